What follows belongs to an exercise in optimizing a design on an open flow for small area, a short achievable clock period and few clock cycles; a production flow would make more cautious choices. Where RTL was checked, it was by simulation tests only, not by an equivalence proof against the original. Runs are listed by start time; runs that overlapped did not see each other's results, and the first one shown may already differ from the original design. Some runs may be left out. An edit can pass the tests and still lose a function that they never use. For runs 1, 2, 8, 11, 12, 16 and 17, only the layout was checked, not whether the RTL still works. Power is estimated from default activity; no workload was simulated.

==> flow/design.v <==
module thr_cmp (
    input  wire signed [27:0] x,
    input  wire        [27:0] kf,
    input  wire        [27:0] km,
    output wire               gt,
    output wire               lt
);
    wire signed [34:0] x20 = x * 20;
    wire signed [34:0] x4  = x * 4;
    wire signed [34:0] f   = $signed({7'd0, kf});
    wire signed [34:0] m   = $signed({7'd0, km});
    assign gt = (x20 > f)  && (x4 > m);
    assign lt = (x20 < -f) && (x4 < -m);
endmodule
module line_decoder (
    input  wire               clk,
    input  wire               rst,
    input  wire               start,
    input  wire        [2:0]  cmd_scheme,
    input  wire        [15:0] cmd_ncells,
    input  wire signed [15:0] cmd_spb,
    input  wire        [11:0] cmd_fs,
    input  wire               s_valid,
    output wire               s_ready,
    input  wire signed [11:0] s_data,
    output reg                b_valid,
    output reg                b_bit,
    output reg                busy,
    output reg                done,
    output reg         [1:0]  res,
    output reg         [15:0] outlen
);
    localparam [2:0] SC_NRZL = 3'd0, SC_NRZI = 3'd1, SC_MAN = 3'd2, SC_DMAN = 3'd3,
                     SC_AMI  = 3'd4, SC_B8ZS = 3'd5, SC_HDB3 = 3'd6, SC_RSVD = 3'd7;
    localparam [1:0] RES_OK = 2'd0, RES_EMPTY = 2'd1, RES_INVALID = 2'd2, RES_UNSUP = 2'd3;
    localparam [1:0] PH_THRESH = 2'd0, PH_CELLS = 2'd1, PH_FLUSH = 2'd2;
    reg  [2:0]  scheme_l;
    reg  [15:0] n_l;
    reg  [14:0] spb_l;
    reg  [11:0] fs_l;
    reg  [1:0]  phase;
    reg  [14:0] j;           
    reg  [15:0] k;           
    reg  [11:0] maxabs;
    reg  signed [27:0] acc1, acc2;
    reg  signed [27:0] cs1, cs2;
    reg                cls_pend;
    reg                first_cell;
    reg         ref_nz, ref_pos;
    reg  [7:0]  w_pre, w_pol, w_z;
    reg  [3:0]  w_cnt;
    reg  [3:0]  skip;
    reg         lb_pos;      
    wire        take = s_valid && s_ready;
    assign s_ready = busy && (phase == PH_THRESH || phase == PH_CELLS);
    wire [14:0] h_l      = spb_l >> 1;
    wire        last_smp = (j == spb_l - 15'd1);
    wire        last_cel = (k == n_l - 16'd1);
    wire [11:0] s_abs = s_data[11] ? (~s_data + 12'd1) : s_data;
    wire        in_h1    = (j < h_l);
    wire signed [27:0] s_ext = {{16{s_data[11]}}, s_data};
    wire signed [27:0] acc1_n = in_h1 ? acc1 + s_ext : acc1;
    wire signed [27:0] acc2_n = in_h1 ? acc2 : acc2 + s_ext;
    wire [27:0] hf = h_l * fs_l;
    wire [27:0] hm = h_l * maxabs;
    wire [27:0] cf = hf << 1;
    wire [27:0] cm = hm << 1;
    wire signed [27:0] csum  = cs1 + cs2;
    wire signed [27:0] cdiff = cs1 - cs2;
    wire m_gt, m_lt, a_gt, a_lt, b_gt, b_lt, d_gt, d_lt;
    thr_cmp u_mean (.x(csum),  .kf(cf), .km(cm), .gt(m_gt), .lt(m_lt));
    thr_cmp u_h1   (.x(cs1),   .kf(hf), .km(hm), .gt(a_gt), .lt(a_lt));
    thr_cmp u_h2   (.x(cs2),   .kf(hf), .km(hm), .gt(b_gt), .lt(b_lt));
    thr_cmp u_diff (.x(cdiff), .kf(hf), .km(hm), .gt(d_gt), .lt(d_lt));
    wire m_nz = m_gt || m_lt;        
    wire a_nz = a_gt || a_lt;
    reg  line_bit;
    always @(*) begin
        case (scheme_l)
            SC_NRZL: line_bit = m_gt;
            SC_NRZI: line_bit = !first_cell && m_nz && ref_nz && (m_gt != ref_pos);
            SC_MAN:  line_bit = (d_gt || d_lt) ? (cs1 < cs2) : m_gt;
            SC_DMAN: line_bit = !first_cell && a_nz && ref_nz && (a_gt == ref_pos);
            default: line_bit = m_nz;
        endcase
    end
    wire        use_win  = (scheme_l == SC_B8ZS) || (scheme_l == SC_HDB3);
    wire [3:0]  win_len  = (scheme_l == SC_B8ZS) ? 4'd8 : 4'd4;
    wire        w_full   = (w_cnt == win_len);
    wire [2:0]  w_last   = win_len[2:0] - 3'd1;       
    wire        ex_pre   = w_pre[w_last];
    wire        ex_pol   = w_pol[w_last];
    wire        ex_bit   = ex_pre && !w_z[w_last];
    wire        lb_eff   = (w_full && ex_pre) ? ex_pol : lb_pos;
    wire [7:0]  np_pre   = {w_pre[6:0], m_nz};
    wire [7:0]  np_pol   = {w_pol[6:0], m_gt};
    wire [7:0]  np_z     = {w_z[6:0], 1'b0};
    wire [3:0]  cnt_n    = w_full ? w_cnt : w_cnt + 4'd1;
    wire        test_en  = (cnt_n == win_len) && (skip <= 4'd1);
    wire b8_shape = !np_pre[7] && !np_pre[6] && !np_pre[5] && np_pre[4] &&
                     np_pre[3] && !np_pre[2] && np_pre[1] && np_pre[0];
    wire b8_pol   = (np_pol[4] == lb_eff) && (np_pol[3] != lb_eff) &&
                    (np_pol[1] != lb_eff) && (np_pol[0] == lb_eff);
    wire match8   = b8_shape && b8_pol;
    wire h_mid    = !np_pre[2] && !np_pre[1] && np_pre[0];
    wire t000v    = h_mid && !np_pre[3] && (np_pol[0] == lb_eff);
    wire tb00v    = h_mid &&  np_pre[3] && (np_pol[3] != lb_eff) && (np_pol[0] == np_pol[3]);
    wire match4   = t000v || tb00v;
    wire        match    = test_en && ((scheme_l == SC_B8ZS) ? match8 : match4);
    wire [7:0]  win_mask = (scheme_l == SC_B8ZS) ? 8'hff : 8'h0f;
    wire [2:0]  fl_idx   = w_cnt[2:0] - 3'd1;
    wire        fl_bit   = w_pre[fl_idx] && !w_z[fl_idx];
    always @(posedge clk) begin
        if (rst) begin
            busy       <= 1'b0;
            done       <= 1'b0;
            res        <= RES_OK;
            outlen     <= 16'd0;
            b_valid    <= 1'b0;
            b_bit      <= 1'b0;
            phase      <= PH_THRESH;
            cls_pend   <= 1'b0;
            w_cnt      <= 4'd0;
        end else begin
            b_valid <= 1'b0;
            b_bit   <= 1'b0;
            if (!busy) begin
                if (start) begin
                    done   <= 1'b0;
                    res    <= RES_OK;
                    outlen <= 16'd0;
                    if (cmd_ncells == 16'd0) begin
                        res  <= RES_EMPTY;
                        done <= 1'b1;
                    end else if (cmd_spb <= 16'sd0 || cmd_spb[0]) begin
                        res  <= RES_INVALID;
                        done <= 1'b1;
                    end else if (cmd_scheme == SC_RSVD) begin
                        res  <= RES_UNSUP;
                        done <= 1'b1;
                    end else begin
                        busy       <= 1'b1;
                        scheme_l   <= cmd_scheme;
                        n_l        <= cmd_ncells;
                        spb_l      <= cmd_spb[14:0];
                        fs_l       <= cmd_fs;
                        phase      <= PH_THRESH;
                        j          <= 15'd0;
                        k          <= 16'd0;
                        maxabs     <= 12'd0;
                        acc1       <= 28'sd0;
                        acc2       <= 28'sd0;
                        cls_pend   <= 1'b0;
                        first_cell <= 1'b1;
                        ref_nz     <= 1'b0;
                        ref_pos    <= 1'b0;
                        w_cnt      <= 4'd0;
                        skip       <= 4'd0;
                        lb_pos     <= 1'b0;
                    end
                end
            end else begin
                if (take) begin
                    if (last_smp) begin
                        j <= 15'd0;
                        if (last_cel) k <= 16'd0;
                        else          k <= k + 16'd1;
                    end else begin
                        j <= j + 15'd1;
                    end
                    if (phase == PH_THRESH) begin
                        if (s_abs > maxabs) maxabs <= s_abs;
                        if (last_smp && last_cel) phase <= PH_CELLS;
                    end else begin
                        if (last_smp) begin
                            cs1      <= acc1_n;
                            cs2      <= acc2_n;
                            acc1     <= 28'sd0;
                            acc2     <= 28'sd0;
                            cls_pend <= 1'b1;
                            if (last_cel) phase <= PH_FLUSH;
                        end else begin
                            acc1 <= acc1_n;
                            acc2 <= acc2_n;
                        end
                    end
                end
                if (cls_pend) begin
                    cls_pend   <= 1'b0;
                    first_cell <= 1'b0;
                    if (!use_win) begin
                        b_valid <= 1'b1;
                        b_bit   <= line_bit;
                        if (scheme_l == SC_NRZI && m_nz) begin
                            ref_nz  <= 1'b1;
                            ref_pos <= m_gt;
                        end
                        if (scheme_l == SC_DMAN) begin
                            ref_nz  <= b_gt || b_lt;
                            ref_pos <= b_gt;
                        end
                    end else begin
                        if (w_full) begin
                            b_valid <= 1'b1;
                            b_bit   <= ex_bit;
                        end
                        lb_pos <= lb_eff;
                        w_pre  <= np_pre;
                        w_pol  <= np_pol;
                        w_z    <= match ? (np_z | win_mask) : np_z;
                        w_cnt  <= cnt_n;
                        if (match)
                            skip <= win_len;
                        else if (skip != 4'd0)
                            skip <= skip - 4'd1;
                    end
                end else if (phase == PH_FLUSH) begin
                    if (use_win && w_cnt != 4'd0) begin
                        b_valid <= 1'b1;
                        b_bit   <= fl_bit;
                        w_cnt   <= w_cnt - 4'd1;
                    end else begin
                        busy   <= 1'b0;
                        done   <= 1'b1;
                        res    <= RES_OK;
                        outlen <= n_l;
                    end
                end
            end
        end
    end
endmodule
==> flow/run.sh <==
#!/bin/bash
# synth_recipe.tcl (not shown) runs the flow's synth.tcl, then flattens the netlist and writes it again
# the make line also repeats each setting of config.mk as NAME=value (left out here)
make -C /OpenROAD-flow-scripts/flow DESIGN_CONFIG=/design/flow/config.mk WORK_HOME=/design/flow/orfs CLKGATE_MAP_FILE= SYNTH_SCRIPT=/design/flow/synth_recipe.tcl finish
==> flow/config.mk <==
export PLATFORM = sky130hd
export DESIGN_NAME = line_decoder
export DESIGN_NICKNAME = line_decoder
export VERILOG_FILES = /design/flow/design.v
export SDC_FILE = /design/flow/constraint.sdc
export NUM_CORES = 4
export LEC_CHECK = 0
export CAP_MARGIN = 20
export CORE_MARGIN = 2
export CORE_UTILIZATION = 40
export PLACE_DENSITY = 0.6
export SLEW_MARGIN = 20
==> flow/constraint.sdc <==
create_clock -name core_clock -period 12.0 [get_ports {clk}]
set_input_delay 2.4000 -clock core_clock [delete_from_list [all_inputs] [get_ports {clk}]]
set_output_delay 2.4000 -clock core_clock [all_outputs]
set_load 0.01 [all_outputs]
==> flow_summary.json, run 1 <==
{
  "status": "finished clean",
  "fmax_mhz": 87.0,
  "path_clk_slew_ns": 0.06,
  "die_area_sq_mm": 0.118,
  "synthCells": 5354,
  "clkSinkCount": 262,
  "post-cts-setup-buffers": 0,
  "cts_buffers": 31,
  "cts-root-buf": "clkbuf_16",
  "routed-wl-met3_mm": 7.43,
  "fp.dieW_um": 344,
  "grt_setup_unrepaired": "no",
  "synth_nets": 6572,
  "drive_above_1_share": 0.0380,
  "cts_buffer_depth": 3,
  "avgSynthCellArea_sq_um": 8.65,
  "worst_pin_slew_ns": 1.05,
  "syn-cell-area_sq_mm": 0.0463,
  "area_growth_pct": 7.95,
  "drt-met1-wl_mm": 64.0,
  "cp_max_fo": 16,
  "synth_edf_count": 233,
  "die_y_um": 344,
  "cp_num_buf_inv": 5,
  "routed.top_layer": "met4",
  "synthDistinctLibCells": 110,
  "critical_path_required_ns": 12.48,
  "synth_seq_cells": 262,
  "leakagePower_nw": 23.0,
  "row_count": 124,
  "p_per_area_mw_per_mm2": 195,
  "worst_ir_drop_vdd_mv": 0.172,
  "grt_overflow": 0,
  "wl_mm": 141,
  "hold_violations": 0,
  "layout_commonest_cell": "ha_1",
  "drtPass1Iterations": 6,
  "route.detailed.drc": 0,
  "ios": 86,
  "wl_met2_mm": 64.4,
  "grt_pass1_vias": 39900,
  "initial_core_util": 0.404,
  "fin_area_sq_mm": 0.0500,
  "setup_viol": 0,
  "cp-end-kind": "flop",
  "placed_cell_area_sq_mm": 0.0489,
  "crit_type": "reg -> reg",
  "grt_max_degree": 58,
  "clkLatencyLatePin_ns": 0.61,
  "critPathLaunchType": "flop",
  "antennaDiodeCount": 0,
  "clock_skew_ns": 0.0264,
  "track_usage": 0.236,
  "num_vias": 39800,
  "maxCapViolCount": 0,
  "hold_buffers": 0,
  "cp.arrival_ns": 11.98,
  "yosysWarningCount": 1,
  "grt_pass1_wl_mm": 221,
  "dp_hpwl_mm": 117,
  "gp_congestion": 0.980,
  "async_reset_ff_frac": 0,
  "io_buffers": 85,
  "finalCritPeriodShare": 0.958,
  "fin_tns_setup_ns": 0,
  "cpLargestDelayFamily": "adder cells",
  "ys_seq_area_frac": 0.164,
  "vias_per_cell": 5.74,
  "wl_per_cell_um": 20.3,
  "synth_flop_cell": "edfxtp_1",
  "crit_path_max_incr_delay_ns": 0.81,
  "htree_num_levels": 1,
  "cts_resized": 0,
  "antenna_found_initial": 1,
  "ant_nets": 0,
  "fin_nets": 6608,
  "cts_tree": "built",
  "crit_top_cell": "fa_1",
  "final_max_slew_viol_count": 0,
  "drtIter0Drc": 2639,
  "relSlewSlack": 0.280,
  "final_cell_mix": "ha_1 (907), inv_1 (531), nand2_1 (462)",
  "period_minus_slack_ns": 11.50,
  "cp_slowest_cell": "edfxtp_1",
  "core_sq_mm": 0.115,
  "hold_path.class": "reg -> reg"
}
## through the flow
stage | utilization | total power, mW | setup slack (ns) | cells | hold slack, ns
global placement | 0.427 | 8.55 | 0.759 | 6869 | 0.402
CTS | 0.436 | 9.72 | 0.646 | 6926 | 0.430
finish | 0.436 | 9.74 | 0.504 | 6926 | 0.428
global route | 0.436 | 10.7 | 0.0253 | 6926 | 0.437
floorplan | - | 6.54 | 2.91 | 5354 | 0.400
detailed placement | 0.427 | 8.69 | 0.724 | 6869 | 0.410
## cell usage after synthesis (10+ instances only)
library cell,instances,area (sq um)
and3_1,69,432
a211oi_1,48,360
a22oi_1,13,97.6
nand3_1,103,515
and2_1,99,619
nor2_1,406,1520
a31oi_1,40,250
o2111ai_1,15,131
o21ai_0,234,1170
nor3_1,92,460
nor2b_1,116,726
a21boi_0,16,120
fa_1,248,4960
clkinv_1,10,37.5
or2_2,16,100
nand4_1,87,544
inv_1,531,1990
o31a_1,14,123
xor2_1,107,937
dfxtp_1,29,581
nand2_1,463,1740
nand3b_1,11,82.6
xnor2_1,246,2150
a21oi_1,332,1660
nor4_1,36,225
nor3b_1,16,120
a211o_1,16,140
o21bai_1,26,195
mux2_2,28,315
a21o_1,175,1310
o211ai_1,38,285
o22ai_1,11,68.8
or3_1,26,163
mux2i_1,13,130
o31ai_1,20,150
o21a_1,71,533
a2111oi_0,19,166
ha_1,907,11300
nand2b_1,56,350
edfxtp_1,233,7000
clkbuf_1,116,435
## metal layers
layer  vias to the layer above  GRT usage
li1                      19100          -
met1                     19400      0.319
met2                      1013      0.400
met3                       191     0.0198
met4                         0     0.0761
met5                         -          0
## cell families (layout without fill, tap and decap cells)
logic type / after synthesis / in the layout / synth area share
and+or+nand+nor: 1647 / 1647 / 0.175
muxes: 42 / 42 / 0.0101
xor gates and xnor gates: 354 / 354 / 0.0671
adders and majority gates: 1161 / 1161 / 0.354
buffers and inverters: 668 / 728 / 0.0545
DFF: 262 / 262 / 0.164
AOI/OAI and AO/OA: 1220 / 1220 / 0.176
## worst paths after layout
path,cells past startpoint,end,startpoint,slack [ns]
worst min register to register,0,w_pol[5]$_DFFE_PP_,w_pol[4]$_DFFE_PP_,0.43
worst max register to register,36,b_bit$_SDFF_PN0_,spb_l[5]$_DFFE_PP_,0.50
worst max-delay path,36,b_bit$_SDFF_PN0_,spb_l[5]$_DFFE_PP_,0.50
worst min-delay path,0,w_pol[5]$_DFFE_PP_,w_pol[4]$_DFFE_PP_,0.43
## flip-flops by register name, indices dropped and copies added (netlist names), 2 cells and up
register  flops
spb_l        15
acc2         28
k            16
maxabs       12
j            15
cs2          28
acc1         28
w_pre         8
w_pol         8
n_l          16
scheme_l      3
res           2
outlen       16
phase         2
fs_l         12
w_cnt         4
cs1          28
skip          4
w_z           8
## where the power goes
part           total, mW  internal (mW)  switching (mW)  leakage [nW]
logic               7.72           3.02            4.70          20.1
registers           1.05           1.02          0.0308          2.38
clock network      0.975          0.562           0.413         0.500
total               9.74           4.59            5.15          23.0
## layout make-up
| class | count | area (sq um) |
|---|---|---|
| Inverter | 541 | 2030 |
| Sequential cell | 262 | 7580 |
| Clock buffer | 33 | 783 |
| Tap cell | 1512 | 1890 |
| Clock inverter | 24 | 255 |
| Timing Repair Buffer | 130 | 1180 |
| Fill cell | 11400 | 64500 |
| Multi-Input combinational cell | 4424 | 36300 |
==> run 2, diff against run 1 <==
==> flow/design.v (replaced) <==
module thr_cmp (
    input  wire signed [11:0] x,
    input  wire        [13:0] t,
    output wire signed [16:0] tg,
    output wire signed [16:0] tl,
    output wire signed [16:0] tn
);
    wire signed [16:0] x20 = ({{5{x[11]}}, x} <<< 4) + ({{5{x[11]}}, x} <<< 2);
    wire signed [16:0] te  = {3'd0, t};
    assign tg = x20 - te;
    assign tl = x20 + te;
    assign tn = -x20;
endmodule
module line_decoder (
    input  wire               clk,
    input  wire               rst,
    input  wire               start,
    input  wire        [2:0]  cmd_scheme,
    input  wire        [15:0] cmd_ncells,
    input  wire signed [15:0] cmd_spb,
    input  wire        [11:0] cmd_fs,
    input  wire               s_valid,
    output wire               s_ready,
    input  wire signed [11:0] s_data,
    output reg                b_valid,
    output reg                b_bit,
    output reg                busy,
    output reg                done,
    output reg         [1:0]  res,
    output wire        [15:0] outlen
);
    localparam [2:0] SC_NRZL = 3'd0, SC_NRZI = 3'd1, SC_MAN = 3'd2, SC_DMAN = 3'd3,
                     SC_AMI  = 3'd4, SC_B8ZS = 3'd5, SC_HDB3 = 3'd6, SC_RSVD = 3'd7;
    localparam [1:0] RES_OK = 2'd0, RES_EMPTY = 2'd1, RES_INVALID = 2'd2, RES_UNSUP = 2'd3;
    reg  [15:0] n_l;
    reg  [13:0] h_l;         
    reg         f_nrzl, f_nrzi, f_man, f_dman, f_win, f_b8;
    reg  [13:0] thr;         
    assign outlen = n_l;
    reg         rdy;         
    reg         pass2;
    reg  [13:0] hc;          
    reg         hb;          
    reg  [15:0] kc;          
    assign s_ready = rdy;
    wire        take   = s_valid && rdy;
    wire        h_end  = (hc == 14'd1);
    wire        c_end  = h_end && hb;
    wire        k_last = (kc == 16'd1);
    reg  signed [11:0] x1;
    reg         v1t;         
    reg         v1;          
    reg         s1_cfirst, s1_hfirst, s1_h2, s1_hend, s1_cend, s1_last;
    reg         nxt_cfirst, nxt_hfirst;    
    reg  signed [16:0] ta, tb, tc;
    reg         v2, s2_rstab, s2_rstc, s2_hend, s2_cend, s2_last;
    reg  signed [31:0] acc_a, acc_b, acc_c;
    reg         v3_hend, v3_cend, v3_last;
    reg         ref_nz, ref_pos;     
    reg         dm_bit;              
    reg  [7:0]  w_pre, w_pol;        
    reg  [3:0]  w_cnt;
    reg  [3:0]  skip;                
    reg         lb_pos;
    reg         flush;
    wire signed [16:0] tg, tl, tn;
    thr_cmp u_terms (.x(x1), .t(thr), .tg(tg), .tl(tl), .tn(tn));
    wire [11:0] x_abs = x1[11] ? (~x1 + 12'd1) : x1;
    wire [13:0] x5    = {x_abs, 2'b00} + {2'b00, x_abs};
    wire gt  = !acc_a[31];               
    wire lt  =  acc_b[31];               
    wire nz  = gt || lt;
    wire cgt = !acc_c[31];
    reg  line_bit;
    always @(*) begin
        if (f_nrzl)      line_bit = gt;
        else if (f_nrzi) line_bit = nz && ref_nz && (gt != ref_pos);
        else if (f_man)  line_bit = lt || (!gt && cgt);
        else if (f_dman) line_bit = dm_bit;
        else             line_bit = nz;
    end
    wire [3:0]  win_len  = f_b8 ? 4'd8 : 4'd4;
    wire        w_full   = (w_cnt == win_len);
    wire [2:0]  w_last   = f_b8 ? 3'd7 : 3'd3;
    wire        ex_pre   = w_pre[w_last];
    wire        ex_pol   = w_pol[w_last];
    wire        ex_bit   = ex_pre && (skip == 4'd0);
    wire        lb_eff   = (w_full && ex_pre) ? ex_pol : lb_pos;
    wire [7:0]  np_pre   = {w_pre[6:0], nz};
    wire [7:0]  np_pol   = {w_pol[6:0], gt};
    wire [3:0]  cnt_n    = w_full ? w_cnt : w_cnt + 4'd1;
    wire        test_en  = (cnt_n == win_len) && (skip <= 4'd1);
    wire b8_shape = !np_pre[7] && !np_pre[6] && !np_pre[5] && np_pre[4] &&
                     np_pre[3] && !np_pre[2] && np_pre[1] && np_pre[0];
    wire b8_pol   = (np_pol[4] == lb_eff) && (np_pol[3] != lb_eff) &&
                    (np_pol[1] != lb_eff) && (np_pol[0] == lb_eff);
    wire match8   = b8_shape && b8_pol;
    wire h_mid    = !np_pre[2] && !np_pre[1] && np_pre[0];
    wire t000v    = h_mid && !np_pre[3] && (np_pol[0] == lb_eff);
    wire tb00v    = h_mid &&  np_pre[3] && (np_pol[3] != lb_eff) && (np_pol[0] == np_pol[3]);
    wire match4   = t000v || tb00v;
    wire        match    = test_en && (f_b8 ? match8 : match4);
    wire [2:0]  fl_idx   = w_cnt[2:0] - 3'd1;
    wire        fl_bit   = w_pre[fl_idx] && (skip == 4'd0);
    always @(posedge clk) begin
        if (rst) begin
            busy    <= 1'b0;
            done    <= 1'b0;
            res     <= RES_OK;
            n_l     <= 16'd0;
            rdy     <= 1'b0;
            v1      <= 1'b0;
            v1t     <= 1'b0;
        end else begin
            v1  <= take && pass2;
            v1t <= take && !pass2;
            if (!busy) begin
                if (start) begin
                    done   <= 1'b0;
                    res    <= RES_OK;
                    n_l    <= 16'd0;
                    if (cmd_ncells == 16'd0) begin
                        res  <= RES_EMPTY;
                        done <= 1'b1;
                    end else if (cmd_spb <= 16'sd0 || cmd_spb[0]) begin
                        res  <= RES_INVALID;
                        done <= 1'b1;
                    end else if (cmd_scheme == SC_RSVD) begin
                        res  <= RES_UNSUP;
                        done <= 1'b1;
                    end else begin
                        busy <= 1'b1;
                        rdy  <= 1'b1;
                        n_l  <= cmd_ncells;
                    end
                end
            end else begin
                if (take && pass2 && c_end && k_last)
                    rdy <= 1'b0;
                if (v3_cend && v3_last && !f_win) begin
                    busy <= 1'b0;
                    done <= 1'b1;
                end
                if (flush && w_cnt == 4'd1) begin
                    busy <= 1'b0;
                    done <= 1'b1;
                end
            end
        end
    end
    always @(posedge clk) begin
        if (!busy && start) begin
            h_l    <= cmd_spb[14:1];
            f_nrzl <= (cmd_scheme == SC_NRZL);
            f_nrzi <= (cmd_scheme == SC_NRZI);
            f_man  <= (cmd_scheme == SC_MAN);
            f_dman <= (cmd_scheme == SC_DMAN);
            f_win  <= (cmd_scheme == SC_B8ZS) || (cmd_scheme == SC_HDB3);
            f_b8   <= (cmd_scheme == SC_B8ZS);
            hc     <= cmd_spb[14:1];
            hb     <= 1'b0;
            kc     <= cmd_ncells;
            pass2  <= 1'b0;
            nxt_cfirst <= 1'b1;
            nxt_hfirst <= 1'b0;
        end else if (take) begin
            if (h_end) begin
                hc <= h_l;
                hb <= !hb;
            end else begin
                hc <= hc - 14'd1;
            end
            if (c_end) begin
                if (k_last) begin
                    kc    <= n_l;
                    pass2 <= 1'b1;
                end else begin
                    kc <= kc - 16'd1;
                end
            end
            nxt_cfirst <= c_end;
            nxt_hfirst <= h_end && !hb;
        end
        if (take) begin
            x1        <= s_data;
            s1_cfirst <= nxt_cfirst;
            s1_hfirst <= nxt_hfirst;
            s1_h2     <= hb;
            s1_hend   <= h_end && !hb;
            s1_cend   <= c_end;
            s1_last   <= c_end && k_last;
        end
    end
    always @(posedge clk) begin
        if (!busy && start)
            thr <= {2'b00, cmd_fs};
        else if (v1t && x5 > thr)
            thr <= x5;
        ta <= (f_man && s1_h2) ? tn : tg;
        tb <= (f_man && s1_h2) ? tn : tl;
        tc <= tg;
        s2_rstab <= s1_cfirst || (f_dman && s1_hfirst);
        s2_rstc  <= s1_cfirst;
        s2_hend  <= s1_hend;
        s2_cend  <= s1_cend;
        s2_last  <= s1_last;
    end
    always @(posedge clk) begin
        if (rst) v2 <= 1'b0;
        else     v2 <= v1;
    end
    always @(posedge clk) begin
        if (v2) begin
            acc_a <= (s2_rstab ? -32'sd1 : acc_a) + {{15{ta[16]}}, ta};
            acc_b <= (s2_rstab ?  32'sd0 : acc_b) + {{15{tb[16]}}, tb};
            acc_c <= (s2_rstc  ? -32'sd1 : acc_c) + {{15{tc[16]}}, tc};
        end
        v3_last <= s2_last;
    end
    always @(posedge clk) begin
        if (rst) begin
            v3_hend <= 1'b0;
            v3_cend <= 1'b0;
        end else begin
            v3_hend <= v2 && s2_hend;
            v3_cend <= v2 && s2_cend;
        end
    end
    always @(posedge clk) begin
        if (rst) begin
            b_valid <= 1'b0;
            b_bit   <= 1'b0;
            flush   <= 1'b0;
        end else begin
            b_valid <= 1'b0;
            b_bit   <= 1'b0;
            if (!busy) begin
                flush  <= 1'b0;
                ref_nz <= 1'b0;
                ref_pos <= 1'b0;
                w_cnt  <= 4'd0;
                skip   <= 4'd0;
                lb_pos <= 1'b0;
            end else begin
                if (v3_hend)
                    dm_bit <= nz && ref_nz && (gt == ref_pos);
                if (v3_cend) begin
                    if (!f_win) begin
                        b_valid <= 1'b1;
                        b_bit   <= line_bit;
                        if (f_nrzi && nz) begin
                            ref_nz  <= 1'b1;
                            ref_pos <= gt;
                        end
                        if (f_dman) begin
                            ref_nz  <= nz;
                            ref_pos <= gt;
                        end
                    end else begin
                        if (w_full) begin
                            b_valid <= 1'b1;
                            b_bit   <= ex_bit;
                        end
                        lb_pos <= lb_eff;
                        w_pre  <= np_pre;
                        w_pol  <= np_pol;
                        w_cnt  <= cnt_n;
                        if (match)
                            skip <= win_len;
                        else if (skip != 4'd0)
                            skip <= skip - 4'd1;
                        if (v3_last)
                            flush <= 1'b1;
                    end
                end else if (flush) begin
                    b_valid <= 1'b1;
                    b_bit   <= fl_bit;
                    w_cnt   <= w_cnt - 4'd1;
                    if (skip != 4'd0)
                        skip <= skip - 4'd1;
                    if (w_cnt == 4'd1)
                        flush <= 1'b0;
                end
            end
        end
    end
endmodule
==> run 2 against run 1 <==
Effect of this change:
- global-route usage fell by 5.7 points
- clock skew rose by 0.0021 ns
- first-iteration DRC count fell by 64%
- cell area fell by 56%
- worst hold slack got worse by 0.10 ns
- synthesized cell count fell by 62%
- routed wire length fell by 68%
- non-clock buffer count fell by 33
- register-to-register slack improved by 5.9 ns
- sequential power rose by 18%
- sequential share of layout area rose by 21 points
- highest routed layer unchanged
==> flow_summary.json, run 2 <==
{
  "cts_buffers": 35,
  "cp_num_buf_inv": 2,
  "grt_pass1_wl_mm": 74.3,
  "path_cells": "inv_1, ha_1, inv_1, o31ai_1, xnor2_1, ha_1, a21oi_1, a21oi_1, mux2_1, or3_1, xor2_1, ha_1, a21o_1, a21o_1, a21o_1, a21o_1, a221oi_1, o211a_1, nand2_1",
  "drtIter0Drc": 948,
  "worst_ir_drop_vdd_mv": 0.101,
  "area_growth_pct": 13.2,
  "cts_resized": 0,
  "yosysWarningCount": 1,
  "ant_nets": 0,
  "async_reset_ff_frac": 0,
  "crit_type": "reg -> reg",
  "synth_flop_cell": "edfxtp_1",
  "status": "finished clean",
  "synth_top_cell_by_area": "edfxtp_1",
  "clkSinkCount": 295,
  "cts_buffer_depth": 3,
  "row_count": 80,
  "track_usage": 0.179,
  "p_per_area_mw_per_mm2": 139,
  "synth_nets": 2257,
  "crit_top_cell": "a21o_1",
  "final_max_slew_viol_count": 0,
  "fin_tns_setup_ns": 0,
  "fin_area_sq_mm": 0.0220,
  "die_area_sq_mm": 0.0502,
  "relSlewSlack": 0.324,
  "combPwrFrac": 0.249,
  "ios": 86,
  "synth.most_common_cell": "edfxtp_1",
  "switchingPower_uw": 915,
  "avgSynthCellArea_sq_um": 9.58,
  "cp.arrival_ns": 5.72,
  "maxCapViolCount": 0,
  "cp_max_fo": 12,
  "reg_top3": "acc_a: 32 flops, acc_b: 32 flops, acc_c: 32 flops",
  "antenna_found_initial": 0,
  "leakagePower_nw": 8.57,
  "path_clk_slew_ns": 0.06,
  "critical_path_required_ns": 12.15,
  "seqPwrFrac": 0.408,
  "final_cell_mix": "edfxtp_1 (204), nand2_1 (185), ha_1 (164)",
  "critPathLaunchType": "flop",
  "core_sq_mm": 0.0477,
  "cts-root-buf": "clkbuf_16",
  "synth_edf_count": 204,
  "htree_num_levels": 2,
  "antennaDiodeCount": 0,
  "setup_ws_ns": 6.43,
  "grt_overflow": 0,
  "route.detailed.drc": 0,
  "post-cts-setup-buffers": 0,
  "hold_buffers": 0,
  "cts_tree": "built",
  "synthCells": 2024,
  "drive_above_1_share": 0.0724,
  "wl_per_cell_um": 16.6,
  "setup_viol": 0,
  "hold_violations": 0,
  "drtPass1Iterations": 5,
  "finalCritPeriodShare": 0.464,
  "io_buffers": 85,
  "switching_share": 0.300,
  "synth_top_area_frac": 0.316,
  "pwr-share-clk": 0.343,
  "fp.dieW_um": 224,
  "worst_pin_slew_ns": 1.01,
  "layout_commonest_cell": "edfxtp_1",
  "synthTopCellsByCount": "edfxtp_1 (204), nand2_1 (185), ha_1 (164)",
  "grt_pass1_vias": 14600,
  "synth_seq_cells": 295,
  "dp_hpwl_mm": 32.5,
  "synthDistinctLibCells": 86,
  "vias_per_cell": 5.51,
  "clkLatencyLatePin_ns": 0.55,
  "clock_skew_ns": 0.0284,
  "gp_congestion": 0.866,
  "syn-cell-area_sq_mm": 0.0194,
  "initial_core_util": 0.406,
  "num_vias": 15000,
  "fmax_mhz": 180,
  "ys_seq_area_frac": 0.410,
  "hold_path.class": "reg -> reg",
  "fin_nets": 2321,
  "cp_slowest_cell": "edfxtp_1",
  "synth_area_leaders": "edfxtp_1 (32%), ha_1 (11%), dfxtp_1 (9.4%)",
  "grt_setup_unrepaired": "no",
  "cpLargestDelayFamily": "compound AO/OA/AOI/OAI gates",
  "pre_cts_ws_ns": 6.47,
  "p_int_mw": 2.13,
  "die_y_um": 224,
  "wl_mm": 45.2,
  "crit_path_max_incr_delay_ns": 0.53,
  "n_fill_cell": 4504,
  "placed_cell_area_sq_mm": 0.0208,
  "grt_max_degree": 72,
  "period_minus_slack_ns": 5.57,
  "cp-end-kind": "flop"
}
-- run 2: worst paths after layout --
check / start / endpoint / slack [ns] / depth (start not counted)
worst max-delay path: x1[0]$_DFFE_PP_ / thr[10]$_DFFE_PP_ / 6.43 / 19
worst min-delay path: s2_last$_DFF_P_ / v3_last$_DFF_P_ / 0.33 / 0
worst max register to register: x1[0]$_DFFE_PP_ / thr[10]$_DFFE_PP_ / 6.43 / 19
worst min register to register: s2_last$_DFF_P_ / v3_last$_DFF_P_ / 0.33 / 0
-- run 2: layout make-up --
type                            count  area (sq um)  share of cell area
Tap cell                          615           769              0.0351
Inverter                           81           304              0.0139
Clock inverter                      6          50.0             0.00228
Timing Repair Buffer               97           941              0.0429
Multi-Input combinational cell   1578         10900               0.495
Sequential cell                   295          7950               0.362
Clock buffer                       56          1070              0.0486
-- run 2: metal layers --
layer,vias up,GRT usage,part of all wire,routed length [um]
met5,-,0,0,0
met1,7144,0.246,0.48,21700
met2,311,0.298,0.46,20800
met3,51,0.0244,0.040,1830
met4,0,0.0477,0.019,863
li1,7538,-,-,-
-- run 2: power by group through the flow --
stage / sequential (mW) / combinational [mW] / clock [mW]
2_1_floorplan: 1.24 / 0.583 / 0
3_3_place_gp: 1.26 / 0.739 / 0
3_5_place_dp: 1.26 / 0.752 / 0
4_1_cts: 1.24 / 0.758 / 1.08
5_1_grt: 1.25 / 0.855 / 1.11
6_report: 1.24 / 0.760 / 1.04
-- run 2: per-stage QoR --
step	utilization	power [mW]	std cells	hold WS, ns
6_report	0.460	3.05	2728	0.327
5_1_grt	0.460	3.21	2728	0.335
4_1_cts	0.460	3.08	2728	0.328
3_5_place_dp	0.436	2.02	2666	0.314
3_3_place_gp	0.436	2.00	2666	0.317
2_1_floorplan	-	1.83	2024	0.310
-- run 2: cell families (layout without fill, tap and decap cells) --
| kind of cell | after synthesis | after routing | synth area share |
|---|---|---|---|
| XOR/XNOR | 170 | 170 | 0.0776 |
| AND/OR/NAND/NOR | 684 | 684 | 0.178 |
| multiplexers | 20 | 20 | 0.0119 |
| buffers and inverters | 151 | 240 | 0.0296 |
| adder cells (fa/ha/maj) | 170 | 170 | 0.112 |
| AO/OA/AOI/OAI | 534 | 534 | 0.181 |
| flip-flops | 295 | 295 | 0.410 |
==> run 3, diff against run 2 <==
--- a/flow/design.v
+++ b/flow/design.v
@@ -1,14 +1,15 @@
 module thr_cmp (
-    input  wire signed [11:0] x,
-    input  wire        [13:0] t,
+    input  wire signed [14:0] y5,
+    input  wire        [13:0] tm,
+    input  wire               tn1,
     output wire signed [16:0] tg,
     output wire signed [16:0] tl,
     output wire signed [16:0] tn
 );
-    wire signed [16:0] x20 = ({{5{x[11]}}, x} <<< 4) + ({{5{x[11]}}, x} <<< 2);
-    wire signed [16:0] te  = {3'd0, t};
-    assign tg = x20 - te;
-    assign tl = x20 + te;
+    wire signed [16:0] x20 = {y5, 2'b00};
+    wire signed [16:0] te  = {3'd0, tm};
+    assign tg = x20 + ~te + {16'd0, !tn1};    
+    assign tl = x20 + te + {16'd0, tn1};
     assign tn = -x20;
 endmodule
 module line_decoder (
@@ -35,7 +36,8 @@
     reg  [15:0] n_l;
     reg  [13:0] h_l;         
     reg         f_nrzl, f_nrzi, f_man, f_dman, f_win, f_b8;
-    reg  [13:0] thr;         
+    reg  [13:0] tm;
+    reg         tn1;
     assign outlen = n_l;
     reg         rdy;         
     reg         pass2;
@@ -48,14 +50,16 @@
     wire        c_end  = h_end && hb;
     wire        k_last = (kc == 16'd1);
     reg  signed [11:0] x1;
-    reg         v1t;         
-    reg         v1;          
-    reg         s1_cfirst, s1_hfirst, s1_h2, s1_hend, s1_cend, s1_last;
+    reg         v1;
+    reg         s1_p2, s1_cfirst, s1_hfirst, s1_h2, s1_hend, s1_cend, s1_last;
     reg         nxt_cfirst, nxt_hfirst;    
+    reg  signed [14:0] y5;
+    reg         v2t, v2;
+    reg         s2_cfirst, s2_hfirst, s2_h2, s2_hend, s2_cend, s2_last;
     reg  signed [16:0] ta, tb, tc;
-    reg         v2, s2_rstab, s2_rstc, s2_hend, s2_cend, s2_last;
+    reg         s3_rstab, s3_rstc, s3_hend, s3_cend, s3_last;
     reg  signed [31:0] acc_a, acc_b, acc_c;
-    reg         v3_hend, v3_cend, v3_last;
+    reg         v4_hend, v4_cend, v4_last;
     reg         ref_nz, ref_pos;     
     reg         dm_bit;              
     reg  [7:0]  w_pre, w_pol;        
@@ -64,9 +68,10 @@
     reg         lb_pos;
     reg         flush;
     wire signed [16:0] tg, tl, tn;
-    thr_cmp u_terms (.x(x1), .t(thr), .tg(tg), .tl(tl), .tn(tn));
-    wire [11:0] x_abs = x1[11] ? (~x1 + 12'd1) : x1;
-    wire [13:0] x5    = {x_abs, 2'b00} + {2'b00, x_abs};
+    thr_cmp u_terms (.y5(y5), .tm(tm), .tn1(tn1), .tg(tg), .tl(tl), .tn(tn));
+    wire [13:0] y_m  = y5[13:0] ^ {14{y5[14]}};
+    wire        y_n  = y5[14];
+    wire        y_gt = {y_m, y_n} > {tm, tn1};
     wire gt  = !acc_a[31];               
     wire lt  =  acc_b[31];               
     wire nz  = gt || lt;
@@ -110,10 +115,8 @@
             n_l     <= 16'd0;
             rdy     <= 1'b0;
             v1      <= 1'b0;
-            v1t     <= 1'b0;
         end else begin
-            v1  <= take && pass2;
-            v1t <= take && !pass2;
+            v1  <= take;
             if (!busy) begin
                 if (start) begin
                     done   <= 1'b0;
@@ -137,11 +140,7 @@
             end else begin
                 if (take && pass2 && c_end && k_last)
                     rdy <= 1'b0;
-                if (v3_cend && v3_last && !f_win) begin
-                    busy <= 1'b0;
-                    done <= 1'b1;
-                end
-                if (flush && w_cnt == 4'd1) begin
+                if ((v4_cend && v4_last && !f_win) || (flush && w_cnt == 4'd1)) begin
                     busy <= 1'b0;
                     done <= 1'b1;
                 end
@@ -149,7 +148,7 @@
         end
     end
     always @(posedge clk) begin
-        if (!busy && start) begin
+        if (!busy) begin
             h_l    <= cmd_spb[14:1];
             f_nrzl <= (cmd_scheme == SC_NRZL);
             f_nrzi <= (cmd_scheme == SC_NRZI);
@@ -181,49 +180,65 @@
             nxt_cfirst <= c_end;
             nxt_hfirst <= h_end && !hb;
         end
-        if (take) begin
-            x1        <= s_data;
-            s1_cfirst <= nxt_cfirst;
-            s1_hfirst <= nxt_hfirst;
-            s1_h2     <= hb;
-            s1_hend   <= h_end && !hb;
-            s1_cend   <= c_end;
-            s1_last   <= c_end && k_last;
-        end
-    end
-    always @(posedge clk) begin
-        if (!busy && start)
-            thr <= {2'b00, cmd_fs};
-        else if (v1t && x5 > thr)
-            thr <= x5;
-        ta <= (f_man && s1_h2) ? tn : tg;
-        tb <= (f_man && s1_h2) ? tn : tl;
-        tc <= tg;
-        s2_rstab <= s1_cfirst || (f_dman && s1_hfirst);
-        s2_rstc  <= s1_cfirst;
-        s2_hend  <= s1_hend;
-        s2_cend  <= s1_cend;
-        s2_last  <= s1_last;
-    end
-    always @(posedge clk) begin
-        if (rst) v2 <= 1'b0;
-        else     v2 <= v1;
-    end
-    always @(posedge clk) begin
-        if (v2) begin
-            acc_a <= (s2_rstab ? -32'sd1 : acc_a) + {{15{ta[16]}}, ta};
-            acc_b <= (s2_rstab ?  32'sd0 : acc_b) + {{15{tb[16]}}, tb};
-            acc_c <= (s2_rstc  ? -32'sd1 : acc_c) + {{15{tc[16]}}, tc};
-        end
-        v3_last <= s2_last;
+    end
+    always @(posedge clk) begin
+        x1        <= s_data;
+        s1_p2     <= pass2;
+        s1_cfirst <= nxt_cfirst;
+        s1_hfirst <= nxt_hfirst;
+        s1_h2     <= hb;
+        s1_hend   <= h_end && !hb;
+        s1_cend   <= c_end;
+        s1_last   <= c_end && k_last;
+    end
+    always @(posedge clk) begin
+        y5        <= {{3{x1[11]}}, x1} + {x1[11], x1, 2'b00};
+        s2_cfirst <= s1_cfirst;
+        s2_hfirst <= s1_hfirst;
+        s2_h2     <= s1_h2;
+        s2_hend   <= s1_hend;
+        s2_cend   <= s1_cend;
+        s2_last   <= s1_last;
     end
     always @(posedge clk) begin
         if (rst) begin
-            v3_hend <= 1'b0;
-            v3_cend <= 1'b0;
+            v2t <= 1'b0;
+            v2  <= 1'b0;
         end else begin
-            v3_hend <= v2 && s2_hend;
-            v3_cend <= v2 && s2_cend;
+            v2t <= v1 && !s1_p2;
+            v2  <= v1 && s1_p2;
+        end
+    end
+    always @(posedge clk) begin
+        if (!busy) begin
+            tm  <= {2'b00, cmd_fs};
+            tn1 <= 1'b0;
+        end else if (v2t && y_gt) begin
+            tm  <= y_m;
+            tn1 <= y_n;
+        end
+        ta <= !v2 ? 17'sd0 : (f_man && s2_h2) ? tn : tg;
+        tb <= !v2 ? 17'sd0 : (f_man && s2_h2) ? tn : tl;
+        tc <= !v2 ? 17'sd0 : tg;
+        s3_rstab <= v2 && (s2_cfirst || (f_dman && s2_hfirst));
+        s3_rstc  <= v2 && s2_cfirst;
+        s3_hend  <= v2 && s2_hend;
+        s3_cend  <= v2 && s2_cend;
+        s3_last  <= s2_last;
+    end
+    always @(posedge clk) begin
+        acc_a <= (s3_rstab ? -32'sd1 : acc_a) + {{15{ta[16]}}, ta};
+        acc_b <= (s3_rstab ?  32'sd0 : acc_b) + {{15{tb[16]}}, tb};
+        acc_c <= (s3_rstc  ? -32'sd1 : acc_c) + {{15{tc[16]}}, tc};
+        v4_last <= s3_last;
+    end
+    always @(posedge clk) begin
+        if (rst) begin
+            v4_hend <= 1'b0;
+            v4_cend <= 1'b0;
+        end else begin
+            v4_hend <= s3_hend;
+            v4_cend <= s3_cend;
         end
     end
     always @(posedge clk) begin
@@ -235,16 +250,16 @@
             b_valid <= 1'b0;
             b_bit   <= 1'b0;
             if (!busy) begin
-                flush  <= 1'b0;
-                ref_nz <= 1'b0;
+                flush   <= 1'b0;
+                ref_nz  <= 1'b0;
                 ref_pos <= 1'b0;
-                w_cnt  <= 4'd0;
-                skip   <= 4'd0;
-                lb_pos <= 1'b0;
+                w_cnt   <= 4'd0;
+                skip    <= 4'd0;
+                lb_pos  <= 1'b0;
             end else begin
-                if (v3_hend)
+                if (v4_hend)
                     dm_bit <= nz && ref_nz && (gt == ref_pos);
-                if (v3_cend) begin
+                if (v4_cend) begin
                     if (!f_win) begin
                         b_valid <= 1'b1;
                         b_bit   <= line_bit;
@@ -269,7 +284,7 @@
                             skip <= win_len;
                         else if (skip != 4'd0)
                             skip <= skip - 4'd1;
-                        if (v3_last)
+                        if (v4_last)
                             flush <= 1'b1;
                     end
                 end else if (flush) begin
==> run 3 against run 2 <==
Effect of this change:
- synthesized cell count down 1.4%
- highest routed layer unchanged
- cell area down 4.6%
- worst hold slack worse by 0.0025 ns
- largest cell class unchanged
- non-clock buffer count down 1
- sequential power decreased by 4%
- largest power group is now the clock network
- critical endpoint is now outlen[14]
- register-to-register slack better by 1.7 ns
- fmax increased by 41%
- clock skew decreased by 0.014 ns
- flip-flop and latch count grew 23
- still clean
- sequential share of layout area fell by 1.5 points
==> flow_summary.json, run 3 <==
{
  "postLayoutCoreUtil": 0.464,
  "avgSynthCellArea_sq_um": 9.10,
  "route.detailed.drc": 0,
  "initial_core_util": 0.403,
  "grt_overflow": 0,
  "cp_slowest_cell": "clkdlybuf4s50_1",
  "antenna_found_initial": 0,
  "io_buffers": 85,
  "vias_per_cell": 5.31,
  "ios": 86,
  "synth_top_area_frac": 0.251,
  "setup_ws_ns": 8.06,
  "cts-root-buf": "clkbuf_16",
  "wl_per_cell_um": 15.8,
  "path_depth": 1,
  "synth_flop_cell": "dfxtp_1",
  "antennaDiodeCount": 0,
  "die_area_sq_mm": 0.0471,
  "synthDistinctLibCells": 77,
  "clock_skew_ns": 0.0144,
  "track_usage": 0.182,
  "fin_tns_setup_ns": 0,
  "path_clk_slew_ns": 0.06,
  "crit_type": "reg -> out",
  "cp-end-kind": "primary output",
  "async_reset_ff_frac": 0,
  "setup_viol": 0,
  "cp.arrival_ns": 1.54,
  "fmax_mhz": 254,
  "grt_setup_unrepaired": "no",
  "cp_max_fo": 3,
  "cts_tree": "built",
  "critPathLaunchType": "flop",
  "cp_num_buf_inv": 1,
  "fp.dieW_um": 217,
  "crit_path_max_incr_delay_ns": 0.57,
  "grt_pass1_vias": 14000,
  "ys_seq_area_frac": 0.400,
  "grt_max_degree": 65,
  "drtPass1Iterations": 5,
  "p_per_area_mw_per_mm2": 133,
  "post-cts-setup-buffers": 0,
  "leakagePower_nw": 9.11,
  "drive_above_1_share": 0.0897,
  "grt_pass1_wl_mm": 71.0,
  "synth_nets": 2220,
  "reg2reg_depth": 13,
  "relSlewSlack": 0.354,
  "cts_resized": 0,
  "critical_path_required_ns": 9.60,
  "period_minus_slack_ns": 3.94,
  "ant_nets": 0,
  "hold_path.class": "reg -> reg",
  "synth_area_leaders": "dfxtp_1 (25%), edfxtp_1 (15%), ha_1 (11%)",
  "num_vias": 14300,
  "htree_num_levels": 2,
  "cpLargestDelayFamily": "buffers and inverters",
  "path_cells": "clkdlybuf4s50_1",
  "row_count": 78,
  "p_total_mw": 2.78,
  "clkLatencyLatePin_ns": 0.55,
  "synthTopCellsByCount": "dfxtp_1 (228), nor2_1 (217), a21oi_1 (173)",
  "synth_top_cell_by_area": "dfxtp_1",
  "cts_buffers": 37,
  "synth_edf_count": 90,
  "holdPathStages": 0,
  "worst_ir_drop_vdd_mv": 0.0922,
  "wl_mm": 42.5,
  "final_cell_mix": "dfxtp_1 (226), nor2_1 (216), a21oi_1 (173)",
  "pre_cts_ws_ns": 7.48,
  "finalCritPeriodShare": 0.328,
  "synth.most_common_cell": "dfxtp_1",
  "fin_nets": 2290,
  "synth_seq_cells": 318,
  "yosysWarningCount": 1,
  "reg_top3": "acc_a: 32 flops, acc_b: 32 flops, acc_c: 32 flops",
  "core_sq_mm": 0.0451,
  "hold_buffers": 0,
  "gp_congestion": 0.884,
  "clkSinkCount": 318,
  "syn-cell-area_sq_mm": 0.0182,
  "drtIter0Drc": 769,
  "layout_commonest_cell": "dfxtp_1",
  "die_y_um": 217,
  "cts_buffer_depth": 3,
  "area_growth_pct": 15.3,
  "synthCells": 1996,
  "final_max_slew_viol_count": 0,
  "dp_hpwl_mm": 31.0,
  "hold_violations": 0,
  "worst_pin_slew_ns": 0.967,
  "maxCapViolCount": 0,
  "status": "finished clean"
}
[run 3: layout make-up]
type	count	area, sq um
Clock inverter	19	251
Inverter	92	345
Multi-Input combinational cell	1521	10300
Fill cell	4292	24200
Sequential cell	318	7270
Clock buffer	49	1070
Tap cell	600	751
Timing Repair Buffer	96	937
[run 3: report_power, final]
| part | leakage [nW] | internal (mW) | switching (mW) | total, mW |
|---|---|---|---|---|
| sequential | 2.71 | 1.14 | 0.0442 | 1.19 |
| clock | 0.660 | 0.747 | 0.469 | 1.22 |
| combinational | 5.74 | 0.163 | 0.211 | 0.374 |
[run 3: per-stage QoR]
stage / hold WS, ns / instance area (sq um) / std cells
2_1_floorplan: 0.310 / 18200 / 1996
3_3_place_gp: 0.310 / 19600 / 2626
3_5_place_dp: 0.314 / 19600 / 2627
4_1_cts: 0.326 / 20900 / 2695
5_1_grt: 0.329 / 20900 / 2695
6_report: 0.324 / 20900 / 2695
[run 3: kinds of logic after synthesis]
kind of cell,Yosys count,share of synthesized area
and+or+nand+nor,715,0.196
xor gates and xnor gates,156,0.0752
DFF,318,0.400
adders and majority gates,161,0.113
muxes,34,0.0216
AOI/OAI and AO/OA,455,0.162
buffers and inverters,157,0.0329
[run 3: worst paths after layout]
kind                            slack, ns                 to                  from
worst max register to register       8.16  acc_b[30]$_DFF_P_      s3_rstab$_DFF_P_
worst min-delay path                 0.32    v4_last$_DFF_P_       s3_last$_DFF_P_
worst min register to register       0.32    v4_last$_DFF_P_       s3_last$_DFF_P_
worst max-delay path                 8.06         outlen[14]  n_l[14]$_SDFFE_PP0P_
[run 3: metal layers]
layer  global-route usage  wire (um)  vias up  part of all wire
met2                0.295      19100      357              0.45
met5                    0          0        -                 0
li1                     -          -     7225                 -
met1                0.248      20100     6661              0.47
met4               0.0632       1150        0             0.027
met3               0.0271       2190       78             0.052
Testbench counts for the RTL of run 3, summed over its fixed seeds: cycles 62,204.
==> run 4, diff against run 3 <==
==> flow/flow/run.sh (new file) <==
#!/bin/bash
# Standard layout, with timing repair aimed at a tighter setup target than the clock period.
set -euo pipefail
bash standard.sh SETUP_SLACK_MARGIN=8.8 finish > standard_flow.log 2>&1
==> flow/standard.sh (new file) <==
#!/bin/bash
# synth_recipe.tcl (not shown) runs the flow's synth.tcl, then flattens the netlist and writes it again
# the make line also repeats each setting of config.mk as NAME=value (left out here)
make -C /OpenROAD-flow-scripts/flow DESIGN_CONFIG=/design/flow/config.mk WORK_HOME=/design/flow/orfs CLKGATE_MAP_FILE= SYNTH_SCRIPT=/design/flow/synth_recipe.tcl "${@:-finish}"
removed: flow/run.sh
==> run 4 against run 3 <==
Effect of this change:
- synthesized cell count did not move
- largest power group is now sequential cells
- critical path depth did not move
- combinational power increased by 5%
- fmax increased by 15%
- clock skew is 0.0037 ns higher
- sequential share of layout area fell by 1.6 points
- area after synthesis did not move
- sequential power about the same
- still clean on timing, DRC and antenna
- worst setup slack improved by 0.52 ns
- non-clock buffer count up 49
- flip-flop and latch count unchanged
- critical path type unchanged
- largest cell class unchanged
- critical endpoint is now outlen[7]
==> flow_summary.json, run 4 <==
{
  "setup_viol": 0,
  "ys_seq_area_frac": 0.400,
  "p_per_area_mw_per_mm2": 125,
  "core_sq_mm": 0.0451,
  "gp_congestion": 0.876,
  "grt_pass1_vias": 14500,
  "hold_violations": 0,
  "cp_num_buf_inv": 1,
  "synth_top_area_frac": 0.251,
  "ant_nets": 0,
  "route.detailed.drc": 0,
  "row_count": 78,
  "fin_tns_setup_ns": 0,
  "period_minus_slack_ns": 3.42,
  "synth_flop_cell": "dfxtp_1",
  "fp.dieW_um": 217,
  "relSlewSlack": 0.481,
  "synth_nets": 2220,
  "num_vias": 14500,
  "grt_max_degree": 47,
  "clkLatencyLatePin_ns": 0.55,
  "cts_buffers": 38,
  "crit_path_max_incr_delay_ns": 0.35,
  "cp_max_fo": 2,
  "path_clk_slew_ns": 0.06,
  "synth_edf_count": 90,
  "synth_area_leaders": "dfxtp_1 (25%), edfxtp_1 (15%), ha_1 (11%)",
  "worst_pin_slew_ns": 0.774,
  "worst_ir_drop_vdd_mv": 0.0836,
  "grt_pass1_wl_mm": 72.9,
  "crit_type": "reg -> out",
  "path_cells": "buf_6",
  "synthTopCellsByCount": "dfxtp_1 (228), nor2_1 (217), a21oi_1 (173)",
  "ios": 86,
  "cts-root-buf": "clkbuf_16",
  "htree_num_levels": 2,
  "finalCritPeriodShare": 0.285,
  "reg_top3": "acc_a: 32 flops, acc_b: 32 flops, acc_c: 32 flops",
  "n_fill_cell": 4141,
  "drtPass1Iterations": 7,
  "yosysWarningCount": 1,
  "layout_commonest_cell": "nor2_1",
  "leakagePower_nw": 9.58,
  "dp_cells": 2627,
  "synth_top_cell_by_area": "dfxtp_1",
  "synthCells": 1996,
  "syn-cell-area_sq_mm": 0.0182,
  "fin_nets": 2342,
  "maxCapViolCount": 0,
  "initial_core_util": 0.403,
  "antenna_found_initial": 1,
  "cts_buffer_depth": 3,
  "p_total_mw": 2.76,
  "avgSynthCellArea_sq_um": 9.10,
  "fin_area_sq_mm": 0.0221,
  "track_usage": 0.188,
  "hold_path.class": "reg -> reg",
  "grt_setup_unrepaired": "yes",
  "area_growth_pct": 21.4,
  "placed_cell_area_sq_mm": 0.0198,
  "synth.most_common_cell": "dfxtp_1",
  "async_reset_ff_frac": 0,
  "dp_hpwl_mm": 30.7,
  "wl_mm": 44.1,
  "synth_seq_cells": 318,
  "io_buffers": 85,
  "final_max_slew_viol_count": 0,
  "synthDistinctLibCells": 77,
  "clkSinkCount": 318,
  "cp-end-kind": "primary output",
  "critical_path_required_ns": 9.60,
  "die_area_sq_mm": 0.0471,
  "wl_per_cell_um": 16.0,
  "cts_tree": "built",
  "clock_skew_ns": 0.0180,
  "status": "finished clean",
  "final_cells": 2747,
  "cpLargestDelayFamily": "flip-flops",
  "grt_overflow": 0,
  "critPathLaunchType": "flop",
  "hold_buffers": 0,
  "vias_per_cell": 5.29,
  "cp_slowest_cell": "dfxtp_4",
  "drtIter0Drc": 653,
  "drive_above_1_share": 0.184,
  "cp.arrival_ns": 1.02,
  "die_y_um": 217,
  "fmax_mhz": 292,
  "final_cell_mix": "nor2_1 (213), dfxtp_1 (199), a21oi_1 (160)",
  "antennaDiodeCount": 0
}
==> run 4: cell types whose count changed in the layout (fill, tap and decap cells not counted), sizes merged, moves of 3 or more <==
cell	previous run	this run
inv	98	92
clkbuf	49	70
buf	11	82
bufbuf	0	3
clkdlybuf4s15	0	7
dlygate4sd2	0	9
clkdlybuf4s50	85	26
==> run 4: report_power, final <==
group | internal (mW) | switching (mW)
Combinational | 0.169 | 0.221
Sequential | 1.14 | 0.0485
Clock | 0.719 | 0.463
==> run 4: area by class of cell <==
| class | instances | area (sq um) | share of cell area |
|---|---|---|---|
| clock inverters | 15 | 166 | 0.00754 |
| flip-flops and latches | 318 | 7310 | 0.331 |
| multi-input cells | 1523 | 10900 | 0.496 |
| clock buffers | 54 | 1120 | 0.0509 |
| repair buffers | 145 | 1420 | 0.0644 |
| inverters | 92 | 345 | 0.0157 |
| well taps | 600 | 751 | 0.0340 |
==> run 4: timing repair <==
action / CTS / global route
gates resized for setup: 246 / 98
setup endpoints to repair: 150 / 107
setup buffers: 37 / 7
gates cloned: 6 / 1
pin swaps: 33 / 42
==> run 4: final timing paths <==
path | slack, ns | start | end | cells past startpoint
max | 8.58 | n_l[7]$_SDFFE_PP0P_ | outlen[7] | 1
min | 0.32 | s1_cfirst$_DFF_P_ | s2_cfirst$_DFF_P_ | 0
max reg2reg | 8.86 | s3_rstab$_DFF_P_ | acc_b[24]$_DFF_P_ | 13
min reg2reg | 0.32 | s1_cfirst$_DFF_P_ | s2_cfirst$_DFF_P_ | 0
==> run 4: layer usage <==
| metal | global-route usage | routed length, um | up-vias |
|---|---|---|---|
| li1 | - | - | 7333 |
| met1 | 0.247 | 20600 | 6795 |
| met2 | 0.318 | 20600 | 323 |
| met3 | 0.0314 | 2040 | 66 |
| met4 | 0.0546 | 828 | 2 |
| met5 | 0 | 15 | - |
==> run 4: kinds of logic (layout without fill, tap and decap cells) <==
kind of cell,count (synthesis),count (layout),synth area share
multiplexers,34,34,0.0216
AO/OA/AOI/OAI,455,455,0.162
buffers and inverters,157,306,0.0329
flip-flops,318,318,0.400
AND/OR/NAND/NOR,715,717,0.196
XOR/XNOR,156,156,0.0752
adder cells (fa/ha/maj),161,161,0.113
==> run 4: through the flow <==
step	hold slack, ns	util	worst slack, ns
floorplan	0.310	-	8.50
finish	0.323	0.489	8.58
detailed placement	0.312	0.438	7.59
CTS	0.325	0.483	8.56
global placement	0.310	0.438	7.58
global route	0.328	0.489	8.56
==> run 5, diff against run 4 <==
==> flow/flow/run.sh (replaced) <==
#!/bin/bash
# Standard layout, with timing repair aimed at a tighter setup target than the clock period.
set -euo pipefail
bash standard.sh SETUP_SLACK_MARGIN=8.4 finish > standard_flow.log 2>&1
==> run 5 against run 4 <==
Effect of this change:
- still clean on timing, DRC and antenna
- final cell count fell by 1.3%
- non-clock buffer count fell by 34
- worst hold slack improved by 0.0025 ns
- core utilization fell by 1.6 points
- register-to-register slack got worse by 0.28 ns
- clock power rose by 3%
- via count fell by 2.0%
- critical path depth did not move
- flip-flop and latch count did not move
- clock-buffer cell count fell by 4
- clock skew rose by 0.018 ns
- routed wire length fell by 5.0%
- largest cell class unchanged
- largest power group is now the clock network
- highest routed layer is now met4
==> flow_summary.json, run 5 <==
{
  "pre_cts_ws_ns": 7.56,
  "routed-wl-met3_mm": 1.76,
  "clkLatencyLatePin_ns": 0.57,
  "cp_num_buf_inv": 1,
  "num_vias": 14200,
  "finalCritPeriodShare": 0.297,
  "synth.most_common_cell": "dfxtp_1",
  "grt_pass1_vias": 14000,
  "final_max_slew_viol_count": 0,
  "synth_seq_cells": 318,
  "crit_type": "reg -> out",
  "critical_path_required_ns": 9.60,
  "syn-cell-area_sq_mm": 0.0182,
  "cts-root-buf": "clkbuf_16",
  "wl_met2_mm": 19.2,
  "path_clk_slew_ns": 0.06,
  "layout_commonest_cell": "nor2_1",
  "fin_nets": 2306,
  "status": "finished clean",
  "maxCapViolCount": 0,
  "antennaDiodeCount": 0,
  "hold_path.class": "reg -> reg",
  "cts_buffers": 38,
  "cp-end-kind": "primary output",
  "io_buffers": 85,
  "drtPass1Iterations": 5,
  "grt_setup_unrepaired": "yes",
  "ant_nets": 0,
  "worst_ir_drop_vdd_mv": 0.110,
  "yosysWarningCount": 1,
  "synth_flop_cell": "dfxtp_1",
  "antenna_found_initial": 0,
  "crit_path_max_incr_delay_ns": 0.36,
  "period_minus_slack_ns": 3.56,
  "fin_tns_setup_ns": 0,
  "r2r-start": "s3_rstab$_DFF_P_",
  "worst_pin_slew_ns": 0.795,
  "cts_buffer_depth": 3,
  "clock_skew_ns": 0.0363,
  "cp.arrival_ns": 1.16,
  "worstSetupStartpoint": "n_l[13]$_SDFFE_PP0P_",
  "routed.top_layer": "met4",
  "core_sq_mm": 0.0451,
  "track_usage": 0.178,
  "ios": 86,
  "die_area_sq_mm": 0.0471,
  "cp_slowest_cell": "dfxtp_2",
  "vias_per_cell": 5.25,
  "p_per_area_mw_per_mm2": 130,
  "cp_max_fo": 3,
  "leakagePower_nw": 9.30,
  "synthTopCellsByCount": "dfxtp_1 (228), nor2_1 (217), a21oi_1 (173)",
  "fmax_mhz": 281,
  "die_y_um": 217,
  "hold_buffers": 0,
  "grt_max_degree": 61,
  "dp_hpwl_mm": 30.1,
  "drtIter0Drc": 687,
  "p_total_mw": 2.77,
  "hold_violations": 0,
  "synth_top_cell_by_area": "dfxtp_1",
  "row_count": 78,
  "drt-met1-wl_mm": 19.7,
  "path_cells": "clkdlybuf4s15_2",
  "hp-start": "s1_hend$_DFF_P_",
  "avgSynthCellArea_sq_um": 9.10,
  "synth_nets": 2220,
  "grt_pass1_wl_mm": 69.0,
  "n_fill_cell": 4326,
  "synthCells": 1996,
  "reg_top3": "acc_a: 32 flops, acc_b: 32 flops, acc_c: 32 flops",
  "drive_above_1_share": 0.123,
  "fp.dieW_um": 217,
  "critPathLaunchType": "flop",
  "synthDistinctLibCells": 77,
  "synth_area_leaders": "dfxtp_1 (25%), edfxtp_1 (15%), ha_1 (11%)",
  "route.detailed.drc": 0,
  "ys_seq_area_frac": 0.400,
  "cts_tree": "built",
  "cpLargestDelayFamily": "flip-flops",
  "relSlewSlack": 0.470,
  "clkSinkCount": 318,
  "gp_congestion": 0.829,
  "htree_num_levels": 2,
  "grt_overflow": 0,
  "setup_ws_ns": 8.44,
  "area_growth_pct": 17.4,
  "wl_per_cell_um": 15.4,
  "wl_mm": 41.9,
  "final_cell_mix": "nor2_1 (216), dfxtp_1 (211), a21oi_1 (172)",
  "synth_edf_count": 90,
  "setup_viol": 0,
  "initial_core_util": 0.403,
  "async_reset_ff_frac": 0,
  "synth_top_area_frac": 0.251
}
==> run 5: cell counts after synthesis <==
No cell type changed its count.
==> run 5: logic make-up after synthesis <==
group | share of synthesized area
AO/OA/AOI/OAI | 0.162
XOR/XNOR | 0.0752
adder cells (fa/ha/maj) | 0.113
buffers and inverters | 0.0329
flip-flops | 0.400
multiplexers | 0.0216
AND/OR/NAND/NOR | 0.196
==> run 5: cell type report <==
class                      count  area (sq um)  area share
clock inverter                20           241      0.0113
inverter                      92           345      0.0162
clock buffer                  50          1130      0.0531
timing repair buffer         111          1120      0.0524
tap                          600           751      0.0352
multi-input combinational   1521         10400       0.490
sequential                   318          7290       0.342
==> run 5: metal layers <==
layer  GRT usage  vias up
met5           0        -
met4      0.0719        0
met3      0.0341       69
met2       0.292      247
met1       0.229     6655
li1            -     7263
==> run 5: stage by stage <==
stage	hold slack [ns]	util	instance area, sq um	std cells
floorplan	0.310	-	18200	1996
CTS	0.328	0.468	21100	2700
global route	0.339	0.473	21300	2712
finish	0.326	0.473	21300	2712
detailed placement	0.313	0.435	19600	2628
global placement	0.312	0.435	19600	2627
==> run 5: path summary, 6_finish.rpt <==
check                 endpoint  slack [ns]  cells past startpoint
min reg2reg    s2_hend$_DFF_P_        0.33                      0
max                 outlen[13]        8.44                      1
min            s2_hend$_DFF_P_        0.33                      0
max reg2reg  acc_b[24]$_DFF_P_        8.58                     13
==> run 5: where the power goes <==
group	switching, mW	internal [mW]
clock	0.480	0.742
sequential	0.0415	1.14
combinational	0.203	0.162
total	0.725	2.05
==> run 5: what timing repair did <==
item / in CTS / in global routing
gates resized for setup: 78 / 37
setup buffers: 1 / 10
gates cloned: 1 / 2
pin swaps: 1 / 10
setup endpoints to repair: 90 / 69
==> run 6, diff against run 5 <==
--- a/flow/design.v
+++ b/flow/design.v
@@ -10,7 +10,51 @@
     wire signed [16:0] te  = {3'd0, tm};
     assign tg = x20 + ~te + {16'd0, !tn1};    
     assign tl = x20 + te + {16'd0, tn1};
-    assign tn = -x20;
+    assign tn = ~x20;                         
+endmodule
+module bacc #(parameter BS = 6, parameter [31:0] INIT = 32'hffffffff) (
+    input  wire        clk,
+    input  wire        restart,
+    input  wire [16:0] t,
+    input  wire        ci,
+    output wire        neg
+);
+    localparam NB = (32 + BS - 1) / BS;
+    reg  [31:0]   acc;
+    reg  [NB-2:0] cr;
+    wire [31:0]   a = restart ? INIT : acc;
+    wire [31:0]   b = {{15{t[16]}}, t};
+    wire [NB-1:0] bcin = restart ? {{(NB-1){1'b0}}, ci} : {cr, ci};
+    wire [NB-1:0] bco;
+    wire [31:0]   s;
+    genvar j;
+    generate for (j = 0; j < NB; j = j + 1) begin : blk
+        localparam LO = j * BS;
+        localparam W  = (LO + BS > 32) ? (32 - LO) : BS;
+        wire [W:0] r = {1'b0, a[LO +: W]} + {1'b0, b[LO +: W]} + {{W{1'b0}}, bcin[j]};
+        assign s[LO +: W] = r[W-1:0];
+        assign bco[j] = r[W];
+    end endgenerate
+    always @(posedge clk) begin
+        acc <= s;
+        cr  <= bco[NB-2:0];
+    end
+    wire [NB-1:0] c;
+    assign c[0] = 1'b0;
+    generate for (j = 1; j < NB; j = j + 1) begin : res
+        localparam LO = (j - 1) * BS;
+        wire d = (j == 1) ? 1'b0 : cr[j-2];
+        assign c[j] = (d & c[j-1]) ? (&acc[LO+1 +: BS-1]) : ((d | c[j-1]) & (&acc[LO +: BS]));
+    end endgenerate
+    localparam TL = (NB - 1) * BS;
+    wire dt  = cr[NB-2];
+    wire c31;
+    generate if (TL >= 30) begin : top1
+        assign c31 = (dt & c[NB-1]) | ((dt | c[NB-1]) & acc[30]);
+    end else begin : topn
+        assign c31 = (dt & c[NB-1]) ? (&acc[30:TL+1]) : ((dt | c[NB-1]) & (&acc[30:TL]));
+    end endgenerate
+    assign neg = acc[31] ^ c31;
 endmodule
 module line_decoder (
     input  wire               clk,
@@ -58,7 +102,8 @@
     reg         s2_cfirst, s2_hfirst, s2_h2, s2_hend, s2_cend, s2_last;
     reg  signed [16:0] ta, tb, tc;
     reg         s3_rstab, s3_rstc, s3_hend, s3_cend, s3_last;
-    reg  signed [31:0] acc_a, acc_b, acc_c;
+    reg         ci_ab;       
+    wire        neg_a, neg_b, neg_c;
     reg         v4_hend, v4_cend, v4_last;
     reg         ref_nz, ref_pos;     
     reg         dm_bit;              
@@ -72,10 +117,10 @@
     wire [13:0] y_m  = y5[13:0] ^ {14{y5[14]}};
     wire        y_n  = y5[14];
     wire        y_gt = {y_m, y_n} > {tm, tn1};
-    wire gt  = !acc_a[31];               
-    wire lt  =  acc_b[31];               
+    wire gt  = !neg_a;                   
+    wire lt  =  neg_b;                   
     wire nz  = gt || lt;
-    wire cgt = !acc_c[31];
+    wire cgt = !neg_c;
     reg  line_bit;
     always @(*) begin
         if (f_nrzl)      line_bit = gt;
@@ -219,6 +264,7 @@
         end
         ta <= !v2 ? 17'sd0 : (f_man && s2_h2) ? tn : tg;
         tb <= !v2 ? 17'sd0 : (f_man && s2_h2) ? tn : tl;
+        ci_ab <= v2 && f_man && s2_h2;
         tc <= !v2 ? 17'sd0 : tg;
         s3_rstab <= v2 && (s2_cfirst || (f_dman && s2_hfirst));
         s3_rstc  <= v2 && s2_cfirst;
@@ -226,10 +272,10 @@
         s3_cend  <= v2 && s2_cend;
         s3_last  <= s2_last;
     end
+    bacc #(.INIT(32'hffffffff)) u_acc_a (.clk(clk), .restart(s3_rstab), .t(ta), .ci(ci_ab), .neg(neg_a));
+    bacc #(.INIT(32'h00000000)) u_acc_b (.clk(clk), .restart(s3_rstab), .t(tb), .ci(ci_ab), .neg(neg_b));
+    bacc #(.INIT(32'hffffffff)) u_acc_c (.clk(clk), .restart(s3_rstc),  .t(tc), .ci(1'b0),  .neg(neg_c));
     always @(posedge clk) begin
-        acc_a <= (s3_rstab ? -32'sd1 : acc_a) + {{15{ta[16]}}, ta};
-        acc_b <= (s3_rstab ?  32'sd0 : acc_b) + {{15{tb[16]}}, tb};
-        acc_c <= (s3_rstc  ? -32'sd1 : acc_c) + {{15{tc[16]}}, tc};
         v4_last <= s3_last;
     end
     always @(posedge clk) begin
==> flow/flow/run.sh (replaced) <==
#!/bin/bash
# Standard layout, with timing repair aimed at a tighter setup target than the clock period.
set -euo pipefail
bash standard.sh SETUP_SLACK_MARGIN=8.8 CTS_CLUSTER_SIZE=20 CTS_CLUSTER_DIAMETER=60 finish > standard_flow.log 2>&1
==> run 6 against run 5 <==
Effect of this change:
- final cell count down 8.9%
- clock-buffer cell count down 18
- non-clock buffer count up 8
- routed wire length down 11%
- critical path depth unchanged
- sequential share of layout area up 3.3 points
- area after synthesis down 4.2%
- global-route usage down 0.99 points
- core utilization about the same
==> flow_summary.json, run 6 <==
{
  "synth_edf_count": 90,
  "cp_num_buf_inv": 1,
  "synthDistinctLibCells": 74,
  "crit_path_max_incr_delay_ns": 0.36,
  "reg_top3": "u_acc_a.acc: 32 flops, u_acc_b.acc: 32 flops, u_acc_c.acc: 32 flops",
  "final_cell_mix": "dfxtp_1 (219), nor2_1 (184), ha_1 (139)",
  "synth_flop_cell": "dfxtp_1",
  "r2r-start": "y5[3]$_DFF_P_",
  "hold_buffers": 0,
  "grt_max_degree": 65,
  "holdPathStages": 0,
  "relSlewSlack": 0.300,
  "status": "finished clean",
  "synthCells": 1770,
  "finalCritPeriodShare": 0.288,
  "p_total_mw": 2.59,
  "synth_top_area_frac": 0.281,
  "final_max_slew_viol_count": 0,
  "setup_viol": 0,
  "worst_ir_drop_vdd_mv": 0.109,
  "synth_top_cell_by_area": "dfxtp_1",
  "dp_cells": 2391,
  "critPathLaunchType": "flop",
  "path_clk_slew_ns": 0.08,
  "fp.dieW_um": 213,
  "die_area_sq_mm": 0.0452,
  "worst_pin_slew_ns": 1.05,
  "gr-usage-met2": 0.295,
  "syn-cell-area_sq_mm": 0.0174,
  "fin_nets": 2097,
  "clock_skew_ns": 0.0270,
  "die_y_um": 213,
  "gp_congestion": 0.882,
  "grtUsageMet1": 0.221,
  "synth_seq_cells": 334,
  "grt_overflow": 0,
  "cts_buffer_depth": 3,
  "num_vias": 12400,
  "avgSynthCellArea_sq_um": 9.83,
  "wl_per_cell_um": 15.0,
  "ys_seq_area_frac": 0.436,
  "path_cells": "buf_6",
  "maxCapViolCount": 0,
  "cp_max_fo": 2,
  "critical_path_required_ns": 9.60,
  "wl_mm": 37.1,
  "synth_area_leaders": "dfxtp_1 (28%), edfxtp_1 (16%), ha_1 (10%)",
  "cp.arrival_ns": 1.06,
  "htree_num_levels": 1,
  "whs_ns": 0.330,
  "area_growth_pct": 16.8,
  "hp-start": "s1_cend$_DFF_P_",
  "dp_hpwl_mm": 26.7,
  "vias_per_cell": 5.03,
  "clkSinkCount": 334,
  "row_count": 76,
  "yosysWarningCount": 3,
  "fmax_mhz": 289,
  "ios": 86,
  "drtPass1Iterations": 5,
  "cts_tree": "built",
  "route.detailed.drc": 0,
  "postLayoutCoreUtil": 0.473,
  "crit_type": "reg -> out",
  "cp_slowest_cell": "dfxtp_2",
  "leakagePower_nw": 9.25,
  "initial_core_util": 0.405,
  "worstReg2RegEnd": "tc[16]$_SDFF_PN0_",
  "antennaDiodeCount": 0,
  "cts-root-buf": "clkbuf_16",
  "synthTopCellsByCount": "dfxtp_1 (244), nor2_1 (186), ha_1 (139)",
  "drive_above_1_share": 0.153,
  "reg2reg_depth": 9,
  "synth_nets": 2005,
  "clkLatencyLatePin_ns": 0.59,
  "core_sq_mm": 0.0430,
  "async_reset_ff_frac": 0,
  "final_cells": 2470,
  "io_buffers": 85,
  "grt_setup_unrepaired": "yes",
  "layout_commonest_cell": "dfxtp_1",
  "period_minus_slack_ns": 3.46,
  "busiest_layer": "met2",
  "grt_util_met3": 0.0198,
  "worstHoldEndpoint": "s2_cend$_DFF_P_",
  "hold_violations": 0,
  "drtIter0Drc": 621,
  "p_per_area_mw_per_mm2": 127,
  "grt_pass1_vias": 12600,
  "cts_buffers": 29,
  "antenna_found_initial": 0,
  "hold_path.class": "reg -> reg",
  "cpLargestDelayFamily": "flip-flops",
  "cp-end-kind": "primary output",
  "track_usage": 0.168,
  "r2r_slack_ns": 8.98,
  "grt_pass1_wl_mm": 62.0,
  "synth.most_common_cell": "dfxtp_1",
  "fin_tns_setup_ns": 0,
  "ant_nets": 0
}
[run 6: cell types whose count changed after synthesis, sizes merged, moves of 11 or more]
cell | previous run | this run
xor2 | 64 | 53
nor2 | 217 | 186
a21oi | 173 | 110
o21ai | 81 | 46
fa | 4 | 33
a21o | 43 | 68
nand3 | 68 | 23
nand2 | 125 | 64
a22oi | 1 | 19
dfxtp | 228 | 244
ha | 157 | 139
inv | 91 | 134
[run 6: area by class of cell]
type,instances,area (sq um)
clock buffers,32,737
clock inverters,22,233
fillers,4113,22700
inverters,135,507
multi-input cells,1243,9360
flip-flops and latches,334,7620
well taps,585,732
repair buffers,119,1140
[run 6: cells by family (layout without fill, tap and decap cells)]
logic type	after synthesis	after routing	share of synthesized area
simple gates	542	542	0.158
compound gates	353	353	0.132
flops	334	334	0.436
buf+inv	193	308	0.0423
fa+ha+maj	172	172	0.138
xor+xnor	141	141	0.0709
mux	35	35	0.0230
[run 6: layer usage]
layer,vias up,share of wire
met5,-,0
met4,0,0.014
met3,33,0.032
met2,181,0.48
met1,5925,0.47
li1,6282,-
[run 6: report_power, final]
| part | internal (mW) | switching [mW] | total, mW | leakage [nW] |
|---|---|---|---|---|
| Sequential | 1.20 | 0.0483 | 1.25 | 2.87 |
| Clock | 0.491 | 0.478 | 0.969 | 0.478 |
| Combinational | 0.170 | 0.202 | 0.371 | 5.90 |
| Total | 1.86 | 0.728 | 2.59 | 9.25 |
[run 6: how the worst max path moves through the flow]
| stage | slack, ns | endpoint | startpoint | cells past startpoint |
|---|---|---|---|---|
| after CTS | 8.52 | res[0] | res[0]$_SDFFE_PP0P_ | 1 |
| final | 8.54 | outlen[1] | n_l[1]$_SDFFE_PP0P_ | 1 |
| after global placement | 7.66 | busy$_SDFF_PP0_ | start | 7 |
| after global routing | 8.50 | res[0] | res[0]$_SDFFE_PP0P_ | 1 |
| after floorplan | 8.59 | n_l[10]$_SDFFE_PP0P_ | cmd_spb[10] | 7 |
| after detailed placement | 7.58 | n_l[8]$_SDFFE_PP0P_ | start | 7 |
[run 6: per-stage QoR]
| stage | cell area (sq um) | worst slack, ns |
|---|---|---|
| CTS | 20300 | 8.52 |
| global route | 20300 | 8.50 |
| global placement | 19000 | 7.66 |
| finish | 20300 | 8.54 |
| floorplan | 17600 | 8.59 |
| detailed placement | 19000 | 7.58 |
[run 6: worst register-to-register path: stages (launching register included)]
cell and delay, ns:
dfxtp_1 0.46, ha_1 0.40, o21a_1 0.25, o2111a_2 0.28
and2_4 0.16, a221o_1 0.34, a41o_1 0.27, or4_4 0.43
xnor2_1 0.20, nor2_1 0.07
[run 6: what timing repair did]
item	in CTS	in global routing
setup buffers	24	0
endpoints found under the setup margin	110	55
resized for setup	212	32
cloned	1	0
pin swaps	12	10
Testbench counts for the RTL of run 6, summed over its fixed seeds: cycles 62,204.
==> run 7, diff against run 6 <==
==> flow/flow/run.sh (replaced) <==
#!/bin/bash
# Standard layout, with timing repair aimed at a tighter setup target than the clock period.
set -euo pipefail
bash standard.sh SETUP_SLACK_MARGIN=8.8 finish > standard_flow.log 2>&1
==> run 7 against run 6 <==
Effect of this change:
- still clean on timing, DRC and antenna
- clock skew down 0.012 ns
- core utilization is 0.63 points higher
- critical path depth did not move
==> flow_summary.json, run 7 <==
{
  "status": "finished clean",
  "ios": 86,
  "drtIter0Drc": 674,
  "grt_pass1_vias": 12700,
  "grt_overflow": 0,
  "synth_edf_count": 90,
  "cts_buffers": 37,
  "worst_pin_slew_ns": 1.07,
  "async_reset_ff_frac": 0,
  "final_cells": 2483,
  "synthCells": 1770,
  "path_cells": "buf_6",
  "drive_above_1_share": 0.161,
  "hold_buffers": 0,
  "cpLargestDelayFamily": "flip-flops",
  "ys_seq_area_frac": 0.436,
  "placed_cell_area_sq_mm": 0.0190,
  "htree_num_levels": 2,
  "track_usage": 0.169,
  "setup_viol": 0,
  "n_fill_cell": 4080,
  "final_cell_mix": "dfxtp_1 (219), nor2_1 (183), ha_1 (139)",
  "critPathLaunchType": "flop",
  "finalCritPeriodShare": 0.282,
  "io_buffers": 85,
  "antenna_found_initial": 0,
  "critical_path_required_ns": 9.60,
  "path_clk_slew_ns": 0.06,
  "area_growth_pct": 18.4,
  "ant_nets": 0,
  "reg_top3": "u_acc_a.acc: 32 flops, u_acc_b.acc: 32 flops, u_acc_c.acc: 32 flops",
  "cts_tree": "built",
  "final_max_slew_viol_count": 0,
  "vias_per_cell": 5.02,
  "dp_cells": 2391,
  "die_area_sq_mm": 0.0452,
  "worst_ir_drop_vdd_mv": 0.110,
  "setup_ws_ns": 8.62,
  "synth.most_common_cell": "dfxtp_1",
  "fmax_mhz": 296,
  "synthDistinctLibCells": 74,
  "syn-cell-area_sq_mm": 0.0174,
  "core_sq_mm": 0.0430,
  "seq_area_sq_mm": 0.00762,
  "wl_per_cell_um": 15.1,
  "avgSynthCellArea_sq_um": 9.83,
  "fin_tns_setup_ns": 0,
  "clkSinkCount": 334,
  "pre_cts_ws_ns": 7.58,
  "synthTopCellsByCount": "dfxtp_1 (244), nor2_1 (186), ha_1 (139)",
  "grt_max_degree": 65,
  "period_minus_slack_ns": 3.38,
  "fp.dieW_um": 213,
  "maxCapViolCount": 0,
  "die_y_um": 213,
  "cp.arrival_ns": 0.98,
  "grt_setup_unrepaired": "yes",
  "layout_commonest_cell": "dfxtp_1",
  "synth_nets": 2005,
  "route.detailed.drc": 0,
  "fin_area_sq_mm": 0.0206,
  "dp_hpwl_mm": 26.7,
  "crit_path_max_incr_delay_ns": 0.35,
  "multi_input_area_sq_mm": 0.00936,
  "drtPass1Iterations": 9,
  "hold_violations": 0,
  "cp_num_buf_inv": 1,
  "num_vias": 12500,
  "crit_type": "reg -> out",
  "synth_area_leaders": "dfxtp_1 (28%), edfxtp_1 (16%), ha_1 (10%)",
  "cts-root-buf": "clkbuf_16",
  "relSlewSlack": 0.288,
  "cts_buffer_depth": 3,
  "yosysWarningCount": 3,
  "gp_congestion": 0.882,
  "fin_nets": 2106,
  "cp_max_fo": 2,
  "initial_core_util": 0.405,
  "clkLatencyLatePin_ns": 0.52,
  "cp-end-kind": "primary output",
  "cp_slowest_cell": "dfxtp_2",
  "synth_seq_cells": 334,
  "grt_pass1_wl_mm": 62.3,
  "p_per_area_mw_per_mm2": 135,
  "leakagePower_nw": 9.43,
  "wl_mm": 37.5,
  "clock_skew_ns": 0.0146,
  "antennaDiodeCount": 0,
  "synth_top_cell_by_area": "dfxtp_1",
  "hold_path.class": "reg -> reg",
  "synth_flop_cell": "dfxtp_1",
  "synth_top_area_frac": 0.281,
  "row_count": 76
}
## run 7: cell counts after synthesis
Identical to the previous run, type by type.
## run 7: where the power goes
part / switching (mW) / total, mW / internal, mW
logic: 0.203 / 0.372 / 0.169
registers: 0.0483 / 1.25 / 1.20
clock network: 0.454 / 1.16 / 0.705
## run 7: per-stage QoR
step                      hold slack [ns]  utilization  total power, mW
after floorplan                     0.310            -             1.52
after global placement              0.312        0.443             1.63
after detailed placement            0.312        0.443             1.63
after CTS                           0.326        0.478             2.81
after global routing                0.333        0.479             2.90
final                               0.328        0.479             2.78
## run 7: area by class of cell
| cell class | instances | area share |
|---|---|---|
| Multi-Input combinational cell | 1243 | 0.454 |
| Inverter | 135 | 0.0246 |
| Sequential cell | 334 | 0.370 |
| Clock inverter | 13 | 0.00577 |
| Timing Repair Buffer | 120 | 0.0544 |
| Clock buffer | 53 | 0.0554 |
| Tap cell | 585 | 0.0355 |
## run 7: cell families (layout without fill, tap and decap cells)
kind of cell / after synthesis / count (layout) / share of synthesized area
flops: 334 / 334 / 0.436
simple gates: 542 / 542 / 0.158
fa+ha+maj: 172 / 172 / 0.138
buf+inv: 193 / 321 / 0.0423
xor+xnor: 141 / 141 / 0.0709
mux: 35 / 35 / 0.0230
compound gates: 353 / 353 / 0.132
## run 7: path summary, 6_finish.rpt
kind / startpoint / endpoint / slack (ns) / depth (start not counted)
setup / recovery: res[1]$_SDFFE_PP0P_ / res[1] / 8.62 / 1
hold / removal: s1_cend$_DFF_P_ / s2_cend$_DFF_P_ / 0.33 / 0
setup reg to reg: y5[3]$_DFF_P_ / tc[16]$_SDFF_PN0_ / 8.98 / 9
hold reg to reg: s1_cend$_DFF_P_ / s2_cend$_DFF_P_ / 0.33 / 0
## run 7: per-layer routing
| layer | track usage | part of all wire |
|---|---|---|
| met1 | 0.222 | 0.47 |
| met2 | 0.294 | 0.48 |
| met3 | 0.0219 | 0.033 |
| met4 | 0.0429 | 0.017 |
| met5 | 0 | 0 |
## run 7: what timing repair did
item / CTS / global route
setup buffers: 24 / 0
setup endpoints to repair: 111 / 70
pin swaps: 10 / 18
gates resized for setup: 233 / 42
cloned: 1 / 1
==> run 8, diff against run 7 <==
--- a/flow/design.v
+++ b/flow/design.v
@@ -93,13 +93,14 @@
     wire        h_end  = (hc == 14'd1);
     wire        c_end  = h_end && hb;
     wire        k_last = (kc == 16'd1);
-    reg  signed [11:0] x1;
+    reg  signed [14:0] y5;
     reg         v1;
     reg         s1_p2, s1_cfirst, s1_hfirst, s1_h2, s1_hend, s1_cend, s1_last;
     reg         nxt_cfirst, nxt_hfirst;    
-    reg  signed [14:0] y5;
-    reg         v2t, v2;
-    reg         s2_cfirst, s2_hfirst, s2_h2, s2_hend, s2_cend, s2_last;
+    wire        v2t = v1 && !s1_p2;
+    wire        v2  = v1 && s1_p2;
+    wire        s2_cfirst = s1_cfirst, s2_hfirst = s1_hfirst, s2_h2 = s1_h2;
+    wire        s2_hend = s1_hend, s2_cend = s1_cend, s2_last = s1_last;
     reg  signed [16:0] ta, tb, tc;
     reg         s3_rstab, s3_rstc, s3_hend, s3_cend, s3_last;
     reg         ci_ab;       
@@ -227,7 +228,7 @@
         end
     end
     always @(posedge clk) begin
-        x1        <= s_data;
+        y5        <= {{3{s_data[11]}}, s_data} + {s_data[11], s_data, 2'b00};
         s1_p2     <= pass2;
         s1_cfirst <= nxt_cfirst;
         s1_hfirst <= nxt_hfirst;
@@ -237,24 +238,6 @@
         s1_last   <= c_end && k_last;
     end
     always @(posedge clk) begin
-        y5        <= {{3{x1[11]}}, x1} + {x1[11], x1, 2'b00};
-        s2_cfirst <= s1_cfirst;
-        s2_hfirst <= s1_hfirst;
-        s2_h2     <= s1_h2;
-        s2_hend   <= s1_hend;
-        s2_cend   <= s1_cend;
-        s2_last   <= s1_last;
-    end
-    always @(posedge clk) begin
-        if (rst) begin
-            v2t <= 1'b0;
-            v2  <= 1'b0;
-        end else begin
-            v2t <= v1 && !s1_p2;
-            v2  <= v1 && s1_p2;
-        end
-    end
-    always @(posedge clk) begin
         if (!busy) begin
             tm  <= {2'b00, cmd_fs};
             tn1 <= 1'b0;
==> flow/flow/run.sh (replaced) <==
#!/bin/bash
# Standard layout, with timing repair aimed at a tighter setup target than the clock period.
set -euo pipefail
bash standard.sh SETUP_SLACK_MARGIN=8.8 CTS_ARGS=-sink_clustering_enable\ -repair_clock_nets\ -dont_use_dummy_load finish > standard_flow.log 2>&1
==> run 8 against run 7 <==
Effect of this change:
- area after synthesis down 1.7%
- critical endpoint is now y5[6]$_DFF_P_
- critical path depth up 14
- global-route usage up 0.26 points
- clock power down 19%
- sequential share of layout area down 1.6 points
- largest cell class unchanged
- core utilization up 0.64 points
- still clean
==> flow_summary.json, run 8 <==
{
  "status": "finished clean",
  "reg2reg_depth": 10,
  "cp-end-kind": "flop",
  "vias_per_cell": 5.08,
  "fmax_mhz": 273,
  "fin_nets": 2138,
  "path_depth": 15,
  "synthCells": 1764,
  "period_minus_slack_ns": 3.67,
  "critical_path_required_ns": 12.39,
  "die_area_sq_mm": 0.0444,
  "track_usage": 0.172,
  "ios": 86,
  "holdPathStages": 0,
  "grt_util_met3": 0.0257,
  "cpLargestDelayFamily": "buffers and inverters",
  "cp_num_buf_inv": 9,
  "synth.most_common_cell": "dfxtp_1",
  "p_per_area_mw_per_mm2": 124,
  "synth_seq_cells": 314,
  "hold_path.class": "reg -> reg",
  "worst_ir_drop_vdd_mv": 0.0983,
  "leakagePower_nw": 9.25,
  "wl_mm": 38.0,
  "yosysWarningCount": 3,
  "clkLatencyLatePin_ns": 0.53,
  "gr-usage-met2": 0.287,
  "row_count": 75,
  "antennaDiodeCount": 0,
  "io_buffers": 85,
  "synth_nets": 1999,
  "num_vias": 12400,
  "cts_buffers": 37,
  "maxCapViolCount": 0,
  "area_growth_pct": 19.4,
  "synth_area_leaders": "dfxtp_1 (26%), edfxtp_1 (16%), ha_1 (10%)",
  "r2r_slack_ns": 8.98,
  "cts_buffer_depth": 3,
  "crit_type": "in -> reg",
  "cts_tree": "built",
  "relSlewSlack": 0.424,
  "htree_num_levels": 2,
  "clkSinkCount": 314,
  "dp_cells": 2340,
  "grt_max_degree": 75,
  "fin_tns_setup_ns": 0,
  "setup_viol": 0,
  "initial_core_util": 0.407,
  "hold_buffers": 0,
  "route.detailed.drc": 0,
  "cp_max_fo": 2,
  "synthDistinctLibCells": 71,
  "async_reset_ff_frac": 0,
  "drtPass1Iterations": 5,
  "dp_hpwl_mm": 26.5,
  "busiest_layer": "met2",
  "synth_flop_cell": "dfxtp_1",
  "hp-start": "s1_last$_DFF_P_",
  "ys_seq_area_frac": 0.420,
  "wl_per_cell_um": 15.6,
  "r2r-start": "y5[14]$_DFF_P_",
  "die_y_um": 211,
  "fp.dieW_um": 211,
  "critPathLaunchType": "input port",
  "final_cell_mix": "dfxtp_1 (199), nor2_1 (177), ha_1 (133)",
  "grtUsageMet1": 0.235,
  "cp_slowest_cell": "fa_2",
  "core_sq_mm": 0.0420,
  "cts-root-buf": "clkbuf_16",
  "grt_pass1_vias": 12500,
  "hold_violations": 0,
  "gp_congestion": 0.852,
  "reg_top3": "u_acc_a.acc: 32 flops, u_acc_b.acc: 32 flops, u_acc_c.acc: 32 flops",
  "synth_edf_count": 90,
  "grt_pass1_wl_mm": 62.4,
  "synth_top_cell_by_area": "dfxtp_1",
  "path_clk_slew_ns": 0.05,
  "postLayoutCoreUtil": 0.486,
  "avgSynthCellArea_sq_um": 9.70,
  "drtIter0Drc": 656,
  "finalCritPeriodShare": 0.306,
  "final_max_slew_viol_count": 0,
  "worst_pin_slew_ns": 0.865,
  "worstReg2RegEnd": "tm[10]$_DFFE_PP_",
  "synth_top_area_frac": 0.262,
  "syn-cell-area_sq_mm": 0.0171,
  "synthTopCellsByCount": "dfxtp_1 (224), nor2_1 (182), ha_1 (139)",
  "drive_above_1_share": 0.190,
  "path_cells": "buf_8, ha_4, inv_2, fa_2, nor2b_2, o21ai_2, a21boi_2, buf_4, buf_6, buf_6, buf_6, buf_6, buf_6, buf_6, nor2_2",
  "final_cells": 2440,
  "antenna_found_initial": 0,
  "crit_path_max_incr_delay_ns": 0.35,
  "ant_nets": 0,
  "clock_skew_ns": 0.0407,
  "grt_setup_unrepaired": "yes",
  "grt_overflow": 0,
  "layout_commonest_cell": "dfxtp_1",
  "cp.arrival_ns": 4.05,
  "worstHoldEndpoint": "s3_last$_DFF_P_",
  "crit_top_cell": "buf_6"
}
## run 8: changes by cell type after synthesis, sizes merged, moves of 7 or more
cell | previous run | this run
dfxtp | 244 | 224
nand2 | 64 | 78
a211oi | 18 | 5
a21o | 68 | 55
mux2 | 20 | 28
nand4 | 17 | 9
and2 | 20 | 13
and3 | 7 | 14
nand2b | 28 | 35
## run 8: logic make-up (layout without fill, tap and decap cells)
kind of cell | Yosys count | in the layout | synth area share
compound gates | 335 | 335 | 0.125
xor+xnor | 145 | 145 | 0.0742
fa+ha+maj | 173 | 173 | 0.141
buf+inv | 191 | 328 | 0.0423
flops | 314 | 314 | 0.420
mux | 42 | 42 | 0.0295
simple gates | 564 | 564 | 0.168
## run 8: worst reg2reg max path, delay by kind of cell (launching register included)
family	cells	cell delay (ns)
AO/OA/AOI/OAI	6	1.04
XOR/XNOR	1	0.25
adder cells (fa/ha/maj)	1	0.27
flip-flops	1	0.53
AND/OR/NAND/NOR	2	0.58
## run 8: cell type report
cell class                      count  area [sq um]
Timing Repair Buffer              157          1440
Tap cell                          539           674
Fill cell                        3858         21600
Sequential cell                   314          7220
Inverter                          134           503
Multi-Input combinational cell   1259          9660
Clock buffer                       37           926
## run 8: power by group
part	switching (mW)	internal [mW]
Sequential	0.0408	1.13
Combinational	0.233	0.199
Clock	0.395	0.540
Total	0.669	1.87
## run 8: how the worst max path moves through the flow
stage,start,to,slack [ns]
finish,s_data[2],y5[6]$_DFF_P_,8.33
global route,s_data[2],y5[12]$_DFF_P_,8.29
CTS,s_data[2],y5[10]$_DFF_P_,8.34
detailed placement,s_data[0],y5[10]$_DFF_P_,7.36
global placement,s_data[2],y5[12]$_DFF_P_,7.40
floorplan,s_data[0],y5[12]$_DFF_P_,8.11
## run 8: stage by stage
| step | power, mW | setup slack, ns | instance area, sq um | hold WS [ns] |
|---|---|---|---|---|
| 2_1_floorplan | 1.47 | 8.11 | 17400 | 0.310 |
| 3_3_place_gp | 1.59 | 7.40 | 18800 | 0.313 |
| 4_1_cts | 2.56 | 8.34 | 20300 | 0.324 |
| 5_1_grt | 2.66 | 8.29 | 20400 | 0.335 |
| 6_report | 2.54 | 8.33 | 20400 | 0.325 |
| 3_5_place_dp | 1.59 | 7.36 | 18800 | 0.312 |
## run 8: layer usage
metal,part of all wire,vias up,wire length [um]
met5,0,-,0
met4,0.019,0,714
met3,0.031,46,1170
met2,0.47,158,17700
met1,0.49,5869,18400
li1,-,6318,-
## run 8: timing repair
item / CTS / global route
resized for setup: 275 / 59
setup buffers: 49 / 13
endpoints found under the setup margin: 125 / 63
pin swaps: 33 / 24
gates cloned: 1 / 0
==> run 9, diff against run 8 <==
--- a/flow/design.v
+++ b/flow/design.v
@@ -93,14 +93,13 @@
     wire        h_end  = (hc == 14'd1);
     wire        c_end  = h_end && hb;
     wire        k_last = (kc == 16'd1);
-    reg  signed [14:0] y5;
+    reg  signed [11:0] x1;
     reg         v1;
     reg         s1_p2, s1_cfirst, s1_hfirst, s1_h2, s1_hend, s1_cend, s1_last;
     reg         nxt_cfirst, nxt_hfirst;    
-    wire        v2t = v1 && !s1_p2;
-    wire        v2  = v1 && s1_p2;
-    wire        s2_cfirst = s1_cfirst, s2_hfirst = s1_hfirst, s2_h2 = s1_h2;
-    wire        s2_hend = s1_hend, s2_cend = s1_cend, s2_last = s1_last;
+    reg  signed [14:0] y5;
+    reg         v2t, v2;
+    reg         s2_cfirst, s2_hfirst, s2_h2, s2_hend, s2_cend, s2_last;
     reg  signed [16:0] ta, tb, tc;
     reg         s3_rstab, s3_rstc, s3_hend, s3_cend, s3_last;
     reg         ci_ab;       
@@ -228,7 +227,7 @@
         end
     end
     always @(posedge clk) begin
-        y5        <= {{3{s_data[11]}}, s_data} + {s_data[11], s_data, 2'b00};
+        x1        <= s_data;
         s1_p2     <= pass2;
         s1_cfirst <= nxt_cfirst;
         s1_hfirst <= nxt_hfirst;
@@ -238,6 +237,24 @@
         s1_last   <= c_end && k_last;
     end
     always @(posedge clk) begin
+        y5        <= {{3{x1[11]}}, x1} + {x1[11], x1, 2'b00};
+        s2_cfirst <= s1_cfirst;
+        s2_hfirst <= s1_hfirst;
+        s2_h2     <= s1_h2;
+        s2_hend   <= s1_hend;
+        s2_cend   <= s1_cend;
+        s2_last   <= s1_last;
+    end
+    always @(posedge clk) begin
+        if (rst) begin
+            v2t <= 1'b0;
+            v2  <= 1'b0;
+        end else begin
+            v2t <= v1 && !s1_p2;
+            v2  <= v1 && s1_p2;
+        end
+    end
+    always @(posedge clk) begin
         if (!busy) begin
             tm  <= {2'b00, cmd_fs};
             tn1 <= 1'b0;
==> flow/flow/run.sh (replaced) <==
#!/bin/bash
# Standard layout, with timing repair aimed at a tighter setup target than the clock period.
set -euo pipefail
bash standard.sh SETUP_SLACK_MARGIN=8.7 CORE_UTILIZATION=60 PLACE_DENSITY=0.75 finish > standard_flow.log 2>&1
==> run 9 against run 8 <==
Effect of this change:
- synthesized cell count increased by 0.34%
- critical path depth decreased by 14
- register-to-register slack got worse by 0.06 ns
- flip-flop and latch count increased by 20
- fmax increased by 7.3%
- cell area decreased by 0.43%
- critical endpoint is now s_ready
==> flow_summary.json, run 9 <==
{
  "status": "finished clean",
  "maxCapViolCount": 0,
  "critPathLaunchType": "flop",
  "hold_buffers": 0,
  "reg_top3": "u_acc_a.acc: 32 flops, u_acc_b.acc: 32 flops, u_acc_c.acc: 32 flops",
  "grt_pass1_vias": 12800,
  "async_reset_ff_frac": 0,
  "drive_above_1_share": 0.153,
  "path_cells": "buf_6",
  "setup_viol": 0,
  "combPwrFrac": 0.136,
  "route.detailed.drc": 0,
  "crit_path_max_incr_delay_ns": 0.36,
  "cts-root-buf": "clkbuf_16",
  "hold_path.class": "reg -> reg",
  "synth_nets": 2005,
  "num_vias": 12700,
  "p_int_mw": 2.04,
  "layout_commonest_cell": "dfxtp_1",
  "synthAdderAreaFrac": 0.138,
  "synthXorXnorAreaFrac": 0.0709,
  "track_usage": 0.244,
  "synth_top_cell_by_area": "dfxtp_1",
  "clock_skew_ns": 0.0248,
  "ios": 86,
  "cp_num_buf_inv": 1,
  "synth.most_common_cell": "dfxtp_1",
  "fin_tns_setup_ns": 0,
  "ys_seq_area_frac": 0.436,
  "cts_buffers": 37,
  "cts_buffer_depth": 3,
  "die_area_sq_mm": 0.0304,
  "grtUsageMet1": 0.322,
  "fin_area_sq_mm": 0.0203,
  "gr-usage-met2": 0.416,
  "gp_congestion": 0.942,
  "p_per_area_mw_per_mm2": 135,
  "cp_max_fo": 3,
  "initial_core_util": 0.608,
  "core_sq_mm": 0.0286,
  "antenna_found_initial": 0,
  "path_clk_slew_ns": 0.06,
  "critical_path_required_ns": 9.60,
  "drtIter0Drc": 823,
  "ant_nets": 0,
  "cp-end-kind": "primary output",
  "drtPass1Iterations": 5,
  "yosysWarningCount": 3,
  "pwr-share-clk": 0.409,
  "n_fill_cell": 2082,
  "area_growth_pct": 16.8,
  "r2r_slack_ns": 8.92,
  "finalCritPeriodShare": 0.285,
  "fin_nets": 2106,
  "dp_hpwl_mm": 25.8,
  "grt_overflow": 0,
  "synth_comb_area_leader": "simple AND/OR/NAND/NOR gates",
  "busiest_layer": "met2",
  "leakagePower_nw": 9.41,
  "die_y_um": 174,
  "wl_mm": 37.3,
  "synthTopCellsByCount": "dfxtp_1 (244), nor2_1 (186), ha_1 (139)",
  "seqPwrFrac": 0.455,
  "synth_top_area_frac": 0.281,
  "synth_seq_cells": 334,
  "antennaDiodeCount": 0,
  "syn-cell-area_sq_mm": 0.0174,
  "row_count": 62,
  "cp_slowest_cell": "dfxtp_4",
  "worst_pin_slew_ns": 1.07,
  "synth_area_leaders": "dfxtp_1 (28%), edfxtp_1 (16%), ha_1 (10%)",
  "period_minus_slack_ns": 3.42,
  "cp.arrival_ns": 1.02,
  "crit_type": "reg -> out",
  "switching_share": 0.254,
  "placed_cell_area_sq_mm": 0.0187,
  "wl_per_cell_um": 16.3,
  "cpLargestDelayFamily": "flip-flops",
  "avgSynthCellArea_sq_um": 9.83,
  "synthCells": 1770,
  "muxShareOfSynthArea": 0.0230,
  "fp.dieW_um": 174,
  "clkSinkCount": 334,
  "final_max_slew_viol_count": 0,
  "hold_violations": 0,
  "cts_tree": "built",
  "io_buffers": 85,
  "worst_ir_drop_vdd_mv": 0.121,
  "yosys.area_share.simple": 0.158,
  "synthDistinctLibCells": 74,
  "htree_num_levels": 2,
  "grt_max_degree": 75,
  "final_cell_mix": "dfxtp_1 (219), nor2_1 (183), ha_1 (139)",
  "switchingPower_uw": 695,
  "synth_edf_count": 90,
  "grt_setup_unrepaired": "yes",
  "fmax_mhz": 293,
  "synth_flop_cell": "dfxtp_1",
  "vias_per_cell": 5.54,
  "grt_pass1_wl_mm": 61.4,
  "clkLatencyLatePin_ns": 0.53,
  "relSlewSlack": 0.284,
  "synth_compound_area_frac": 0.132,
  "grt_util_met3": 0.0363
}
-- run 9: changes by cell type in the layout (fill, tap and decap cells not counted), sizes merged, moves of 13 or more --
cell    before  now
a211oi       5   18
buf        112   60
a21o        55   68
clkbuf      48   70
nand2       78   64
dfxtp      224  244
-- run 9: stage by stage --
step	setup slack, ns	power, mW	utilization	hold WS, ns	instances
3_5_place_dp	7.60	1.63	0.655	0.312	2189
3_3_place_gp	7.72	1.62	0.655	0.311	2189
6_report	8.58	2.74	0.710	0.327	2284
2_1_floorplan	8.58	1.52	-	0.310	1770
4_1_cts	8.55	2.75	0.707	0.327	2278
5_1_grt	8.57	2.85	0.710	0.330	2284
-- run 9: worst paths after layout --
path | from | endpoint | cells after the start
hold / removal | s1_cfirst$_DFF_P_ | s2_cfirst$_DFF_P_ | 0
setup / recovery | rdy$_SDFFE_PP0P_ | s_ready | 1
hold reg to reg | s1_cfirst$_DFF_P_ | s2_cfirst$_DFF_P_ | 0
setup reg to reg | tm[0]$_DFFE_PP_ | tc[16]$_SDFF_PN0_ | 11
-- run 9: power by group through the flow --
stage	clock network (mW)	logic (mW)	registers, mW
after floorplan	0	0.272	1.25
after CTS	1.14	0.364	1.24
after detailed placement	0	0.358	1.27
final	1.12	0.373	1.25
after global routing	1.18	0.414	1.25
after global placement	0	0.351	1.27
-- run 9: what timing repair did --
item	CTS	global route
pin swaps	12	13
endpoints found under the setup margin	110	78
resized for setup	199	43
cloned	0	1
setup buffers	21	5
-- run 9: per-layer routing --
metal | routed length (um) | part of all wire
met5 | 0 | 0
met4 | 868 | 0.023
met3 | 1690 | 0.045
met2 | 17900 | 0.48
met1 | 16800 | 0.45
-- run 9: cell type report --
type | count | area [sq um] | area share
multi-input combinational | 1243 | 9350 | 0.460
sequential | 334 | 7630 | 0.375
timing repair buffer | 120 | 1150 | 0.0568
clock buffer | 58 | 1100 | 0.0542
inverter | 135 | 507 | 0.0249
tap | 384 | 480 | 0.0236
clock inverter | 10 | 104 | 0.00511
-- run 9: kinds of logic (layout without fill, tap and decap cells) --
family | after synthesis | in the layout
mux | 35 | 35
flops | 334 | 334
compound gates | 353 | 353
buf+inv | 193 | 323
xor+xnor | 141 | 141
fa+ha+maj | 172 | 172
simple gates | 542 | 542
Testbench counts for the RTL of run 9, summed over its fixed seeds: cycles 62,204.
==> run 10, diff against run 9 <==
==> flow/flow/run.sh (replaced) <==
#!/bin/bash
# Standard layout, with timing repair aimed at a tighter setup target than the clock period.
set -euo pipefail
bash standard.sh SETUP_SLACK_MARGIN=8.7 CORE_UTILIZATION=60 PLACE_DENSITY=0.75 CTS_CLUSTER_SIZE=24 CTS_CLUSTER_DIAMETER=80 finish > standard_flow.log 2>&1
==> run 10 against run 9 <==
Effect of this change:
- worst setup slack improved by 0.00088 ns
- clock power fell by about 40%
- core utilization fell by 2.5 points
- area after synthesis did not move
- worst hold slack improved by 0.0050 ns
- clock skew fell by 0.0022 ns
- highest routed layer unchanged
==> flow_summary.json, run 10 <==
{
  "switching_share": 0.271,
  "synthCells": 1770,
  "hold_buffers": 0,
  "switchingPower_uw": 618,
  "critical_path_required_ns": 9.60,
  "ios": 86,
  "n_fill_cell": 2178,
  "seqPwrFrac": 0.545,
  "drtPass1Iterations": 7,
  "avgSynthCellArea_sq_um": 9.83,
  "pre_cts_ws_ns": 7.60,
  "worstHoldEndpoint": "v4_last$_DFF_P_",
  "clkLatencyLatePin_ns": 0.53,
  "io_buffers": 85,
  "antenna_found_initial": 0,
  "synth_area_leaders": "dfxtp_1 (28%), edfxtp_1 (16%), ha_1 (10%)",
  "hold_violations": 0,
  "synth_flop_cell": "dfxtp_1",
  "setup_ws_ns": 8.58,
  "maxCapViolCount": 0,
  "initial_core_util": 0.608,
  "p_total_mw": 2.28,
  "htree_num_levels": 1,
  "drtIter0Drc": 786,
  "hold_path.class": "reg -> reg",
  "cpLargestDelayFamily": "flip-flops",
  "cp-end-kind": "primary output",
  "postLayoutCoreUtil": 0.685,
  "synth_top_cell_by_area": "dfxtp_1",
  "reg_top3": "u_acc_a.acc: 32 flops, u_acc_b.acc: 32 flops, u_acc_c.acc: 32 flops",
  "r2r-start": "tm[0]$_DFFE_PP_",
  "drive_above_1_share": 0.136,
  "holdPathStages": 0,
  "row_count": 62,
  "pwr-share-clk": 0.292,
  "fin_tns_setup_ns": 0,
  "track_usage": 0.237,
  "leakagePower_nw": 9.07,
  "grt_max_degree": 75,
  "num_vias": 12400,
  "ant_nets": 0,
  "yosysWarningCount": 3,
  "route.detailed.drc": 0,
  "core_sq_mm": 0.0286,
  "fp.dieW_um": 174,
  "cts_buffer_depth": 3,
  "fmax_mhz": 293,
  "antennaDiodeCount": 0,
  "final_cell_mix": "dfxtp_1 (219), nor2_1 (184), ha_1 (139)",
  "cts_tree": "built",
  "cp_num_buf_inv": 1,
  "die_area_sq_mm": 0.0304,
  "crit_path_max_incr_delay_ns": 0.38,
  "synth_top_area_frac": 0.281,
  "cts_buffers": 18,
  "synth_edf_count": 90,
  "worst_pin_slew_ns": 1.09,
  "cp_max_fo": 3,
  "die_y_um": 174,
  "final_max_slew_viol_count": 0,
  "grt_pass1_vias": 12500,
  "period_minus_slack_ns": 3.42,
  "clock_skew_ns": 0.0226,
  "ys_seq_area_frac": 0.436,
  "critPathLaunchType": "flop",
  "reg2reg_depth": 11,
  "path_clk_slew_ns": 0.09,
  "worst_ir_drop_vdd_mv": 0.105,
  "dp_hpwl_mm": 25.8,
  "grt_pass1_wl_mm": 60.0,
  "cts-root-buf": "clkbuf_16",
  "wl_per_cell_um": 16.0,
  "clkSinkCount": 334,
  "combPwrFrac": 0.162,
  "gp_congestion": 0.942,
  "cp_slowest_cell": "dfxtp_2",
  "synth_seq_cells": 334,
  "setup_viol": 0,
  "cp.arrival_ns": 1.02,
  "async_reset_ff_frac": 0,
  "p_per_area_mw_per_mm2": 116,
  "worstReg2RegEnd": "tc[16]$_SDFF_PN0_",
  "vias_per_cell": 5.54,
  "status": "finished clean",
  "synth_nets": 2005,
  "layout_commonest_cell": "dfxtp_1",
  "fin_nets": 2084,
  "finalCritPeriodShare": 0.285,
  "grt_overflow": 0,
  "path_depth": 1,
  "p_int_mw": 1.66,
  "synthDistinctLibCells": 74,
  "relSlewSlack": 0.272,
  "grt_setup_unrepaired": "yes",
  "path_cells": "buf_6",
  "area_growth_pct": 12.7,
  "synthTopCellsByCount": "dfxtp_1 (244), nor2_1 (186), ha_1 (139)",
  "hp-start": "s3_last$_DFF_P_",
  "r2r_slack_ns": 8.91,
  "syn-cell-area_sq_mm": 0.0174,
  "synth.most_common_cell": "dfxtp_1",
  "crit_type": "reg -> out",
  "wl_mm": 35.9
}
## run 10: cell count changes in the layout (fill, tap and decap cells not counted), sizes merged
cell | before | now
clkdlybuf4s15 | 8 | 6
inv | 136 | 138
dlymetal6s2s | 4 | 6
dlygate4sd2 | 9 | 12
clkdlybuf4s50 | 27 | 28
clkinv | 7 | 1
bufinv | 2 | 0
clkbuf | 70 | 33
buf | 60 | 58
## run 10: worst max path at each step
stage	from	end	slack (ns)
6_report	n_l[9]$_SDFFE_PP0P_	outlen[9]	8.58
5_1_grt	n_l[9]$_SDFFE_PP0P_	outlen[9]	8.56
4_1_cts	rdy$_SDFFE_PP0P_	s_ready	8.57
3_5_place_dp	start	n_l[1]$_SDFFE_PP0P_	7.60
3_3_place_gp	start	n_l[5]$_SDFFE_PP0P_	7.72
2_1_floorplan	cmd_spb[13]	n_l[10]$_SDFFE_PP0P_	8.58
## run 10: per-stage QoR
stage	hold slack, ns	instance area [sq um]	instances
2_1_floorplan	0.310	17600	1770
6_report	0.332	19600	2243
4_1_cts	0.333	19600	2241
3_5_place_dp	0.312	18700	2189
3_3_place_gp	0.311	18700	2189
5_1_grt	0.340	19600	2243
## run 10: logic make-up after synthesis
group / Yosys count / synth area share
compound gates: 353 / 0.132
xor+xnor: 141 / 0.0709
simple gates: 542 / 0.158
fa+ha+maj: 172 / 0.138
flops: 334 / 0.436
mux: 35 / 0.0230
buf+inv: 193 / 0.0423
## run 10: cell type report
class | instances | area, sq um | share of cell area
Sequential cell | 334 | 7630 | 0.389
Inverter | 135 | 507 | 0.0258
Clock inverter | 4 | 31.3 | 0.00159
Tap cell | 384 | 480 | 0.0245
Multi-Input combinational cell | 1243 | 9360 | 0.477
Clock buffer | 26 | 502 | 0.0256
Timing Repair Buffer | 117 | 1120 | 0.0569
## run 10: power by group through the flow
stage	clock [mW]	sequential, mW	combinational (mW)
after floorplan	0	1.25	0.272
after global placement	0	1.27	0.351
after CTS	0.682	1.24	0.364
after global routing	0.721	1.25	0.412
final	0.667	1.24	0.371
after detailed placement	0	1.27	0.358
## run 10: repair_timing
| action | CTS | global route |
|---|---|---|
| pin swaps | 11 | 9 |
| resized for setup | 193 | 35 |
| setup buffers | 22 | 2 |
| hold endpoints to repair | 0 | 0 |
| endpoints found under the setup margin | 110 | 62 |
## run 10: per-layer routing
metal	vias up	routed length, um	track usage
met4	0	598	0.0511
met1	5918	16700	0.322
li1	6227	-	-
met5	-	0	0
met3	46	1370	0.0311
met2	236	17200	0.406
==> run 11, diff against run 10 <==
--- a/flow/design.v
+++ b/flow/design.v
@@ -97,10 +97,13 @@
     reg         v1;
     reg         s1_p2, s1_cfirst, s1_hfirst, s1_h2, s1_hend, s1_cend, s1_last;
     reg         nxt_cfirst, nxt_hfirst;    
-    reg  signed [14:0] y5;
-    reg         v2t, v2;
-    reg         s2_cfirst, s2_hfirst, s2_h2, s2_hend, s2_cend, s2_last;
-    reg  signed [16:0] ta, tb, tc;
+    wire signed [14:0] y5 = {{3{x1[11]}}, x1} + {x1[11], x1, 2'b00};
+    wire        v2t = v1 && !s1_p2;
+    wire        v2  = v1 && s1_p2;
+    wire        s2_cfirst = s1_cfirst, s2_hfirst = s1_hfirst, s2_h2 = s1_h2;
+    wire        s2_hend = s1_hend, s2_cend = s1_cend, s2_last = s1_last;
+    reg  signed [16:0] tc, tb;      
+    wire signed [16:0] ta;
     reg         s3_rstab, s3_rstc, s3_hend, s3_cend, s3_last;
     reg         ci_ab;       
     wire        neg_a, neg_b, neg_c;
@@ -237,24 +240,6 @@
         s1_last   <= c_end && k_last;
     end
     always @(posedge clk) begin
-        y5        <= {{3{x1[11]}}, x1} + {x1[11], x1, 2'b00};
-        s2_cfirst <= s1_cfirst;
-        s2_hfirst <= s1_hfirst;
-        s2_h2     <= s1_h2;
-        s2_hend   <= s1_hend;
-        s2_cend   <= s1_cend;
-        s2_last   <= s1_last;
-    end
-    always @(posedge clk) begin
-        if (rst) begin
-            v2t <= 1'b0;
-            v2  <= 1'b0;
-        end else begin
-            v2t <= v1 && !s1_p2;
-            v2  <= v1 && s1_p2;
-        end
-    end
-    always @(posedge clk) begin
         if (!busy) begin
             tm  <= {2'b00, cmd_fs};
             tn1 <= 1'b0;
@@ -262,7 +247,6 @@
             tm  <= y_m;
             tn1 <= y_n;
         end
-        ta <= !v2 ? 17'sd0 : (f_man && s2_h2) ? tn : tg;
         tb <= !v2 ? 17'sd0 : (f_man && s2_h2) ? tn : tl;
         ci_ab <= v2 && f_man && s2_h2;
         tc <= !v2 ? 17'sd0 : tg;
@@ -272,6 +256,7 @@
         s3_cend  <= v2 && s2_cend;
         s3_last  <= s2_last;
     end
+    assign ta = ci_ab ? tb : tc;
     bacc #(.INIT(32'hffffffff)) u_acc_a (.clk(clk), .restart(s3_rstab), .t(ta), .ci(ci_ab), .neg(neg_a));
     bacc #(.INIT(32'h00000000)) u_acc_b (.clk(clk), .restart(s3_rstab), .t(tb), .ci(ci_ab), .neg(neg_b));
     bacc #(.INIT(32'hffffffff)) u_acc_c (.clk(clk), .restart(s3_rstc),  .t(tc), .ci(1'b0),  .neg(neg_c));
==> flow/flow/run.sh (replaced) <==
#!/bin/bash
# Standard layout, with timing repair aimed at a tighter setup target than the clock period.
set -euo pipefail
bash standard.sh SETUP_SLACK_MARGIN=8.7 CORE_UTILIZATION=60 PLACE_DENSITY=0.75 CTS_ARGS=-sink_clustering_enable\ -repair_clock_nets\ -sink_clustering_size\ 24\ -sink_clustering_max_diameter\ 80\ -dont_use_dummy_load finish > standard_flow.log 2>&1
==> run 11 against run 10 <==
Effect of this change:
- highest routed layer unchanged
- register-to-register slack worse by 0.44 ns
- fmax is 3.4% lower
- critical endpoint is now tm[8]$_DFFE_PP_
- clock-buffer cell count is 9 lower
- routed wire length is 3.7% higher
- first-iteration DRC count is 6.2% lower
- global-route usage is 1.3 points higher
- clock skew is 0.012 ns higher
- die area is 3.3% lower
- combinational power is 25% higher
- cell area hardly changed
- flip-flop and latch count is 39 lower
==> flow_summary.json, run 11 <==
{
  "vias_per_cell": 5.73,
  "maxCapViolCount": 0,
  "fp.dieW_um": 171,
  "layout_commonest_cell": "dfxtp_1",
  "final_cells": 2193,
  "dp_cells": 2121,
  "wl_per_cell_um": 17.0,
  "drive_above_1_share": 0.209,
  "syn-cell-area_sq_mm": 0.0168,
  "synth_nets": 1943,
  "grt_pass1_vias": 12500,
  "cp_max_fo": 6,
  "area_growth_pct": 16.8,
  "antennaDiodeCount": 0,
  "p_int_mw": 1.53,
  "setup_ws_ns": 8.47,
  "die_area_sq_mm": 0.0294,
  "reg2reg_depth": 15,
  "seq_area_sq_mm": 0.00686,
  "htree_num_levels": 1,
  "dp_hpwl_mm": 25.6,
  "synth_flop_cell": "dfxtp_1",
  "switching_share": 0.279,
  "postLayoutCoreUtil": 0.709,
  "finalCritPeriodShare": 0.294,
  "synth_seq_cells": 295,
  "ant_nets": 0,
  "combPwrFrac": 0.218,
  "synth_area_leaders": "dfxtp_1 (24%), edfxtp_1 (16%), ha_1 (10%)",
  "holdPathStages": 0,
  "reg_top3": "u_acc_a.acc: 32 flops, u_acc_b.acc: 32 flops, u_acc_c.acc: 32 flops",
  "num_vias": 12600,
  "avgSynthCellArea_sq_um": 9.85,
  "grt_overflow": 0,
  "row_count": 61,
  "leakagePower_nw": 8.84,
  "route.detailed.drc": 0,
  "cts_buffers": 17,
  "ys_seq_area_frac": 0.405,
  "n_fill_cell": 2004,
  "cts-root-buf": "clkbuf_16",
  "worstReg2RegEnd": "tm[8]$_DFFE_PP_",
  "synth_top_cell_by_area": "dfxtp_1",
  "track_usage": 0.250,
  "clock_skew_ns": 0.0341,
  "grt_max_degree": 63,
  "async_reset_ff_frac": 0,
  "p_per_area_mw_per_mm2": 108,
  "cp-end-kind": "flop",
  "final_cell_mix": "dfxtp_1 (176), nor2_1 (136), ha_1 (130)",
  "synthCells": 1707,
  "clkLatencyLatePin_ns": 0.51,
  "synth_edf_count": 90,
  "critPathLaunchType": "flop",
  "final_max_slew_viol_count": 0,
  "ios": 86,
  "path_clk_slew_ns": 0.09,
  "fin_tns_setup_ns": 0,
  "seqPwrFrac": 0.511,
  "drtPass1Iterations": 5,
  "status": "finished clean",
  "crit_type": "reg -> reg",
  "switchingPower_uw": 592,
  "pre_cts_ws_ns": 7.73,
  "die_y_um": 171,
  "synthDistinctLibCells": 80,
  "io_buffers": 85,
  "antenna_found_initial": 0,
  "multi_input_area_sq_mm": 0.0100,
  "worstHoldEndpoint": "s3_last$_DFF_P_",
  "initial_core_util": 0.607,
  "synth_top_area_frac": 0.244,
  "fin_nets": 2053,
  "synth.most_common_cell": "dfxtp_1",
  "worst_pin_slew_ns": 0.873,
  "grt_setup_unrepaired": "yes",
  "clkSinkCount": 295,
  "synthTopCellsByCount": "dfxtp_1 (205), nor2_1 (144), ha_1 (140)",
  "yosysWarningCount": 3,
  "drtIter0Drc": 737,
  "core_sq_mm": 0.0277,
  "pwr-share-clk": 0.271,
  "gp_congestion": 0.858,
  "fmax_mhz": 283,
  "r2r_slack_ns": 8.47,
  "cts_tree": "built",
  "cts_buffer_depth": 3,
  "hold_path.class": "reg -> reg",
  "grt_pass1_wl_mm": 60.0,
  "p_total_mw": 2.12,
  "period_minus_slack_ns": 3.53,
  "cp.arrival_ns": 3.73,
  "critical_path_required_ns": 12.19,
  "setup_viol": 0,
  "hp-start": "s1_last$_DFF_P_",
  "relSlewSlack": 0.418,
  "r2r-start": "x1[3]$_DFF_P_",
  "wl_mm": 37.3,
  "hold_violations": 0,
  "worst_ir_drop_vdd_mv": 0.122
}
run 11: cells by family (layout without fill, tap and decap cells):
kind of cell / Yosys count / after routing / share of synthesized area
compound gates: 330 / 330 / 0.131
xor+xnor: 141 / 141 / 0.0735
fa+ha+maj: 174 / 174 / 0.144
buf+inv: 174 / 279 / 0.0415
flops: 295 / 295 / 0.405
mux: 55 / 55 / 0.0400
simple gates: 538 / 541 / 0.166
run 11: metal layers:
| metal | routed length [um] | track usage |
|---|---|---|
| met5 | 0 | 0 |
| met4 | 730 | 0.0578 |
| met3 | 1570 | 0.0295 |
| met2 | 18500 | 0.438 |
| met1 | 16500 | 0.332 |
run 11: power by group through the flow:
stage	Sequential [mW]	Clock, mW	Combinational [mW]
after floorplan	1.10	0	0.278
after global placement	1.10	0	0.357
after detailed placement	1.11	0	0.367
after CTS	1.08	0.590	0.422
after global routing	1.09	0.619	0.503
final	1.08	0.574	0.463
run 11: layout make-up:
class | count | share of cell area
Multi-Input combinational cell | 1241 | 0.512
Tap cell | 378 | 0.0241
Inverter | 114 | 0.0220
Clock buffer | 17 | 0.0217
Timing Repair Buffer | 148 | 0.0715
Sequential cell | 295 | 0.349
run 11: worst max-delay path by stage:
stage                                to  cells past startpoint           from  slack [ns]
global route            tm[8]$_DFFE_PP_                     15  x1[0]$_DFF_P_        8.30
CTS                 tm[13]$_SDFFE_PN0P_                     16  x1[0]$_DFF_P_        8.49
floorplan              rdy$_SDFFE_PP0P_                      7  cmd_ncells[3]        8.49
global placement    res[0]$_SDFFE_PP0P_                      5          start        7.74
detailed placement  res[0]$_SDFFE_PP0P_                      5          start        7.73
finish                  tm[8]$_DFFE_PP_                     15  x1[3]$_DFF_P_        8.47
run 11: critical path: stages, from the launching register on:
cell,delay (ns)
dfxtp_4,0.37
ha_4,0.25
a211o_1,0.28
o211ai_1,0.15
a21oi_2,0.11
a41o_1,0.24
buf_6,0.13
o41ai_4,0.34
xnor2_1,0.14
ha_1,0.34
nand4_1,0.19
nor4_2,0.24
nor3b_2,0.09
o21ai_2,0.12
buf_4,0.16
nand2_4,0.08
run 11: what timing repair did:
item | CTS | global route
endpoints found under the hold margin | 0 | 0
hold buffers | 0 | 0
pin swaps | 39 | 32
setup buffers | 38 | 11
endpoints found under the setup margin | 123 | 117
gates resized for setup | 296 | 66
gates cloned | 3 | 3
run 11: stage by stage:
step	cell area [sq um]	hold slack (ns)
after floorplan	17000	0.310
after global placement	18100	0.322
after detailed placement	18100	0.332
after CTS	19200	0.353
after global routing	19600	0.355
final	19600	0.350
==> run 12, diff against run 11 <==
==> flow/flow/run.sh (replaced) <==
#!/bin/bash
# Standard layout, with timing repair aimed at a tighter setup target than the clock period.
set -euo pipefail
bash standard.sh SETUP_SLACK_MARGIN=8.7 CORE_UTILIZATION=60 PLACE_DENSITY=0.75 CTS_CLUSTER_SIZE=24 CTS_CLUSTER_DIAMETER=80 finish > standard_flow.log 2>&1
==> run 12 against run 11 <==
Effect of this change:
- still clean
- clock power up 12%
- sequential power barely moved
- synthesized cell count unchanged
- cell area grew 1.6%
- final cell count is 1.1% higher
- total power increased by 5.9%
- clock-buffer cell count rose by 8
- clock skew decreased by 0.0088 ns
- critical path type unchanged
- highest routed layer unchanged
==> flow_summary.json, run 12 <==
{
  "status": "finished clean",
  "antenna_found_initial": 1,
  "holdPathStages": 0,
  "cp_max_fo": 5,
  "r2r-start": "x1[2]$_DFF_P_",
  "synthDistinctLibCells": 80,
  "async_reset_ff_frac": 0,
  "fp.dieW_um": 171,
  "yosys.area_share.simple": 0.166,
  "relSlewSlack": 0.441,
  "crit_path_max_incr_delay_ns": 0.42,
  "wl_mm": 38.0,
  "cts-root-buf": "clkbuf_16",
  "final_cells": 2218,
  "clkSinkCount": 295,
  "setup_ws_ns": 8.39,
  "synth_top_cell_by_area": "dfxtp_1",
  "drtPass1Iterations": 8,
  "io_buffers": 85,
  "htree_num_levels": 1,
  "p_total_mw": 2.25,
  "r2r_slack_ns": 8.39,
  "drtIter0Drc": 914,
  "grt_util_met3": 0.0244,
  "hp-start": "s1_last$_DFF_P_",
  "grt_pass1_vias": 12600,
  "setup_viol": 0,
  "whs_ns": 0.353,
  "grtUsageMet1": 0.338,
  "syn-cell-area_sq_mm": 0.0168,
  "drive_above_1_share": 0.221,
  "synth_area_leaders": "dfxtp_1 (24%), edfxtp_1 (16%), ha_1 (10%)",
  "vias_per_cell": 5.75,
  "gp_congestion": 0.858,
  "placed_cell_area_sq_mm": 0.0181,
  "pre_cts_ws_ns": 7.73,
  "synth_compound_area_frac": 0.131,
  "synthCells": 1707,
  "busiest_layer": "met2",
  "grt_max_degree": 63,
  "reg_top3": "u_acc_a.acc: 32 flops, u_acc_b.acc: 32 flops, u_acc_c.acc: 32 flops",
  "p_per_area_mw_per_mm2": 113,
  "fin_tns_setup_ns": 0,
  "ys_seq_area_frac": 0.405,
  "critPathLaunchType": "flop",
  "worstReg2RegEnd": "tb[16]$_SDFF_PN0_",
  "worst_pin_slew_ns": 0.837,
  "row_count": 61,
  "core_sq_mm": 0.0277,
  "synth_edf_count": 90,
  "synth_seq_cells": 295,
  "muxShareOfSynthArea": 0.0400,
  "hold_path.class": "reg -> reg",
  "yosysWarningCount": 3,
  "synth.most_common_cell": "dfxtp_1",
  "cp-end-kind": "flop",
  "wl_per_cell_um": 17.1,
  "leakagePower_nw": 8.96,
  "path_cells": "ha_4, fa_2, buf_4, buf_6, buf_12, xnor2_4, inv_2, ha_4, o21ai_4, o41ai_2, buf_4, o41ai_4, o41ai_2, o31a_1, or3_4, a21oi_4",
  "worst_ir_drop_vdd_mv": 0.133,
  "synthAdderAreaFrac": 0.144,
  "hold_violations": 0,
  "path_clk_slew_ns": 0.10,
  "period_minus_slack_ns": 3.61,
  "ant_nets": 0,
  "avgSynthCellArea_sq_um": 9.85,
  "fin_nets": 2067,
  "postLayoutCoreUtil": 0.720,
  "grt_pass1_wl_mm": 60.4,
  "dp_hpwl_mm": 25.6,
  "hold_buffers": 0,
  "synthTopCellsByCount": "dfxtp_1 (205), nor2_1 (144), ha_1 (140)",
  "maxCapViolCount": 0,
  "cp.arrival_ns": 4.04,
  "dp_cells": 2121,
  "critical_path_required_ns": 12.43,
  "antennaDiodeCount": 0,
  "grt_overflow": 0,
  "final_max_slew_viol_count": 0,
  "fin_area_sq_mm": 0.0200,
  "area_growth_pct": 18.7,
  "synth_top_area_frac": 0.244,
  "multi_input_area_sq_mm": 0.0102,
  "n_fill_cell": 1942,
  "num_vias": 12700,
  "fmax_mhz": 277,
  "synth_comb_area_leader": "simple AND/OR/NAND/NOR gates",
  "die_area_sq_mm": 0.0294,
  "route.detailed.drc": 0,
  "initial_core_util": 0.607,
  "ios": 86,
  "cts_buffers": 17,
  "synth_nets": 1943,
  "synth_flop_cell": "dfxtp_1",
  "reg2reg_depth": 16,
  "layout_commonest_cell": "dfxtp_1",
  "clock_skew_ns": 0.0253,
  "cp_slowest_cell": "o41ai_4",
  "cts_buffer_depth": 3,
  "crit_type": "reg -> reg",
  "die_y_um": 171,
  "cts_tree": "built",
  "synthXorXnorAreaFrac": 0.0735,
  "worstHoldEndpoint": "s3_last$_DFF_P_",
  "gr-usage-met2": 0.443,
  "finalCritPeriodShare": 0.301,
  "seq_area_sq_mm": 0.00686,
  "final_cell_mix": "dfxtp_1 (176), nor2_1 (138), ha_1 (126)",
  "grt_setup_unrepaired": "yes",
  "clkLatencyLatePin_ns": 0.51,
  "track_usage": 0.251
}
==> run 12: cell counts after synthesis <==
No cell type changed its count.
==> run 12: logic make-up (layout without fill, tap and decap cells) <==
kind of cell,count (synthesis),after routing
flip-flops,295,295
XOR/XNOR,141,141
adder cells (fa/ha/maj),174,174
buffers and inverters,174,305
multiplexers,55,55
AO/OA/AOI/OAI,330,330
AND/OR/NAND/NOR,538,540
==> run 12: worst max-delay path: cells and delay by family, from the launching register on <==
kind	cells	cell delay, ns
adder cells (fa/ha/maj)	3	0.81
flip-flops	1	0.37
buffers and inverters	5	0.61
AND/OR/NAND/NOR	1	0.35
AO/OA/AOI/OAI	6	1.23
XOR/XNOR	1	0.15
==> run 12: what timing repair did <==
item | CTS | global route
cloned | 3 | 2
pin swaps | 49 | 38
endpoints found under the setup margin | 123 | 119
setup buffers | 46 | 18
resized for setup | 285 | 86
==> run 12: how the worst max path moves through the flow <==
stage	slack, ns	cells after the start	from	to
2_1_floorplan	8.49	7	cmd_ncells[3]	rdy$_SDFFE_PP0P_
3_5_place_dp	7.73	5	start	res[0]$_SDFFE_PP0P_
5_1_grt	8.31	16	x1[2]$_DFF_P_	tb[16]$_SDFF_PN0_
6_report	8.39	16	x1[2]$_DFF_P_	tb[16]$_SDFF_PN0_
3_3_place_gp	7.74	5	start	res[0]$_SDFFE_PP0P_
4_1_cts	8.53	3	s_valid	hc[12]$_DFFE_PP_
==> run 12: layout make-up <==
type	count	share of cell area
inverter	114	0.0216
timing repair buffer	163	0.0741
clock buffer	25	0.0250
multi-input combinational	1240	0.510
sequential	295	0.344
clock inverter	3	0.00182
tap	378	0.0237
==> run 12: report_power, final <==
group	internal [mW]	leakage, nW	switching [mW]
registers	1.06	2.53	0.0264
clock network	0.298	0.259	0.347
logic	0.248	6.17	0.269
==> run 12: per-layer routing <==
layer,vias up,part of all wire
met3,60,0.044
met1,6169,0.44
met5,-,0
met2,326,0.49
met4,0,0.020
li1,6192,-
==> run 13, diff against run 12 <==
--- a/flow/design.v
+++ b/flow/design.v
@@ -97,11 +97,9 @@
     reg         v1;
     reg         s1_p2, s1_cfirst, s1_hfirst, s1_h2, s1_hend, s1_cend, s1_last;
     reg         nxt_cfirst, nxt_hfirst;    
-    wire signed [14:0] y5 = {{3{x1[11]}}, x1} + {x1[11], x1, 2'b00};
-    wire        v2t = v1 && !s1_p2;
-    wire        v2  = v1 && s1_p2;
-    wire        s2_cfirst = s1_cfirst, s2_hfirst = s1_hfirst, s2_h2 = s1_h2;
-    wire        s2_hend = s1_hend, s2_cend = s1_cend, s2_last = s1_last;
+    reg  signed [14:0] y5;
+    reg         v2t, v2;
+    reg         s2_cfirst, s2_hfirst, s2_h2, s2_hend, s2_cend, s2_last;
     reg  signed [16:0] tc, tb;      
     wire signed [16:0] ta;
     reg         s3_rstab, s3_rstc, s3_hend, s3_cend, s3_last;
@@ -240,6 +238,24 @@
         s1_last   <= c_end && k_last;
     end
     always @(posedge clk) begin
+        y5        <= {{3{x1[11]}}, x1} + {x1[11], x1, 2'b00};
+        s2_cfirst <= s1_cfirst;
+        s2_hfirst <= s1_hfirst;
+        s2_h2     <= s1_h2;
+        s2_hend   <= s1_hend;
+        s2_cend   <= s1_cend;
+        s2_last   <= s1_last;
+    end
+    always @(posedge clk) begin
+        if (rst) begin
+            v2t <= 1'b0;
+            v2  <= 1'b0;
+        end else begin
+            v2t <= v1 && !s1_p2;
+            v2  <= v1 && s1_p2;
+        end
+    end
+    always @(posedge clk) begin
         if (!busy) begin
             tm  <= {2'b00, cmd_fs};
             tn1 <= 1'b0;
==> flow/flow/run.sh (replaced) <==
#!/bin/bash
# Standard layout, with timing repair aimed at a tighter setup target than the clock period.
set -euo pipefail
bash standard.sh SETUP_SLACK_MARGIN=8.7 CORE_UTILIZATION=60 PLACE_DENSITY=0.75 CTS_CLUSTER_SIZE=20 CTS_CLUSTER_DIAMETER=70 CTS_BUF_LIST=sky130_fd_sc_hd__clkbuf_8 finish > standard_flow.log 2>&1
==> run 13 against run 12 <==
Effect of this change:
- worst setup slack improved by 0.12 ns
- sequential share of layout area increased by 3.5 points
- cell area is 3.4% lower
- die area increased by 1.9%
- routed wire length decreased by 10%
- total power shrank 7.2%
- clock-buffer cell count unchanged
- first-iteration DRC count decreased by 27%
==> flow_summary.json, run 13 <==
{
  "crit_path_max_incr_delay_ns": 0.38,
  "fmax_mhz": 287,
  "yosysWarningCount": 3,
  "synth_area_leaders": "dfxtp_1 (27%), edfxtp_1 (16%), ha_1 (10%)",
  "status": "finished clean",
  "synth_compound_area_frac": 0.126,
  "gp_congestion": 0.859,
  "drive_above_1_share": 0.134,
  "path_clk_slew_ns": 0.12,
  "synth.most_common_cell": "dfxtp_1",
  "crit_type": "reg -> out",
  "switchingPower_uw": 582,
  "grt_setup_unrepaired": "yes",
  "antennaDiodeCount": 0,
  "async_reset_ff_frac": 0,
  "synthDistinctLibCells": 79,
  "cp_num_buf_inv": 1,
  "pwr-share-clk": 0.279,
  "ys_seq_area_frac": 0.424,
  "drtIter0Drc": 669,
  "die_area_sq_mm": 0.0299,
  "setup_viol": 0,
  "synth_seq_cells": 318,
  "ios": 86,
  "path_cells": "buf_6",
  "route.detailed.drc": 0,
  "io_buffers": 85,
  "cts_tree": "built",
  "synth_comb_area_leader": "simple AND/OR/NAND/NOR gates",
  "area_growth_pct": 12.4,
  "dp_hpwl_mm": 24.3,
  "synthTopCellsByCount": "dfxtp_1 (228), nor2_1 (171), ha_1 (139)",
  "fin_nets": 2056,
  "relSlewSlack": 0.282,
  "grt_pass1_vias": 11800,
  "hold_path.class": "reg -> reg",
  "worstReg2RegEnd": "tm[1]$_DFFE_PP_",
  "cp_slowest_cell": "dfxtp_2",
  "p_int_mw": 1.50,
  "cts_buffer_depth": 3,
  "wl_mm": 34.0,
  "pre_cts_ws_ns": 7.76,
  "cts-root-buf": "clkbuf_8",
  "htree_num_levels": 1,
  "path_depth": 1,
  "yosys.area_share.simple": 0.160,
  "clkLatencyLatePin_ns": 0.60,
  "cp.arrival_ns": 1.09,
  "hold_buffers": 0,
  "period_minus_slack_ns": 3.49,
  "grt_max_degree": 75,
  "cp-end-kind": "primary output",
  "r2r_slack_ns": 9.00,
  "critical_path_required_ns": 9.60,
  "setup.worst_path.end": "outlen[15]",
  "cts_buffers": 23,
  "fp.dieW_um": 173,
  "synth_top_area_frac": 0.266,
  "leakagePower_nw": 9.04,
  "reg_top3": "u_acc_a.acc: 32 flops, u_acc_b.acc: 32 flops, u_acc_c.acc: 32 flops",
  "grt_pass1_wl_mm": 56.9,
  "num_vias": 12200,
  "syn-cell-area_sq_mm": 0.0171,
  "synth_nets": 1966,
  "synthXorXnorAreaFrac": 0.0685,
  "avgSynthCellArea_sq_um": 9.91,
  "track_usage": 0.226,
  "muxShareOfSynthArea": 0.0385,
  "worstSetupStartpoint": "n_l[15]$_SDFFE_PP0P_",
  "vias_per_cell": 5.52,
  "synth_edf_count": 90,
  "cpLargestDelayFamily": "flip-flops",
  "synthCells": 1731,
  "fin_tns_setup_ns": 0,
  "setup_ws_ns": 8.51,
  "drtPass1Iterations": 5,
  "critPathLaunchType": "flop",
  "synth_flop_cell": "dfxtp_1",
  "maxCapViolCount": 0,
  "row_count": 61,
  "seqPwrFrac": 0.568,
  "finalCritPeriodShare": 0.291,
  "core_sq_mm": 0.0279,
  "hold_violations": 0,
  "ant_nets": 0,
  "wl_per_cell_um": 15.4,
  "reg2reg_depth": 10,
  "final_max_slew_viol_count": 0,
  "die_y_um": 173,
  "cp_max_fo": 3,
  "n_fill_cell": 2242,
  "worst_ir_drop_vdd_mv": 0.146,
  "antenna_found_initial": 0,
  "initial_core_util": 0.614,
  "p_per_area_mw_per_mm2": 108,
  "r2r-start": "y5[14]$_DFF_P_",
  "synthAdderAreaFrac": 0.141,
  "synth_top_cell_by_area": "dfxtp_1",
  "clkSinkCount": 318,
  "grt_overflow": 0,
  "switching_share": 0.280,
  "worst_pin_slew_ns": 1.07,
  "layout_commonest_cell": "dfxtp_1",
  "combPwrFrac": 0.153,
  "clock_skew_ns": 0.0282,
  "final_cell_mix": "dfxtp_1 (203), nor2_1 (168), inv_1 (139), ha_1 (139), edfxtp_1 (90)"
}
[run 13: logic make-up (layout without fill, tap and decap cells)]
logic type,count (synthesis),after routing
XOR/XNOR,132,132
flip-flops,318,318
multiplexers,57,57
adder cells (fa/ha/maj),173,173
AO/OA/AOI/OAI,324,324
buffers and inverters,188,295
AND/OR/NAND/NOR,539,539
[run 13: per-layer routing]
| metal | wire [um] | up-vias | GRT usage |
|---|---|---|---|
| met5 | 0 | - | 0 |
| met4 | 631 | 0 | 0.0473 |
| met3 | 1520 | 37 | 0.0277 |
| met2 | 15300 | 257 | 0.363 |
| met1 | 16500 | 5783 | 0.329 |
| li1 | - | 6146 | - |
[run 13: timing repair]
action                                  in CTS  in global routing
endpoints found under the setup margin      88                 55
resized for setup                          169                 23
setup buffers                               19                  4
pin swaps                                   12                 12
cloned                                       0                  1
[run 13: final cells by class]
class,instances,area [sq um],share of cell area
flip-flops and latches,318,7300,0.379
well taps,378,473,0.0245
repair buffers,118,1170,0.0609
clock inverters,17,133,0.00688
clock buffers,25,344,0.0178
multi-input cells,1225,9340,0.485
inverters,135,509,0.0264
[run 13: worst min path at each step]
stage                 startpoint                 to  slack, ns  cells past startpoint
6_report       s1_hfirst$_DFF_P_  s2_hfirst$_DFF_P_       0.34                      0
5_1_grt        s1_cfirst$_DFF_P_  s2_cfirst$_DFF_P_       0.35                      0
4_1_cts        s1_cfirst$_DFF_P_  s2_cfirst$_DFF_P_       0.34                      0
3_5_place_dp   s1_cfirst$_DFF_P_  s2_cfirst$_DFF_P_       0.31                      0
3_3_place_gp     s1_cend$_DFF_P_    s2_cend$_DFF_P_       0.31                      0
2_1_floorplan    s1_cend$_DFF_P_    s2_cend$_DFF_P_       0.31                      0
[run 13: through the flow]
stage	power, mW	utilization	hold WS, ns	cell area, sq um	cells
2_1_floorplan	1.42	-	0.310	17300	1731
3_3_place_gp	1.51	0.661	0.310	18500	2150
3_5_place_dp	1.52	0.661	0.313	18500	2150
4_1_cts	2.10	0.686	0.343	19200	2211
5_1_grt	2.19	0.690	0.346	19300	2216
6_report	2.08	0.690	0.339	19300	2216
[run 13: power by group through the flow]
stage	combinational, mW	sequential, mW	clock [mW]
3_3_place_gp	0.303	1.20	0
2_1_floorplan	0.233	1.19	0
5_1_grt	0.357	1.19	0.640
6_report	0.319	1.18	0.581
4_1_cts	0.314	1.18	0.603
3_5_place_dp	0.309	1.21	0
Testbench counts for the RTL of run 13, summed over its fixed seeds: cycles 62,204.
==> run 14, diff against run 13 <==
==> flow/flow/run.sh (replaced) <==
#!/bin/bash
# Standard layout, with timing repair aimed at a tighter setup target than the clock period.
set -euo pipefail
bash standard.sh SETUP_SLACK_MARGIN=8.7 CORE_UTILIZATION=60 PLACE_DENSITY=0.75 CTS_CLUSTER_SIZE=24 CTS_CLUSTER_DIAMETER=80 finish > standard_flow.log 2>&1
==> run 14 against run 13 <==
Effect of this change:
- via count increased by 0.66%
- register-to-register slack about the same
- combinational power hardly changed
- core utilization up 0.31 points
- critical endpoint unchanged
- largest cell class unchanged
==> flow_summary.json, run 14 <==
{
  "ios": 86,
  "path_clk_slew_ns": 0.10,
  "area_growth_pct": 12.9,
  "core_sq_mm": 0.0279,
  "ys_seq_area_frac": 0.424,
  "clock_skew_ns": 0.0198,
  "gp_congestion": 0.859,
  "clkLatencyLatePin_ns": 0.53,
  "grt_setup_unrepaired": "yes",
  "dp_cells": 2150,
  "hold_buffers": 0,
  "synthTopCellsByCount": "dfxtp_1 (228), nor2_1 (171), ha_1 (139)",
  "vias_per_cell": 5.57,
  "dp_hpwl_mm": 24.3,
  "drtPass1Iterations": 5,
  "row_count": 61,
  "cts-root-buf": "clkbuf_16",
  "cp_slowest_cell": "dfxtp_2",
  "grt_pass1_wl_mm": 57.2,
  "grt_pass1_vias": 11900,
  "cts_buffers": 18,
  "reg_top3": "u_acc_a.acc: 32 flops, u_acc_b.acc: 32 flops, u_acc_c.acc: 32 flops",
  "placed_cell_area_sq_mm": 0.0185,
  "fin_area_sq_mm": 0.0194,
  "avgSynthCellArea_sq_um": 9.91,
  "cts_tree": "built",
  "synth_top_area_frac": 0.266,
  "critical_path_required_ns": 9.60,
  "synth_edf_count": 90,
  "grt_overflow": 0,
  "drive_above_1_share": 0.143,
  "num_vias": 12300,
  "yosysWarningCount": 3,
  "p_per_area_mw_per_mm2": 112,
  "seq_area_sq_mm": 0.00730,
  "cp_num_buf_inv": 1,
  "leakagePower_nw": 9.05,
  "hold_violations": 0,
  "crit_path_max_incr_delay_ns": 0.38,
  "die_y_um": 173,
  "synth_nets": 1966,
  "track_usage": 0.227,
  "n_fill_cell": 2216,
  "layout_commonest_cell": "dfxtp_1",
  "final_max_slew_viol_count": 0,
  "final_cell_mix": "dfxtp_1 (203), nor2_1 (168), ha_1 (139)",
  "path_cells": "buf_6",
  "final_cells": 2210,
  "cpLargestDelayFamily": "flip-flops",
  "fmax_mhz": 293,
  "synth_top_cell_by_area": "dfxtp_1",
  "synth.most_common_cell": "dfxtp_1",
  "synthDistinctLibCells": 79,
  "wl_per_cell_um": 15.6,
  "clkSinkCount": 318,
  "synth_seq_cells": 318,
  "status": "finished clean",
  "async_reset_ff_frac": 0,
  "relSlewSlack": 0.274,
  "htree_num_levels": 1,
  "crit_type": "reg -> out",
  "initial_core_util": 0.614,
  "worst_ir_drop_vdd_mv": 0.138,
  "route.detailed.drc": 0,
  "ant_nets": 0,
  "setup_viol": 0,
  "finalCritPeriodShare": 0.285,
  "maxCapViolCount": 0,
  "syn-cell-area_sq_mm": 0.0171,
  "cp_max_fo": 3,
  "io_buffers": 85,
  "drtIter0Drc": 571,
  "critPathLaunchType": "flop",
  "die_area_sq_mm": 0.0299,
  "cts_buffer_depth": 3,
  "multi_input_area_sq_mm": 0.00936,
  "grt_max_degree": 75,
  "synth_flop_cell": "dfxtp_1",
  "fin_nets": 2056,
  "fp.dieW_um": 173,
  "cp-end-kind": "primary output",
  "r2r_slack_ns": 8.99,
  "synth_area_leaders": "dfxtp_1 (27%), edfxtp_1 (16%), ha_1 (10%)",
  "worst_pin_slew_ns": 1.09,
  "wl_mm": 34.4,
  "hold_path.class": "reg -> reg",
  "antennaDiodeCount": 0,
  "antenna_found_initial": 0,
  "period_minus_slack_ns": 3.41,
  "synthCells": 1731,
  "fin_tns_setup_ns": 0,
  "cp.arrival_ns": 1.01
}
run 14: changes by cell type in the layout (fill, tap and decap cells not counted), sizes merged:
| cell | delta |
|---|---|
| clkdlybuf4s50 | -5 |
| clkinvlp | -1 |
| bufbuf | +1 |
| dlymetal6s2s | -2 |
| buf | +4 |
| clkbuf | +16 |
| inv | -9 |
| clkdlybuf4s15 | +1 |
| dlygate4sd2 | -11 |
run 14: per-stage QoR:
step / worst slack (ns) / hold WS [ns] / power [mW] / util
floorplan: 8.59 / 0.310 / 1.42 / -
global placement: 7.78 / 0.310 / 1.51 / 0.661
detailed placement: 7.76 / 0.313 / 1.52 / 0.661
CTS: 8.56 / 0.329 / 2.17 / 0.692
global route: 8.54 / 0.333 / 2.26 / 0.693
finish: 8.59 / 0.331 / 2.16 / 0.693
run 14: path summary, 6_finish.rpt:
check | start | cells past startpoint | to
worst min-delay path | s1_cfirst$_DFF_P_ | 0 | s2_cfirst$_DFF_P_
worst max-delay path | n_l[15]$_SDFFE_PP0P_ | 1 | outlen[15]
worst min register to register | s1_cfirst$_DFF_P_ | 0 | s2_cfirst$_DFF_P_
worst max register to register | y5[14]$_DFF_P_ | 10 | tm[0]$_DFFE_PP_
run 14: area by class of cell:
cell class | instances | share of cell area
multi-input cells | 1225 | 0.483
well taps | 378 | 0.0244
inverters | 135 | 0.0263
flip-flops and latches | 318 | 0.377
clock buffers | 24 | 0.0249
repair buffers | 123 | 0.0601
clock inverters | 7 | 0.00362
run 14: layer usage:
| metal | track usage | vias to the layer above | part of all wire |
|---|---|---|---|
| li1 | - | 6153 | - |
| met4 | 0.0508 | 0 | 0.020 |
| met1 | 0.331 | 5836 | 0.48 |
| met2 | 0.367 | 265 | 0.46 |
| met5 | 0 | - | 0 |
| met3 | 0.0244 | 50 | 0.043 |
run 14: what timing repair did:
item / in CTS / in global routing
endpoints found under the setup margin: 111 / 67
resized for setup: 185 / 52
setup buffers: 22 / 5
gates cloned: 1 / 1
pin swaps: 13 / 15
run 14: where the power goes:
| part | total [mW] | internal (mW) | switching, mW |
|---|---|---|---|
| Sequential | 1.18 | 1.14 | 0.0401 |
| Combinational | 0.321 | 0.149 | 0.172 |
| Clock | 0.656 | 0.295 | 0.361 |
run 14: worst reg2reg max path: cells and delay by family (launching register included):
kind / cells / cell delay, ns
fa+ha+maj: 1 / 0.27
flops: 1 / 0.53
xor+xnor: 1 / 0.24
compound gates: 6 / 1.08
simple gates: 2 / 0.55
run 14: cells by family after synthesis:
kind of cell / synth area share
AO/OA/AOI/OAI: 0.126
AND/OR/NAND/NOR: 0.160
multiplexers: 0.0385
adder cells (fa/ha/maj): 0.141
flip-flops: 0.424
XOR/XNOR: 0.0685
buffers and inverters: 0.0425
==> run 15, diff against run 14 <==
==> flow/flow/run.sh (replaced) <==
#!/bin/bash
# Standard layout, with timing repair aimed at a tighter setup target than the clock period.
set -euo pipefail
bash standard.sh SETUP_SLACK_MARGIN=8.7 CORE_UTILIZATION=70 PLACE_DENSITY=0.85 CTS_CLUSTER_SIZE=24 CTS_CLUSTER_DIAMETER=80 finish > standard_flow.log 2>&1
==> run 15 against run 14 <==
Effect of this change:
- critical endpoint is now n_l[7]$_SDFFE_PP0P_
- register-to-register slack got worse by 0.10 ns
- total power up 0.40%
- final cell count decreased by 2.3%
- sequential share of layout area about the same
- clock skew is 0.0090 ns lower
- synthesized cell count unchanged
- combinational power rose by 3%
- area after synthesis did not move
- worst hold slack better by 0.0039 ns
==> flow_summary.json, run 15 <==
{
  "cp_num_buf_inv": 3,
  "crit_path_max_incr_delay_ns": 0.40,
  "period_minus_slack_ns": 3.42,
  "multi_input_area_sq_mm": 0.00940,
  "cp_slowest_cell": "nor4_4",
  "synthDistinctLibCells": 79,
  "synth_nets": 1966,
  "fp.dieW_um": 161,
  "ios": 86,
  "reg_top3": "u_acc_a.acc: 32 flops, u_acc_b.acc: 32 flops, u_acc_c.acc: 32 flops",
  "yosysWarningCount": 3,
  "seq_area_sq_mm": 0.00731,
  "cpLargestDelayFamily": "simple AND/OR/NAND/NOR gates",
  "critical_path_required_ns": 12.39,
  "cts-root-buf": "clkbuf_16",
  "hold_violations": 0,
  "synth_top_cell_by_area": "dfxtp_1",
  "synth_area_leaders": "dfxtp_1 (27%), edfxtp_1 (16%), ha_1 (10%)",
  "grt_pass1_vias": 13000,
  "grt_setup_unrepaired": "yes",
  "cp-end-kind": "flop",
  "drtPass1Iterations": 5,
  "p_per_area_mw_per_mm2": 112,
  "core_sq_mm": 0.0242,
  "grt_pass1_wl_mm": 60.9,
  "synthTopCellsByCount": "dfxtp_1 (228), nor2_1 (171), ha_1 (139)",
  "status": "finished clean",
  "final_cell_mix": "dfxtp_1 (202), nor2_1 (167), ha_1 (139)",
  "synth_edf_count": 90,
  "cts_buffer_depth": 3,
  "grt_max_degree": 75,
  "dp_hpwl_mm": 25.4,
  "io_buffers": 85,
  "area_growth_pct": 12.9,
  "fin_tns_setup_ns": 0,
  "final_max_slew_viol_count": 0,
  "drtIter0Drc": 958,
  "n_fill_cell": 1474,
  "synth_top_area_frac": 0.266,
  "cp.arrival_ns": 3.81,
  "fmax_mhz": 293,
  "antenna_found_initial": 0,
  "worst_pin_slew_ns": 1.12,
  "syn-cell-area_sq_mm": 0.0171,
  "synth.most_common_cell": "dfxtp_1",
  "antennaDiodeCount": 0,
  "synth_seq_cells": 318,
  "leakagePower_nw": 9.06,
  "num_vias": 12700,
  "gp_congestion": 0.863,
  "clkLatencyLatePin_ns": 0.51,
  "reg2reg_depth": 7,
  "clock_skew_ns": 0.0108,
  "relSlewSlack": 0.248,
  "track_usage": 0.284,
  "vias_per_cell": 5.88,
  "holdPathStages": 0,
  "worst_ir_drop_vdd_mv": 0.111,
  "postLayoutCoreUtil": 0.800,
  "setup_viol": 0,
  "synth_flop_cell": "dfxtp_1",
  "grt_overflow": 0,
  "row_count": 57,
  "cp_max_fo": 5,
  "synthCells": 1731,
  "die_area_sq_mm": 0.0258,
  "maxCapViolCount": 0,
  "die_y_um": 161,
  "ant_nets": 0,
  "cts_buffers": 17,
  "fin_nets": 2061,
  "crit_type": "in -> reg",
  "finalCritPeriodShare": 0.285,
  "drive_above_1_share": 0.153,
  "wl_mm": 38.0,
  "avgSynthCellArea_sq_um": 9.91,
  "wl_per_cell_um": 17.6,
  "clkSinkCount": 318,
  "initial_core_util": 0.709,
  "async_reset_ff_frac": 0,
  "htree_num_levels": 1,
  "critPathLaunchType": "input port",
  "ys_seq_area_frac": 0.424,
  "path_clk_slew_ns": 0.10,
  "hold_path.class": "reg -> reg",
  "route.detailed.drc": 0,
  "cts_tree": "built",
  "path_cells": "buf_2, nor4_4, a41oi_4, inv_2, nor2_4, clkbuf_16, a22oi_1, nor2_1",
  "path_depth": 8,
  "layout_commonest_cell": "dfxtp_1"
}
==> run 15: changes by cell type in the layout (fill, tap and decap cells not counted), sizes merged <==
cell,delta
clkinv,-4
dlymetal6s2s,-1
dlygate4sd2,-4
clkdlybuf4s15,-4
clkinvlp,+1
clkbuf,+12
buf,+7
inv,-3
==> run 15: path summary, 6_finish.rpt <==
| kind | startpoint | end | slack (ns) |
|---|---|---|---|
| setup / recovery | cmd_ncells[6] | n_l[7]$_SDFFE_PP0P_ | 8.58 |
| hold / removal | s3_last$_DFF_P_ | v4_last$_DFF_P_ | 0.33 |
| setup reg to reg | kc[4]$_DFFE_PP_ | kc[8]$_DFFE_PP_ | 8.89 |
| hold reg to reg | s3_last$_DFF_P_ | v4_last$_DFF_P_ | 0.33 |
==> run 15: worst register-to-register path: cells and delay by family (launching register included) <==
kind            cells  cell delay [ns]
flops               1             0.46
simple gates        5             1.97
compound gates      1             0.10
mux                 1             0.35
==> run 15: what timing repair did <==
action                                  in CTS  in global routing
hold buffers                                 0                  0
endpoints found under the setup margin     112                 93
setup buffers                               21                 10
gates resized for setup                    186                 79
gates cloned                                 1                  3
pin swaps                                   11                 17
==> run 15: metrics by stage <==
step                      instances  power [mW]  setup slack, ns  area [sq um]  hold WS, ns
after floorplan                1731        1.42             8.59         17300        0.310
after global placement         2096        1.50             7.82         18400        0.311
after detailed placement       2096        1.52             7.74         18400        0.312
after CTS                      2147        2.16             8.43         19200        0.334
after global routing           2160        2.25             8.57         19400        0.343
final                          2160        2.17             8.58         19400        0.335
==> run 15: where the power goes <==
part	total (mW)	internal [mW]	switching (mW)
clock network	0.653	0.308	0.345
logic	0.332	0.151	0.181
registers	1.18	1.14	0.0404
==> run 15: metal layers <==
layer,up-vias,track usage,part of all wire
li1,6154,-,-
met1,6074,0.378,0.43
met2,390,0.501,0.49
met3,78,0.0292,0.045
met4,0,0.0704,0.028
met5,-,0,0
==> run 15: area by class of cell <==
type	count	area share
Inverter	135	0.0263
Timing Repair Buffer	129	0.0616
Clock buffer	28	0.0274
Multi-Input combinational cell	1225	0.486
Clock inverter	1	0.000388
Tap cell	324	0.0209
Sequential cell	318	0.378
==> run 15: logic make-up after synthesis <==
family	after synthesis	share of synthesized area
XOR/XNOR	132	0.0685
adder cells (fa/ha/maj)	173	0.141
multiplexers	57	0.0385
AND/OR/NAND/NOR	539	0.160
AO/OA/AOI/OAI	324	0.126
buffers and inverters	188	0.0425
flip-flops	318	0.424
==> run 16, diff against run 15 <==
--- a/flow/design.v
+++ b/flow/design.v
@@ -100,10 +100,9 @@
     reg  signed [14:0] y5;
     reg         v2t, v2;
     reg         s2_cfirst, s2_hfirst, s2_h2, s2_hend, s2_cend, s2_last;
-    reg  signed [16:0] tc, tb;      
-    wire signed [16:0] ta;
-    reg         s3_rstab, s3_rstc, s3_hend, s3_cend, s3_last;
-    reg         ci_ab;       
+    wire signed [16:0] ta, tb, tc;   
+    wire        ci_ab;
+    wire        s3_rstab, s3_rstc;
     wire        neg_a, neg_b, neg_c;
     reg         v4_hend, v4_cend, v4_last;
     reg         ref_nz, ref_pos;     
@@ -263,29 +262,26 @@
             tm  <= y_m;
             tn1 <= y_n;
         end
-        tb <= !v2 ? 17'sd0 : (f_man && s2_h2) ? tn : tl;
-        ci_ab <= v2 && f_man && s2_h2;
-        tc <= !v2 ? 17'sd0 : tg;
-        s3_rstab <= v2 && (s2_cfirst || (f_dman && s2_hfirst));
-        s3_rstc  <= v2 && s2_cfirst;
-        s3_hend  <= v2 && s2_hend;
-        s3_cend  <= v2 && s2_cend;
-        s3_last  <= s2_last;
     end
-    assign ta = ci_ab ? tb : tc;
+    assign ci_ab    = v2 && f_man && s2_h2;
+    assign tb       = !v2 ? 17'sd0 : ci_ab ? tn : tl;
+    assign tc       = !v2 ? 17'sd0 : tg;
+    assign ta       = ci_ab ? tn : tc;
+    assign s3_rstab = v2 && (s2_cfirst || (f_dman && s2_hfirst));
+    assign s3_rstc  = v2 && s2_cfirst;
     bacc #(.INIT(32'hffffffff)) u_acc_a (.clk(clk), .restart(s3_rstab), .t(ta), .ci(ci_ab), .neg(neg_a));
     bacc #(.INIT(32'h00000000)) u_acc_b (.clk(clk), .restart(s3_rstab), .t(tb), .ci(ci_ab), .neg(neg_b));
     bacc #(.INIT(32'hffffffff)) u_acc_c (.clk(clk), .restart(s3_rstc),  .t(tc), .ci(1'b0),  .neg(neg_c));
     always @(posedge clk) begin
-        v4_last <= s3_last;
+        v4_last <= s2_last;
     end
     always @(posedge clk) begin
         if (rst) begin
             v4_hend <= 1'b0;
             v4_cend <= 1'b0;
         end else begin
-            v4_hend <= s3_hend;
-            v4_cend <= s3_cend;
+            v4_hend <= v2 && s2_hend;
+            v4_cend <= v2 && s2_cend;
         end
     end
     always @(posedge clk) begin
==> flow/flow/run.sh (replaced) <==
#!/bin/bash
# Standard layout, with timing repair aimed at a tighter setup target than the clock period.
set -euo pipefail
bash standard.sh SETUP_SLACK_MARGIN=8.7 CORE_UTILIZATION=60 PLACE_DENSITY=0.75 CTS_CLUSTER_SIZE=24 CTS_CLUSTER_DIAMETER=80 finish > standard_flow.log 2>&1
==> run 16 against run 15 <==
Effect of this change:
- via count grew 4.8%
- first-iteration DRC count grew 6.4%
- routed wire length grew 4.8%
- worst hold slack lost 0.0024 ns
- non-clock buffer count grew 92
- critical path depth grew 9
- total power grew 0.55%
- flip-flop and latch count shrank 40
- global-route usage shrank 1.7 points
- clock power shrank 1%
- worst setup slack lost 0.22 ns
==> flow_summary.json, run 16 <==
{
  "grt_pass1_vias": 13000,
  "die_y_um": 170,
  "async_reset_ff_frac": 0,
  "yosysWarningCount": 3,
  "relSlewSlack": 0.450,
  "io_buffers": 85,
  "cp-end-kind": "flop",
  "ys_seq_area_frac": 0.390,
  "synth_area_leaders": "dfxtp_1 (23%), edfxtp_1 (16%), ha_1 (11%)",
  "track_usage": 0.267,
  "wl_mm": 39.8,
  "ant_nets": 0,
  "grt_max_degree": 68,
  "area_growth_pct": 23.8,
  "grt_overflow": 0,
  "cts-root-buf": "clkbuf_16",
  "final_max_slew_viol_count": 0,
  "clkSinkCount": 278,
  "initial_core_util": 0.613,
  "cts_tree": "built",
  "leakagePower_nw": 9.29,
  "row_count": 60,
  "vias_per_cell": 5.84,
  "layout_commonest_cell": "dfxtp_1",
  "htree_num_levels": 1,
  "pre_cts_ws_ns": 7.57,
  "critical_path_required_ns": 12.43,
  "synth_nets": 1982,
  "antennaDiodeCount": 0,
  "setup_ws_ns": 8.36,
  "synth_seq_cells": 278,
  "synthCells": 1747,
  "clkLatencyLatePin_ns": 0.53,
  "antenna_found_initial": 1,
  "grt_setup_unrepaired": "yes",
  "critPathLaunchType": "flop",
  "cpLargestDelayFamily": "compound AO/OA/AOI/OAI gates",
  "clock_skew_ns": 0.0318,
  "holdPathStages": 0,
  "wl_per_cell_um": 17.5,
  "grt_pass1_wl_mm": 63.3,
  "path_cells": "inv_2, ha_4, or3_4, or3_1, a211o_1, nand3_2, a41oi_2, mux2i_4, inv_2, fa_2, inv_2, fa_2, a21o_1, a21oi_2, nor2b_1, o21ai_1, nand2b_1",
  "die_area_sq_mm": 0.0290,
  "reg2reg_depth": 17,
  "drtIter0Drc": 1019,
  "finalCritPeriodShare": 0.303,
  "path_clk_slew_ns": 0.10,
  "syn-cell-area_sq_mm": 0.0166,
  "setup_viol": 0,
  "fmax_mhz": 275,
  "final_cell_mix": "dfxtp_1 (154), nor2_1 (121), ha_1 (113)",
  "crit_path_max_incr_delay_ns": 0.45,
  "p_per_area_mw_per_mm2": 106,
  "fin_nets": 2159,
  "core_sq_mm": 0.0270,
  "drive_above_1_share": 0.236,
  "status": "finished clean",
  "synth_edf_count": 90,
  "hold_path.class": "reg -> reg",
  "hold_buffers": 0,
  "avgSynthCellArea_sq_um": 9.48,
  "cp_max_fo": 3,
  "route.detailed.drc": 0,
  "gp_congestion": 0.912,
  "fin_area_sq_mm": 0.0205,
  "reg_top3": "u_acc_a.acc: 32 flops, u_acc_b.acc: 32 flops, u_acc_c.acc: 32 flops",
  "fp.dieW_um": 170,
  "ios": 86,
  "cts_buffers": 17,
  "worst_pin_slew_ns": 0.823,
  "placed_cell_area_sq_mm": 0.0180,
  "synth_top_cell_by_area": "dfxtp_1",
  "p_total_mw": 2.18,
  "cp.arrival_ns": 4.07,
  "worst_ir_drop_vdd_mv": 0.118,
  "cp_slowest_cell": "edfxtp_1",
  "fin_tns_setup_ns": 0,
  "worstReg2RegEnd": "u_acc_b.cr[4]$_DFF_P_",
  "crit_type": "reg -> reg",
  "drtPass1Iterations": 8,
  "maxCapViolCount": 0,
  "r2r-start": "tm[9]$_DFFE_PP_",
  "crit_top_cell": "inv_2",
  "cts_buffer_depth": 3,
  "num_vias": 13300,
  "cp_num_buf_inv": 3,
  "hold_violations": 0,
  "worstSetupStartpoint": "tm[9]$_DFFE_PP_",
  "synth_flop_cell": "dfxtp_1",
  "r2r_slack_ns": 8.36,
  "synthDistinctLibCells": 89,
  "postLayoutCoreUtil": 0.759,
  "period_minus_slack_ns": 3.64,
  "hp-start": "s2_last$_DFF_P_",
  "synth_top_area_frac": 0.227,
  "synthTopCellsByCount": "dfxtp_1 (188), ha_1 (139), nor2_1 (126)",
  "synth.most_common_cell": "dfxtp_1",
  "dp_hpwl_mm": 26.1,
  "worstHoldEndpoint": "v4_last$_DFF_P_"
}
==> run 16: cell types whose count changed in the layout (fill, tap and decap cells not counted), moves of 38 or more <==
| cell | before | now |
|---|---|---|
| buf_4 | 36 | 106 |
| dfxtp_1 | 202 | 154 |
| inv_1 | 132 | 94 |
| nand2b_1 | 38 | 79 |
| nor2_1 | 167 | 121 |
| or2_2 | 62 | 4 |
==> run 16: how the worst max path moves through the flow <==
stage          cells past startpoint               endpoint  slack [ns]
2_1_floorplan                     19  u_acc_a.cr[3]$_DFF_P_        8.34
3_3_place_gp                       6        busy$_SDFF_PP0_        7.39
3_5_place_dp                      16  u_acc_b.cr[3]$_DFF_P_        7.57
4_1_cts                           17  u_acc_b.cr[4]$_DFF_P_        8.39
5_1_grt                           17  u_acc_b.cr[4]$_DFF_P_        8.19
6_report                          17  u_acc_b.cr[4]$_DFF_P_        8.36
==> run 16: per-layer routing <==
metal  part of all wire  global-route usage  vias up
met5            0.00033                   0        -
met2               0.48               0.449      379
met4              0.023              0.0728        2
met1               0.44               0.365     6357
li1                   -                   -     6486
met3              0.055              0.0330       76
==> run 16: where the power goes <==
| group | total (mW) | internal, mW | switching, mW |
|---|---|---|---|
| Clock | 0.644 | 0.300 | 0.345 |
| Sequential | 1.06 | 1.01 | 0.0520 |
| Combinational | 0.471 | 0.224 | 0.247 |
| Total | 2.18 | 1.54 | 0.644 |
==> run 16: metrics by stage <==
stage | hold WS [ns] | cells
6_report | 0.332 | 2276
5_1_grt | 0.338 | 2276
4_1_cts | 0.335 | 2238
3_5_place_dp | 0.313 | 2117
3_3_place_gp | 0.312 | 2117
2_1_floorplan | 0.310 | 1747
==> run 16: layout make-up <==
class	instances	area, sq um
Clock buffer	23	489
Clock inverter	7	72.6
Fill cell	1849	6520
Inverter	118	452
Multi-Input combinational cell	1288	10500
Sequential cell	278	6520
Tap cell	341	427
Timing Repair Buffer	221	2060
==> run 16: cell families after synthesis <==
| kind of cell | Yosys count | synth area share |
|---|---|---|
| adders and majority gates | 172 | 0.145 |
| xor gates and xnor gates | 130 | 0.0687 |
| buffers and inverters | 181 | 0.0426 |
| and+or+nand+nor | 570 | 0.178 |
| AOI/OAI and AO/OA | 383 | 0.152 |
| DFF | 278 | 0.390 |
| muxes | 33 | 0.0236 |
==> run 16: repair_timing <==
action,4_1_cts,5_1_grt
cloned,1,2
pin swaps,97,84
setup buffers,90,36
resized for setup,278,112
setup endpoints to repair,196,132
==> run 17, diff against run 16 <==
--- a/flow/design.v
+++ b/flow/design.v
@@ -1,58 +1,49 @@
-module thr_cmp (
-    input  wire signed [14:0] y5,
-    input  wire        [13:0] tm,
-    input  wire               tn1,
-    output wire signed [16:0] tg,
-    output wire signed [16:0] tl,
-    output wire signed [16:0] tn
-);
-    wire signed [16:0] x20 = {y5, 2'b00};
-    wire signed [16:0] te  = {3'd0, tm};
-    assign tg = x20 + ~te + {16'd0, !tn1};    
-    assign tl = x20 + te + {16'd0, tn1};
-    assign tn = ~x20;                         
-endmodule
-module bacc #(parameter BS = 6, parameter [31:0] INIT = 32'hffffffff) (
+module thr_cmp #(parameter BS = 6, parameter [31:0] INIT = 32'hffffffff) (
     input  wire        clk,
     input  wire        restart,
-    input  wire [16:0] t,
+    input  wire [16:0] x,        
+    input  wire [13:0] k,
+    input  wire        kx,       
     input  wire        ci,
     output wire        neg
 );
     localparam NB = (32 + BS - 1) / BS;
     reg  [31:0]   acc;
     reg  [NB-2:0] cr;
-    wire [31:0]   a = restart ? INIT : acc;
-    wire [31:0]   b = {{15{t[16]}}, t};
-    wire [NB-1:0] bcin = restart ? {{(NB-1){1'b0}}, ci} : {cr, ci};
+    wire [31:0]   a  = restart ? INIT : acc;
+    wire [31:0]   xe = {{15{x[16]}}, x};
+    wire [31:0]   ke = {{18{kx}}, k};
+    wire [31:0]   s  = a ^ xe ^ ke;
+    wire [31:0]   c  = {(a[30:0] & xe[30:0]) | (a[30:0] & ke[30:0]) | (xe[30:0] & ke[30:0]), ci};
+    wire [NB-1:0] bcin = restart ? {NB{1'b0}} : {cr, 1'b0};
     wire [NB-1:0] bco;
-    wire [31:0]   s;
+    wire [31:0]   sum;
     genvar j;
     generate for (j = 0; j < NB; j = j + 1) begin : blk
         localparam LO = j * BS;
         localparam W  = (LO + BS > 32) ? (32 - LO) : BS;
-        wire [W:0] r = {1'b0, a[LO +: W]} + {1'b0, b[LO +: W]} + {{W{1'b0}}, bcin[j]};
-        assign s[LO +: W] = r[W-1:0];
+        wire [W:0] r = {1'b0, s[LO +: W]} + {1'b0, c[LO +: W]} + {{W{1'b0}}, bcin[j]};
+        assign sum[LO +: W] = r[W-1:0];
         assign bco[j] = r[W];
     end endgenerate
     always @(posedge clk) begin
-        acc <= s;
+        acc <= sum;
         cr  <= bco[NB-2:0];
     end
-    wire [NB-1:0] c;
-    assign c[0] = 1'b0;
+    wire [NB-1:0] cp;
+    assign cp[0] = 1'b0;
     generate for (j = 1; j < NB; j = j + 1) begin : res
         localparam LO = (j - 1) * BS;
         wire d = (j == 1) ? 1'b0 : cr[j-2];
-        assign c[j] = (d & c[j-1]) ? (&acc[LO+1 +: BS-1]) : ((d | c[j-1]) & (&acc[LO +: BS]));
+        assign cp[j] = (d & cp[j-1]) ? (&acc[LO+1 +: BS-1]) : ((d | cp[j-1]) & (&acc[LO +: BS]));
     end endgenerate
     localparam TL = (NB - 1) * BS;
-    wire dt  = cr[NB-2];
+    wire dt = cr[NB-2];
     wire c31;
     generate if (TL >= 30) begin : top1
-        assign c31 = (dt & c[NB-1]) | ((dt | c[NB-1]) & acc[30]);
+        assign c31 = (dt & cp[NB-1]) | ((dt | cp[NB-1]) & acc[30]);
     end else begin : topn
-        assign c31 = (dt & c[NB-1]) ? (&acc[30:TL+1]) : ((dt | c[NB-1]) & (&acc[30:TL]));
+        assign c31 = (dt & cp[NB-1]) ? (&acc[30:TL+1]) : ((dt | cp[NB-1]) & (&acc[30:TL]));
     end endgenerate
     assign neg = acc[31] ^ c31;
 endmodule
@@ -100,8 +91,9 @@
     reg  signed [14:0] y5;
     reg         v2t, v2;
     reg         s2_cfirst, s2_hfirst, s2_h2, s2_hend, s2_cend, s2_last;
-    wire signed [16:0] ta, tb, tc;   
-    wire        ci_ab;
+    wire        sub_ab;
+    wire [16:0] x_c, x_ab;
+    wire [13:0] k_a, k_b, k_c;
     wire        s3_rstab, s3_rstc;
     wire        neg_a, neg_b, neg_c;
     reg         v4_hend, v4_cend, v4_last;
@@ -112,8 +104,6 @@
     reg  [3:0]  skip;                
     reg         lb_pos;
     reg         flush;
-    wire signed [16:0] tg, tl, tn;
-    thr_cmp u_terms (.y5(y5), .tm(tm), .tn1(tn1), .tg(tg), .tl(tl), .tn(tn));
     wire [13:0] y_m  = y5[13:0] ^ {14{y5[14]}};
     wire        y_n  = y5[14];
     wire        y_gt = {y_m, y_n} > {tm, tn1};
@@ -263,15 +253,20 @@
             tn1 <= y_n;
         end
     end
-    assign ci_ab    = v2 && f_man && s2_h2;
-    assign tb       = !v2 ? 17'sd0 : ci_ab ? tn : tl;
-    assign tc       = !v2 ? 17'sd0 : tg;
-    assign ta       = ci_ab ? tn : tc;
+    assign sub_ab   = f_man && s2_h2;
+    assign x_c      = v2 ? {y5, 2'b00} : 17'd0;
+    assign x_ab     = sub_ab ? ~x_c : x_c;
+    assign k_a      = (v2 && !sub_ab) ? ~tm : 14'd0;
+    assign k_b      = (v2 && !sub_ab) ?  tm : 14'd0;
+    assign k_c      = v2 ? ~tm : 14'd0;
     assign s3_rstab = v2 && (s2_cfirst || (f_dman && s2_hfirst));
     assign s3_rstc  = v2 && s2_cfirst;
-    bacc #(.INIT(32'hffffffff)) u_acc_a (.clk(clk), .restart(s3_rstab), .t(ta), .ci(ci_ab), .neg(neg_a));
-    bacc #(.INIT(32'h00000000)) u_acc_b (.clk(clk), .restart(s3_rstab), .t(tb), .ci(ci_ab), .neg(neg_b));
-    bacc #(.INIT(32'hffffffff)) u_acc_c (.clk(clk), .restart(s3_rstc),  .t(tc), .ci(1'b0),  .neg(neg_c));
+    thr_cmp #(.INIT(32'hffffffff)) u_acc_a (.clk(clk), .restart(s3_rstab), .x(x_ab), .k(k_a),
+        .kx(v2 && !sub_ab), .ci(v2 && (sub_ab || !tn1)), .neg(neg_a));
+    thr_cmp #(.INIT(32'h00000000)) u_acc_b (.clk(clk), .restart(s3_rstab), .x(x_ab), .k(k_b),
+        .kx(1'b0), .ci(v2 && (sub_ab || tn1)), .neg(neg_b));
+    thr_cmp #(.INIT(32'hffffffff)) u_acc_c (.clk(clk), .restart(s3_rstc), .x(x_c), .k(k_c),
+        .kx(v2), .ci(v2 && !tn1), .neg(neg_c));
     always @(posedge clk) begin
         v4_last <= s2_last;
     end
==> run 17 against run 16 <==
Effect of this change:
- synthesized cell count is 0.34% lower
- critical path depth shrank 16
- global-route usage down 2.6 points
- core utilization down 5.6 points
- die area increased by 4.0%
- total power shrank 15%
- highest routed layer unchanged
- cell area fell by 2.5%
- critical endpoint is now outlen[3]
- final cell count is 0.40% lower
- first-iteration DRC count is 15% lower
- largest power group unchanged
==> flow_summary.json, run 17 <==
{
  "synth_top_cell_by_area": "dfxtp_1",
  "dp_hpwl_mm": 25.8,
  "synth_nets": 2041,
  "grt_max_degree": 69,
  "synth.most_common_cell": "dfxtp_1",
  "cpLargestDelayFamily": "flip-flops",
  "final_max_slew_viol_count": 0,
  "cts_buffer_depth": 3,
  "reg_top3": "u_acc_a.acc: 32 flops, u_acc_b.acc: 32 flops, u_acc_c.acc: 32 flops",
  "r2r_slack_ns": 8.87,
  "synthAdderAreaFrac": 0.210,
  "yosys.area_share.simple": 0.155,
  "track_usage": 0.241,
  "critPathLaunchType": "flop",
  "grt_pass1_wl_mm": 60.2,
  "async_reset_ff_frac": 0,
  "hold_path.class": "reg -> reg",
  "synth_compound_area_frac": 0.114,
  "drtPass1Iterations": 5,
  "cts_buffers": 17,
  "initial_core_util": 0.606,
  "yosysWarningCount": 3,
  "clkSinkCount": 278,
  "crit_path_max_incr_delay_ns": 0.37,
  "synth_flop_cell": "dfxtp_1",
  "synth_edf_count": 90,
  "cts_tree": "built",
  "maxCapViolCount": 0,
  "drtIter0Drc": 869,
  "io_buffers": 85,
  "ys_seq_area_frac": 0.375,
  "leakagePower_nw": 9.68,
  "muxShareOfSynthArea": 0.0199,
  "route.detailed.drc": 0,
  "wl_mm": 36.8,
  "core_sq_mm": 0.0285,
  "cp_slowest_cell": "dfxtp_2",
  "wl_per_cell_um": 16.2,
  "p_per_area_mw_per_mm2": 92.9,
  "path_cells": "buf_6",
  "fmax_mhz": 293,
  "synth_top_area_frac": 0.218,
  "worst_ir_drop_vdd_mv": 0.114,
  "hold_violations": 0,
  "antennaDiodeCount": 0,
  "setup_viol": 0,
  "clkLatencyLatePin_ns": 0.53,
  "period_minus_slack_ns": 3.41,
  "synthXorXnorAreaFrac": 0.0767,
  "avgSynthCellArea_sq_um": 9.91,
  "synth_seq_cells": 278,
  "synthDistinctLibCells": 81,
  "ant_nets": 0,
  "n_fill_cell": 2141,
  "path_clk_slew_ns": 0.10,
  "layout_commonest_cell": "dfxtp_1",
  "grt_setup_unrepaired": "yes",
  "htree_num_levels": 1,
  "die_area_sq_mm": 0.0301,
  "synth_area_leaders": "dfxtp_1 (22%), edfxtp_1 (16%), ha_1 (11%)",
  "synthTopCellsByCount": "dfxtp_1 (188), inv_1 (164), nor2_1 (162)",
  "postLayoutCoreUtil": 0.703,
  "critical_path_required_ns": 9.60,
  "fin_nets": 2172,
  "cp.arrival_ns": 1.01,
  "hold_buffers": 0,
  "worst_pin_slew_ns": 0.796,
  "die_y_um": 174,
  "syn-cell-area_sq_mm": 0.0172,
  "clock_skew_ns": 0.0391,
  "final_cell_mix": "dfxtp_1 (165), inv_1 (161), nor2_1 (161)",
  "row_count": 62,
  "finalCritPeriodShare": 0.284,
  "cts-root-buf": "clkbuf_16",
  "ios": 86,
  "crit_type": "reg -> out",
  "fp.dieW_um": 174,
  "synthCells": 1741,
  "antenna_found_initial": 1,
  "grt_overflow": 0,
  "grt_pass1_vias": 12400,
  "cp_max_fo": 2,
  "cp-end-kind": "primary output",
  "status": "finished clean",
  "fin_tns_setup_ns": 0,
  "gp_congestion": 0.848,
  "vias_per_cell": 5.45,
  "num_vias": 12400,
  "cp_num_buf_inv": 1,
  "relSlewSlack": 0.468,
  "drive_above_1_share": 0.134,
  "area_growth_pct": 16.0,
  "synth_comb_area_leader": "adder cells"
}
==> run 17: through the flow <==
step                instances  hold slack [ns]  total power, mW  instance area [sq um]  setup slack [ns]
finish                   2267            0.323             1.86                  20000              8.59
global placement         2169            0.310             1.23                  18600              7.13
detailed placement       2169            0.312             1.24                  18600              7.04
floorplan                1741            0.310             1.17                  17400              8.33
global route             2267            0.338             1.93                  20000              8.57
CTS                      2227            0.328             1.87                  19600              8.58
==> run 17: layout make-up <==
class	count	area, sq um	share of cell area
Clock buffer	23	458	0.0229
Inverter	167	649	0.0325
Multi-Input combinational cell	1246	10300	0.514
Tap cell	384	480	0.0240
Clock inverter	7	71.3	0.00357
Sequential cell	278	6500	0.325
Timing Repair Buffer	162	1570	0.0784
==> run 17: what timing repair did <==
| action | CTS | global route |
|---|---|---|
| setup endpoints to repair | 142 | 85 |
| pin swaps | 13 | 15 |
| cloned | 5 | 4 |
| resized for setup | 216 | 43 |
| setup buffers | 23 | 36 |
==> run 17: cells by family (layout without fill, tap and decap cells) <==
logic type | Yosys count | after routing
muxes | 29 | 29
xor gates and xnor gates | 151 | 151
buffers and inverters | 220 | 359
AOI/OAI and AO/OA | 294 | 294
and+or+nand+nor | 532 | 535
adders and majority gates | 237 | 237
DFF | 278 | 278
==> run 17: report_power, final <==
| group | switching [mW] | internal, mW |
|---|---|---|
| sequential | 0.0333 | 1.01 |
| clock | 0.341 | 0.283 |
| combinational | 0.101 | 0.0908 |
| total | 0.475 | 1.38 |
==> run 17: routing by layer <==
layer  track usage  wire length (um)  up-vias
met2         0.412             17700      236
li1              -                 -     6133
met1         0.332             16800     5924
met4        0.0611               826        2
met3        0.0235              1410       57
met5             0                 7        -
==> run 17: path summary, 6_finish.rpt <==
kind	startpoint	to	depth (start not counted)
worst min register to register	s1_hfirst$_DFF_P_	s2_hfirst$_DFF_P_	0
worst max-delay path	n_l[3]$_SDFFE_PP0P_	outlen[3]	1
worst min-delay path	s1_hfirst$_DFF_P_	s2_hfirst$_DFF_P_	0
worst max register to register	f_man$_DFFE_PN_	u_acc_a.cr[3]$_DFF_P_	15
==> run 18, diff against run 17 <==
==> flow/design.v: back to that of run 13 <==
==> flow/flow/run.sh (replaced) <==
#!/bin/bash
# Standard layout, with timing repair aimed at a tighter setup target than the clock period.
set -euo pipefail
bash standard.sh SETUP_SLACK_MARGIN=8.6 CORE_UTILIZATION=60 PLACE_DENSITY=0.75 CTS_CLUSTER_SIZE=24 CTS_CLUSTER_DIAMETER=80 finish > standard_flow.log 2>&1
==> run 18 against run 17 <==
Effect of this change:
- still clean on timing, DRC and antenna
- area after synthesis fell by 0.57%
- cell area fell by 3.0%
- sequential power rose by 13%
- global-route usage fell by 1.2 points
- largest cell class unchanged
==> flow_summary.json, run 18 <==
{
  "synth_top_cell_by_area": "dfxtp_1",
  "synth_edf_count": 90,
  "fp.dieW_um": 173,
  "hold_path.class": "reg -> reg",
  "hold_violations": 0,
  "maxCapViolCount": 0,
  "cts_buffers": 18,
  "muxShareOfSynthArea": 0.0385,
  "fmax_mhz": 291,
  "ios": 86,
  "clkSinkCount": 318,
  "grt_pass1_vias": 12200,
  "final_max_slew_viol_count": 0,
  "cts_tree": "built",
  "area_growth_pct": 13.1,
  "core_sq_mm": 0.0279,
  "drtPass1Iterations": 6,
  "synth.most_common_cell": "dfxtp_1",
  "ant_nets": 0,
  "period_minus_slack_ns": 3.44,
  "critical_path_required_ns": 9.60,
  "hp-start": "s1_h2$_DFF_P_",
  "cp_num_buf_inv": 1,
  "p_per_area_mw_per_mm2": 113,
  "route.detailed.drc": 0,
  "pre_cts_ws_ns": 7.56,
  "fin_area_sq_mm": 0.0194,
  "track_usage": 0.229,
  "worst_ir_drop_vdd_mv": 0.118,
  "syn-cell-area_sq_mm": 0.0171,
  "antennaDiodeCount": 0,
  "io_buffers": 85,
  "yosys.area_share.simple": 0.160,
  "grt_pass1_wl_mm": 58.1,
  "layout_commonest_cell": "dfxtp_1",
  "vias_per_cell": 5.56,
  "reg2reg_depth": 10,
  "worstHoldEndpoint": "s2_h2$_DFF_P_",
  "die_area_sq_mm": 0.0299,
  "grt_setup_unrepaired": "yes",
  "drtIter0Drc": 796,
  "htree_num_levels": 1,
  "fin_tns_setup_ns": 0,
  "clkLatencyLatePin_ns": 0.52,
  "holdPathStages": 0,
  "synthTopCellsByCount": "dfxtp_1 (228), nor2_1 (171), ha_1 (139)",
  "cts_buffer_depth": 3,
  "crit_path_max_incr_delay_ns": 0.38,
  "synth_top_area_frac": 0.266,
  "die_y_um": 173,
  "path_clk_slew_ns": 0.10,
  "initial_core_util": 0.614,
  "gp_congestion": 0.820,
  "crit_type": "reg -> out",
  "r2r_slack_ns": 8.89,
  "cp_max_fo": 3,
  "wl_per_cell_um": 15.8,
  "cpLargestDelayFamily": "flip-flops",
  "async_reset_ff_frac": 0,
  "num_vias": 12300,
  "antenna_found_initial": 0,
  "cts-root-buf": "clkbuf_16",
  "synth_flop_cell": "dfxtp_1",
  "critPathLaunchType": "flop",
  "postLayoutCoreUtil": 0.694,
  "fin_nets": 2052,
  "setup_ws_ns": 8.56,
  "ys_seq_area_frac": 0.424,
  "synthDistinctLibCells": 79,
  "r2r-start": "y5[14]$_DFF_P_",
  "dp_hpwl_mm": 24.7,
  "drive_above_1_share": 0.132,
  "reg_top3": "u_acc_a.acc: 32 flops, u_acc_b.acc: 32 flops, u_acc_c.acc: 32 flops",
  "final_cell_mix": "dfxtp_1 (202), nor2_1 (169), ha_1 (139)",
  "path_cells": "clkbuf_2",
  "wl_mm": 34.8,
  "synthCells": 1731,
  "hold_buffers": 0,
  "row_count": 61,
  "grt_max_degree": 75,
  "setup_viol": 0,
  "grt_overflow": 0,
  "worst_pin_slew_ns": 0.941,
  "synth_comb_area_leader": "simple AND/OR/NAND/NOR gates",
  "cp_slowest_cell": "dfxtp_2",
  "yosysWarningCount": 3,
  "synth_compound_area_frac": 0.126,
  "leakagePower_nw": 9.07,
  "avgSynthCellArea_sq_um": 9.91,
  "synth_area_leaders": "dfxtp_1 (27%), edfxtp_1 (16%), ha_1 (10%)",
  "status": "finished clean",
  "worstReg2RegEnd": "tm[1]$_DFFE_PP_",
  "finalCritPeriodShare": 0.286,
  "cp.arrival_ns": 1.04,
  "synthAdderAreaFrac": 0.141,
  "clock_skew_ns": 0.0148,
  "synth_seq_cells": 318,
  "p_total_mw": 2.18,
  "placed_cell_area_sq_mm": 0.0185,
  "synthXorXnorAreaFrac": 0.0685,
  "cp-end-kind": "primary output",
  "relSlewSlack": 0.373,
  "synth_nets": 1966
}
==> run 18: final cells by class <==
type | count | area [sq um]
fill | 2167 | 8540
sequential | 318 | 7300
inverter | 135 | 509
multi-input combinational | 1225 | 9370
timing repair buffer | 119 | 1170
clock inverter | 6 | 77.6
clock buffer | 24 | 494
tap | 378 | 473
==> run 18: power breakdown <==
part / switching, mW / internal [mW] / leakage [nW]
sequential: 0.0388 / 1.14 / 2.72
clock: 0.360 / 0.322 / 0.280
combinational: 0.172 / 0.149 / 6.07
total: 0.571 / 1.61 / 9.07
==> run 18: per-stage QoR <==
stage / std cells / hold slack, ns
2_1_floorplan: 1731 / 0.310
3_3_place_gp: 2150 / 0.311
3_5_place_dp: 2150 / 0.312
4_1_cts: 2200 / 0.334
5_1_grt: 2205 / 0.339
6_report: 2205 / 0.333
==> run 18: kinds of logic (layout without fill, tap and decap cells) <==
| kind of cell | after synthesis | after routing |
|---|---|---|
| simple gates | 539 | 539 |
| buf+inv | 188 | 284 |
| compound gates | 324 | 324 |
| xor+xnor | 132 | 132 |
| fa+ha+maj | 173 | 173 |
| mux | 57 | 57 |
| flops | 318 | 318 |
==> run 18: how the worst max path moves through the flow <==
stage / start / to / slack, ns / cells past startpoint
6_report: rdy$_SDFFE_PP0P_ / s_ready / 8.56 / 1
2_1_floorplan: cmd_spb[10] / n_l[10]$_SDFFE_PP0P_ / 8.59 / 7
3_5_place_dp: start / n_l[1]$_SDFFE_PP0P_ / 7.56 / 7
5_1_grt: rdy$_SDFFE_PP0P_ / s_ready / 8.53 / 1
4_1_cts: rdy$_SDFFE_PP0P_ / s_ready / 8.44 / 1
3_3_place_gp: start / busy$_SDFF_PP0_ / 7.64 / 7
==> run 18: repair_timing <==
| action | 4_1_cts | 5_1_grt |
|---|---|---|
| cloned | 0 | 1 |
| endpoints found under the setup margin | 102 | 46 |
| setup buffers | 20 | 3 |
| pin swaps | 11 | 6 |
| gates resized for setup | 156 | 20 |
==> run 18: metal layers <==
metal	track usage	share of wire	vias up
met4	0.0547	0.020	0
li1	-	-	6131
met5	0	0	-
met2	0.385	0.47	239
met1	0.320	0.48	5846
met3	0.0240	0.034	49
Testbench counts for the RTL of run 18, summed over its fixed seeds: cycles 62,204.
==> run 19, diff against run 18 <==
==> flow/flow/run.sh (replaced) <==
#!/bin/bash
# Standard layout, with timing repair aimed at a tighter setup target than the clock period.
set -euo pipefail
bash standard.sh SETUP_SLACK_MARGIN=8.8 CORE_UTILIZATION=60 PLACE_DENSITY=0.75 CTS_CLUSTER_SIZE=24 CTS_CLUSTER_DIAMETER=80 finish > standard_flow.log 2>&1
==> run 19 against run 18 <==
Effect of this change:
- global-route usage up 0.28 points
- worst setup slack better by 0.048 ns
- critical endpoint is now outlen[6]
- largest power group unchanged
- fmax up 1.4%
==> flow_summary.json, run 19 <==
{
  "wl_mm": 35.0,
  "p_total_mw": 2.20,
  "ios": 86,
  "drive_above_1_share": 0.159,
  "hold_violations": 0,
  "die_y_um": 173,
  "ys_seq_area_frac": 0.424,
  "cp.arrival_ns": 0.99,
  "r2r_slack_ns": 9.05,
  "route.detailed.drc": 0,
  "fin_area_sq_mm": 0.0196,
  "r2r-start": "tm[0]$_DFFE_PP_",
  "cpLargestDelayFamily": "flip-flops",
  "layout_commonest_cell": "dfxtp_1",
  "worstHoldEndpoint": "s2_hend$_DFF_P_",
  "initial_core_util": 0.614,
  "hp-start": "s1_hend$_DFF_P_",
  "num_vias": 12200,
  "ant_nets": 0,
  "drtIter0Drc": 715,
  "path_clk_slew_ns": 0.10,
  "grt_max_degree": 75,
  "worst_pin_slew_ns": 0.941,
  "grt_pass1_wl_mm": 58.6,
  "drtPass1Iterations": 5,
  "synth_top_area_frac": 0.266,
  "reg_top3": "u_acc_a.acc: 32 flops, u_acc_b.acc: 32 flops, u_acc_c.acc: 32 flops",
  "status": "finished clean",
  "final_max_slew_viol_count": 0,
  "synth_flop_cell": "dfxtp_1",
  "synthTopCellsByCount": "dfxtp_1 (228), nor2_1 (171), ha_1 (139)",
  "synthCells": 1731,
  "avgSynthCellArea_sq_um": 9.91,
  "cp_max_fo": 3,
  "area_growth_pct": 14.3,
  "relSlewSlack": 0.373,
  "n_fill_cell": 2067,
  "synth_area_leaders": "dfxtp_1 (27%), edfxtp_1 (16%), ha_1 (10%)",
  "final_cells": 2214,
  "cts-root-buf": "clkbuf_16",
  "clock_skew_ns": 0.0150,
  "seq_area_sq_mm": 0.00730,
  "period_minus_slack_ns": 3.39,
  "synth_seq_cells": 318,
  "cp_slowest_cell": "dfxtp_2",
  "track_usage": 0.232,
  "cts_tree": "built",
  "hold_path.class": "reg -> reg",
  "dp_cells": 2151,
  "crit_type": "reg -> out",
  "io_buffers": 85,
  "synth_edf_count": 90,
  "cts_buffer_depth": 3,
  "die_area_sq_mm": 0.0299,
  "synth_nets": 1966,
  "final_cell_mix": "dfxtp_1 (204), nor2_1 (166), ha_1 (139)",
  "antenna_found_initial": 1,
  "yosysWarningCount": 3,
  "hold_buffers": 0,
  "critPathLaunchType": "flop",
  "synth.most_common_cell": "dfxtp_1",
  "async_reset_ff_frac": 0,
  "dp_hpwl_mm": 24.5,
  "grt_pass1_vias": 12200,
  "grt_overflow": 0,
  "row_count": 61,
  "htree_num_levels": 1,
  "path_cells": "buf_6",
  "critical_path_required_ns": 9.60,
  "synthDistinctLibCells": 79,
  "fin_tns_setup_ns": 0,
  "clkLatencyLatePin_ns": 0.51,
  "fin_nets": 2059,
  "vias_per_cell": 5.51,
  "grt_setup_unrepaired": "yes",
  "fp.dieW_um": 173,
  "multi_input_area_sq_mm": 0.00947,
  "cp-end-kind": "primary output",
  "fmax_mhz": 295,
  "syn-cell-area_sq_mm": 0.0171,
  "worst_ir_drop_vdd_mv": 0.114,
  "maxCapViolCount": 0,
  "wl_per_cell_um": 15.8,
  "worstReg2RegEnd": "tb[16]$_SDFF_PN0_",
  "cp_num_buf_inv": 1,
  "clkSinkCount": 318,
  "crit_path_max_incr_delay_ns": 0.37,
  "reg2reg_depth": 11,
  "gp_congestion": 0.810,
  "setup_viol": 0,
  "placed_cell_area_sq_mm": 0.0185,
  "p_per_area_mw_per_mm2": 112,
  "cts_buffers": 18,
  "finalCritPeriodShare": 0.282,
  "holdPathStages": 0,
  "leakagePower_nw": 9.10,
  "core_sq_mm": 0.0279,
  "synth_top_cell_by_area": "dfxtp_1"
}
[run 19: area by class of cell]
| cell class | count | area share |
|---|---|---|
| multi-input combinational | 1225 | 0.483 |
| tap | 378 | 0.0241 |
| inverter | 135 | 0.0260 |
| timing repair buffer | 126 | 0.0640 |
| sequential | 318 | 0.373 |
| clock buffer | 24 | 0.0252 |
| clock inverter | 7 | 0.00479 |
| antenna | 1 | 0.000128 |
[run 19: metal layers]
metal / share of wire / GRT usage
met2: 0.48 / 0.394
met3: 0.043 / 0.0262
met5: 0 / 0
met1: 0.47 / 0.327
met4: 0.0099 / 0.0339
[run 19: worst max path at each step]
stage / startpoint / to / slack, ns / cells past startpoint
2_1_floorplan: cmd_spb[10] / n_l[10]$_SDFFE_PP0P_ / 8.60 / 7
3_3_place_gp: start / busy$_SDFF_PP0_ / 7.65 / 7
3_5_place_dp: start / n_l[4]$_SDFFE_PP0P_ / 7.58 / 7
4_1_cts: n_l[6]$_SDFFE_PP0P_ / outlen[6] / 8.59 / 1
5_1_grt: n_l[6]$_SDFFE_PP0P_ / outlen[6] / 8.58 / 1
6_report: n_l[6]$_SDFFE_PP0P_ / outlen[6] / 8.61 / 1
[run 19: worst reg2reg max path, stage by stage, from the launching register on]
cell,delay (ns)
edfxtp_1,0.40
ha_1,0.23
ha_1,0.19
nor2b_1,0.14
o21bai_1,0.21
a21oi_1,0.12
o41ai_1,0.42
o221ai_1,0.32
o211ai_1,0.26
a21oi_1,0.12
a31oi_1,0.24
mux2i_1,0.24
[run 19: repair_timing]
action / CTS / global route
endpoints found under the hold margin: 0 / 0
setup buffers: 23 / 4
pin swaps: 14 / 19
gates cloned: 3 / 1
resized for setup: 246 / 70
setup endpoints to repair: 113 / 75
[run 19: cell families (layout without fill, tap and decap cells)]
family	count (synthesis)	count (layout)	synth area share
adders and majority gates	173	173	0.141
muxes	57	57	0.0385
other	0	1	0
DFF	318	318	0.424
and+or+nand+nor	539	539	0.160
AOI/OAI and AO/OA	324	324	0.126
xor gates and xnor gates	132	132	0.0685
buffers and inverters	188	292	0.0425
[run 19: metrics by stage]
stage                      util  hold WS, ns  setup WS (ns)
after floorplan               -        0.310           8.60
after global placement    0.663        0.312           7.65
after detailed placement  0.663        0.312           7.58
after CTS                 0.696        0.329           8.59
after global routing      0.702        0.340           8.58
final                     0.702        0.328           8.61
[run 19: power by group]
part | internal (mW) | switching (mW) | leakage (nW)
clock network | 0.332 | 0.359 | 0.291
registers | 1.14 | 0.0386 | 2.72
logic | 0.154 | 0.176 | 6.09
total | 1.63 | 0.573 | 9.10
==> run 20, diff against run 19 <==
==> flow/run.sh (new file) <==
#!/bin/bash
# synth_recipe.tcl (not shown) runs the flow's synth.tcl, then flattens the netlist and writes it again
# the make line also repeats each setting of config.mk as NAME=value (left out here)
make -C /OpenROAD-flow-scripts/flow DESIGN_CONFIG=/design/flow/config.mk WORK_HOME=/design/flow/orfs CLKGATE_MAP_FILE= SYNTH_SCRIPT=/design/flow/synth_recipe.tcl finish
--- a/flow/config.mk
+++ b/flow/config.mk
@@ -7,6 +7,9 @@
 export LEC_CHECK = 0
 export CAP_MARGIN = 20
 export CORE_MARGIN = 2
-export CORE_UTILIZATION = 40
-export PLACE_DENSITY = 0.6
+export CORE_UTILIZATION = 60
+export CTS_CLUSTER_DIAMETER = 80
+export CTS_CLUSTER_SIZE = 24
+export PLACE_DENSITY = 0.75
+export SETUP_SLACK_MARGIN = 5
 export SLEW_MARGIN = 20
removed: flow/flow/run.sh
removed: flow/standard.sh
==> run 20 against run 19 <==
Effect of this change:
- sequential share of layout area up 1.4 points
- sequential power about the same
- register-to-register slack lost 0.67 ns
- core utilization fell by 2.8 points
- first-iteration DRC count fell by 8.7%
- fmax decreased by 24%
- clock-buffer cell count did not move
- critical endpoint is now n_l[11]$_SDFFE_PP0P_
- largest cell class unchanged
- largest power group unchanged
==> flow_summary.json, run 20 <==
{
  "antenna_found_initial": 0,
  "worst_pin_slew_ns": 1.06,
  "clock_skew_ns": 0.0290,
  "postLayoutCoreUtil": 0.673,
  "async_reset_ff_frac": 0,
  "gp_congestion": 0.838,
  "final_cell_mix": "dfxtp_1 (225), nor2_1 (170), ha_1 (139)",
  "vias_per_cell": 5.54,
  "cp-end-kind": "flop",
  "leakagePower_nw": 8.66,
  "setup_viol": 0,
  "synth_comb_area_leader": "simple AND/OR/NAND/NOR gates",
  "die_y_um": 173,
  "relSlewSlack": 0.291,
  "grt_setup_unrepaired": "no",
  "syn-cell-area_sq_mm": 0.0171,
  "hold_buffers": 0,
  "post-cts-setup-buffers": 0,
  "path_cells": "clkdlybuf4s50_1, nand2_1, a41oi_1, inv_1, nor2_2, a22oi_1, nor2_1",
  "cts_tree": "built",
  "p_per_area_mw_per_mm2": 112,
  "finalCritPeriodShare": 0.371,
  "n_fill_cell": 2227,
  "status": "finished clean",
  "cp.arrival_ns": 4.90,
  "antennaDiodeCount": 0,
  "pwr-share-clk": 0.291,
  "cts-root-buf": "clkbuf_16",
  "worst_ir_drop_vdd_mv": 0.132,
  "synthAdderAreaFrac": 0.141,
  "num_vias": 12100,
  "grt_pass1_wl_mm": 56.4,
  "combPwrFrac": 0.146,
  "synthTopCellsByCount": "dfxtp_1 (228), nor2_1 (171), ha_1 (139)",
  "synth_area_leaders": "dfxtp_1 (27%), edfxtp_1 (16%), ha_1 (10%)",
  "placed_cell_area_sq_mm": 0.0183,
  "wl_per_cell_um": 15.2,
  "critPathLaunchType": "input port",
  "wl_mm": 33.1,
  "ant_nets": 0,
  "multi_input_area_sq_mm": 0.00916,
  "ys_seq_area_frac": 0.424,
  "synthCells": 1731,
  "yosys.area_share.simple": 0.160,
  "crit_path_max_incr_delay_ns": 0.68,
  "seq_area_sq_mm": 0.00727,
  "track_usage": 0.222,
  "dp_hpwl_mm": 24.2,
  "avgSynthCellArea_sq_um": 9.91,
  "drive_above_1_share": 0.0794,
  "final_max_slew_viol_count": 0,
  "cp_max_fo": 19,
  "synth.most_common_cell": "dfxtp_1",
  "synth_edf_count": 90,
  "synth_top_cell_by_area": "dfxtp_1",
  "cts_buffers": 17,
  "synth_nets": 1966,
  "fp.dieW_um": 173,
  "drtIter0Drc": 653,
  "clkSinkCount": 318,
  "synth_top_area_frac": 0.266,
  "muxShareOfSynthArea": 0.0385,
  "synthDistinctLibCells": 79,
  "seqPwrFrac": 0.562,
  "grt_pass1_vias": 11900,
  "reg_top3": "u_acc_a.acc: 32 flops, u_acc_b.acc: 32 flops, u_acc_c.acc: 32 flops",
  "io_buffers": 85,
  "switchingPower_uw": 544,
  "r2r_slack_ns": 8.38,
  "synth_compound_area_frac": 0.126,
  "synthXorXnorAreaFrac": 0.0685,
  "critical_path_required_ns": 12.45,
  "whs_ns": 0.335,
  "core_sq_mm": 0.0279,
  "layout_commonest_cell": "dfxtp_1",
  "grt_overflow": 0,
  "hold_violations": 0,
  "htree_num_levels": 1,
  "maxCapViolCount": 0,
  "path_clk_slew_ns": 0.09,
  "hold_path.class": "reg -> reg",
  "fmax_mhz": 225,
  "die_area_sq_mm": 0.0299,
  "fin_nets": 2027,
  "area_growth_pct": 9.71,
  "synth_flop_cell": "dfxtp_1",
  "ios": 86,
  "switching_share": 0.259,
  "fin_area_sq_mm": 0.0188,
  "cts_resized": 0,
  "crit_type": "in -> reg",
  "cp_num_buf_inv": 2,
  "period_minus_slack_ns": 4.45,
  "row_count": 61,
  "route.detailed.drc": 0,
  "yosysWarningCount": 3,
  "cp_slowest_cell": "nor2_2",
  "clkLatencyLatePin_ns": 0.51,
  "drtPass1Iterations": 4,
  "p_int_mw": 1.56,
  "initial_core_util": 0.614,
  "synth_seq_cells": 318,
  "grt_max_degree": 75,
  "cpLargestDelayFamily": "simple AND/OR/NAND/NOR gates",
  "cts_buffer_depth": 3,
  "fin_tns_setup_ns": 0
}
==> run 20: cell counts after synthesis <==
No cell type changed its count.
==> run 20: logic make-up after synthesis <==
logic type	after synthesis
muxes	57
AOI/OAI and AO/OA	324
xor gates and xnor gates	132
buffers and inverters	188
DFF	318
and+or+nand+nor	539
adders and majority gates	173
==> run 20: layout make-up <==
cell class,instances,share of cell area
flip-flops and latches,318,0.386
clock inverters,4,0.00166
repair buffers,95,0.0489
clock buffers,24,0.0241
well taps,378,0.0251
inverters,135,0.0271
multi-input cells,1225,0.487
==> run 20: power by group through the flow <==
stage / registers (mW) / logic (mW) / clock network (mW)
3_3_place_gp: 1.20 / 0.299 / 0
4_1_cts: 1.18 / 0.307 / 0.629
6_report: 1.18 / 0.308 / 0.612
5_1_grt: 1.19 / 0.344 / 0.672
2_1_floorplan: 1.19 / 0.231 / 0
3_5_place_dp: 1.21 / 0.305 / 0
==> run 20: stage by stage <==
step / setup slack [ns] / instances / power, mW
2_1_floorplan: 7.80 / 1731 / 1.42
3_3_place_gp: 6.82 / 2151 / 1.50
3_5_place_dp: 7.11 / 2151 / 1.51
4_1_cts: 7.64 / 2179 / 2.12
5_1_grt: 7.34 / 2179 / 2.20
6_report: 7.55 / 2179 / 2.10
==> run 20: metal layers <==
| layer | vias up | track usage | part of all wire |
|---|---|---|---|
| met5 | - | 0 | 0 |
| met4 | 0 | 0.0332 | 0.0077 |
| met3 | 23 | 0.0246 | 0.041 |
| met2 | 225 | 0.365 | 0.46 |
| met1 | 5733 | 0.323 | 0.49 |
| li1 | 6080 | - | - |
==> run 20: worst register-to-register path, cell delays in order, from the launching register on <==
cell,delay [ns]
dfxtp_2,0.33
buf_4,0.32
inv_2,0.10
buf_4,0.57
nand2_1,0.63
a41oi_1,0.48
inv_1,0.13
nor2_2,0.68
a22oi_1,0.18
nor2_1,0.13
==> run 20: path summary, 6_finish.rpt <==
kind,end,cells after the start,start
max,n_l[11]$_SDFFE_PP0P_,7,start
min,s2_h2$_DFF_P_,0,s1_h2$_DFF_P_
max reg2reg,n_l[11]$_SDFFE_PP0P_,9,busy$_SDFF_PP0_
min reg2reg,s2_h2$_DFF_P_,0,s1_h2$_DFF_P_

[static timing again, ports no longer ideal]
Ports are ideal in the flow. The routed layouts listed here were re-timed in OpenROAD.
Step 1, drivers: a clkbuf_16 drives clk and a buf_2 each remaining input, both assumed.
Step 2, shift: input delay + t, output delay - t, t = (earliest + latest rising clock arrival at the registers) / 2. This alone moves slack from input paths to output paths.
a / b / c = ideal ports / drivers / drivers and shift; a / b = the first two.
run | t (ns) | slack for setup (ns) | worst register clock-pin slew, ns
run 1 | 0.660 | 0.504 / 0.504 / 0.504 | 0.07 / 0.07
run 2 | 0.593 | 6.432 / 6.432 / 6.432 | 0.06 / 0.06
run 3 | 0.599 | 8.064 / 8.009 / 7.529 | 0.06 / 0.06
run 4 | 0.602 | 8.581 / 8.524 / 8.209 | 0.07 / 0.07
run 5 | 0.609 | 8.437 / 8.384 / 7.884 | 0.06 / 0.06
run 6 | 0.635 | 8.542 / 8.489 / 8.210 | 0.08 / 0.08
run 7 | 0.569 | 8.617 / 8.565 / 8.272 | 0.06 / 0.06
run 8 | 0.557 | 8.334 / 8.330 / 7.773 | 0.06 / 0.06
run 9 | 0.571 | 8.584 / 8.532 / 8.126 | 0.06 / 0.06
run 10 | 0.570 | 8.585 / 8.533 / 8.172 | 0.10 / 0.10
run 11 | 0.546 | 8.466 / 8.466 / 8.160 | 0.10 / 0.10
run 12 | 0.555 | 8.388 / 8.388 / 8.155 | 0.10 / 0.10
run 13 | 0.631 | 8.512 / 8.461 / 8.108 | 0.12 / 0.12
run 14 | 0.569 | 8.585 / 8.535 / 8.166 | 0.10 / 0.10
run 15 | 0.552 | 8.583 / 8.540 / 8.063 | 0.10 / 0.10
run 16 | 0.570 | 8.360 / 8.360 / 8.188 | 0.10 / 0.10
run 17 | 0.560 | 8.588 / 8.538 / 8.160 | 0.10 / 0.10
run 18 | 0.562 | 8.563 / 8.513 / 8.108 | 0.10 / 0.10
run 19 | 0.557 | 8.611 / 8.560 / 8.173 | 0.10 / 0.10
run 20 | 0.551 | 7.552 / 7.559 / 7.007 | 0.10 / 0.10
After both steps setup and hold are still met in every run listed. The setup slack of run 8, which loses most, moves by -0.004 ns with the drivers and by -0.561 ns with both steps.
